Background: an optimization exercise with open tools, aiming at small area. Do not read the settings as production practice. In this exercise RTL edits were held to simulation tests only and were not proved equivalent to the original. The runs stand in the order in which they began. Some may have run side by side, so a run need not build on the results above it, and the first need not be the original design. Some runs may be left out. An edit can pass the tests and still lose a function that they never use. Power figures rest on the tool's default switching activity, not on a simulated workload.

## flow/config.mk

```make
export PLATFORM = sky130hd
export DESIGN_NAME = wd1797_core
export DESIGN_NICKNAME = wd1797_core
export VERILOG_FILES = /design/flow/design.v
export SDC_FILE = /design/flow/constraint.sdc
export NUM_CORES = 4
export LEC_CHECK = 0
export CAP_MARGIN = 20
export CORE_MARGIN = 2
export CORE_UTILIZATION = 40
export SLEW_MARGIN = 20
```

## flow/constraint.sdc

```tcl
create_clock -name core_clock -period 10.0 [get_ports {clk}]
set_input_delay 2.0000 -clock core_clock [delete_from_list [all_inputs] [get_ports {clk}]]
set_output_delay 2.0000 -clock core_clock [all_outputs]
set_load 0.01 [all_outputs]
```

## flow/design.v

```verilog
module wd1797_core (
    input  wire        clk,
    input  wire        rst,           
    input  wire [6:0]  init_track,    
    input  wire        tick,          
    input  wire        rd,
    input  wire        wr,
    input  wire [2:0]  addr,
    input  wire [7:0]  wdata,
    output reg  [7:0]  rdata,
    input  wire        ready_in,      
    output wire [6:0]  med_cyl,
    output wire        med_side,
    output wire [12:0] med_pos,
    input  wire [7:0]  med_byte,
    output wire        intrq,
    output wire        drq,
    output wire        busy,
    output wire        hld,
    output wire        hlt,
    output wire        index_pulse,
    output wire        tg43,
    output wire        dirc,
    output wire        track00
);
    localparam integer G_CYL         = 80;
    localparam integer G_SPT         = 9;
    localparam integer G_SLEN        = 512;
    localparam integer TRACK_LEN     = 7500;
    localparam integer INDEX_WIDTH   = 1;         
    localparam integer SETTLE_T      = 1125;      
    localparam integer E_DELAY_T     = 563;       
    localparam integer HLT_DELAY_T   = 2250;      
    localparam integer HLD_IDLE_T    = 112500;    
    localparam integer SEARCH_REVS   = 5;
    localparam integer DAM_WINDOW    = 43;
    localparam integer ZERO_RUN_MIN  = 6;
    localparam integer WRITE_GAP     = 22;
    localparam integer WRITE_MARK    = 16;
    localparam [3:0] C_NONE = 4'd0,  C_RESTORE = 4'd1, C_SEEK = 4'd2,  C_STEP = 4'd3,
                     C_STEPIN = 4'd4, C_STEPOUT = 4'd5, C_RSEC = 4'd6, C_WSEC = 4'd7,
                     C_RADDR = 4'd8, C_RTRK = 4'd9,    C_WTRK = 4'd10, C_FINT = 4'd11;
    localparam [4:0] P_IDLE      = 5'd0,
                     P_T1_STEP   = 5'd1,
                     P_T1_SETTLE = 5'd2,
                     P_T1_WAITHLT= 5'd3,
                     P_T1_VERIFY = 5'd4,
                     P_X_EDELAY  = 5'd5,
                     P_X_WAITHLT = 5'd6,
                     P_SEC_ID    = 5'd7,
                     P_RS_DAM    = 5'd8,
                     P_RS_DATA   = 5'd9,
                     P_RS_CRC    = 5'd10,
                     P_WS_GAP    = 5'd11,
                     P_WS_MARK   = 5'd12,
                     P_WS_DATA   = 5'd13,
                     P_WS_CRC    = 5'd14,
                     P_RA_SEARCH = 5'd15,
                     P_RA_XFER   = 5'd16,
                     P_RT_XFER   = 5'd17,
                     P_WT_XFER   = 5'd18;
    function [15:0] crc_step;
        input [15:0] c;
        input [7:0]  b;
        integer i;
        reg [15:0] x;
        begin
            x = c ^ {b, 8'h00};
            for (i = 0; i < 8; i = i + 1)
                x = x[15] ? ((x << 1) ^ 16'h1021) : (x << 1);
            crc_step = x;
        end
    endfunction
    function [15:0] crc_pre;
        input [7:0] mark;
        begin
            crc_pre = crc_step(crc_step(crc_step(crc_step(16'hFFFF, 8'hA1), 8'hA1), 8'hA1), mark);
        end
    endfunction
    reg [7:0]  tr_q, sr_q, dr_q;
    reg        side_q;
    reg        ready_q;
    reg        command_done_q;
    reg [4:0]  phase_q;
    reg [3:0]  cmd_name_q;
    reg        layout2_q;            
    reg [7:0]  cmd_q;                
    reg [3:0]  armed_q;
    reg        seek_err_q, crc_err_q, rnf_q, lost_q, rtype_q;
    reg        drq_q, intrq_q;
    reg        hld_q, hlt_q;
    reg [15:0] t_hlt_q;
    reg [21:0] t_idle_q;
    reg        dir_q;
    reg        tg43_q;
    reg [6:0]  cur_trk_q;
    reg        ip_q;
    reg [4:0]  t_ipw_q;
    reg [12:0] rot_ptr_q;
    reg [14:0] t_step_q;
    reg [14:0] t_settle_q;
    reg [13:0] t_edelay_q;
    reg [15:0] crc_q;
    reg [7:0]  zr_q;
    reg [1:0]  sc_q;
    reg        am_found_q;
    reg [2:0]  id_count_q;
    reg [7:0]  id_buf_q [0:5];
    reg [2:0]  index_count_q;
    reg [5:0]  dam_count_q;
    reg [12:0] xfer_q;
    reg [1:0]  crc_count_q;
    reg [7:0]  crc_buf0_q;
    reg [4:0]  wcount_q;
    reg [7:0]  tr_n, sr_n, dr_n;
    reg        side_n;
    reg        ready_n;
    reg        command_done_n;
    reg [4:0]  phase_n;
    reg [3:0]  cmd_name_n;
    reg        layout2_n;
    reg [7:0]  cmd_n;
    reg [3:0]  armed_n;
    reg        seek_err_n, crc_err_n, rnf_n, lost_n, rtype_n;
    reg        drq_n, intrq_n;
    reg        hld_n, hlt_n;
    reg [15:0] t_hlt_n;
    reg [21:0] t_idle_n;
    reg        dir_n;
    reg        tg43_n;
    reg [6:0]  cur_trk_n;
    reg        ip_n;
    reg [4:0]  t_ipw_n;
    reg [12:0] rot_ptr_n;
    reg [14:0] t_step_n;
    reg [14:0] t_settle_n;
    reg [13:0] t_edelay_n;
    reg [15:0] crc_n;
    reg [7:0]  zr_n;
    reg [1:0]  sc_n;
    reg        am_found_n;
    reg [2:0]  id_count_n;
    reg [7:0]  id_buf_n [0:5];
    reg [2:0]  index_count_n;
    reg [5:0]  dam_count_n;
    reg [12:0] xfer_n;
    reg [1:0]  crc_count_n;
    reg [7:0]  crc_buf0_n;
    reg [4:0]  wcount_n;
    wire [1:0] f_rate = cmd_q[1:0];
    wire       f_V    = cmd_q[2];
    wire       f_h    = cmd_q[3];
    wire       f_u    = cmd_q[4];
    wire       f_m    = cmd_q[4];
    wire       f_b    = cmd_q[3];
    wire       f_E    = cmd_q[2];
    wire       f_side    = cmd_q[1];
    wire       f_a0   = cmd_q[0];
    reg [14:0] step_limit;
    always @(*) begin
        case (f_rate)
            2'd0: step_limit = 15'd225;      
            2'd1: step_limit = 15'd450;      
            2'd2: step_limit = 15'd750;      
            default: step_limit = 15'd1125;  
        endcase
    end
    wire [7:0] status = layout2_q ?
        {~ready_q, 1'b0, rtype_q, rnf_q, crc_err_q, lost_q, drq_q, ~command_done_q} :
        {~ready_q, 1'b0, hld_q & hlt_q, seek_err_q, crc_err_q, cur_trk_q == 7'd0, ip_q, ~command_done_q};
    always @(*) begin
        case (addr)
            3'd0:    rdata = status;
            3'd1:    rdata = tr_q;
            3'd2:    rdata = sr_q;
            3'd3:    rdata = dr_q;
            default: rdata = 8'h00;
        endcase
    end
    wire [12:0] next_ptr = (rot_ptr_q == TRACK_LEN - 1) ? 13'd0 : rot_ptr_q + 13'd1;
    assign med_cyl     = cur_trk_q;
    assign med_side    = side_q;
    assign med_pos     = next_ptr;
    assign intrq       = intrq_q;
    assign drq         = drq_q;
    assign busy        = ~command_done_q;
    assign hld         = hld_q;
    assign hlt         = hlt_q;
    assign index_pulse = ip_q;
    assign tg43        = tg43_q;
    assign dirc        = dir_q;
    assign track00     = (cur_trk_q == 7'd0);
    reg        be, ie;
    reg [7:0]  b;
    reg [7:0]  v;
    reg        fired;
    reg        moved;           
    reg        det_zero, det_sync;
    reg        id_done, id_ok;
    reg        old_ready;
    reg [7:0]  take_v;
    reg [8:0]  sr_plus1;
    integer    k;
    always @(*) begin
        tr_n = tr_q; sr_n = sr_q; dr_n = dr_q;
        side_n = side_q; ready_n = ready_q;
        command_done_n = command_done_q; phase_n = phase_q;
        cmd_name_n = cmd_name_q; layout2_n = layout2_q; cmd_n = cmd_q;
        armed_n = armed_q;
        seek_err_n = seek_err_q; crc_err_n = crc_err_q; rnf_n = rnf_q;
        lost_n = lost_q; rtype_n = rtype_q;
        drq_n = drq_q; intrq_n = intrq_q;
        hld_n = hld_q; hlt_n = hlt_q; t_hlt_n = t_hlt_q; t_idle_n = t_idle_q;
        dir_n = dir_q; tg43_n = tg43_q; cur_trk_n = cur_trk_q;
        ip_n = ip_q; t_ipw_n = t_ipw_q; rot_ptr_n = rot_ptr_q;
        t_step_n = t_step_q; t_settle_n = t_settle_q; t_edelay_n = t_edelay_q;
        crc_n = crc_q; zr_n = zr_q; sc_n = sc_q; am_found_n = am_found_q;
        id_count_n = id_count_q;
        for (k = 0; k < 6; k = k + 1) id_buf_n[k] = id_buf_q[k];
        index_count_n = index_count_q; dam_count_n = dam_count_q;
        xfer_n = xfer_q; crc_count_n = crc_count_q; crc_buf0_n = crc_buf0_q;
        wcount_n = wcount_q;
        be = 1'b0; ie = 1'b0; b = med_byte; v = wdata;
        fired = 1'b0; moved = 1'b0;
        det_zero = 1'b0; det_sync = 1'b0;
        id_done = 1'b0; id_ok = 1'b0;
        old_ready = ready_q; take_v = 8'h00; sr_plus1 = 9'd0;
        if (wr) begin
            case (addr)
                3'd0: begin
                    if (v[7:4] == 4'hD) begin
                        intrq_n = 1'b0;
                        armed_n = v[3:0];
                        if (!command_done_q) begin
                            if (v[3:0] == 4'h0 || v[3]) begin
                                command_done_n = 1'b1;
                                phase_n = P_IDLE;
                                drq_n = 1'b0;
                            end
                        end else begin
                            cmd_name_n = C_FINT;
                            layout2_n = 1'b0;
                            drq_n = 1'b0;
                        end
                        if (v[3]) intrq_n = 1'b1;
                    end else if (command_done_q) begin
                        intrq_n = 1'b0;
                        drq_n = 1'b0;
                        seek_err_n = 1'b0; crc_err_n = 1'b0; rnf_n = 1'b0;
                        lost_n = 1'b0; rtype_n = 1'b0;
                        cmd_n = v;
                        if (!v[7]) begin
                            layout2_n = 1'b0;
                            if (v[6:4] == 3'b000)      cmd_name_n = C_RESTORE;
                            else if (v[6:4] == 3'b001) cmd_name_n = C_SEEK;
                            else if (v[6:5] == 2'b01)  cmd_name_n = C_STEP;
                            else if (v[6:5] == 2'b10)  cmd_name_n = C_STEPIN;
                            else                       cmd_name_n = C_STEPOUT;
                        end else begin
                            layout2_n = 1'b1;
                            if (v[6:5] == 2'b00)       cmd_name_n = C_RSEC;
                            else if (v[6:5] == 2'b01)  cmd_name_n = C_WSEC;
                            else if (v[5:4] == 2'b00)  cmd_name_n = C_RADDR;
                            else if (v[5:4] == 2'b10)  cmd_name_n = C_RTRK;
                            else                       cmd_name_n = C_WTRK;
                        end
                        if (v[7] && !ready_q) begin
                            intrq_n = 1'b1;
                        end else begin
                            command_done_n = 1'b0;
                            if (!v[7]) begin
                                if (v[3]) begin
                                    if (!hld_q) begin
                                        hld_n = 1'b1; hlt_n = 1'b0; t_hlt_n = 16'd0;
                                    end
                                end else begin
                                    hld_n = 1'b0;
                                end
                                if (v[6:4] == 3'b000) dir_n = 1'b0;
                                else if (v[6:4] == 3'b001) begin
                                    if (dr_q > tr_q) dir_n = 1'b1;
                                    else if (dr_q < tr_q) dir_n = 1'b0;
                                end
                                else if (v[6:5] == 2'b10) dir_n = 1'b1;
                                else if (v[6:5] == 2'b11) dir_n = 1'b0;
                                t_step_n = 15'd0;
                                phase_n = P_T1_STEP;
                            end else begin
                                side_n = v[1];
                                if (!hld_q) begin
                                    hld_n = 1'b1; hlt_n = 1'b0; t_hlt_n = 16'd0;
                                end
                                t_edelay_n = 14'd0;
                                phase_n = v[2] ? P_X_EDELAY : P_X_WAITHLT;
                            end
                        end
                    end
                end
                3'd1: tr_n = v;
                3'd2: sr_n = v;
                3'd3: begin
                    dr_n = v;
                    if (drq_q && (cmd_name_q == C_WSEC || cmd_name_q == C_WTRK)) drq_n = 1'b0;
                end
                3'd4: side_n = v[0];
                default: ;
            endcase
        end else if (rd) begin
            if (addr == 3'd0) intrq_n = 1'b0;
            if (addr == 3'd3 && drq_q &&
                (cmd_name_q == C_RSEC || cmd_name_q == C_RADDR || cmd_name_q == C_RTRK))
                drq_n = 1'b0;
        end else if (ready_in != ready_q) begin
            ready_n = ready_in;
            if ((!old_ready && ready_in && armed_q[0]) || (old_ready && !ready_in && armed_q[1])) begin
                intrq_n = 1'b1;
                if (!command_done_q) begin
                    command_done_n = 1'b1;
                    phase_n = P_IDLE;
                    drq_n = 1'b0;
                end
            end
        end else if (tick) begin
            if (ip_q) begin
                if (t_ipw_q + 5'd1 >= INDEX_WIDTH) begin
                    ip_n = 1'b0;
                    t_ipw_n = 5'd0;
                end else begin
                    t_ipw_n = t_ipw_q + 5'd1;
                end
            end
            rot_ptr_n = next_ptr;
            be = 1'b1;
            if (next_ptr == 13'd0) begin
                ip_n = 1'b1;
                t_ipw_n = 5'd0;
                ie = 1'b1;
            end
            if (hld_q && !hlt_q) begin
                if (t_hlt_q + 16'd1 >= HLT_DELAY_T) begin
                    hlt_n = 1'b1;
                    t_hlt_n = 16'd0;
                end else begin
                    t_hlt_n = t_hlt_q + 16'd1;
                end
            end
            tg43_n = (tr_q > 8'd43);
            fired = ie && armed_q[2];
            if (fired) begin
                intrq_n = 1'b1;
                if (!command_done_q) begin
                    command_done_n = 1'b1;
                    phase_n = P_IDLE;
                    drq_n = 1'b0;
                end
            end else if (!command_done_q) begin
                det_zero = (b == 8'h00);
                det_sync = (b == 8'hA1) && (zr_q >= ZERO_RUN_MIN) && (sc_q < 2'd3);
                case (phase_q)
                    P_T1_STEP: begin
                        case (cmd_name_q)
                            C_RESTORE: begin
                                if (cur_trk_q != 7'd0) begin
                                    if (t_step_q + 15'd1 >= step_limit) begin
                                        t_step_n = 15'd0;
                                        cur_trk_n = cur_trk_q - 7'd1;
                                    end else begin
                                        t_step_n = t_step_q + 15'd1;
                                    end
                                end
                                if (cur_trk_n == 7'd0) begin
                                    tr_n = 8'd0;
                                    moved = 1'b1;
                                end
                            end
                            C_SEEK: begin
                                if (tr_q != dr_q) begin
                                    if (t_step_q + 15'd1 >= step_limit) begin
                                        t_step_n = 15'd0;
                                        if (dr_q > tr_q) begin
                                            dir_n = 1'b1;
                                            tr_n = tr_q + 8'd1;
                                            if (cur_trk_q < G_CYL - 1) cur_trk_n = cur_trk_q + 7'd1;
                                        end else begin
                                            dir_n = 1'b0;
                                            tr_n = tr_q - 8'd1;
                                            if (cur_trk_q > 7'd0) cur_trk_n = cur_trk_q - 7'd1;
                                        end
                                    end else begin
                                        t_step_n = t_step_q + 15'd1;
                                    end
                                end
                                if (tr_n == dr_q) moved = 1'b1;
                            end
                            default: begin
                                if (t_step_q + 15'd1 >= step_limit) begin
                                    t_step_n = 15'd0;
                                    if (!((!dir_q && cur_trk_q == 7'd0) ||
                                          (dir_q && cur_trk_q == G_CYL - 1))) begin
                                        if (dir_q) cur_trk_n = cur_trk_q + 7'd1;
                                        else       cur_trk_n = cur_trk_q - 7'd1;
                                        if (f_u) tr_n = dir_q ? tr_q + 8'd1 : tr_q - 8'd1;
                                    end
                                    moved = 1'b1;
                                end else begin
                                    t_step_n = t_step_q + 15'd1;
                                end
                            end
                        endcase
                        if (moved) begin
                            if (f_V) begin
                                if (!hld_n) begin
                                    hld_n = 1'b1; hlt_n = 1'b0; t_hlt_n = 16'd0;
                                end
                                t_settle_n = 15'd0;
                                phase_n = P_T1_SETTLE;
                            end else begin
                                command_done_n = 1'b1; phase_n = P_IDLE;
                                intrq_n = 1'b1; t_idle_n = 22'd0;
                            end
                        end
                    end
                    P_T1_SETTLE: begin
                        if (t_settle_q + 15'd1 >= SETTLE_T) begin
                            t_settle_n = 15'd0;
                            phase_n = P_T1_WAITHLT;
                        end else begin
                            t_settle_n = t_settle_q + 15'd1;
                        end
                    end
                    P_T1_WAITHLT: begin
                        if (hlt_n) begin
                            zr_n = 8'd0; sc_n = 2'd0; am_found_n = 1'b0;
                            id_count_n = 3'd0; index_count_n = 3'd0;
                            phase_n = P_T1_VERIFY;
                        end
                    end
                    P_T1_VERIFY, P_SEC_ID: begin
                        if (be) begin
                            if (!am_found_q) begin
                                if (det_zero) begin
                                    zr_n = (zr_q == 8'hFF) ? zr_q : zr_q + 8'd1;
                                    sc_n = 2'd0;
                                end else if (det_sync) begin
                                    sc_n = sc_q + 2'd1;
                                end else begin
                                    zr_n = 8'd0; sc_n = 2'd0;
                                    if (b == 8'hFE && sc_q == 2'd3) begin
                                        am_found_n = 1'b1;
                                        id_count_n = 3'd0;
                                        crc_n = crc_pre(8'hFE);
                                    end
                                end
                            end else begin
                                id_buf_n[id_count_q] = b;
                                id_count_n = id_count_q + 3'd1;
                                if (id_count_q < 3'd4) crc_n = crc_step(crc_q, b);
                                if (id_count_q == 3'd5) begin
                                    am_found_n = 1'b0;
                                    id_done = 1'b1;
                                    id_ok = (crc_q == {id_buf_q[4], b});
                                end
                            end
                            if (phase_q == P_T1_VERIFY) begin
                                if (id_done && id_buf_q[0] == tr_q) begin
                                    if (id_ok) begin
                                        command_done_n = 1'b1; phase_n = P_IDLE;
                                        intrq_n = 1'b1; t_idle_n = 22'd0;
                                        moved = 1'b1;
                                    end else begin
                                        crc_err_n = 1'b1;
                                    end
                                end
                            end else begin
                                if (id_done && id_buf_q[0] == tr_q && id_buf_q[1] == {7'd0, side_q} &&
                                    id_buf_q[2] == sr_q &&
                                    (f_b ? (id_buf_q[3][1:0] == 2'd2) : (id_buf_q[3][1:0] == 2'd1))) begin
                                    if (id_ok) begin
                                        if (cmd_name_q == C_RSEC) begin
                                            dam_count_n = 6'd0;
                                            zr_n = 8'd0; sc_n = 2'd0;
                                            phase_n = P_RS_DAM;
                                        end else begin
                                            wcount_n = 5'd0;
                                            drq_n = 1'b1;
                                            phase_n = P_WS_GAP;
                                        end
                                        moved = 1'b1;
                                    end else begin
                                        crc_err_n = 1'b1;
                                    end
                                end
                            end
                        end
                    end
                    P_RS_DAM: begin
                        if (be) begin
                            dam_count_n = dam_count_q + 6'd1;
                            if (det_zero) begin
                                zr_n = (zr_q == 8'hFF) ? zr_q : zr_q + 8'd1;
                                sc_n = 2'd0;
                            end else if (det_sync) begin
                                sc_n = sc_q + 2'd1;
                            end else begin
                                zr_n = 8'd0; sc_n = 2'd0;
                            end
                            if (!det_zero && !det_sync && sc_q == 2'd3 &&
                                (b == 8'hFB || b == 8'hF8)) begin
                                rtype_n = (b == 8'hF8);
                                crc_n = (b == 8'hF8) ? crc_pre(8'hF8) : crc_pre(8'hFB);
                                xfer_n = 13'd0;
                                phase_n = P_RS_DATA;
                                moved = 1'b1;
                            end else if (dam_count_q + 6'd1 >= DAM_WINDOW) begin
                                am_found_n = 1'b0;
                                zr_n = 8'd0; sc_n = 2'd0;
                                phase_n = P_SEC_ID;
                                moved = 1'b1;
                            end
                        end
                    end
                    P_RS_DATA: begin
                        if (be) begin
                            if (drq_q) lost_n = 1'b1;
                            dr_n = b;
                            drq_n = 1'b1;
                            crc_n = crc_step(crc_q, b);
                            xfer_n = xfer_q + 13'd1;
                            if (xfer_q + 13'd1 == G_SLEN) begin
                                crc_count_n = 2'd0;
                                phase_n = P_RS_CRC;
                            end
                        end
                    end
                    P_RS_CRC: begin
                        if (be) begin
                            crc_count_n = crc_count_q + 2'd1;
                            if (crc_count_q == 2'd0) begin
                                crc_buf0_n = b;
                            end else begin
                                if (crc_q != {crc_buf0_q, b}) begin
                                    crc_err_n = 1'b1;
                                    command_done_n = 1'b1; phase_n = P_IDLE;
                                    intrq_n = 1'b1; t_idle_n = 22'd0;
                                end else begin
                                    sr_plus1 = {1'b0, sr_q} + 9'd1;
                                    if (f_m && sr_plus1 <= G_SPT) begin
                                        sr_n = sr_q + 8'd1;
                                        zr_n = 8'd0; sc_n = 2'd0; am_found_n = 1'b0;
                                        id_count_n = 3'd0; index_count_n = 3'd0;
                                        phase_n = P_SEC_ID;
                                    end else begin
                                        command_done_n = 1'b1; phase_n = P_IDLE;
                                        intrq_n = 1'b1; t_idle_n = 22'd0;
                                    end
                                end
                            end
                        end
                    end
                    P_WS_GAP: begin
                        if (be) begin
                            wcount_n = wcount_q + 5'd1;
                            if (wcount_q + 5'd1 == WRITE_GAP) begin
                                if (drq_q) begin
                                    lost_n = 1'b1;
                                    drq_n = 1'b0;
                                    command_done_n = 1'b1; phase_n = P_IDLE;
                                    intrq_n = 1'b1; t_idle_n = 22'd0;
                                end else begin
                                    wcount_n = 5'd0;
                                    phase_n = P_WS_MARK;
                                end
                            end
                        end
                    end
                    P_WS_MARK: begin
                        if (be) begin
                            wcount_n = wcount_q + 5'd1;
                            if (wcount_q + 5'd1 == WRITE_MARK) begin
                                crc_n = f_a0 ? crc_pre(8'hF8) : crc_pre(8'hFB);
                                xfer_n = 13'd0;
                                phase_n = P_WS_DATA;
                            end
                        end
                    end
                    P_WS_DATA: begin
                        if (be) begin
                            if (drq_q) begin
                                lost_n = 1'b1;
                                take_v = 8'h00;
                            end else begin
                                take_v = dr_q;
                            end
                            crc_n = crc_step(crc_q, take_v);
                            xfer_n = xfer_q + 13'd1;
                            if (xfer_q + 13'd1 < G_SLEN) begin
                                drq_n = 1'b1;
                            end else begin
                                drq_n = 1'b0;
                                crc_count_n = 2'd0;
                                phase_n = P_WS_CRC;
                            end
                        end
                    end
                    P_WS_CRC: begin
                        if (be) begin
                            crc_count_n = crc_count_q + 2'd1;
                            if (crc_count_q == 2'd1) begin
                                sr_plus1 = {1'b0, sr_q} + 9'd1;
                                if (f_m && sr_plus1 <= G_SPT) begin
                                    sr_n = sr_q + 8'd1;
                                    zr_n = 8'd0; sc_n = 2'd0; am_found_n = 1'b0;
                                    id_count_n = 3'd0; index_count_n = 3'd0;
                                    phase_n = P_SEC_ID;
                                end else begin
                                    command_done_n = 1'b1; phase_n = P_IDLE;
                                    intrq_n = 1'b1; t_idle_n = 22'd0;
                                end
                            end
                        end
                    end
                    P_X_EDELAY: begin
                        if (t_edelay_q + 14'd1 >= E_DELAY_T) begin
                            t_edelay_n = 14'd0;
                            phase_n = P_X_WAITHLT;
                        end else begin
                            t_edelay_n = t_edelay_q + 14'd1;
                        end
                    end
                    P_X_WAITHLT: begin
                        if (hlt_n) begin
                            case (cmd_name_q)
                                C_RSEC, C_WSEC: begin
                                    zr_n = 8'd0; sc_n = 2'd0; am_found_n = 1'b0;
                                    id_count_n = 3'd0; index_count_n = 3'd0;
                                    phase_n = P_SEC_ID;
                                end
                                C_RADDR: begin
                                    zr_n = 8'd0; sc_n = 2'd0; am_found_n = 1'b0;
                                    id_count_n = 3'd0; index_count_n = 3'd0;
                                    phase_n = P_RA_SEARCH;
                                end
                                C_RTRK: begin
                                    xfer_n = 13'd0;
                                    phase_n = P_RT_XFER;
                                end
                                default: begin
                                    xfer_n = 13'd0;
                                    drq_n = 1'b1;
                                    phase_n = P_WT_XFER;
                                end
                            endcase
                        end
                    end
                    P_RA_SEARCH: begin
                        if (be) begin
                            if (det_zero) begin
                                zr_n = (zr_q == 8'hFF) ? zr_q : zr_q + 8'd1;
                                sc_n = 2'd0;
                            end else if (det_sync) begin
                                sc_n = sc_q + 2'd1;
                            end else begin
                                zr_n = 8'd0; sc_n = 2'd0;
                                if (b == 8'hFE && sc_q == 2'd3) begin
                                    crc_n = crc_pre(8'hFE);
                                    xfer_n = 13'd0;
                                    phase_n = P_RA_XFER;
                                    moved = 1'b1;
                                end
                            end
                        end
                    end
                    P_RA_XFER: begin
                        if (be) begin
                            if (drq_q) lost_n = 1'b1;
                            dr_n = b;
                            drq_n = 1'b1;
                            id_buf_n[xfer_q[2:0]] = b;
                            xfer_n = xfer_q + 13'd1;
                            if (xfer_q < 13'd4) crc_n = crc_step(crc_q, b);
                            if (xfer_q == 13'd5) begin
                                if (crc_q != {id_buf_q[4], b}) crc_err_n = 1'b1;
                                sr_n = id_buf_q[0];
                                command_done_n = 1'b1; phase_n = P_IDLE;
                                intrq_n = 1'b1; t_idle_n = 22'd0;
                            end
                        end
                    end
                    P_RT_XFER: begin
                        if (be) begin
                            if (drq_q) lost_n = 1'b1;
                            dr_n = b;
                            drq_n = 1'b1;
                            xfer_n = xfer_q + 13'd1;
                            if (xfer_q + 13'd1 == TRACK_LEN) begin
                                command_done_n = 1'b1; phase_n = P_IDLE;
                                intrq_n = 1'b1; t_idle_n = 22'd0;
                            end
                        end
                    end
                    P_WT_XFER: begin
                        if (be) begin
                            if (xfer_q == 13'd0 && drq_q) begin
                                lost_n = 1'b1;
                                drq_n = 1'b0;
                                command_done_n = 1'b1; phase_n = P_IDLE;
                                intrq_n = 1'b1; t_idle_n = 22'd0;
                            end else begin
                                if (drq_q) lost_n = 1'b1;
                                xfer_n = xfer_q + 13'd1;
                                if (xfer_q + 13'd1 < TRACK_LEN) begin
                                    drq_n = 1'b1;
                                end else begin
                                    drq_n = 1'b0;
                                    command_done_n = 1'b1; phase_n = P_IDLE;
                                    intrq_n = 1'b1; t_idle_n = 22'd0;
                                end
                            end
                        end
                    end
                    default: ;
                endcase
                if ((phase_q == P_T1_VERIFY || phase_q == P_SEC_ID ||
                     phase_q == P_RS_DAM || phase_q == P_RA_SEARCH) && !moved && ie) begin
                    index_count_n = index_count_q + 3'd1;
                    if (index_count_q + 3'd1 >= SEARCH_REVS) begin
                        if (phase_q == P_T1_VERIFY) seek_err_n = 1'b1;
                        else                        rnf_n = 1'b1;
                        command_done_n = 1'b1; phase_n = P_IDLE;
                        intrq_n = 1'b1; t_idle_n = 22'd0;
                    end
                end
            end
            if (!command_done_n) begin
                t_idle_n = 22'd0;
            end else if (hld_n) begin
                if (t_idle_n + 22'd1 >= HLD_IDLE_T) begin
                    hld_n = 1'b0;
                    t_idle_n = 22'd0;
                end else begin
                    t_idle_n = t_idle_n + 22'd1;
                end
            end
        end
    end
    always @(posedge clk) begin
        if (rst) begin
            tr_q <= 8'd0; sr_q <= 8'd0; dr_q <= 8'd0;
            side_q <= 1'b0;
            ready_q <= ready_in;
            command_done_q <= 1'b1;
            phase_q <= P_IDLE;
            cmd_name_q <= C_NONE;
            layout2_q <= 1'b0;
            cmd_q <= 8'd0;
            armed_q <= 4'd0;
            seek_err_q <= 1'b0; crc_err_q <= 1'b0; rnf_q <= 1'b0;
            lost_q <= 1'b0; rtype_q <= 1'b0;
            drq_q <= 1'b0; intrq_q <= 1'b0;
            hld_q <= 1'b0; hlt_q <= 1'b0; t_hlt_q <= 16'd0; t_idle_q <= 22'd0;
            dir_q <= 1'b0; tg43_q <= 1'b0;
            cur_trk_q <= init_track;
            ip_q <= 1'b0; t_ipw_q <= 5'd0;
            rot_ptr_q <= 13'd0;
            t_step_q <= 15'd0; t_settle_q <= 15'd0; t_edelay_q <= 14'd0;
            crc_q <= 16'd0; zr_q <= 8'd0; sc_q <= 2'd0; am_found_q <= 1'b0;
            id_count_q <= 3'd0;
            for (k = 0; k < 6; k = k + 1) id_buf_q[k] <= 8'd0;
            index_count_q <= 3'd0; dam_count_q <= 6'd0;
            xfer_q <= 13'd0; crc_count_q <= 2'd0; crc_buf0_q <= 8'd0;
            wcount_q <= 5'd0;
        end else begin
            tr_q <= tr_n; sr_q <= sr_n; dr_q <= dr_n;
            side_q <= side_n;
            ready_q <= ready_n;
            command_done_q <= command_done_n;
            phase_q <= phase_n;
            cmd_name_q <= cmd_name_n;
            layout2_q <= layout2_n;
            cmd_q <= cmd_n;
            armed_q <= armed_n;
            seek_err_q <= seek_err_n; crc_err_q <= crc_err_n; rnf_q <= rnf_n;
            lost_q <= lost_n; rtype_q <= rtype_n;
            drq_q <= drq_n; intrq_q <= intrq_n;
            hld_q <= hld_n; hlt_q <= hlt_n; t_hlt_q <= t_hlt_n; t_idle_q <= t_idle_n;
            dir_q <= dir_n; tg43_q <= tg43_n;
            cur_trk_q <= cur_trk_n;
            ip_q <= ip_n; t_ipw_q <= t_ipw_n;
            rot_ptr_q <= rot_ptr_n;
            t_step_q <= t_step_n; t_settle_q <= t_settle_n; t_edelay_q <= t_edelay_n;
            crc_q <= crc_n; zr_q <= zr_n; sc_q <= sc_n; am_found_q <= am_found_n;
            id_count_q <= id_count_n;
            for (k = 0; k < 6; k = k + 1) id_buf_q[k] <= id_buf_n[k];
            index_count_q <= index_count_n; dam_count_q <= dam_count_n;
            xfer_q <= xfer_n; crc_count_q <= crc_count_n; crc_buf0_q <= crc_buf0_n;
            wcount_q <= wcount_n;
        end
    end
endmodule
```

## flow/run.sh

```bash
#!/bin/bash
# synth_recipe.tcl (not shown) runs the flow's synth.tcl, then flattens the netlist and writes it again
# the make line also repeats each setting of config.mk as NAME=value (left out here)
make -C /OpenROAD-flow-scripts/flow DESIGN_CONFIG=/design/flow/config.mk WORK_HOME=/design/flow/orfs CLKGATE_MAP_FILE= SYNTH_SCRIPT=/design/flow/synth_recipe.tcl finish
```

==> results of run 1 <==
-- through the flow --
step                cells  power [mW]  setup slack [ns]  instance area (um2)
global route         3382        2.72             0.645                22400
finish               3384        2.61              1.24                22400
floorplan            2734        1.29              2.69                20200
global placement     3322        1.38              1.04                21300
CTS                  3381        2.64              1.45                22400
detailed placement   3323        1.38             0.889                21300
-- layout make-up --
class / count / area share
multi-input combinational: 2203 / 0.616
sequential: 265 / 0.240
clock buffer: 47 / 0.0461
timing repair buffer: 104 / 0.0425
tap: 672 / 0.0375
inverter: 80 / 0.0134
clock inverter: 11 / 0.00435
antenna: 2 / 0.000223
-- power by group --
| part | switching [mW] | total [mW] | leakage (nW) | internal, mW |
|---|---|---|---|---|
| Clock | 0.500 | 1.25 | 0.563 | 0.749 |
| Combinational | 0.179 | 0.274 | 4.83 | 0.0946 |
| Sequential | 0.0214 | 1.09 | 2.15 | 1.07 |
| Total | 0.701 | 2.61 | 7.54 | 1.91 |
-- worst reg2reg max path, delay by kind of cell, from the launching register on --
kind            cells  cell delay (ns)
flops               1             0.42
compound gates     10             2.86
simple gates       15             4.04
xor+xnor            1             0.21
fa+ha+maj           3             0.82
-- cells in the mapped netlist (all sizes together) (11+ instances only) --
cell | n | area [um2]
a21oi | 233 | 1170
o21a | 11 | 82.6
and4 | 13 | 114
buf | 25 | 121
nor2 | 318 | 1200
xnor2 | 104 | 911
and2 | 50 | 313
nor3 | 81 | 442
or2 | 13 | 81.3
or3 | 41 | 272
o21ai | 159 | 815
a21o | 13 | 97.6
nor4b | 15 | 159
mux2i | 73 | 731
clkbuf | 161 | 604
o211ai | 37 | 283
o22ai | 21 | 131
o221ai | 14 | 123
dfxtp | 257 | 5140
nand3b | 15 | 113
nor4 | 30 | 251
a31oi | 37 | 231
a211oi | 36 | 280
nor3b | 20 | 150
nor2b | 30 | 188
nand2b | 33 | 206
or4 | 15 | 120
ha | 63 | 788
nand3 | 106 | 536
inv | 80 | 300
a22oi | 26 | 195
nand4 | 45 | 282
and3 | 37 | 231
a311oi | 40 | 350
nand2 | 269 | 1010
xor2 | 40 | 350
-- layer usage --
layer,vias to the layer above,GRT usage,part of all wire,routed length (um)
li1,9889,-,-,-
met1,9773,0.341,0.45,30400
met2,732,0.394,0.45,30300
met3,143,0.0383,0.063,4220
met4,0,0.106,0.038,2570
met5,-,0,0,0
-- registers in the layout (all words and copies together), names as in the netlist, 3 cells and up --
name	cells
id_buf_q	34
t_idle_q	22
crc_q	16
t_hlt_q	16
t_settle_q	15
t_step_q	15
t_edelay_q	14
rot_ptr_q	13
xfer_q	13
crc_buf0_q	8
dr_q	8
sr_q	8
tr_q	8
zr_q	8
cur_trk_q	7
dam_count_q	6
cmd_q	5
phase_q	5
t_ipw_q	5
wcount_q	5
cmd_name_q	4
armed_q	3
id_count_q	3
index_count_q	3
-- layout by cell type, fill, tap and decap left out, types with 12 or more instances in the layout --
cell type / count
nand3b_1: 15
dfxtp_1: 257
clkbuf_16: 37
nand3_1: 105
or3_1: 38
nor2b_1: 30
and3_1: 37
nor3b_1: 20
a311oi_1: 40
inv_1: 80
clkdlybuf4s50_1: 68
a31oi_1: 37
nor4b_1: 12
nand2_1: 268
o22ai_1: 21
and4_1: 13
xnor2_1: 104
o221ai_1: 14
buf_4: 34
nand2b_1: 33
or2_2: 12
a211oi_1: 33
nor2_1: 317
nor3_1: 74
o21ai_0: 150
ha_1: 63
and2_1: 50
or4_1: 13
a22oi_1: 26
o211ai_1: 36
xor2_1: 40
a21o_1: 13
mux2i_1: 73
nand4_1: 45
a21oi_1: 232
nor4_1: 24
-- final timing paths --
kind                            start                   endpoint  slack (ns)  cells past startpoint
max                       med_byte[2]  t_idle_q[15]$_SDFFE_PP0P_        1.24                     23
min reg2reg      rtype_q$_SDFFE_PP0P_       rtype_q$_SDFFE_PP0P_        0.45                      2
max reg2reg  t_step_q[0]$_SDFFE_PP0P_  t_idle_q[15]$_SDFFE_PP0P_        1.57                     29
min              rtype_q$_SDFFE_PP0P_       rtype_q$_SDFFE_PP0P_        0.45                      2
-- cells by family (layout without fill, tap and decap cells) --
group                    count (synthesis)  after routing  synth area share
buffers and inverters                  266            242            0.0508
AO/OA/AOI/OAI                          751            751             0.243
AND/OR/NAND/NOR                       1158           1158             0.293
multiplexers                            86             86            0.0451
XOR/XNOR                               144            144            0.0624
adder cells (fa/ha/maj)                 64             64            0.0395
other                                    0              2                 0
flip-flops                             265            265             0.267
==> results by group, run 1 <==
CTS
  • Setup bufs post-CTS: 0
  • Total CTS buffers: 35
  • Skew-Pair Late Insertion Delay: 0.56 ns
  • Clk sinks: 265
  • # resized after CTS: 0
  • CTS tree: done
  • Htree depth: 2
  • Clock Pin Slew Worst Setup and Hold Paths: 0.05 ns
  • CTS Hold Bufs: 0
  • Max Buffers Root-to-Sink: 3
  • Root Buffer: clkbuf_16

Die
  • Die height: 229 um
  • Core area: 0.0500 mm2
  • Die area: 0.0523 mm2
  • # rows: 82
  • Chip width: 229 um
  • Ports: 70
  • Starting Density: 0.404

Power
  • Peak VDD IR: 0.000115 V
  • Pleak: 7.54 nW
  • P per Cell Area: 117 mW/mm2

GRT
  • Vias in the first global route: 19000
  • Largest net degree at the start of global routing: 94
  • Total congestion overflow: 0
  • Antenna violations before repair: 1
  • First-pass GRT wire length: 107000 um
  • All-Layer GR Usage: 0.251

STA
  • Ratio of final minimum period to clock period: 0.876
  • Worst rel slew slack: 0.226
  • Final hold vios: 0
  • Fmax: 114 MHz
  • Pins Over Slew Limit: 0
  • Tmin final: 8.76 ns
  • Final setup vio count: 0
  • Tightest Pin Transition: 1.16 ns
  • Hold_ws: 0.455 ns
  • RSZ-0062 raised after global routing: false
  • Clock skew: 0.0185 ns
  • Fin Setup TNS: 0 ns

Logic synthesis
  • Synth Instances: 2734
  • Synth Register Bits: 265
  • Number of synthesized flops with an enable pin: 8
  • Asr flop ratio synth: 0
  • Syn_nets: 2829
  • Syn. warnings: 3
  • Most used DFF post-synth: dfxtp_1
  • Mean post-synth cell area: 7.39 um2
  • Seq/Total Area, Yosys: 0.267
  • Netlist Area Pre-Place: 0.0202 mm2
  • Netlist cell types: 104

Worst setup path
  • Crit end category: flop
  • Critical path buffer and inverter count: 1
  • Critical Path AT: 9.23 ns
  • Worst stage delay on the critical path: 0.89 ns
  • Slowest stage cell, crit path: clkdlybuf4s50_1
  • Critical path type: in2reg
  • CP Cell Sequence: clkdlybuf4s50_1 > xnor2_1 > nand4_1 > nor4_1 > a21oi_1 > nor3_1 > and4b_1 > a22oi_1 > o21bai_1 > and2_1 > ha_1 > and3_1 > and2_1 > nand4_1 > nor3_1 > and4_1 > o211ai_1 > a21oi_1 > o21ai_0 > nor3b_1 > nor4_4 > a21oi_1 > nor3_1
  • Critical path peak fanout: 18
  • CP Launch Type: input pin
  • Crit path required time: 10.47 ns
  • CP top delay family: simple AND/OR/NAND/NOR gates

Detailed routing
  • DRC viols: 0
  • Vias: 20500
  • Drt via density: 6.07
  • Routed WL: 67500 um
  • DR WL/cell: 20.0 um
  • Final ANT Viol Nets: 0
  • Drt pass-1 iters: 8
  • DRT iter0 DRCs: 1750

Worst hold path
  • Min-delay worst type: reg2reg

Cells and area
  • Multi-input gate area: 0.0138 mm2
  • FF/Latch Area: 0.00539 mm2
  • Final Core Density: 0.449
  • FILL cells: 5137
  • Area growth from synthesis to layout: 11.1%
  • Share of cells above drive strength 1: 0.0642
  • Final nets: 2784

Placed design
  • DP HPWL: 49000 um
  • Buffers on Ports: 69
  • Gp weighted congestion: 0.993

Flow run
  • Max-Cap Viols: 0

Status
  • Status: no timing/DRC/antenna violations
==> run 2, diff against run 1 <==
==> flow/design.v (replaced) <==
module wd1797_core (
    input  wire        clk,
    input  wire        rst,           
    input  wire [6:0]  init_track,    
    input  wire        tick,          
    input  wire        rd,
    input  wire        wr,
    input  wire [2:0]  addr,
    input  wire [7:0]  wdata,
    output reg  [7:0]  rdata,
    input  wire        ready_in,      
    output wire [6:0]  med_cyl,
    output wire        med_side,
    output wire [12:0] med_pos,
    input  wire [7:0]  med_byte,
    output wire        intrq,
    output wire        drq,
    output wire        busy,
    output wire        hld,
    output wire        hlt,
    output wire        index_pulse,
    output wire        tg43,
    output wire        dirc,
    output wire        track00
);
    localparam integer TRACK_LEN     = 7500;
    localparam integer SETTLE_T      = 1125;      
    localparam integer E_DELAY_T     = 563;       
    localparam integer HLT_DELAY_T   = 2250;      
    localparam integer HLD_IDLE_T    = 112500;    
    localparam integer DAM_WINDOW    = 43;
    localparam integer WRITE_GAP     = 22;
    localparam integer WRITE_MARK    = 16;
    localparam [4:0] P_IDLE      = 5'd0,
                     P_T1_STEP   = 5'd1,
                     P_T1_SETTLE = 5'd2,
                     P_T1_WAITHLT= 5'd3,
                     P_T1_VERIFY = 5'd4,
                     P_X_EDELAY  = 5'd5,
                     P_X_WAITHLT = 5'd6,
                     P_SEC_ID    = 5'd7,
                     P_RS_DAM    = 5'd8,
                     P_RS_DATA   = 5'd9,
                     P_RS_CRC    = 5'd10,
                     P_WS_GAP    = 5'd11,
                     P_WS_MARK   = 5'd12,
                     P_WS_DATA   = 5'd13,
                     P_WS_CRC    = 5'd14,
                     P_RA_SEARCH = 5'd15,
                     P_RA_XFER   = 5'd16,
                     P_RT_XFER   = 5'd17,
                     P_WT_XFER   = 5'd18;
    function [15:0] crc_step;
        input [15:0] c;
        input [7:0]  b;
        integer i;
        reg [15:0] x;
        begin
            x = c ^ {b, 8'h00};
            for (i = 0; i < 8; i = i + 1)
                x = x[15] ? ((x << 1) ^ 16'h1021) : (x << 1);
            crc_step = x;
        end
    endfunction
    function [15:0] crc_pre;
        input [7:0] mark;
        begin
            crc_pre = crc_step(crc_step(crc_step(crc_step(16'hFFFF, 8'hA1), 8'hA1), 8'hA1), mark);
        end
    endfunction
    reg [7:0]  tr_q, sr_q, dr_q;
    reg        side_q;
    reg        ready_q;
    reg        busy_q;
    reg [4:0]  phase_q;
    reg        layout2_q;
    reg [7:0]  cmd_q;
    reg [3:0]  armed_q;
    reg        seek_err_q, crc_err_q, rnf_q, lost_q, rtype_q;
    reg        drq_q, intrq_q;
    reg        hld_q, hlt_q;
    reg [11:0] t_hlt_q;
    reg [16:0] t_idle_q;
    reg        dir_q;
    reg        tg43_q;
    reg [6:0]  cur_trk_q;
    reg        ip_q;
    reg [12:0] rot_ptr_q;
    reg [12:0] cnt_q;                
    reg [15:0] crc_q;
    reg [2:0]  zr_q;
    reg [1:0]  sc_q;
    reg        am_found_q;
    reg [7:0]  idb0_q, idb2_q;
    reg        idb1z_q, idb1o_q;
    reg [1:0]  idb3_q;
    reg [2:0]  index_count_q;
    reg [7:0]  tr_n, sr_n, dr_n;
    reg        side_n;
    reg        ready_n;
    reg        busy_n;
    reg [4:0]  phase_n;
    reg        layout2_n;
    reg [7:0]  cmd_n;
    reg [3:0]  armed_n;
    reg        seek_err_n, crc_err_n, rnf_n, lost_n, rtype_n;
    reg        drq_n, intrq_n;
    reg        hld_n, hlt_n;
    reg [11:0] t_hlt_n;
    reg [16:0] t_idle_n;
    reg        dir_n;
    reg        tg43_n;
    reg [6:0]  cur_trk_n;
    reg        ip_n;
    reg [12:0] rot_ptr_n;
    reg [12:0] cnt_n;
    reg [15:0] crc_n;
    reg [2:0]  zr_n;
    reg [1:0]  sc_n;
    reg        am_found_n;
    reg [7:0]  idb0_n, idb2_n;
    reg        idb1z_n, idb1o_n;
    reg [1:0]  idb3_n;
    reg [2:0]  index_count_n;
    wire [1:0] f_rate = cmd_q[1:0];
    wire       f_V    = cmd_q[2];
    wire       f_u    = cmd_q[4];
    wire       f_m    = cmd_q[4];
    wire       f_b    = cmd_q[3];
    wire       f_a0   = cmd_q[0];
    wire c_restore = (cmd_q[7:4] == 4'b0000);
    wire c_seek    = (cmd_q[7:4] == 4'b0001);
    wire c_rsec    = (cmd_q[7:5] == 3'b100);
    wire c_wsec    = (cmd_q[7:5] == 3'b101);
    wire c_raddr   = (cmd_q[7:4] == 4'b1100);
    wire c_rtrk    = (cmd_q[7:4] == 4'b1110);
    wire c_wtrk    = (cmd_q[7:4] == 4'b1111);
    reg [12:0] step_last;
    always @(*) begin
        case (f_rate)
            2'd0: step_last = 13'd224;
            2'd1: step_last = 13'd449;
            2'd2: step_last = 13'd749;
            default: step_last = 13'd1124;
        endcase
    end
    wire        trk0 = (cur_trk_q == 7'd0);
    wire [7:0] status = layout2_q ?
        {~ready_q, 1'b0, rtype_q, rnf_q, crc_err_q, lost_q, drq_q, busy_q} :
        {~ready_q, 1'b0, hld_q & hlt_q, seek_err_q, crc_err_q, trk0, ip_q, busy_q};
    always @(*) begin
        case (addr)
            3'd0:    rdata = status;
            3'd1:    rdata = tr_q;
            3'd2:    rdata = sr_q;
            3'd3:    rdata = dr_q;
            default: rdata = 8'h00;
        endcase
    end
    wire        wrap     = (rot_ptr_q == TRACK_LEN - 1);
    wire [12:0] next_ptr = wrap ? 13'd0 : rot_ptr_q + 13'd1;
    assign med_cyl     = cur_trk_q;
    assign med_side    = side_q;
    assign med_pos     = next_ptr;
    assign intrq       = intrq_q;
    assign drq         = drq_q;
    assign busy        = busy_q;
    assign hld         = hld_q;
    assign hlt         = hlt_q;
    assign index_pulse = ip_q;
    assign tg43        = tg43_q;
    assign dirc        = dir_q;
    assign track00     = trk0;
    reg        ie;
    reg [7:0]  b;
    reg [7:0]  v;
    reg        moved;
    reg        det_zero, det_sync;
    reg        id_done, id_ok;
    reg [7:0]  take_v;
    reg        finish;          
    wire [12:0] cnt_inc = cnt_q + 13'd1;
    always @(*) begin
        tr_n = tr_q; sr_n = sr_q; dr_n = dr_q;
        side_n = side_q; ready_n = ready_q;
        busy_n = busy_q; phase_n = phase_q;
        layout2_n = layout2_q; cmd_n = cmd_q;
        armed_n = armed_q;
        seek_err_n = seek_err_q; crc_err_n = crc_err_q; rnf_n = rnf_q;
        lost_n = lost_q; rtype_n = rtype_q;
        drq_n = drq_q; intrq_n = intrq_q;
        hld_n = hld_q; hlt_n = hlt_q; t_hlt_n = t_hlt_q; t_idle_n = t_idle_q;
        dir_n = dir_q; tg43_n = tg43_q; cur_trk_n = cur_trk_q;
        ip_n = ip_q; rot_ptr_n = rot_ptr_q;
        cnt_n = cnt_q;
        crc_n = crc_q; zr_n = zr_q; sc_n = sc_q; am_found_n = am_found_q;
        idb0_n = idb0_q; idb2_n = idb2_q; idb1z_n = idb1z_q; idb1o_n = idb1o_q;
        idb3_n = idb3_q;
        index_count_n = index_count_q;
        ie = 1'b0; b = med_byte; v = wdata;
        moved = 1'b0;
        det_zero = 1'b0; det_sync = 1'b0;
        id_done = 1'b0; id_ok = 1'b0;
        take_v = 8'h00;
        finish = 1'b0;
        if (wr) begin
            case (addr)
                3'd0: begin
                    if (v[7:4] == 4'hD) begin
                        intrq_n = 1'b0;
                        armed_n = v[3:0];
                        if (busy_q) begin
                            if (v[3:0] == 4'h0 || v[3]) begin
                                busy_n = 1'b0;
                                phase_n = P_IDLE;
                                drq_n = 1'b0;
                            end
                        end else begin
                            layout2_n = 1'b0;
                            drq_n = 1'b0;
                        end
                        if (v[3]) intrq_n = 1'b1;
                    end else if (!busy_q) begin
                        intrq_n = 1'b0;
                        drq_n = 1'b0;
                        seek_err_n = 1'b0; crc_err_n = 1'b0; rnf_n = 1'b0;
                        lost_n = 1'b0; rtype_n = 1'b0;
                        cmd_n = v;
                        layout2_n = v[7];
                        if (v[7] && !ready_q) begin
                            intrq_n = 1'b1;
                        end else begin
                            busy_n = 1'b1;
                            cnt_n = 13'd0;
                            if (!v[7]) begin
                                if (v[3]) begin
                                    if (!hld_q) begin
                                        hld_n = 1'b1; hlt_n = 1'b0; t_hlt_n = 12'd0;
                                    end
                                end else begin
                                    hld_n = 1'b0;
                                end
                                if (v[6:4] == 3'b000) dir_n = 1'b0;
                                else if (v[6:4] == 3'b001) begin
                                    if (dr_q > tr_q) dir_n = 1'b1;
                                    else if (dr_q < tr_q) dir_n = 1'b0;
                                end
                                else if (v[6:5] == 2'b10) dir_n = 1'b1;
                                else if (v[6:5] == 2'b11) dir_n = 1'b0;
                                phase_n = P_T1_STEP;
                            end else begin
                                side_n = v[1];
                                if (!hld_q) begin
                                    hld_n = 1'b1; hlt_n = 1'b0; t_hlt_n = 12'd0;
                                end
                                phase_n = v[2] ? P_X_EDELAY : P_X_WAITHLT;
                            end
                        end
                    end
                end
                3'd1: tr_n = v;
                3'd2: sr_n = v;
                3'd3: begin
                    dr_n = v;
                    if (c_wsec || c_wtrk) drq_n = 1'b0;
                end
                3'd4: side_n = v[0];
                default: ;
            endcase
        end else if (rd) begin
            if (addr == 3'd0) intrq_n = 1'b0;
            if (addr == 3'd3 && (c_rsec || c_raddr || c_rtrk))
                drq_n = 1'b0;
        end else if (ready_in != ready_q) begin
            ready_n = ready_in;
            if ((ready_in && armed_q[0]) || (!ready_in && armed_q[1])) begin
                intrq_n = 1'b1;
                busy_n = 1'b0;
                phase_n = P_IDLE;
                if (busy_q) drq_n = 1'b0;
            end
        end else if (tick) begin
            rot_ptr_n = next_ptr;
            ip_n = wrap;
            ie = wrap;
            if (hld_q && !hlt_q) begin
                if (t_hlt_q == HLT_DELAY_T - 1) begin
                    hlt_n = 1'b1;
                    t_hlt_n = 12'd0;
                end else begin
                    t_hlt_n = t_hlt_q + 12'd1;
                end
            end
            tg43_n = (tr_q > 8'd43);
            if (ie && armed_q[2]) begin
                intrq_n = 1'b1;
                if (busy_q) begin
                    busy_n = 1'b0;
                    phase_n = P_IDLE;
                    drq_n = 1'b0;
                end
            end else if (busy_q) begin
                det_zero = (b == 8'h00);
                det_sync = (b == 8'hA1) && zr_q[2] && zr_q[1] && (sc_q != 2'd3);
                case (phase_q)
                    P_T1_STEP: begin
                        if (c_restore) begin
                            if (!trk0) begin
                                if (cnt_q == step_last) begin
                                    cnt_n = 13'd0;
                                    cur_trk_n = cur_trk_q - 7'd1;
                                end else begin
                                    cnt_n = cnt_inc;
                                end
                            end
                            if (cur_trk_n == 7'd0) begin
                                tr_n = 8'd0;
                                moved = 1'b1;
                            end
                        end else if (c_seek) begin
                            if (tr_q != dr_q) begin
                                if (cnt_q == step_last) begin
                                    cnt_n = 13'd0;
                                    if (dr_q > tr_q) begin
                                        dir_n = 1'b1;
                                        tr_n = tr_q + 8'd1;
                                        if (cur_trk_q != 7'd79) cur_trk_n = cur_trk_q + 7'd1;
                                    end else begin
                                        dir_n = 1'b0;
                                        tr_n = tr_q - 8'd1;
                                        if (!trk0) cur_trk_n = cur_trk_q - 7'd1;
                                    end
                                end else begin
                                    cnt_n = cnt_inc;
                                end
                            end
                            if (tr_n == dr_q) moved = 1'b1;
                        end else begin
                            if (cnt_q == step_last) begin
                                cnt_n = 13'd0;
                                if (!((!dir_q && trk0) || (dir_q && cur_trk_q == 7'd79))) begin
                                    if (dir_q) cur_trk_n = cur_trk_q + 7'd1;
                                    else       cur_trk_n = cur_trk_q - 7'd1;
                                    if (f_u) tr_n = dir_q ? tr_q + 8'd1 : tr_q - 8'd1;
                                end
                                moved = 1'b1;
                            end else begin
                                cnt_n = cnt_inc;
                            end
                        end
                        if (moved) begin
                            if (f_V) begin
                                if (!hld_n) begin
                                    hld_n = 1'b1; hlt_n = 1'b0; t_hlt_n = 12'd0;
                                end
                                cnt_n = 13'd0;
                                phase_n = P_T1_SETTLE;
                            end else begin
                                finish = 1'b1;
                            end
                        end
                    end
                    P_T1_SETTLE: begin
                        if (cnt_q == SETTLE_T - 1) begin
                            phase_n = P_T1_WAITHLT;
                        end else begin
                            cnt_n = cnt_inc;
                        end
                    end
                    P_T1_WAITHLT: begin
                        if (hlt_n) begin
                            zr_n = 3'd0; sc_n = 2'd0; am_found_n = 1'b0;
                            index_count_n = 3'd0;
                            phase_n = P_T1_VERIFY;
                        end
                    end
                    P_T1_VERIFY, P_SEC_ID: begin
                        if (!am_found_q) begin
                            if (det_zero) begin
                                zr_n = (zr_q == 3'd7) ? zr_q : zr_q + 3'd1;
                                sc_n = 2'd0;
                            end else if (det_sync) begin
                                sc_n = sc_q + 2'd1;
                            end else begin
                                zr_n = 3'd0; sc_n = 2'd0;
                                if (b == 8'hFE && sc_q == 2'd3) begin
                                    am_found_n = 1'b1;
                                    cnt_n = 13'd0;
                                    crc_n = crc_pre(8'hFE);
                                end
                            end
                        end else begin
                            cnt_n = cnt_inc;
                            case (cnt_q[2:0])
                                3'd0: idb0_n = b;
                                3'd1: begin idb1z_n = (b == 8'h00); idb1o_n = (b == 8'h01); end
                                3'd2: idb2_n = b;
                                3'd3: idb3_n = b[1:0];
                                default: ;
                            endcase
                            if (cnt_q[2:0] != 3'd5) crc_n = crc_step(crc_q, b);
                            if (cnt_q[2:0] == 3'd5) begin
                                am_found_n = 1'b0;
                                id_done = 1'b1;
                                id_ok = (crc_q == {b, 8'h00});
                            end
                        end
                        if (phase_q == P_T1_VERIFY) begin
                            if (id_done && idb0_q == tr_q) begin
                                if (id_ok) begin
                                    finish = 1'b1;
                                    moved = 1'b1;
                                end else begin
                                    crc_err_n = 1'b1;
                                end
                            end
                        end else begin
                            if (id_done && idb0_q == tr_q && (side_q ? idb1o_q : idb1z_q) &&
                                idb2_q == sr_q &&
                                (f_b ? (idb3_q == 2'd2) : (idb3_q == 2'd1))) begin
                                if (id_ok) begin
                                    cnt_n = 13'd0;
                                    if (c_rsec) begin
                                        zr_n = 3'd0; sc_n = 2'd0;
                                        phase_n = P_RS_DAM;
                                    end else begin
                                        drq_n = 1'b1;
                                        phase_n = P_WS_GAP;
                                    end
                                    moved = 1'b1;
                                end else begin
                                    crc_err_n = 1'b1;
                                end
                            end
                        end
                    end
                    P_RS_DAM: begin
                        cnt_n = cnt_inc;
                        if (det_zero) begin
                            zr_n = (zr_q == 3'd7) ? zr_q : zr_q + 3'd1;
                            sc_n = 2'd0;
                        end else if (det_sync) begin
                            sc_n = sc_q + 2'd1;
                        end else begin
                            zr_n = 3'd0; sc_n = 2'd0;
                        end
                        if (!det_zero && !det_sync && sc_q == 2'd3 &&
                            (b == 8'hFB || b == 8'hF8)) begin
                            rtype_n = (b == 8'hF8);
                            crc_n = (b == 8'hF8) ? crc_pre(8'hF8) : crc_pre(8'hFB);
                            cnt_n = 13'd0;
                            phase_n = P_RS_DATA;
                            moved = 1'b1;
                        end else if (cnt_q == DAM_WINDOW - 1) begin
                            am_found_n = 1'b0;
                            zr_n = 3'd0; sc_n = 2'd0;
                            phase_n = P_SEC_ID;
                            moved = 1'b1;
                        end
                    end
                    P_RS_DATA: begin
                        if (drq_q) lost_n = 1'b1;
                        dr_n = b;
                        drq_n = 1'b1;
                        crc_n = crc_step(crc_q, b);
                        cnt_n = cnt_inc;
                        if (cnt_q == 13'd511) begin
                            cnt_n = 13'd0;
                            phase_n = P_RS_CRC;
                        end
                    end
                    P_RS_CRC: begin
                        cnt_n = cnt_inc;
                        if (cnt_q[0] == 1'b0) begin
                            crc_n = crc_step(crc_q, b);
                        end else begin
                            if (crc_q != {b, 8'h00}) begin
                                crc_err_n = 1'b1;
                                finish = 1'b1;
                            end else if (f_m && sr_q < 8'd9) begin
                                sr_n = sr_q + 8'd1;
                                zr_n = 3'd0; sc_n = 2'd0; am_found_n = 1'b0;
                                index_count_n = 3'd0;
                                phase_n = P_SEC_ID;
                            end else begin
                                finish = 1'b1;
                            end
                        end
                    end
                    P_WS_GAP: begin
                        cnt_n = cnt_inc;
                        if (cnt_q == WRITE_GAP - 1) begin
                            if (drq_q) begin
                                lost_n = 1'b1;
                                drq_n = 1'b0;
                                finish = 1'b1;
                            end else begin
                                cnt_n = 13'd0;
                                phase_n = P_WS_MARK;
                            end
                        end
                    end
                    P_WS_MARK: begin
                        cnt_n = cnt_inc;
                        if (cnt_q == WRITE_MARK - 1) begin
                            crc_n = f_a0 ? crc_pre(8'hF8) : crc_pre(8'hFB);
                            cnt_n = 13'd0;
                            phase_n = P_WS_DATA;
                        end
                    end
                    P_WS_DATA: begin
                        if (drq_q) begin
                            lost_n = 1'b1;
                            take_v = 8'h00;
                        end else begin
                            take_v = dr_q;
                        end
                        crc_n = crc_step(crc_q, take_v);
                        cnt_n = cnt_inc;
                        if (cnt_q != 13'd511) begin
                            drq_n = 1'b1;
                        end else begin
                            drq_n = 1'b0;
                            cnt_n = 13'd0;
                            phase_n = P_WS_CRC;
                        end
                    end
                    P_WS_CRC: begin
                        cnt_n = cnt_inc;
                        if (cnt_q[0] == 1'b1) begin
                            if (f_m && sr_q < 8'd9) begin
                                sr_n = sr_q + 8'd1;
                                zr_n = 3'd0; sc_n = 2'd0; am_found_n = 1'b0;
                                index_count_n = 3'd0;
                                phase_n = P_SEC_ID;
                            end else begin
                                finish = 1'b1;
                            end
                        end
                    end
                    P_X_EDELAY: begin
                        if (cnt_q == E_DELAY_T - 1) begin
                            phase_n = P_X_WAITHLT;
                        end else begin
                            cnt_n = cnt_inc;
                        end
                    end
                    P_X_WAITHLT: begin
                        if (hlt_n) begin
                            cnt_n = 13'd0;
                            if (c_rsec || c_wsec) begin
                                zr_n = 3'd0; sc_n = 2'd0; am_found_n = 1'b0;
                                index_count_n = 3'd0;
                                phase_n = P_SEC_ID;
                            end else if (c_raddr) begin
                                zr_n = 3'd0; sc_n = 2'd0; am_found_n = 1'b0;
                                index_count_n = 3'd0;
                                phase_n = P_RA_SEARCH;
                            end else if (c_rtrk) begin
                                phase_n = P_RT_XFER;
                            end else begin
                                drq_n = 1'b1;
                                phase_n = P_WT_XFER;
                            end
                        end
                    end
                    P_RA_SEARCH: begin
                        if (det_zero) begin
                            zr_n = (zr_q == 3'd7) ? zr_q : zr_q + 3'd1;
                            sc_n = 2'd0;
                        end else if (det_sync) begin
                            sc_n = sc_q + 2'd1;
                        end else begin
                            zr_n = 3'd0; sc_n = 2'd0;
                            if (b == 8'hFE && sc_q == 2'd3) begin
                                crc_n = crc_pre(8'hFE);
                                cnt_n = 13'd0;
                                phase_n = P_RA_XFER;
                                moved = 1'b1;
                            end
                        end
                    end
                    P_RA_XFER: begin
                        if (drq_q) lost_n = 1'b1;
                        dr_n = b;
                        drq_n = 1'b1;
                        if (cnt_q[2:0] == 3'd0) idb0_n = b;
                        cnt_n = cnt_inc;
                        if (cnt_q[2:0] != 3'd5) crc_n = crc_step(crc_q, b);
                        if (cnt_q[2:0] == 3'd5) begin
                            if (crc_q != {b, 8'h00}) crc_err_n = 1'b1;
                            sr_n = idb0_q;
                            finish = 1'b1;
                        end
                    end
                    P_RT_XFER: begin
                        if (drq_q) lost_n = 1'b1;
                        dr_n = b;
                        drq_n = 1'b1;
                        cnt_n = cnt_inc;
                        if (cnt_q == TRACK_LEN - 1) finish = 1'b1;
                    end
                    P_WT_XFER: begin
                        if (cnt_q == 13'd0 && drq_q) begin
                            lost_n = 1'b1;
                            drq_n = 1'b0;
                            finish = 1'b1;
                        end else begin
                            if (drq_q) lost_n = 1'b1;
                            cnt_n = cnt_inc;
                            if (cnt_q != TRACK_LEN - 1) begin
                                drq_n = 1'b1;
                            end else begin
                                drq_n = 1'b0;
                                finish = 1'b1;
                            end
                        end
                    end
                    default: ;
                endcase
                if ((phase_q == P_T1_VERIFY || phase_q == P_SEC_ID ||
                     phase_q == P_RS_DAM || phase_q == P_RA_SEARCH) && !moved && ie) begin
                    index_count_n = index_count_q + 3'd1;
                    if (index_count_q == 3'd4) begin
                        if (phase_q == P_T1_VERIFY) seek_err_n = 1'b1;
                        else                        rnf_n = 1'b1;
                        finish = 1'b1;
                    end
                end
                if (finish) begin
                    busy_n = 1'b0; phase_n = P_IDLE;
                    intrq_n = 1'b1; t_idle_n = 17'd0;
                end
            end
            if (busy_n) begin
                t_idle_n = 17'd0;
            end else if (hld_n) begin
                if (t_idle_n == HLD_IDLE_T - 1) begin
                    hld_n = 1'b0;
                    t_idle_n = 17'd0;
                end else begin
                    t_idle_n = t_idle_n + 17'd1;
                end
            end
        end
    end
    always @(posedge clk) begin
        if (rst) begin
            tr_q <= 8'd0; sr_q <= 8'd0; dr_q <= 8'd0;
            side_q <= 1'b0;
            ready_q <= ready_in;
            busy_q <= 1'b0;
            phase_q <= P_IDLE;
            layout2_q <= 1'b0;
            cmd_q <= 8'd0;
            armed_q <= 4'd0;
            seek_err_q <= 1'b0; crc_err_q <= 1'b0; rnf_q <= 1'b0;
            lost_q <= 1'b0; rtype_q <= 1'b0;
            drq_q <= 1'b0; intrq_q <= 1'b0;
            hld_q <= 1'b0; hlt_q <= 1'b0; t_hlt_q <= 12'd0; t_idle_q <= 17'd0;
            dir_q <= 1'b0; tg43_q <= 1'b0;
            cur_trk_q <= init_track;
            ip_q <= 1'b0;
            rot_ptr_q <= 13'd0;
            cnt_q <= 13'd0;
            crc_q <= 16'd0; zr_q <= 3'd0; sc_q <= 2'd0; am_found_q <= 1'b0;
            idb0_q <= 8'd0; idb2_q <= 8'd0; idb1z_q <= 1'b0; idb1o_q <= 1'b0;
            idb3_q <= 2'd0;
            index_count_q <= 3'd0;
        end else begin
            tr_q <= tr_n; sr_q <= sr_n; dr_q <= dr_n;
            side_q <= side_n;
            ready_q <= ready_n;
            busy_q <= busy_n;
            phase_q <= phase_n;
            layout2_q <= layout2_n;
            cmd_q <= cmd_n;
            armed_q <= armed_n;
            seek_err_q <= seek_err_n; crc_err_q <= crc_err_n; rnf_q <= rnf_n;
            lost_q <= lost_n; rtype_q <= rtype_n;
            drq_q <= drq_n; intrq_q <= intrq_n;
            hld_q <= hld_n; hlt_q <= hlt_n; t_hlt_q <= t_hlt_n; t_idle_q <= t_idle_n;
            dir_q <= dir_n; tg43_q <= tg43_n;
            cur_trk_q <= cur_trk_n;
            ip_q <= ip_n;
            rot_ptr_q <= rot_ptr_n;
            cnt_q <= cnt_n;
            crc_q <= crc_n; zr_q <= zr_n; sc_q <= sc_n; am_found_q <= am_found_n;
            idb0_q <= idb0_n; idb2_q <= idb2_n; idb1z_q <= idb1z_n; idb1o_q <= idb1o_n;
            idb3_q <= idb3_n;
            index_count_q <= index_count_n;
        end
    end
endmodule
==> run 2 against run 1 <==
Net effect: register-to-register slack better by 2.0 ns; final area down 34%; cell count is 31% lower; clock skew decreased by 0.0037 ns; routed wire length fell by 26%; flip-flop and latch count down 102; die area down 34%; setup slack improved by 1.6 ns; clock-buffer cell count is 30 lower; clock power shrank 43%; global-route usage up 3.1 points; via count fell by 29%; critical endpoint is now t_idle_q[16]$_SDFFE_PP0P_; highest routed layer unchanged.
==> results by group, run 2 <==
Status
  • Status: no timing/DRC/antenna violations (unchanged)

Worst hold path
  • Hold_sp: idb1o_q$_SDFFE_PP0P_ (was rtype_q$_SDFFE_PP0P_)
  • Min-delay worst type: reg2reg (unchanged)
  • Hold path depth: 2 (unchanged)
  • Hold Path End: idb1o_q$_SDFFE_PP0P_ (was rtype_q$_SDFFE_PP0P_)

Cells and area
  • Regs by FF count: t_idle_q (17), crc_q (16) (was id_buf_q (34), t_idle_q (22))
  • Commonest non-fill, non-tap cell in the layout: nor2_1 (unchanged)
  • Most frequent cells in the layout: nor2_1 (233), nand2_1 (226), dfxtp_1 (155) (was nor2_1 (317), nand2_1 (268), dfxtp_1 (257))
  • Top reg by flops: t_idle_q (was id_buf_q)
  • Final nets: 1929 (was 2784)
  • Multi-input gate area: 0.00929 mm2 (was 0.0138 mm2)
  • FF/Latch Area: 0.00334 mm2 (was 0.00539 mm2)
  • Share of cells above drive strength 1: 0.0590 (was 0.0642)
  • Area growth from synthesis to layout: 11.7% (was 11.1%)
  • Max reg flops: 17 (was 34)
  • FILL cells: 3377 (was 5137)
  • Ant diodes: 0 (was 2)
  • Final Core Density: 0.456 (was 0.449)

Logic synthesis
  • Synth Instances: 1886 (was 2734)
  • Top cell type's share of synthesized area: 0.233 (was 0.255)
  • Top cells by count, synth: nor2_1 (235), nand2_1 (226), dfxtp_1 (155), a21oi_1 (145), o21ai_0 (123) (was nor2_1 (317), nand2_1 (268), dfxtp_1 (257), a21oi_1 (232), clkbuf_1 (161))
  • Area leader, netlist: dfxtp_1 (unchanged)
  • Netlist Area Pre-Place: 0.0133 mm2 (was 0.0202 mm2)
  • Synth Register Bits: 163 (was 265)
  • Asr flop ratio synth: 0 (unchanged)
  • Count leader, synth: nor2_1 (unchanged)
  • Most used DFF post-synth: dfxtp_1 (unchanged)
  • Mean post-synth cell area: 7.06 um2 (was 7.39 um2)
  • Synth area leaders: dfxtp_1 (23%), nor2_1 (6.6%), nand2_1 (6.4%), a21oi_1 (5.5%), xnor2_1 (4.9%) (was dfxtp_1 (25%), nor2_1 (5.9%), a21oi_1 (5.7%), nand2_1 (5.0%), xnor2_1 (4.5%))
  • Netlist cell types: 97 (was 104)
  • Syn. warnings: 1 (was 3)
  • Number of synthesized flops with an enable pin: 8 (unchanged)
  • Seq/Total Area, Yosys: 0.251 (was 0.267)
  • Syn_nets: 1948 (was 2829)

STA
  • Ratio of final minimum period to clock period: 0.713 (was 0.876)
  • Hold_ws: 0.465 ns (was 0.455 ns)
  • Pins Over Slew Limit: 0 (unchanged)
  • Final setup vio count: 0 (unchanged)
  • Fin Setup TNS: 0 ns (unchanged)
  • Clock skew: 0.0148 ns (was 0.0185 ns)
  • Worst rel slew slack: 0.280 (was 0.226)
  • Final hold vios: 0 (unchanged)
  • RSZ-0062 raised after global routing: false (unchanged)
  • Tightest Pin Transition: 1.08 ns (was 1.16 ns)
  • Fmax: 140 MHz (was 114 MHz)
  • Tmin final: 7.13 ns (was 8.76 ns)

Detailed routing
  • DRC viols: 0 (unchanged)
  • Drt pass-1 iters: 6 (was 8)
  • DRT iter0 DRCs: 1662 (was 1750)
  • Final ANT Viol Nets: 0 (unchanged)
  • Vias: 14500 (was 20500)
  • Routed WL: 49800 um (was 67500 um)
  • DR WL/cell: 21.4 um (was 20.0 um)
  • Drt via density: 6.25 (was 6.07)

Die
  • Die area: 0.0348 mm2 (was 0.0523 mm2)
  • Die height: 186 um (was 229 um)
  • Core area: 0.0326 mm2 (was 0.0500 mm2)
  • Starting Density: 0.408 (was 0.404)
  • # rows: 66 (was 82)
  • Ports: 70 (unchanged)
  • Chip width: 186 um (was 229 um)

CTS
  • Clock Pin Slew Worst Setup and Hold Paths: 0.08 ns (was 0.05 ns)
  • CTS Hold Bufs: 0 (unchanged)
  • Setup bufs post-CTS: 0 (unchanged)
  • Htree depth: 4 (was 2)
  • Max Buffers Root-to-Sink: 2 (was 3)
  • Total CTS buffers: 17 (was 35)
  • Skew-Pair Late Insertion Delay: 0.46 ns (was 0.56 ns)
  • # resized after CTS: 0 (unchanged)
  • Clk sinks: 163 (was 265)
  • CTS tree: done (unchanged)
  • Root Buffer: clkbuf_16 (unchanged)

Placed design
  • Buffers on Ports: 69 (unchanged)
  • Gp weighted congestion: 0.952 (was 0.993)
  • DP HPWL: 36800 um (was 49000 um)

Worst setup path
  • Crit path required time: 10.35 ns (was 10.47 ns)
  • Crit end category: flop (unchanged)
  • Worst setup startpoint: med_byte[0] (was med_byte[2])
  • FF-to-FF path depth: 19 (was 29)
  • FF-to-FF Start: tr_q[5]$_SDFFE_PP0P_ (was t_step_q[0]$_SDFFE_PP0P_)
  • CP Launch Type: input pin (unchanged)
  • Critical path type: in2reg (unchanged)
  • Worst r2r dst: t_idle_q[15]$_SDFFE_PP0P_ (unchanged)
  • Reg2Reg Setup Slack: 3.57 ns (was 1.57 ns)
  • Critical Path AT: 7.49 ns (was 9.23 ns)
  • Critical path peak fanout: 13 (was 18)

GRT
  • First-pass GRT wire length: 78400 um (was 107000 um)
  • Largest net degree at the start of global routing: 54 (was 94)
  • All-Layer GR Usage: 0.282 (was 0.251)
  • Antenna violations before repair: 0 (was 1)
  • Vias in the first global route: 13300 (was 19000)
  • Total congestion overflow: 0 (unchanged)

Power
  • Pleak: 5.37 nW (was 7.54 nW)
  • Peak VDD IR: 0.000125 V (was 0.000115 V)
  • P per Cell Area: 114 mW/mm2 (was 117 mW/mm2)

Flow run
  • Max-Cap Viols: 0 (unchanged)
## run 2: area by class of cell
| cell class | count | area share |
|---|---|---|
| multi-input cells | 1539 | 0.625 |
| flip-flops and latches | 163 | 0.225 |
| repair buffers | 93 | 0.0581 |
| well taps | 442 | 0.0372 |
| clock buffers | 17 | 0.0286 |
| inverters | 53 | 0.0134 |
| clock inverters | 15 | 0.0130 |
## run 2: how the worst max path moves through the flow
| stage | to | slack [ns] | depth (start not counted) |
|---|---|---|---|
| after global placement | t_idle_q[16]$_SDFFE_PP0P_ | 2.79 | 20 |
| after detailed placement | t_idle_q[11]$_SDFFE_PP0P_ | 2.53 | 20 |
| final | t_idle_q[16]$_SDFFE_PP0P_ | 2.87 | 20 |
| after global routing | t_idle_q[12]$_SDFFE_PP0P_ | 2.41 | 20 |
| after CTS | t_idle_q[16]$_SDFFE_PP0P_ | 3.00 | 20 |
| after floorplan | t_idle_q[16]$_SDFFE_PP0P_ | 4.06 | 20 |
## run 2: layer usage
| layer | track usage | part of all wire | wire length, um |
|---|---|---|---|
| met2 | 0.434 | 0.44 | 21800 |
| met4 | 0.0948 | 0.025 | 1230 |
| met3 | 0.0513 | 0.087 | 4340 |
| met1 | 0.395 | 0.45 | 22500 |
| met5 | 0 | 0 | 0 |
## run 2: cell families after synthesis
group | Yosys count | share of synthesized area
AOI/OAI and AO/OA | 535 | 0.260
xor gates and xnor gates | 120 | 0.0790
adders and majority gates | 30 | 0.0282
buffers and inverters | 184 | 0.0539
DFF | 163 | 0.251
muxes | 39 | 0.0324
and+or+nand+nor | 815 | 0.295
## run 2: per-stage QoR
stage          cell area [um2]  power (mW)  instances  worst slack (ns)
2_1_floorplan            13300       0.878       1886              4.06
3_3_place_gp             14200       0.976       2289              2.79
3_5_place_dp             14200       0.978       2290              2.53
4_1_cts                  14900        1.69       2322              3.00
5_1_grt                  14900        1.75       2322              2.41
6_report                 14900        1.69       2322              2.87
## run 2: report_power, final
part | total, mW | switching (mW) | leakage (nW) | internal (mW)
Clock | 0.717 | 0.317 | 0.299 | 0.400
Combinational | 0.289 | 0.190 | 3.74 | 0.0996
Sequential | 0.683 | 0.0192 | 1.33 | 0.664
## run 2: critical path, cell delays in order
cell and delay [ns]:
clkdlybuf4s50_1 0.67, xnor2_1 0.43, nand2_1 0.11, nor4_2 0.47
nand2_1 0.18, o311ai_1 0.38, or2_2 0.19, nor3b_2 0.47
o311ai_1 0.19, nand3_1 0.46, and2_1 0.24, ha_1 0.23
and3_1 0.25, nand3_1 0.09, nor2_1 0.12, nand4_1 0.16
a21oi_1 0.27, nand2_1 0.10, o211a_1 0.23, a211o_1 0.26
==> run 3, diff against run 2 <==
==> flow/design.v (replaced) <==
module wd1797_core (
    input  wire        clk,
    input  wire        rst,           
    input  wire [6:0]  init_track,    
    input  wire        tick,          
    input  wire        rd,
    input  wire        wr,
    input  wire [2:0]  addr,
    input  wire [7:0]  wdata,
    output reg  [7:0]  rdata,
    input  wire        ready_in,      
    output wire [6:0]  med_cyl,
    output wire        med_side,
    output wire [12:0] med_pos,
    input  wire [7:0]  med_byte,
    output wire        intrq,
    output wire        drq,
    output wire        busy,
    output wire        hld,
    output wire        hlt,
    output wire        index_pulse,
    output wire        tg43,
    output wire        dirc,
    output wire        track00
);
    localparam integer TRACK_LEN     = 7500;
    localparam integer SETTLE_T      = 1125;      
    localparam integer E_DELAY_T     = 563;       
    localparam integer HLT_DELAY_T   = 2250;      
    localparam integer HLD_IDLE_T    = 112500;    
    localparam integer DAM_WINDOW    = 43;
    localparam integer WRITE_GAP     = 22;
    localparam integer WRITE_MARK    = 16;
    localparam [4:0] P_IDLE      = 5'd0,
                     P_T1_STEP   = 5'd1,
                     P_T1_SETTLE = 5'd2,
                     P_T1_WAITHLT= 5'd3,
                     P_T1_VERIFY = 5'd4,
                     P_SEC_ID    = 5'd5,
                     P_RS_DAM    = 5'd6,
                     P_RA_SEARCH = 5'd7,
                     P_RS_DATA   = 5'd8,
                     P_RA_XFER   = 5'd9,
                     P_RT_XFER   = 5'd10,
                     P_RS_CRC    = 5'd11,
                     P_X_EDELAY  = 5'd12,
                     P_X_WAITHLT = 5'd13,
                     P_WS_GAP    = 5'd16,
                     P_WS_MARK   = 5'd17,
                     P_WS_DATA   = 5'd18,
                     P_WS_CRC    = 5'd19,
                     P_WT_XFER   = 5'd20;
    function [15:0] crc_step;
        input [15:0] c;
        input [7:0]  d;
        reg [7:0] x;
        begin
            x = c[15:8] ^ d;
            x = x ^ (x >> 4);
            crc_step = {c[7:0], 8'h00} ^ ({8'h00, x} << 12) ^ ({8'h00, x} << 5) ^ {8'h00, x};
        end
    endfunction
    localparam [15:0] CRC_FE = 16'hB230;
    localparam [15:0] CRC_FB = 16'hE295;
    localparam [15:0] CRC_F8 = 16'hD2F6;
    reg [7:0]  tr_q, sr_q, dr_q;
    reg        side_q;
    reg        ready_q;
    reg [4:0]  phase_q;
    reg        layout2_q;
    reg [7:0]  cmd_q;
    reg [3:0]  armed_q;
    reg        seek_err_q, crc_err_q, rnf_q, lost_q, rtype_q;
    reg        drq_q, intrq_q;
    reg        hld_q, hlt_q;
    reg [11:0] t_hlt_q;
    reg [16:0] k_q;
    reg        f_q;
    reg        dir_q;
    reg        tg43_q;
    reg [6:0]  cur_trk_q;
    reg        ip_q;
    reg [12:0] rot_ptr_q;
    reg [15:0] crc_q;
    reg [2:0]  zr_q;
    reg [1:0]  sc_q;
    reg        am_found_q;
    reg [7:0]  idb0_q, idb2_q;
    reg        idb1z_q, idb1o_q;
    reg [1:0]  idb3_q;
    reg [2:0]  index_count_q;
    reg [7:0]  tr_n, sr_n, dr_n;
    reg        side_n;
    reg        ready_n;
    reg [4:0]  phase_n;
    reg        layout2_n;
    reg [7:0]  cmd_n;
    reg [3:0]  armed_n;
    reg        seek_err_n, crc_err_n, rnf_n, lost_n, rtype_n;
    reg        drq_n, intrq_n;
    reg        hld_n, hlt_n;
    reg [11:0] t_hlt_n;
    reg [16:0] k_n;
    reg        f_n;
    reg        dir_n;
    reg        tg43_n;
    reg [6:0]  cur_trk_n;
    reg        ip_n;
    reg [12:0] rot_ptr_n;
    reg [15:0] crc_n;
    reg [2:0]  zr_n;
    reg [1:0]  sc_n;
    reg        am_found_n;
    reg [7:0]  idb0_n, idb2_n;
    reg        idb1z_n, idb1o_n;
    reg [1:0]  idb3_n;
    reg [2:0]  index_count_n;
    wire       busy_q = (phase_q != P_IDLE);
    wire [1:0] f_rate = cmd_q[1:0];
    wire       f_V    = cmd_q[2];
    wire       f_u    = cmd_q[4];
    wire       f_m    = cmd_q[4];
    wire       f_b    = cmd_q[3];
    wire       f_a0   = cmd_q[0];
    wire c_restore = (cmd_q[6:4] == 3'b000);      
    wire c_seek    = (cmd_q[6:4] == 3'b001);      
    wire c_rsec    = (cmd_q[7:5] == 3'b100);
    wire c_wsec    = (cmd_q[7:5] == 3'b101);
    wire c_raddr   = (cmd_q[7:4] == 4'b1100);
    wire c_rtrk    = (cmd_q[7:4] == 4'b1110);
    wire c_wtrk    = (cmd_q[7:4] == 4'b1111);
    localparam [16:0] K_1 = 17'h00001;
    localparam [16:0] K_15 = 17'h07FFE;
    localparam [16:0] K_21 = 17'h1FF8F;
    localparam [16:0] K_42 = 17'h1C0FF;
    localparam [16:0] K_224 = 17'h0BB2B;
    localparam [16:0] K_449 = 17'h0A829;
    localparam [16:0] K_511 = 17'h0571D;
    localparam [16:0] K_562 = 17'h0EC7C;
    localparam [16:0] K_749 = 17'h06888;
    localparam [16:0] K_1124 = 17'h1B248;
    localparam [16:0] K_7499 = 17'h1E105;
    localparam [16:0] K_112499 = 17'h15800;
    localparam [11:0] H_2249 = 12'hA2E;
    wire [16:0] k_inc  = {k_q[15:0], ~(k_q[16] ^ k_q[13])};
    wire [16:0] cnt    = k_q;                        
    wire [16:0] c_inc  = f_q ? K_1 : k_inc;
    wire        k_last = (k_q == K_112499);
    wire        ix0 = !k_q[0];
    wire        ix1 = k_q[0] && !k_q[1];
    wire        ix2 = k_q[1] && !k_q[2];
    wire        ix3 = k_q[2] && !k_q[3];
    wire        ix5 = k_q[4] && !k_q[5];
    reg step_time;
    always @(*) begin
        case (f_rate)
            2'd0: step_time = (cnt == K_224);
            2'd1: step_time = (cnt == K_449);
            2'd2: step_time = (cnt == K_749);
            default: step_time = (cnt == K_1124);
        endcase
        step_time = step_time && !f_q;
    end
    wire [8:0] dmt  = {1'b0, dr_q} - {1'b0, tr_q};
    wire       d_eq = (dmt == 9'd0);
    wire       d_lt = dmt[8];
    wire       d_gt = !d_lt && !d_eq;
    wire       d_one = (dmt == 9'h001) || (dmt == 9'h1FF);
    wire        trk0 = (cur_trk_q == 7'd0);
    wire [7:0] status = layout2_q ?
        {~ready_q, 1'b0, rtype_q, rnf_q, crc_err_q, lost_q, drq_q, busy_q} :
        {~ready_q, 1'b0, hld_q & hlt_q, seek_err_q, crc_err_q, trk0, ip_q, busy_q};
    always @(*) begin
        case (addr)
            3'd0:    rdata = status;
            3'd1:    rdata = tr_q;
            3'd2:    rdata = sr_q;
            3'd3:    rdata = dr_q;
            default: rdata = 8'h00;
        endcase
    end
    wire        wrap     = (rot_ptr_q == TRACK_LEN - 1);
    wire [12:0] next_ptr = wrap ? 13'd0 : rot_ptr_q + 13'd1;
    assign med_cyl     = cur_trk_q;
    assign med_side    = side_q;
    assign med_pos     = next_ptr;
    assign intrq       = intrq_q;
    assign drq         = drq_q;
    assign busy        = busy_q;
    assign hld         = hld_q;
    assign hlt         = hlt_q;
    assign index_pulse = ip_q;
    assign tg43        = tg43_q;
    assign dirc        = dir_q;
    assign track00     = trk0;
    reg        ie;
    reg [7:0]  b;
    reg [7:0]  v;
    reg        moved;
    reg        det_zero, det_sync;
    reg        id_done, id_ok;
    reg [7:0]  crc_in;
    reg        crc_upd;
    reg        finish;
    reg        up, cur_ok;
    reg [16:0] cnt_n;
    reg        t_zero;          
    always @(*) begin
        tr_n = tr_q; sr_n = sr_q; dr_n = dr_q;
        side_n = side_q; ready_n = ready_q;
        phase_n = phase_q;
        layout2_n = layout2_q; cmd_n = cmd_q;
        armed_n = armed_q;
        seek_err_n = seek_err_q; crc_err_n = crc_err_q; rnf_n = rnf_q;
        lost_n = lost_q; rtype_n = rtype_q;
        drq_n = drq_q; intrq_n = intrq_q;
        hld_n = hld_q; hlt_n = hlt_q; t_hlt_n = t_hlt_q;
        k_n = k_q; f_n = f_q;
        dir_n = dir_q; tg43_n = tg43_q; cur_trk_n = cur_trk_q;
        ip_n = ip_q; rot_ptr_n = rot_ptr_q;
        crc_n = crc_q; zr_n = zr_q; sc_n = sc_q; am_found_n = am_found_q;
        idb0_n = idb0_q; idb2_n = idb2_q; idb1z_n = idb1z_q; idb1o_n = idb1o_q;
        idb3_n = idb3_q;
        index_count_n = index_count_q;
        ie = 1'b0; b = med_byte; v = wdata;
        moved = 1'b0;
        det_zero = 1'b0; det_sync = 1'b0;
        id_done = 1'b0; id_ok = 1'b0;
        crc_in = b; crc_upd = 1'b0;
        finish = 1'b0;
        up = 1'b0; cur_ok = 1'b0;
        cnt_n = cnt;
        t_zero = 1'b0;
        if (wr) begin
            case (addr)
                3'd0: begin
                    if (v[7:4] == 4'hD) begin
                        intrq_n = 1'b0;
                        armed_n = v[3:0];
                        if (busy_q) begin
                            if (v[3:0] == 4'h0 || v[3]) begin
                                phase_n = P_IDLE;
                                drq_n = 1'b0;
                                if (!f_q) k_n = 17'd0;
                            end
                        end else begin
                            layout2_n = 1'b0;
                            drq_n = 1'b0;
                        end
                        if (v[3]) intrq_n = 1'b1;
                    end else if (!busy_q) begin
                        intrq_n = 1'b0;
                        drq_n = 1'b0;
                        seek_err_n = 1'b0; crc_err_n = 1'b0; rnf_n = 1'b0;
                        lost_n = 1'b0; rtype_n = 1'b0;
                        cmd_n = v;
                        layout2_n = v[7];
                        if (v[7] && !ready_q) begin
                            intrq_n = 1'b1;
                        end else begin
                            f_n = 1'b1;
                            if (!v[7]) begin
                                if (v[3]) begin
                                    if (!hld_q) begin
                                        hld_n = 1'b1; hlt_n = 1'b0; t_hlt_n = 12'd0;
                                    end
                                end else begin
                                    hld_n = 1'b0;
                                end
                                if (v[6:4] == 3'b000) dir_n = 1'b0;
                                else if (v[6:4] == 3'b001) begin
                                    if (d_gt) dir_n = 1'b1;
                                    else if (d_lt) dir_n = 1'b0;
                                end
                                else if (v[6:5] == 2'b10) dir_n = 1'b1;
                                else if (v[6:5] == 2'b11) dir_n = 1'b0;
                                phase_n = P_T1_STEP;
                            end else begin
                                side_n = v[1];
                                if (!hld_q) begin
                                    hld_n = 1'b1; hlt_n = 1'b0; t_hlt_n = 12'd0;
                                end
                                phase_n = v[2] ? P_X_EDELAY : P_X_WAITHLT;
                            end
                        end
                    end
                end
                3'd1: tr_n = v;
                3'd2: sr_n = v;
                3'd3: begin
                    dr_n = v;
                    if (c_wsec || c_wtrk) drq_n = 1'b0;
                end
                3'd4: side_n = v[0];
                default: ;
            endcase
        end else if (rd) begin
            if (addr == 3'd0) intrq_n = 1'b0;
            if (addr == 3'd3 && (c_rsec || c_raddr || c_rtrk))
                drq_n = 1'b0;
        end else if (ready_in != ready_q) begin
            ready_n = ready_in;
            if ((ready_in && armed_q[0]) || (!ready_in && armed_q[1])) begin
                intrq_n = 1'b1;
                if (busy_q) begin
                    phase_n = P_IDLE;
                    drq_n = 1'b0;
                    if (!f_q) k_n = 17'd0;
                end
            end
        end else if (tick) begin
            rot_ptr_n = next_ptr;
            ip_n = wrap;
            ie = wrap;
            if (hld_q && !hlt_q) begin
                if (t_hlt_q == H_2249) begin
                    hlt_n = 1'b1;
                    t_hlt_n = 12'd0;
                end else begin
                    t_hlt_n = {t_hlt_q[10:0], ~(t_hlt_q[11] ^ t_hlt_q[10] ^ t_hlt_q[9] ^ t_hlt_q[3])};
                end
            end
            tg43_n = (tr_q > 8'd43);
            if (ie && armed_q[2]) begin
                intrq_n = 1'b1;
                if (busy_q) begin
                    phase_n = P_IDLE;
                    drq_n = 1'b0;
                    t_zero = !f_q;
                end
            end else if (busy_q) begin
                det_zero = (b == 8'h00);
                det_sync = (b == 8'hA1) && zr_q[2] && zr_q[1] && (sc_q != 2'd3);
                case (phase_q)
                    P_T1_STEP: begin
                        up = c_seek ? d_gt : dir_q;
                        cur_ok = up ? (c_seek ? (cur_trk_q < 7'd79) : (cur_trk_q != 7'd79)) : !trk0;
                        if (c_restore ? !trk0 : c_seek ? !d_eq : 1'b1) begin
                            if (step_time) begin
                                cnt_n = 17'd0;
                                dir_n = up;
                                if (cur_ok) cur_trk_n = up ? cur_trk_q + 7'd1 : cur_trk_q - 7'd1;
                                if (c_seek || (!c_restore && f_u && cur_ok))
                                    tr_n = up ? tr_q + 8'd1 : tr_q - 8'd1;
                            end else begin
                                cnt_n = c_inc;
                            end
                        end
                        if (c_restore) begin
                            moved = trk0 || (step_time && cur_trk_q == 7'd1);
                            if (moved) tr_n = 8'd0;
                        end else if (c_seek) begin
                            moved = d_eq || (step_time && d_one);
                        end else begin
                            moved = step_time;
                        end
                        if (moved) begin
                            if (f_V) begin
                                if (!hld_q) begin
                                    hld_n = 1'b1; hlt_n = 1'b0; t_hlt_n = 12'd0;
                                end
                                cnt_n = 17'd0;
                                phase_n = P_T1_SETTLE;
                            end else begin
                                finish = 1'b1;
                            end
                        end
                    end
                    P_T1_SETTLE: begin
                        if (cnt == K_1124) begin
                            phase_n = P_T1_WAITHLT;
                        end else begin
                            cnt_n = c_inc;
                        end
                    end
                    P_T1_WAITHLT: begin
                        if (hlt_n) begin
                            zr_n = 3'd0; sc_n = 2'd0; am_found_n = 1'b0;
                            index_count_n = 3'd0;
                            phase_n = P_T1_VERIFY;
                        end
                    end
                    P_T1_VERIFY, P_SEC_ID: begin
                        if (!am_found_q) begin
                            if (det_zero) begin
                                zr_n = (zr_q == 3'd7) ? zr_q : zr_q + 3'd1;
                                sc_n = 2'd0;
                            end else if (det_sync) begin
                                sc_n = sc_q + 2'd1;
                            end else begin
                                zr_n = 3'd0; sc_n = 2'd0;
                                if (b == 8'hFE && sc_q == 2'd3) begin
                                    am_found_n = 1'b1;
                                    cnt_n = 17'd0;
                                    crc_n = CRC_FE;
                                end
                            end
                        end else begin
                            cnt_n = c_inc;
                            if (ix0) idb0_n = b;
                            if (ix1) begin idb1z_n = (b == 8'h00); idb1o_n = (b == 8'h01); end
                            if (ix2) idb2_n = b;
                            if (ix3) idb3_n = b[1:0];
                            if (!ix5) crc_upd = 1'b1;
                            if (ix5) begin
                                am_found_n = 1'b0;
                                id_done = 1'b1;
                                id_ok = (crc_q == {b, 8'h00});
                            end
                        end
                        if (phase_q == P_T1_VERIFY) begin
                            if (id_done && idb0_q == tr_q) begin
                                if (id_ok) begin
                                    finish = 1'b1;
                                    moved = 1'b1;
                                end else begin
                                    crc_err_n = 1'b1;
                                end
                            end
                        end else begin
                            if (id_done && idb0_q == tr_q && (side_q ? idb1o_q : idb1z_q) &&
                                idb2_q == sr_q &&
                                (f_b ? (idb3_q == 2'd2) : (idb3_q == 2'd1))) begin
                                if (id_ok) begin
                                    cnt_n = 17'd0;
                                    if (c_rsec) begin
                                        zr_n = 3'd0; sc_n = 2'd0;
                                        phase_n = P_RS_DAM;
                                    end else begin
                                        drq_n = 1'b1;
                                        phase_n = P_WS_GAP;
                                    end
                                    moved = 1'b1;
                                end else begin
                                    crc_err_n = 1'b1;
                                end
                            end
                        end
                    end
                    P_RS_DAM: begin
                        cnt_n = c_inc;
                        if (det_zero) begin
                            zr_n = (zr_q == 3'd7) ? zr_q : zr_q + 3'd1;
                            sc_n = 2'd0;
                        end else if (det_sync) begin
                            sc_n = sc_q + 2'd1;
                        end else begin
                            zr_n = 3'd0; sc_n = 2'd0;
                        end
                        if (!det_zero && !det_sync && sc_q == 2'd3 &&
                            (b == 8'hFB || b == 8'hF8)) begin
                            rtype_n = (b == 8'hF8);
                            crc_n = (b == 8'hF8) ? CRC_F8 : CRC_FB;
                            cnt_n = 17'd0;
                            phase_n = P_RS_DATA;
                            moved = 1'b1;
                        end else if (cnt == K_42) begin
                            am_found_n = 1'b0;
                            zr_n = 3'd0; sc_n = 2'd0;
                            phase_n = P_SEC_ID;
                            moved = 1'b1;
                        end
                    end
                    P_RS_DATA: begin
                        if (drq_q) lost_n = 1'b1;
                        dr_n = b;
                        drq_n = 1'b1;
                        crc_upd = 1'b1;
                        cnt_n = c_inc;
                        if (cnt == K_511) begin
                            cnt_n = 17'd0;
                            phase_n = P_RS_CRC;
                        end
                    end
                    P_RS_CRC: begin
                        cnt_n = c_inc;
                        if (!cnt[0]) begin
                            crc_upd = 1'b1;
                        end else begin
                            if (crc_q != {b, 8'h00}) begin
                                crc_err_n = 1'b1;
                                finish = 1'b1;
                            end else if (f_m && sr_q < 8'd9) begin
                                sr_n = sr_q + 8'd1;
                                zr_n = 3'd0; sc_n = 2'd0; am_found_n = 1'b0;
                                index_count_n = 3'd0;
                                phase_n = P_SEC_ID;
                            end else begin
                                finish = 1'b1;
                            end
                        end
                    end
                    P_WS_GAP: begin
                        cnt_n = c_inc;
                        if (cnt == K_21) begin
                            if (drq_q) begin
                                lost_n = 1'b1;
                                drq_n = 1'b0;
                                finish = 1'b1;
                            end else begin
                                cnt_n = 17'd0;
                                phase_n = P_WS_MARK;
                            end
                        end
                    end
                    P_WS_MARK: begin
                        cnt_n = c_inc;
                        if (cnt == K_15) begin
                            crc_n = f_a0 ? CRC_F8 : CRC_FB;
                            cnt_n = 17'd0;
                            phase_n = P_WS_DATA;
                        end
                    end
                    P_WS_DATA: begin
                        if (drq_q) begin
                            lost_n = 1'b1;
                            crc_in = 8'h00;
                        end else begin
                            crc_in = dr_q;
                        end
                        crc_upd = 1'b1;
                        cnt_n = c_inc;
                        if (cnt != K_511) begin
                            drq_n = 1'b1;
                        end else begin
                            drq_n = 1'b0;
                            cnt_n = 17'd0;
                            phase_n = P_WS_CRC;
                        end
                    end
                    P_WS_CRC: begin
                        cnt_n = c_inc;
                        if (cnt[0]) begin
                            if (f_m && sr_q < 8'd9) begin
                                sr_n = sr_q + 8'd1;
                                zr_n = 3'd0; sc_n = 2'd0; am_found_n = 1'b0;
                                index_count_n = 3'd0;
                                phase_n = P_SEC_ID;
                            end else begin
                                finish = 1'b1;
                            end
                        end
                    end
                    P_X_EDELAY: begin
                        if (!f_q && cnt == K_562) begin
                            phase_n = P_X_WAITHLT;
                        end else begin
                            cnt_n = c_inc;
                        end
                    end
                    P_X_WAITHLT: begin
                        if (hlt_n) begin
                            cnt_n = 17'd0;
                            if (c_rsec || c_wsec) begin
                                zr_n = 3'd0; sc_n = 2'd0; am_found_n = 1'b0;
                                index_count_n = 3'd0;
                                phase_n = P_SEC_ID;
                            end else if (c_raddr) begin
                                zr_n = 3'd0; sc_n = 2'd0; am_found_n = 1'b0;
                                index_count_n = 3'd0;
                                phase_n = P_RA_SEARCH;
                            end else if (c_rtrk) begin
                                phase_n = P_RT_XFER;
                            end else begin
                                drq_n = 1'b1;
                                phase_n = P_WT_XFER;
                            end
                        end
                    end
                    P_RA_SEARCH: begin
                        if (det_zero) begin
                            zr_n = (zr_q == 3'd7) ? zr_q : zr_q + 3'd1;
                            sc_n = 2'd0;
                        end else if (det_sync) begin
                            sc_n = sc_q + 2'd1;
                        end else begin
                            zr_n = 3'd0; sc_n = 2'd0;
                            if (b == 8'hFE && sc_q == 2'd3) begin
                                crc_n = CRC_FE;
                                cnt_n = 17'd0;
                                phase_n = P_RA_XFER;
                                moved = 1'b1;
                            end
                        end
                    end
                    P_RA_XFER: begin
                        if (drq_q) lost_n = 1'b1;
                        dr_n = b;
                        drq_n = 1'b1;
                        if (ix0) idb0_n = b;
                        cnt_n = c_inc;
                        if (!ix5) crc_upd = 1'b1;
                        if (ix5) begin
                            if (crc_q != {b, 8'h00}) crc_err_n = 1'b1;
                            sr_n = idb0_q;
                            finish = 1'b1;
                        end
                    end
                    P_RT_XFER: begin
                        if (drq_q) lost_n = 1'b1;
                        dr_n = b;
                        drq_n = 1'b1;
                        cnt_n = c_inc;
                        if (cnt == K_7499) finish = 1'b1;
                    end
                    P_WT_XFER: begin
                        if (cnt == 17'd0 && drq_q) begin
                            lost_n = 1'b1;
                            drq_n = 1'b0;
                            finish = 1'b1;
                        end else begin
                            if (drq_q) lost_n = 1'b1;
                            cnt_n = c_inc;
                            if (cnt != K_7499) begin
                                drq_n = 1'b1;
                            end else begin
                                drq_n = 1'b0;
                                finish = 1'b1;
                            end
                        end
                    end
                    default: ;
                endcase
                if (crc_upd) crc_n = crc_step(crc_q, crc_in);
                if ((phase_q == P_T1_VERIFY || phase_q == P_SEC_ID ||
                     phase_q == P_RS_DAM || phase_q == P_RA_SEARCH) && !moved && ie) begin
                    index_count_n = index_count_q + 3'd1;
                    if (index_count_q == 3'd4) begin
                        if (phase_q == P_T1_VERIFY) seek_err_n = 1'b1;
                        else                        rnf_n = 1'b1;
                        finish = 1'b1;
                    end
                end
                if (finish) begin
                    phase_n = P_IDLE;
                    intrq_n = 1'b1;
                    t_zero = 1'b1;
                end
            end
            f_n = 1'b0;
            if (phase_n != P_IDLE) begin
                k_n = cnt_n;
            end else if (t_zero) begin
                k_n = {16'd0, hld_n};
            end else if (hld_n) begin
                if (k_last) begin
                    hld_n = 1'b0;
                    k_n = 17'd0;
                end else begin
                    k_n = k_inc;
                end
            end
        end
    end
    always @(posedge clk) begin
        if (rst) begin
            tr_q <= 8'd0; sr_q <= 8'd0; dr_q <= 8'd0;
            side_q <= 1'b0;
            ready_q <= ready_in;
            phase_q <= P_IDLE;
            layout2_q <= 1'b0;
            armed_q <= 4'd0;
            seek_err_q <= 1'b0; crc_err_q <= 1'b0; rnf_q <= 1'b0;
            lost_q <= 1'b0; rtype_q <= 1'b0;
            drq_q <= 1'b0; intrq_q <= 1'b0;
            hld_q <= 1'b0; hlt_q <= 1'b0;
            k_q <= 17'd0;
            dir_q <= 1'b0; tg43_q <= 1'b0;
            cur_trk_q <= init_track;
            ip_q <= 1'b0;
            rot_ptr_q <= 13'd0;
            cmd_q <= 8'd0; t_hlt_q <= 12'd0; f_q <= 1'b0; crc_q <= 16'd0; zr_q <= 3'd0; sc_q <= 2'd0; am_found_q <= 1'b0;
            idb0_q <= 8'd0; idb2_q <= 8'd0; idb1z_q <= 1'b0; idb1o_q <= 1'b0; idb3_q <= 2'd0; index_count_q <= 3'd0;
        end else begin
            cmd_q <= cmd_n;
            t_hlt_q <= t_hlt_n;
            f_q <= f_n;
            crc_q <= crc_n; zr_q <= zr_n; sc_q <= sc_n; am_found_q <= am_found_n;
            idb0_q <= idb0_n; idb2_q <= idb2_n; idb1z_q <= idb1z_n; idb1o_q <= idb1o_n;
            idb3_q <= idb3_n;
            index_count_q <= index_count_n;
            tr_q <= tr_n; sr_q <= sr_n; dr_q <= dr_n;
            side_q <= side_n;
            ready_q <= ready_n;
            phase_q <= phase_n;
            layout2_q <= layout2_n;
            armed_q <= armed_n;
            seek_err_q <= seek_err_n; crc_err_q <= crc_err_n; rnf_q <= rnf_n;
            lost_q <= lost_n; rtype_q <= rtype_n;
            drq_q <= drq_n; intrq_q <= intrq_n;
            hld_q <= hld_n; hlt_q <= hlt_n;
            k_q <= k_n;
            dir_q <= dir_n; tg43_q <= tg43_n;
            cur_trk_q <= cur_trk_n;
            ip_q <= ip_n;
            rot_ptr_q <= rot_ptr_n;
        end
    end
endmodule
==> run 3 against run 2 <==
Net effect: area after synthesis is 14% lower; fmax grew 16%; sequential power is 8.1% lower; synthesized cell count is 19% lower; flip-flop and latch count is 13 lower; core utilization is 0.82 points higher; hold slack got worse by 0.0094 ns; combinational power shrank 25%; first-iteration DRC count fell by 17%.
==> results by group, run 3 <==
Detailed routing
  • Drt via density: 6.20 (was 6.25)
  • Final ANT Viol Nets: 0 (unchanged)
  • Drt pass-1 iters: 6 (unchanged)
  • DRC viols: 0 (unchanged)
  • DR WL/cell: 21.6 um (was 21.4 um)
  • Vias: 12000 (was 14500)
  • DRT iter0 DRCs: 1386 (was 1662)
  • Routed WL: 41800 um (was 49800 um)

CTS
  • Total CTS buffers: 17 (unchanged)
  • Clk sinks: 150 (was 163)
  • Clock Pin Slew Worst Setup and Hold Paths: 0.08 ns (about the same)
  • CTS Hold Bufs: 0 (unchanged)
  • Htree depth: 4 (unchanged)
  • CTS tree: done (unchanged)
  • Root Buffer: clkbuf_16 (unchanged)
  • Skew-Pair Late Insertion Delay: 0.45 ns (was 0.46 ns)
  • Max Buffers Root-to-Sink: 2 (unchanged)
  • Setup bufs post-CTS: 0 (unchanged)
  • # resized after CTS: 0 (unchanged)

Logic synthesis
  • Seq/Total Area, Yosys: 0.269 (was 0.251)
  • Synth area leaders: dfxtp_1 (25%), nor2_1 (7.0%), nand2_1 (5.0%), mux2i_1 (4.5%), a21oi_1 (4.3%) (was dfxtp_1 (23%), nor2_1 (6.6%), nand2_1 (6.4%), a21oi_1 (5.5%), xnor2_1 (4.9%))
  • Top cells by count, synth: nor2_1 (215), nand2_1 (154), dfxtp_1 (142), a21oi_1 (99), o21ai_0 (75) (was nor2_1 (235), nand2_1 (226), dfxtp_1 (155), a21oi_1 (145), o21ai_0 (123))
  • Synth Register Bits: 150 (was 163)
  • Synth Instances: 1532 (was 1886)
  • Netlist cell types: 101 (was 97)
  • Area leader, netlist: dfxtp_1 (unchanged)
  • Count leader, synth: nor2_1 (unchanged)
  • Mean post-synth cell area: 7.49 um2 (was 7.06 um2)
  • Asr flop ratio synth: 0 (unchanged)
  • Top cell type's share of synthesized area: 0.248 (was 0.233)
  • Number of synthesized flops with an enable pin: 8 (unchanged)
  • Most used DFF post-synth: dfxtp_1 (unchanged)
  • Syn. warnings: 1 (unchanged)
  • Netlist Area Pre-Place: 0.0115 mm2 (was 0.0133 mm2)
  • Syn_nets: 1594 (was 1948)

Cells and area
  • Final nets: 1605 (was 1929)
  • Top reg by flops: k_q (was t_idle_q)
  • Final Instance Area: 0.0130 mm2 (was 0.0149 mm2)
  • Most frequent cells in the layout: nor2_1 (215), nand2_1 (154), dfxtp_1 (142) (was nor2_1 (233), nand2_1 (226), dfxtp_1 (155))
  • Commonest non-fill, non-tap cell in the layout: nor2_1 (unchanged)
  • Post-layout instance count excluding filler cells: 1934 (was 2322)
  • Regs by FF count: k_q (17), crc_q (16), rot_ptr_q (13) (was t_idle_q (17), crc_q (16))
  • Ant diodes: 0 (unchanged)
  • Area growth from synthesis to layout: 13.3% (was 11.7%)
  • Share of cells above drive strength 1: 0.0604 (was 0.0590)
  • Max reg flops: 17 (unchanged)

Worst setup path
  • Crit end category: output pin (was flop)
  • Worst stage delay on the critical path: 0.73 ns (was 0.67 ns)
  • Critical path type: in2out (was in2reg)
  • Slowest stage cell, crit path: clkdlybuf4s50_1 (unchanged)
  • CP Launch Type: input pin (unchanged)
  • Most used cell, CP: clkdlybuf4s50_1 (was nand2_1)
  • Critical Path AT: 4.15 ns (was 7.49 ns)
  • Critical path peak fanout: 11 (was 13)
  • CP Cell Sequence: clkdlybuf4s50_1 > nor2b_1 > a22oi_1 > o221ai_1 > clkdlybuf4s50_1 (was clkdlybuf4s50_1 > xnor2_1 > nand2_1 > nor4_2 > nand2_1 > o311ai_1 > or2_2 > nor3b_2 > o311ai_1 > nand3_1 > and2_1 > ha_1 > and3_1 > nand3_1 > nor2_1 > nand4_1 > a21oi_1 > nand2_1 > o211a_1 > a211o_1)
  • Crit path required time: 8.00 ns (was 10.35 ns)

Power
  • P_sw: 490 uW (was 526 uW)
  • P per Cell Area: 117 mW/mm2 (was 114 mW/mm2)
  • Pleak: 4.69 nW (was 5.37 nW)
  • Final Power: 1.52 mW (was 1.69 mW)
  • Comb pwr share: 0.142 (was 0.171)
  • Clk network pwr share: 0.447 (was 0.424)
  • Peak VDD IR: 0.0000828 V (was 0.000125 V)
  • Switching share of power: 0.321 (was 0.311)
  • Seq pwr share: 0.412 (was 0.404)
  • Int Pwr: 1.03 mW (was 1.16 mW)

STA
  • Final hold vios: 0 (unchanged)
  • Fmax: 163 MHz (was 140 MHz)
  • Clock skew: 0.0183 ns (was 0.0148 ns)
  • Final setup vio count: 0 (unchanged)
  • Tmin final: 6.15 ns (was 7.13 ns)
  • Tightest Pin Transition: 1.04 ns (was 1.08 ns)
  • Fin Setup TNS: 0 ns (unchanged)
  • Pins Over Slew Limit: 0 (unchanged)
  • Worst rel slew slack: 0.302 (was 0.280)
  • Ratio of final minimum period to clock period: 0.615 (was 0.713)
  • RSZ-0062 raised after global routing: false (unchanged)

Die
  • Chip width: 173 um (was 186 um)
  • # rows: 61 (was 66)
  • Starting Density: 0.409 (was 0.408)
  • Die height: 173 um (was 186 um)
  • Ports: 70 (unchanged)
  • Core area: 0.0280 mm2 (was 0.0326 mm2)
  • Die area: 0.0300 mm2 (was 0.0348 mm2)

GRT
  • Largest net degree at the start of global routing: 87 (was 54)
  • Antenna violations before repair: 0 (unchanged)
  • Total congestion overflow: 0 (unchanged)
  • All-Layer GR Usage: 0.274 (was 0.282)
  • First-pass GRT wire length: 65600 um (was 78400 um)
  • Vias in the first global route: 11000 (was 13300)

Placed design
  • Buffers on Ports: 69 (unchanged)
  • Gp weighted congestion: 0.976 (was 0.952)
  • Placed cell count: 1901 (was 2290)
  • DP HPWL: 30800 um (was 36800 um)
  • Post-DP Area: 0.0124 mm2 (was 0.0142 mm2)

Flow run
  • Max-Cap Viols: 0 (unchanged)

Worst hold path
  • Min-delay worst type: reg2reg (unchanged)

Status
  • Status: no timing/DRC/antenna violations (unchanged)
run 3: cell types whose count changed in the layout (fill, tap and decap cells not counted), sizes merged, moves of 18 or more:
cell and delta:
nand2 -73, o21ai -56, a21oi -46, xnor2 -39, and3 -27, nor2 -19, mux2i +18
run 3: routing by layer:
metal,vias up,global-route usage,share of wire
li1,5617,-,-
met1,5686,0.395,0.45
met2,604,0.416,0.44
met3,80,0.0404,0.087
met4,0,0.0925,0.026
met5,-,0,0
run 3: metrics by stage:
stage | utilization | hold WS (ns) | setup WS (ns)
after global placement | 0.441 | 0.439 | 3.94
after global routing | 0.464 | 0.518 | 3.73
after floorplan | - | 0.432 | 4.97
after CTS | 0.464 | 0.456 | 3.89
after detailed placement | 0.441 | 0.445 | 3.89
final | 0.464 | 0.456 | 3.85
run 3: critical path: cells and delay by family:
family                 cells  cell delay [ns]
buffers and inverters      2             1.31
and+or+nand+nor            1             0.44
AOI/OAI and AO/OA          2             0.39
run 3: layout make-up:
class                      count  area [um2]
clock buffer                  17         425
clock inverter                15         199
tap                          378         473
sequential                   150        3080
inverter                      40         150
timing repair buffer          83         786
fill                        2900       15000
multi-input combinational   1251        7880
run 3: kinds of logic after synthesis:
family | after synthesis | synth area share
buffers and inverters | 131 | 0.0447
XOR/XNOR | 90 | 0.0687
AND/OR/NAND/NOR | 692 | 0.302
multiplexers | 61 | 0.0573
adder cells (fa/ha/maj) | 30 | 0.0340
AO/OA/AOI/OAI | 378 | 0.224
flip-flops | 150 | 0.269
run 3: path summary, 6_finish.rpt:
check                             from                    to  slack (ns)  cells after the start
hold reg to reg   idb1o_q$_SDFFE_PP0P_  idb1o_q$_SDFFE_PP0P_        0.46                      2
setup reg to reg  tr_q[1]$_SDFFE_PP0P_  tr_q[7]$_SDFFE_PP0P_        4.87                     17
hold / removal    idb1o_q$_SDFFE_PP0P_  idb1o_q$_SDFFE_PP0P_        0.46                      2
setup / recovery               addr[0]              rdata[4]        3.85                      5
run 3: power groups by stage:
stage | clock network [mW] | logic, mW | registers, mW
global placement | 0 | 0.209 | 0.641
floorplan | 0 | 0.142 | 0.635
detailed placement | 0 | 0.210 | 0.641
CTS | 0.692 | 0.211 | 0.627
finish | 0.681 | 0.216 | 0.628
global route | 0.715 | 0.233 | 0.629
==> run 4, diff against run 3 <==
==> flow/flow/run.sh (new file) <==
#!/bin/bash
# Standard ORFS flow, with the combinational logic of the standard synthesis
# re-mapped for area by ABC. Registers are kept as the very same cell
# instances (names and cell types) as the standard synthesis made them.
set -euo pipefail
R=orfs/results/${FLOW_PLATFORM}/wd1797_core/base
bash standard.sh synth > 1_standard_synth.log 2>&1
cp $R/1_2_yosys.v standard_synth.v
RESYN_IN=$PWD/standard_synth.v RESYN_OUT=$PWD/$R/1_2_yosys.v \
RESYN_SCRIPT=$PWD/flow/area.abc RESYN_STUBS=$PWD/flow/seq_stubs.v \
  yosys -c flow/resyn.tcl > 2_resyn_yosys.log 2>&1
rm -f $R/1_synth.odb $R/1_synth.sdc
bash standard.sh > 3_standard_finish.log 2>&1
==> flow/flow/area.abc (new file) <==
strash
&get -n
&st
&dch -f
&nf -R 1000
&put
mfs2 -a
strash
&get -n
&st
&dch -f
&nf -R 1000
&put
==> flow/flow/resyn.tcl (new file) <==
# Re-map the combinational logic of the standard synthesis netlist for area.
# Flip-flops stay the very same cell instances (same names, same cell types).
yosys -import
set lib $::env(FLOW_HOME)/platforms/sky130hd/lib/sky130_fd_sc_hd__tt_025C_1v80.lib
set in  $::env(RESYN_IN)
set out $::env(RESYN_OUT)
set script $::env(RESYN_SCRIPT)
set seq {sky130_fd_sc_hd__dfxtp_1 sky130_fd_sc_hd__dfxtp_2 sky130_fd_sc_hd__dfxtp_4 sky130_fd_sc_hd__edfxtp_1}
# every sequential cell of the netlist must be one of the stubbed ones
foreach c [split [exec grep -o {sky130_fd_sc_hd__[a-z0-9_]*} $in | sort -u] "\n"] {
  if {[regexp {__(df|edf|dl|sdf|sedf)} $c] && [lsearch $seq $c] < 0} { error "unexpected sequential cell $c" }
}
read_liberty -ignore_miss_func $lib
foreach c $seq { delete $c }
read_verilog -lib $::env(RESYN_STUBS)
read_verilog $in
hierarchy -top $::env(FLOW_TOP)
flatten -noscopeinfo
# the cell models' internal wire names must not name nets of the design
yosys rename -hide w:*.*
opt_clean -purge
abc -script $script -liberty $lib -dont_use *lpflow* -dont_use *probe*
opt_clean -purge
# swap the cell models for plain liberty blackboxes before checking/writing
delete sky130_fd_sc_hd__*
read_liberty -lib $lib
hilomap -singleton -hicell sky130_fd_sc_hd__conb_1 HI -locell sky130_fd_sc_hd__conb_1 LO
insbuf -buf sky130_fd_sc_hd__buf_4 A X
splitnets
opt_clean -purge
stat -liberty $lib
check -assert
write_verilog -noattr -nohex -nodec $out
==> flow/flow/seq_stubs.v (new file) <==
(* blackbox *) module sky130_fd_sc_hd__dfxtp_1 (input CLK, input D, output Q); endmodule
(* blackbox *) module sky130_fd_sc_hd__dfxtp_2 (input CLK, input D, output Q); endmodule
(* blackbox *) module sky130_fd_sc_hd__dfxtp_4 (input CLK, input D, output Q); endmodule
(* blackbox *) module sky130_fd_sc_hd__edfxtp_1 (input CLK, input D, input DE, output Q); endmodule
==> flow/standard.sh (new file) <==
#!/bin/bash
# synth_recipe.tcl (not shown) runs the flow's synth.tcl, then flattens the netlist and writes it again
# the make line also repeats each setting of config.mk as NAME=value (left out here)
make -C /OpenROAD-flow-scripts/flow DESIGN_CONFIG=/design/flow/config.mk WORK_HOME=/design/flow/orfs CLKGATE_MAP_FILE= SYNTH_SCRIPT=/design/flow/synth_recipe.tcl "${@:-finish}"
removed: flow/run.sh
==> run 4 against run 3 <==
Net effect: flip-flop and latch count unchanged; register-to-register slack lost 0.79 ns; sequential power grew 0.6%; power down 3.8%; core utilization rose by 2.2 points; still clean; fmax shrank 4.2%; area after synthesis down 16%; sequential share of layout area up 3.1 points; die area shrank 15%; cell count is 10% lower.
==> results by group, run 4 <==
GRT
  • Vias in the first global route: 10100 (was 11000)
  • GR Util met1: 0.381 (was 0.395)
  • Total congestion overflow: 0 (unchanged)
  • M2 GR Usage: 0.448 (was 0.416)
  • Gr busiest metal: met2 (unchanged)
  • Met3 GRT Util: 0.0440 (was 0.0404)
  • All-Layer GR Usage: 0.282 (was 0.274)
  • First-pass GRT wire length: 57400 um (was 65600 um)
  • Largest net degree at the start of global routing: 71 (was 87)
  • Antenna violations before repair: 0 (unchanged)

Logic synthesis
  • Mean post-synth cell area: 7.42 um2 (was 7.49 um2)
  • Syn. warnings: 1 (unchanged)
  • Syn_nets: 1335 (was 1594)
  • Synth Instances: 1303 (was 1532)
  • Netlist Area Pre-Place: 0.00967 mm2 (was 0.0115 mm2)

STA
  • Final setup vio count: 0 (unchanged)
  • Pins Over Slew Limit: 0 (unchanged)
  • Fmax: 156 MHz (was 163 MHz)
  • Final hold vios: 0 (unchanged)
  • Hold_ws: 0.471 ns (was 0.456 ns)
  • RSZ-0062 raised after global routing: false (unchanged)
  • Fin Setup TNS: 0 ns (unchanged)
  • Tmin final: 6.42 ns (was 6.15 ns)
  • Worst rel slew slack: 0.323 (was 0.302)
  • Tightest Pin Transition: 1.00 ns (was 1.04 ns)
  • Clock skew: 0.0175 ns (was 0.0183 ns)
  • Ratio of final minimum period to clock period: 0.642 (was 0.615)

Detailed routing
  • Drt pass-1 iters: 8 (was 6)
  • DRC viols: 0 (unchanged)
  • Routed WL: 36900 um (was 41800 um)
  • DR WL/cell: 21.2 um (was 21.6 um)
  • DRT iter0 DRCs: 1117 (was 1386)
  • Vias: 10800 (was 12000)
  • Drt via density: 6.19 (was 6.20)
  • Final ANT Viol Nets: 0 (unchanged)

CTS
  • Clock Pin Slew Worst Setup and Hold Paths: 0.06 ns (was 0.08 ns)
  • Setup bufs post-CTS: 0 (unchanged)
  • Skew-Pair Late Insertion Delay: 0.43 ns (was 0.45 ns)
  • Clk sinks: 150 (unchanged)
  • Htree depth: 4 (unchanged)
  • Max Buffers Root-to-Sink: 2 (unchanged)
  • CTS tree: done (unchanged)
  • # resized after CTS: 0 (unchanged)
  • Total CTS buffers: 17 (unchanged)
  • Root Buffer: clkbuf_16 (unchanged)
  • CTS Hold Bufs: 0 (unchanged)

Cells and area
  • FILL cells: 2447 (was 2900)
  • Ant diodes: 0 (unchanged)
  • Commonest non-fill, non-tap cell in the layout: nor2_1 (unchanged)
  • Share of cells above drive strength 1: 0.0366 (was 0.0604)
  • Most frequent cells in the layout: nor2_1 (220), nand2_1 (166), dfxtp_1 (142) (was nor2_1 (215), nand2_1 (154), dfxtp_1 (142))
  • Area growth from synthesis to layout: 18.7% (was 13.3%)
  • Max reg flops: 17 (unchanged)
  • Regs by FF count: k_q (17), crc_q (16), rot_ptr_q (13) (unchanged)
  • Final nets: 1441 (was 1605)
  • Multi-input gate area: 0.00652 mm2 (was 0.00788 mm2)
  • Top reg by flops: k_q (unchanged)
  • FF/Latch Area: 0.00308 mm2 (unchanged)

Power
  • Pleak: 4.03 nW (was 4.69 nW)
  • P per Cell Area: 128 mW/mm2 (was 117 mW/mm2)
  • Peak VDD IR: 0.0000927 V (was 0.0000828 V)

Die
  • Chip width: 159 um (was 173 um)
  • Starting Density: 0.410 (was 0.409)
  • # rows: 56 (was 61)
  • Core area: 0.0236 mm2 (was 0.0280 mm2)
  • Die area: 0.0254 mm2 (was 0.0300 mm2)
  • Die height: 159 um (was 173 um)
  • Ports: 70 (unchanged)

Worst setup path
  • Crit path required time: 8.00 ns (about the same)
  • Crit end category: output pin (unchanged)
  • Critical path peak fanout: 15 (was 11)
  • Critical path type: in2out (unchanged)
  • Critical Path AT: 4.42 ns (was 4.15 ns)
  • CP Launch Type: input pin (unchanged)

Flow run
  • Max-Cap Viols: 0 (unchanged)

Placed design
  • DP HPWL: 27500 um (was 30800 um)
  • Gp weighted congestion: 1.02 (was 0.976)
  • Buffers on Ports: 69 (unchanged)

Status
  • Status: no timing/DRC/antenna violations (unchanged)

Worst hold path
  • Min-delay worst type: reg2reg (unchanged)
run 4: changes by cell type in the layout (fill, tap and decap cells not counted), moves of 12 or more:
cell,before,now
ha_1,28,0
inv_1,39,0
a22o_1,13,36
xnor2_1,35,48
nand2_1,154,166
a21oi_1,99,87
clkinv_1,1,20
and2_1,12,0
mux2i_1,51,17
xor2_1,55,39
run 4: path summary, 6_finish.rpt:
| kind | cells past startpoint | start | slack, ns | end |
|---|---|---|---|---|
| max | 5 | addr[2] | 3.58 | rdata[5] |
| max reg2reg | 22 | tr_q[0]$_SDFFE_PP0P_ | 4.08 | k_q[8]$_SDFFE_PP0P_ |
| min reg2reg | 2 | rnf_q$_SDFFE_PP0P_ | 0.47 | rnf_q$_SDFFE_PP0P_ |
| min | 2 | rnf_q$_SDFFE_PP0P_ | 0.47 | rnf_q$_SDFFE_PP0P_ |
run 4: critical path, cell delays in order:
cell and delay [ns]:
clkdlybuf4s50_1 0.71, nor3_1 0.71, o21ai_0 0.18, o22ai_1 0.23, clkdlybuf4s50_1 0.58
run 4: routing by layer:
layer  share of wire  wire length (um)  vias to the layer above
li1                -                 -                     5096
met1            0.44             16200                     5132
met2            0.46             16900                      459
met3           0.068              2520                       92
met4           0.036              1350                        0
met5               0                 0                        -
run 4: where the power goes:
part	leakage (nW)	switching [mW]	total, mW	internal [mW]
sequential	1.23	0.0199	0.632	0.612
clock	0.280	0.278	0.648	0.370
combinational	2.52	0.117	0.187	0.0696
run 4: layout make-up:
cell class / instances / area share
tap: 319 / 0.0348
sequential: 150 / 0.269
inverter: 18 / 0.00589
multi-input combinational: 1134 / 0.568
clock inverter: 14 / 0.0131
clock buffer: 18 / 0.0374
timing repair buffer: 88 / 0.0719
run 4: through the flow:
stage          std cells  total power [mW]  setup WS (ns)  utilization  instance area, um2
5_1_grt             1741              1.52           3.44        0.486               11500
2_1_floorplan       1303             0.742           4.22            -                9670
6_report            1741              1.47           3.58        0.486               11500
4_1_cts             1740              1.47           3.57        0.486               11500
3_3_place_gp        1708             0.827           3.63        0.461               10900
3_5_place_dp        1708             0.827           3.45        0.461               10900
==> run 5, diff against run 4 <==
--- a/flow/design.v
+++ b/flow/design.v
@@ -70,7 +70,7 @@
     reg        layout2_q;
     reg [7:0]  cmd_q;
     reg [3:0]  armed_q;
-    reg        seek_err_q, crc_err_q, rnf_q, lost_q, rtype_q;
+    reg        nf_q, crc_err_q, lost_q, rtype_q;    
     reg        drq_q, intrq_q;
     reg        hld_q, hlt_q;
     reg [11:0] t_hlt_q;
@@ -87,7 +87,6 @@
     reg        am_found_q;
     reg [7:0]  idb0_q, idb2_q;
     reg        idb1z_q, idb1o_q;
-    reg [1:0]  idb3_q;
     reg [2:0]  index_count_q;
     reg [7:0]  tr_n, sr_n, dr_n;
     reg        side_n;
@@ -96,7 +95,7 @@
     reg        layout2_n;
     reg [7:0]  cmd_n;
     reg [3:0]  armed_n;
-    reg        seek_err_n, crc_err_n, rnf_n, lost_n, rtype_n;
+    reg        nf_n, crc_err_n, lost_n, rtype_n;
     reg        drq_n, intrq_n;
     reg        hld_n, hlt_n;
     reg [11:0] t_hlt_n;
@@ -113,7 +112,6 @@
     reg        am_found_n;
     reg [7:0]  idb0_n, idb2_n;
     reg        idb1z_n, idb1o_n;
-    reg [1:0]  idb3_n;
     reg [2:0]  index_count_n;
     wire       busy_q = (phase_q != P_IDLE);
     wire [1:0] f_rate = cmd_q[1:0];
@@ -142,10 +140,25 @@
     localparam [16:0] K_7499 = 17'h1E105;
     localparam [16:0] K_112499 = 17'h15800;
     localparam [11:0] H_2249 = 12'hA2E;
+    function kat;
+        input [16:0] k, m, v;
+        kat = ((k & m) == v);
+    endfunction
+    wire k15   = kat(k_q, 17'h04000, 17'h04000);
+    wire k21   = kat(k_q, 17'h10040, 17'h10000);
+    wire k42   = kat(k_q, 17'h12400, 17'h10000);
+    wire k224  = kat(k_q, 17'h1E000, 17'h0A000);
+    wire k449  = kat(k_q, 17'h1F400, 17'h0A000);
+    wire k511  = kat(k_q, 17'h1F900, 17'h05100);
+    wire k562  = kat(k_q, 17'h1D888, 17'h0C808);
+    wire k749  = kat(k_q, 17'h1DA80, 17'h04880);
+    wire k1124 = kat(k_q, 17'h1F680, 17'h1B200);
+    wire k7499 = kat(k_q, 17'h1BFE0, 17'h1A100);
+    wire k0    = kat(k_q, 17'h1BF49, 17'h00000);
     wire [16:0] k_inc  = {k_q[15:0], ~(k_q[16] ^ k_q[13])};
     wire [16:0] cnt    = k_q;                        
     wire [16:0] c_inc  = f_q ? K_1 : k_inc;
-    wire        k_last = (k_q == K_112499);
+    wire        k_last = kat(k_q, 17'h1FEFF, 17'h15800);
     wire        ix0 = !k_q[0];
     wire        ix1 = k_q[0] && !k_q[1];
     wire        ix2 = k_q[1] && !k_q[2];
@@ -154,10 +167,10 @@
     reg step_time;
     always @(*) begin
         case (f_rate)
-            2'd0: step_time = (cnt == K_224);
-            2'd1: step_time = (cnt == K_449);
-            2'd2: step_time = (cnt == K_749);
-            default: step_time = (cnt == K_1124);
+            2'd0: step_time = k224;
+            2'd1: step_time = k449;
+            2'd2: step_time = k749;
+            default: step_time = k1124;
         endcase
         step_time = step_time && !f_q;
     end
@@ -168,8 +181,8 @@
     wire       d_one = (dmt == 9'h001) || (dmt == 9'h1FF);
     wire        trk0 = (cur_trk_q == 7'd0);
     wire [7:0] status = layout2_q ?
-        {~ready_q, 1'b0, rtype_q, rnf_q, crc_err_q, lost_q, drq_q, busy_q} :
-        {~ready_q, 1'b0, hld_q & hlt_q, seek_err_q, crc_err_q, trk0, ip_q, busy_q};
+        {~ready_q, 1'b0, rtype_q, nf_q, crc_err_q, lost_q, drq_q, busy_q} :
+        {~ready_q, 1'b0, hld_q & hlt_q, nf_q & ~cmd_q[7], crc_err_q, trk0, ip_q, busy_q};
     always @(*) begin
         case (addr)
             3'd0:    rdata = status;
@@ -179,7 +192,7 @@
             default: rdata = 8'h00;
         endcase
     end
-    wire        wrap     = (rot_ptr_q == TRACK_LEN - 1);
+    wire        wrap     = ((rot_ptr_q & 13'h1D4B) == 13'h1D4B);    
     wire [12:0] next_ptr = wrap ? 13'd0 : rot_ptr_q + 13'd1;
     assign med_cyl     = cur_trk_q;
     assign med_side    = side_q;
@@ -211,7 +224,7 @@
         phase_n = phase_q;
         layout2_n = layout2_q; cmd_n = cmd_q;
         armed_n = armed_q;
-        seek_err_n = seek_err_q; crc_err_n = crc_err_q; rnf_n = rnf_q;
+        nf_n = nf_q; crc_err_n = crc_err_q;
         lost_n = lost_q; rtype_n = rtype_q;
         drq_n = drq_q; intrq_n = intrq_q;
         hld_n = hld_q; hlt_n = hlt_q; t_hlt_n = t_hlt_q;
@@ -220,7 +233,6 @@
         ip_n = ip_q; rot_ptr_n = rot_ptr_q;
         crc_n = crc_q; zr_n = zr_q; sc_n = sc_q; am_found_n = am_found_q;
         idb0_n = idb0_q; idb2_n = idb2_q; idb1z_n = idb1z_q; idb1o_n = idb1o_q;
-        idb3_n = idb3_q;
         index_count_n = index_count_q;
         ie = 1'b0; b = med_byte; v = wdata;
         moved = 1'b0;
@@ -251,7 +263,7 @@
                     end else if (!busy_q) begin
                         intrq_n = 1'b0;
                         drq_n = 1'b0;
-                        seek_err_n = 1'b0; crc_err_n = 1'b0; rnf_n = 1'b0;
+                        nf_n = 1'b0; crc_err_n = 1'b0;
                         lost_n = 1'b0; rtype_n = 1'b0;
                         cmd_n = v;
                         layout2_n = v[7];
@@ -313,7 +325,7 @@
             ip_n = wrap;
             ie = wrap;
             if (hld_q && !hlt_q) begin
-                if (t_hlt_q == H_2249) begin
+                if ((t_hlt_q & 12'hFBE) == 12'hA2E) begin
                     hlt_n = 1'b1;
                     t_hlt_n = 12'd0;
                 end else begin
@@ -367,7 +379,7 @@
                         end
                     end
                     P_T1_SETTLE: begin
-                        if (cnt == K_1124) begin
+                        if (k1124) begin
                             phase_n = P_T1_WAITHLT;
                         end else begin
                             cnt_n = c_inc;
@@ -400,7 +412,10 @@
                             if (ix0) idb0_n = b;
                             if (ix1) begin idb1z_n = (b == 8'h00); idb1o_n = (b == 8'h01); end
                             if (ix2) idb2_n = b;
-                            if (ix3) idb3_n = b[1:0];
+                            if (ix3) begin
+                                idb1z_n = idb1z_q && (f_b ? (b[1:0] == 2'd2) : (b[1:0] == 2'd1));
+                                idb1o_n = idb1o_q && (f_b ? (b[1:0] == 2'd2) : (b[1:0] == 2'd1));
+                            end
                             if (!ix5) crc_upd = 1'b1;
                             if (ix5) begin
                                 am_found_n = 1'b0;
@@ -419,8 +434,7 @@
                             end
                         end else begin
                             if (id_done && idb0_q == tr_q && (side_q ? idb1o_q : idb1z_q) &&
-                                idb2_q == sr_q &&
-                                (f_b ? (idb3_q == 2'd2) : (idb3_q == 2'd1))) begin
+                                idb2_q == sr_q) begin
                                 if (id_ok) begin
                                     cnt_n = 17'd0;
                                     if (c_rsec) begin
@@ -454,7 +468,7 @@
                             cnt_n = 17'd0;
                             phase_n = P_RS_DATA;
                             moved = 1'b1;
-                        end else if (cnt == K_42) begin
+                        end else if (k42) begin
                             am_found_n = 1'b0;
                             zr_n = 3'd0; sc_n = 2'd0;
                             phase_n = P_SEC_ID;
@@ -467,7 +481,7 @@
                         drq_n = 1'b1;
                         crc_upd = 1'b1;
                         cnt_n = c_inc;
-                        if (cnt == K_511) begin
+                        if (k511) begin
                             cnt_n = 17'd0;
                             phase_n = P_RS_CRC;
                         end
@@ -492,7 +506,7 @@
                     end
                     P_WS_GAP: begin
                         cnt_n = c_inc;
-                        if (cnt == K_21) begin
+                        if (k21) begin
                             if (drq_q) begin
                                 lost_n = 1'b1;
                                 drq_n = 1'b0;
@@ -505,7 +519,7 @@
                     end
                     P_WS_MARK: begin
                         cnt_n = c_inc;
-                        if (cnt == K_15) begin
+                        if (k15) begin
                             crc_n = f_a0 ? CRC_F8 : CRC_FB;
                             cnt_n = 17'd0;
                             phase_n = P_WS_DATA;
@@ -520,7 +534,7 @@
                         end
                         crc_upd = 1'b1;
                         cnt_n = c_inc;
-                        if (cnt != K_511) begin
+                        if (!k511) begin
                             drq_n = 1'b1;
                         end else begin
                             drq_n = 1'b0;
@@ -542,7 +556,7 @@
                         end
                     end
                     P_X_EDELAY: begin
-                        if (!f_q && cnt == K_562) begin
+                        if (!f_q && k562) begin
                             phase_n = P_X_WAITHLT;
                         end else begin
                             cnt_n = c_inc;
@@ -601,17 +615,17 @@
                         dr_n = b;
                         drq_n = 1'b1;
                         cnt_n = c_inc;
-                        if (cnt == K_7499) finish = 1'b1;
+                        if (k7499) finish = 1'b1;
                     end
                     P_WT_XFER: begin
-                        if (cnt == 17'd0 && drq_q) begin
+                        if (k0 && drq_q) begin
                             lost_n = 1'b1;
                             drq_n = 1'b0;
                             finish = 1'b1;
                         end else begin
                             if (drq_q) lost_n = 1'b1;
                             cnt_n = c_inc;
-                            if (cnt != K_7499) begin
+                            if (!k7499) begin
                                 drq_n = 1'b1;
                             end else begin
                                 drq_n = 1'b0;
@@ -626,8 +640,7 @@
                      phase_q == P_RS_DAM || phase_q == P_RA_SEARCH) && !moved && ie) begin
                     index_count_n = index_count_q + 3'd1;
                     if (index_count_q == 3'd4) begin
-                        if (phase_q == P_T1_VERIFY) seek_err_n = 1'b1;
-                        else                        rnf_n = 1'b1;
+                        nf_n = 1'b1;
                         finish = 1'b1;
                     end
                 end
@@ -660,7 +673,7 @@
             phase_q <= P_IDLE;
             layout2_q <= 1'b0;
             armed_q <= 4'd0;
-            seek_err_q <= 1'b0; crc_err_q <= 1'b0; rnf_q <= 1'b0;
+            nf_q <= 1'b0; crc_err_q <= 1'b0;
             lost_q <= 1'b0; rtype_q <= 1'b0;
             drq_q <= 1'b0; intrq_q <= 1'b0;
             hld_q <= 1'b0; hlt_q <= 1'b0;
@@ -670,14 +683,13 @@
             ip_q <= 1'b0;
             rot_ptr_q <= 13'd0;
             cmd_q <= 8'd0; t_hlt_q <= 12'd0; f_q <= 1'b0; crc_q <= 16'd0; zr_q <= 3'd0; sc_q <= 2'd0; am_found_q <= 1'b0;
-            idb0_q <= 8'd0; idb2_q <= 8'd0; idb1z_q <= 1'b0; idb1o_q <= 1'b0; idb3_q <= 2'd0; index_count_q <= 3'd0;
+            idb0_q <= 8'd0; idb2_q <= 8'd0; idb1z_q <= 1'b0; idb1o_q <= 1'b0;  index_count_q <= 3'd0;
         end else begin
             cmd_q <= cmd_n;
             t_hlt_q <= t_hlt_n;
             f_q <= f_n;
             crc_q <= crc_n; zr_q <= zr_n; sc_q <= sc_n; am_found_q <= am_found_n;
             idb0_q <= idb0_n; idb2_q <= idb2_n; idb1z_q <= idb1z_n; idb1o_q <= idb1o_n;
-            idb3_q <= idb3_n;
             index_count_q <= index_count_n;
             tr_q <= tr_n; sr_q <= sr_n; dr_q <= dr_n;
             side_q <= side_n;
@@ -685,7 +697,7 @@
             phase_q <= phase_n;
             layout2_q <= layout2_n;
             armed_q <= armed_n;
-            seek_err_q <= seek_err_n; crc_err_q <= crc_err_n; rnf_q <= rnf_n;
+            nf_q <= nf_n; crc_err_q <= crc_err_n;
             lost_q <= lost_n; rtype_q <= rtype_n;
             drq_q <= drq_n; intrq_q <= intrq_n;
             hld_q <= hld_n; hlt_q <= hlt_n;
==> flow/flow/run.sh (replaced) <==
#!/bin/bash
# Standard ORFS flow with three changes:
#  1. the combinational logic of the standard synthesis is re-mapped for area
#     by ABC (flow/resyn.tcl); registers stay the very same cell instances;
#  2. ports are buffered with the smallest buffer (buf_1);
#  3. CTS does not add dummy loads to the clock tree.
set -euo pipefail
R=orfs/results/${FLOW_PLATFORM}/wd1797_core/base
bash standard.sh synth > 1_standard_synth.log 2>&1
cp $R/1_2_yosys.v standard_synth.v
RESYN_IN=$PWD/standard_synth.v RESYN_OUT=$PWD/$R/1_2_yosys.v \
RESYN_SCRIPT=$PWD/flow/area.abc RESYN_STUBS=$PWD/flow/seq_stubs.v \
  yosys -c flow/resyn.tcl > 2_resyn_yosys.log 2>&1
rm -f $R/1_synth.odb $R/1_synth.sdc
bash standard.sh \
  BUFFER_PORTS_ARGS="-buffer_cell sky130_fd_sc_hd__buf_1" \
  CTS_ARGS="-sink_clustering_enable -repair_clock_nets -dont_use_dummy_load" \
  finish > 3_standard_finish.log 2>&1
==> run 5 against run 4 <==
Net effect: critical path type unchanged; clock-buffer cell count down 1; synthesized cell count down 4.5%; area after synthesis down 3.6%; still clean; sequential share of layout area up 1.9 points; via count down 5.0%; clock skew up 0.0037 ns; clock power down about 20%; combinational power down 7%; critical path depth unchanged; power down 10%; cell count down 4.7%; setup slack better by 0.93 ns.
==> results by group, run 5 <==
Status
  • Status: no timing/DRC/antenna violations (unchanged)

Worst setup path
  • FF-to-FF Start: tr_q[0]$_SDFFE_PP0P_ (unchanged)
  • Critical Path AT: 3.49 ns (was 4.42 ns)
  • CP Launch Type: input pin (unchanged)
  • Critical path type: in2out (unchanged)
  • Critical path peak fanout: 14 (was 15)
  • Reg2Reg Setup Slack: 4.69 ns (was 4.08 ns)
  • CP Cell Sequence: buf_1 > nor3_1 > a32oi_1 > o21ai_0 > buf_1 (was clkdlybuf4s50_1 > nor3_1 > o21ai_0 > o22ai_1 > clkdlybuf4s50_1)
  • Crit end category: output pin (unchanged)
  • Worst stage delay on the critical path: 0.67 ns (was 0.71 ns)
  • Most used cell, CP: buf_1 (was clkdlybuf4s50_1)
  • Slowest stage cell, crit path: nor3_1 (was clkdlybuf4s50_1)
  • Worst r2r dst: tr_q[6]$_SDFFE_PP0P_ (was k_q[8]$_SDFFE_PP0P_)
  • FF-to-FF path depth: 24 (was 22)
  • Crit path required time: 8.00 ns (about the same)

GRT
  • Vias in the first global route: 9486 (was 10100)
  • First-pass GRT wire length: 53600 um (was 57400 um)
  • Total congestion overflow: 0 (unchanged)
  • All-Layer GR Usage: 0.280 (was 0.282)
  • Largest net degree at the start of global routing: 71 (unchanged)
  • Antenna violations before repair: 0 (unchanged)

CTS
  • Htree depth: 4 (unchanged)
  • CTS Hold Bufs: 0 (unchanged)
  • Clk sinks: 147 (was 150)
  • Root Buffer: clkbuf_16 (unchanged)
  • Max Buffers Root-to-Sink: 2 (unchanged)
  • Skew-Pair Late Insertion Delay: 0.43 ns (about the same)
  • # resized after CTS: 0 (unchanged)
  • Total CTS buffers: 17 (unchanged)
  • CTS tree: done (unchanged)
  • Clock Pin Slew Worst Setup and Hold Paths: 0.05 ns (was 0.06 ns)
  • Setup bufs post-CTS: 0 (unchanged)

Cells and area
  • Regs by FF count: k_q (17), crc_q (16), rot_ptr_q (13) (unchanged)
  • Ant diodes: 0 (unchanged)
  • Final Instance Area: 0.0105 mm2 (was 0.0115 mm2)
  • Final nets: 1380 (was 1441)
  • Most frequent cells in the layout: nor2_1 (181), nand2_1 (155), dfxtp_1 (139) (was nor2_1 (220), nand2_1 (166), dfxtp_1 (142))
  • FILL cells: 2385 (was 2447)
  • Max reg flops: 17 (unchanged)
  • Area growth from synthesis to layout: 12.9% (was 18.7%)
  • Commonest non-fill, non-tap cell in the layout: nor2_1 (unchanged)
  • Multi-input gate area: 0.00623 mm2 (was 0.00652 mm2)
  • Top reg by flops: k_q (unchanged)
  • Final Core Density: 0.462 (was 0.486)
  • Share of cells above drive strength 1: 0.0267 (was 0.0366)
  • FF/Latch Area: 0.00302 mm2 (was 0.00308 mm2)

Logic synthesis
  • Syn. warnings: 1 (unchanged)
  • Synth Instances: 1245 (was 1303)
  • Netlist Area Pre-Place: 0.00932 mm2 (was 0.00967 mm2)
  • Syn_nets: 1277 (was 1335)
  • Mean post-synth cell area: 7.49 um2 (was 7.42 um2)

Placed design
  • Buffers on Ports: 69 (unchanged)
  • DP HPWL: 25700 um (was 27500 um)
  • Post-DP Area: 0.0101 mm2 (was 0.0109 mm2)
  • Gp weighted congestion: 1.01 (was 1.02)

Die
  • Ports: 70 (unchanged)
  • Die area: 0.0245 mm2 (was 0.0254 mm2)
  • # rows: 55 (was 56)
  • Starting Density: 0.409 (was 0.410)
  • Core area: 0.0228 mm2 (was 0.0236 mm2)
  • Die height: 157 um (was 159 um)
  • Chip width: 157 um (was 159 um)

Detailed routing
  • Vias: 10200 (was 10800)
  • Routed WL: 34300 um (was 36900 um)
  • DRT iter0 DRCs: 990 (was 1117)
  • Final ANT Viol Nets: 0 (unchanged)
  • Drt via density: 6.18 (was 6.19)
  • Drt pass-1 iters: 7 (was 8)
  • DRC viols: 0 (unchanged)
  • DR WL/cell: 20.7 um (was 21.2 um)

Power
  • Pleak: 3.69 nW (was 4.03 nW)
  • Final Power: 1.31 mW (was 1.47 mW)
  • P per Cell Area: 125 mW/mm2 (was 128 mW/mm2)
  • Peak VDD IR: 0.0000893 V (was 0.0000927 V)

STA
  • Clock skew: 0.0212 ns (was 0.0175 ns)
  • Ratio of final minimum period to clock period: 0.549 (was 0.642)
  • Tightest Pin Transition: 0.875 ns (was 1.00 ns)
  • Tmin final: 5.49 ns (was 6.42 ns)
  • Fin Setup TNS: 0 ns (unchanged)
  • RSZ-0062 raised after global routing: false (unchanged)
  • Pins Over Slew Limit: 0 (unchanged)
  • Hold_ws: 0.473 ns (was 0.471 ns)
  • Final setup vio count: 0 (unchanged)
  • Final hold vios: 0 (unchanged)
  • Worst rel slew slack: 0.415 (was 0.323)
  • Fmax: 182 MHz (was 156 MHz)

Worst hold path
  • Hold Path End: nf_q$_SDFFE_PP0P_ (was rnf_q$_SDFFE_PP0P_)
  • Hold path depth: 1 (was 2)
  • Min-delay worst type: reg2reg (unchanged)
  • Hold_sp: nf_q$_SDFFE_PP0P_ (was rnf_q$_SDFFE_PP0P_)

Flow run
  • Max-Cap Viols: 0 (unchanged)
run 5: cell types whose count changed in the layout (fill, tap and decap cells not counted), sizes merged, moves of 8 or more:
cell	before	now
o21ai	78	87
nand4	27	15
mux2i	17	29
a22oi	20	41
buf	21	83
nand2	166	155
a31oi	21	13
clkdlybuf4s50	67	0
a21oi	88	112
nor2	220	182
a22o	36	26
a211oi	20	10
run 5: worst max-delay path, delay by kind of cell:
family                 cells  cell delay (ns)
AOI/OAI and AO/OA          2             0.37
buffers and inverters      2             0.44
and+or+nand+nor            1             0.67
run 5: cell type report:
cell class | instances | share of cell area
multi-input cells | 1078 | 0.592
well taps | 313 | 0.0372
flip-flops and latches | 147 | 0.287
inverters | 19 | 0.00678
repair buffers | 85 | 0.0364
clock buffers | 17 | 0.0404
run 5: worst max path at each step:
stage                         start              endpoint  slack [ns]  cells after the start
6_report                    addr[2]              rdata[4]        4.51                      5
2_1_floorplan  tr_q[0]$_SDFFE_PP0P_  tr_q[6]$_SDFFE_PP0P_        4.42                     24
4_1_cts                     addr[2]              rdata[4]        4.52                      5
3_3_place_gp                addr[2]              rdata[4]        4.53                      5
3_5_place_dp                addr[2]              rdata[4]        4.51                      5
5_1_grt        dr_q[0]$_SDFFE_PP0P_  tr_q[6]$_SDFFE_PP0P_        4.04                     27
run 5: per-stage QoR:
step	std cells	worst slack, ns
2_1_floorplan	1245	4.42
3_3_place_gp	1641	4.53
3_5_place_dp	1641	4.51
4_1_cts	1658	4.52
5_1_grt	1659	4.04
6_report	1659	4.51
run 5: power by group:
part	leakage [nW]	switching [mW]	internal [mW]
logic	2.28	0.116	0.0571
registers	1.20	0.0203	0.601
clock network	0.209	0.225	0.294
total	3.69	0.361	0.952
run 5: metal layers:
layer,wire (um),vias to the layer above,GRT usage
met1,15100,4872,0.382
li1,-,4845,-
met3,2630,74,0.0415
met2,15700,454,0.454
met4,931,0,0.0944
met5,0,-,0
==> run 6, diff against run 5 <==
--- a/flow/flow/resyn.tcl
+++ b/flow/flow/resyn.tcl
@@ -8,7 +8,7 @@
 set seq {sky130_fd_sc_hd__dfxtp_1 sky130_fd_sc_hd__dfxtp_2 sky130_fd_sc_hd__dfxtp_4 sky130_fd_sc_hd__edfxtp_1}
 # every sequential cell of the netlist must be one of the stubbed ones
 foreach c [split [exec grep -o {sky130_fd_sc_hd__[a-z0-9_]*} $in | sort -u] "\n"] {
-  if {[regexp {__(df|edf|dl|sdf|sedf)} $c] && [lsearch $seq $c] < 0} { error "unexpected sequential cell $c" }
+  if {[regexp {__(df[a-z]*p|edf[a-z]*|dl[xr][a-z]*|dlclkp|sdf[a-z]*|sedf[a-z]*)_} $c] && [lsearch $seq $c] < 0} { error "unexpected sequential cell $c" }
 }
 read_liberty -ignore_miss_func $lib
 foreach c $seq { delete $c }
==> run 6 against run 5 <==
Net effect: via count is the same; area after synthesis stayed put; die area did not move; core utilization unchanged; non-clock buffer count is the same; critical path depth did not move; combinational power about the same; final area is the same; first-iteration DRC count stayed put; global-route usage unchanged; fmax unchanged; critical path type unchanged.
==> results by group, run 6 <==
GRT
  • M2 GR Usage: 0.454 (unchanged)
  • GR Util met1: 0.382 (unchanged)
  • Vias in the first global route: 9486 (unchanged)
  • Largest net degree at the start of global routing: 71 (unchanged)
  • All-Layer GR Usage: 0.280 (unchanged)
  • First-pass GRT wire length: 53600 um (unchanged)
  • Met3 GRT Util: 0.0415 (unchanged)
  • Total congestion overflow: 0 (unchanged)
  • Gr busiest metal: met2 (unchanged)
  • Antenna violations before repair: 0 (unchanged)

Power
  • Seq pwr share: 0.473 (about the same)
  • Comb pwr share: 0.132 (about the same)
  • Peak VDD IR: 0.0000893 V (unchanged)
  • Final Power: 1.31 mW (unchanged)
  • Clk network pwr share: 0.395 (about the same)
  • P_sw: 361 uW (unchanged)
  • P per Cell Area: 125 mW/mm2 (unchanged)
  • Int Pwr: 952 uW (unchanged)
  • Pleak: 3.69 nW (unchanged)
  • Switching share of power: 0.275 (unchanged)

Cells and area
  • Most frequent cells in the layout: nor2_1 (181), nand2_1 (155), dfxtp_1 (139) (unchanged)
  • Final nets: 1380 (unchanged)
  • Area growth from synthesis to layout: 12.9% (unchanged)
  • Ant diodes: 0 (unchanged)
  • Final Core Density: 0.462 (unchanged)
  • Max reg flops: 17 (unchanged)
  • Post-layout instance count excluding filler cells: 1659 (unchanged)
  • Top reg by flops: k_q (unchanged)
  • Share of cells above drive strength 1: 0.0267 (unchanged)
  • Regs by FF count: k_q (17), crc_q (16), rot_ptr_q (13) (unchanged)
  • Commonest non-fill, non-tap cell in the layout: nor2_1 (unchanged)
  • Final Instance Area: 0.0105 mm2 (unchanged)

STA
  • Clock skew: 0.0212 ns (unchanged)
  • Final setup vio count: 0 (unchanged)
  • Final hold vios: 0 (unchanged)
  • RSZ-0062 raised after global routing: false (unchanged)
  • Hold_ws: 0.473 ns (unchanged)
  • Ratio of final minimum period to clock period: 0.549 (unchanged)
  • Tmin final: 5.49 ns (unchanged)
  • Setup WS post-layout: 4.51 ns (unchanged)
  • Worst rel slew slack: 0.415 (unchanged)
  • Tightest Pin Transition: 0.875 ns (unchanged)
  • Pins Over Slew Limit: 0 (unchanged)
  • Fin Setup TNS: 0 ns (unchanged)
  • Fmax: 182 MHz (unchanged)

Logic synthesis
  • Mean post-synth cell area: 7.49 um2 (unchanged)
  • Syn_nets: 1277 (unchanged)
  • Syn. warnings: 1 (unchanged)
  • Netlist Area Pre-Place: 0.00932 mm2 (unchanged)
  • Synth Instances: 1245 (unchanged)

Die
  • # rows: 55 (unchanged)
  • Starting Density: 0.409 (unchanged)
  • Die height: 157 um (unchanged)
  • Ports: 70 (unchanged)
  • Die area: 0.0245 mm2 (unchanged)
  • Chip width: 157 um (unchanged)
  • Core area: 0.0228 mm2 (unchanged)

Placed design
  • Pre-CTS setup slack: 4.51 ns (unchanged)
  • Buffers on Ports: 69 (unchanged)
  • Placed cell count: 1641 (unchanged)
  • DP HPWL: 25700 um (unchanged)
  • Post-DP Area: 0.0101 mm2 (unchanged)
  • Gp weighted congestion: 1.01 (unchanged)

CTS
  • Setup bufs post-CTS: 0 (unchanged)
  • Clk sinks: 147 (unchanged)
  • Max Buffers Root-to-Sink: 2 (unchanged)
  • CTS tree: done (unchanged)
  • CTS Hold Bufs: 0 (unchanged)
  • # resized after CTS: 0 (unchanged)
  • Skew-Pair Late Insertion Delay: 0.43 ns (about the same)
  • Htree depth: 4 (unchanged)
  • Clock Pin Slew Worst Setup and Hold Paths: 0.05 ns (about the same)
  • Total CTS buffers: 17 (unchanged)
  • Root Buffer: clkbuf_16 (unchanged)

Detailed routing
  • DRC viols: 0 (unchanged)
  • Drt via density: 6.18 (unchanged)
  • Drt pass-1 iters: 7 (unchanged)
  • Vias: 10200 (unchanged)
  • DRT iter0 DRCs: 990 (unchanged)
  • DR WL/cell: 20.7 um (unchanged)
  • Routed WL: 34300 um (unchanged)
  • Final ANT Viol Nets: 0 (unchanged)

Worst setup path
  • Crit path required time: 8.00 ns (about the same)
  • Reg2Reg Setup Slack: 4.69 ns (about the same)
  • Critical path peak fanout: 14 (unchanged)
  • Crit end category: output pin (unchanged)
  • Critical path type: in2out (unchanged)
  • Critical Path AT: 3.49 ns (about the same)
  • CP Launch Type: input pin (unchanged)

Worst hold path
  • Min-delay worst type: reg2reg (unchanged)

Status
  • Status: no timing/DRC/antenna violations (unchanged)

Flow run
  • Max-Cap Viols: 0 (unchanged)
[run 6: cell counts in the layout (fill, tap and decap cells not counted)]
Identical to the previous run, type by type.
[run 6: layout make-up]
class | count | area [um2]
flip-flops and latches | 147 | 3020
clock buffers | 17 | 425
repair buffers | 85 | 383
inverters | 19 | 71.3
well taps | 313 | 392
fillers | 2385 | 12300
multi-input cells | 1078 | 6230
[run 6: power by group through the flow]
stage | registers (mW) | logic [mW] | clock network [mW]
floorplan | 0.628 | 0.105 | 0
global route | 0.622 | 0.190 | 0.549
finish | 0.621 | 0.173 | 0.519
global placement | 0.633 | 0.168 | 0
detailed placement | 0.633 | 0.168 | 0
CTS | 0.621 | 0.169 | 0.525
[run 6: critical path: stages]
cell and delay, ns:
buf_1 0.26, nor3_1 0.67, a32oi_1 0.23, o21ai_0 0.14, buf_1 0.18
[run 6: routing by layer]
layer | up-vias | share of wire
li1 | 4845 | -
met3 | 74 | 0.077
met5 | - | 0
met1 | 4872 | 0.44
met4 | 0 | 0.027
met2 | 454 | 0.46
[run 6: final timing paths]
kind                        startpoint                    to  cells past startpoint
setup reg to reg  tr_q[0]$_SDFFE_PP0P_  tr_q[6]$_SDFFE_PP0P_                     24
hold / removal       nf_q$_SDFFE_PP0P_     nf_q$_SDFFE_PP0P_                      1
setup / recovery               addr[2]              rdata[4]                      5
hold reg to reg      nf_q$_SDFFE_PP0P_     nf_q$_SDFFE_PP0P_                      1
==> run 7, diff against run 6 <==
==> flow/flow/run.sh (replaced) <==
#!/bin/bash
# Standard ORFS flow with three changes:
#  1. the combinational logic of the standard synthesis is re-synthesized and re-mapped for area
#     by ABC (flow/resyn.tcl); registers stay the very same cell instances;
#  2. ports are buffered with the smallest buffer (buf_1);
#  3. CTS does not add dummy loads to the clock tree and uses smaller clock buffers.
set -euo pipefail
R=orfs/results/${FLOW_PLATFORM}/wd1797_core/base
bash standard.sh synth > 1_standard_synth.log 2>&1
cp $R/1_2_yosys.v standard_synth.v
RESYN_IN=$PWD/standard_synth.v RESYN_OUT=$PWD/$R/1_2_yosys.v \
RESYN_SCRIPT=$PWD/flow/area.abc RESYN_STUBS=$PWD/flow/seq_stubs.v \
  yosys -c flow/resyn.tcl > 2_resyn_yosys.log 2>&1
rm -f $R/1_synth.odb $R/1_synth.sdc
bash standard.sh \
  BUFFER_PORTS_ARGS="-buffer_cell sky130_fd_sc_hd__buf_1" \
  CTS_ARGS="-sink_clustering_enable -repair_clock_nets -dont_use_dummy_load -buf_list sky130_fd_sc_hd__clkbuf_8" \
  finish > 3_standard_finish.log 2>&1
==> flow/flow/area.abc (replaced) <==
strash
&get -n
&deepsyn -T 300
&dch -f
&nf -R 1000
&put
mfs2 -a
strash
&get -n
&st
&dch -f
&nf -R 1000
&put
==> run 7 against run 6 <==
Net effect: clock skew up 0.011 ns; global-route usage down 1.9 points; critical endpoint is now rdata[3]; hold slack worse by 0.0098 ns; power down 16%; routed wire length down 17%; largest cell class unchanged; flip-flop and latch count unchanged; highest routed layer unchanged.
==> results by group, run 7 <==
Status
  • Status: no timing/DRC/antenna violations (unchanged)

Detailed routing
  • Final ANT Viol Nets: 0 (unchanged)
  • Drt via density: 6.14 (was 6.18)
  • Vias: 8629 (was 10200)
  • Routed WL: 28500 um (was 34300 um)
  • Drt pass-1 iters: 7 (unchanged)
  • DRC viols: 0 (unchanged)
  • DR WL/cell: 20.3 um (was 20.7 um)
  • DRT iter0 DRCs: 845 (was 990)

Worst setup path
  • Crit end category: output pin (unchanged)
  • Critical path type: in2out (unchanged)
  • Reg2Reg Setup Slack: 5.31 ns (was 4.69 ns)
  • CP Cell Sequence: buf_1 > or2_0 > o22ai_1 > a2111oi_0 > buf_1 (was buf_1 > nor3_1 > a32oi_1 > o21ai_0 > buf_1)
  • Slowest stage cell, crit path: a2111oi_0 (was nor3_1)
  • FF-to-FF path depth: 20 (was 24)
  • Critical Path AT: 3.84 ns (was 3.49 ns)
  • CP Launch Type: input pin (unchanged)
  • Critical path peak fanout: 8 (was 14)
  • FF-to-FF Start: tr_q[0]$_SDFFE_PP0P_ (unchanged)
  • Worst stage delay on the critical path: 0.85 ns (was 0.67 ns)
  • Most used cell, CP: buf_1 (unchanged)
  • Crit path required time: 8.00 ns (about the same)
  • Worst r2r dst: t_hlt_q[1]$_SDFFE_PP0P_ (was tr_q[6]$_SDFFE_PP0P_)

Worst hold path
  • Min-delay worst type: reg2reg (unchanged)
  • Hold path depth: 2 (was 1)
  • Hold Path End: idb1z_q$_SDFFE_PP0P_ (was nf_q$_SDFFE_PP0P_)
  • Hold_sp: idb1z_q$_SDFFE_PP0P_ (was nf_q$_SDFFE_PP0P_)

GRT
  • Largest net degree at the start of global routing: 53 (was 71)
  • All-Layer GR Usage: 0.261 (was 0.280)
  • Vias in the first global route: 7822 (was 9486)
  • First-pass GRT wire length: 44500 um (was 53600 um)
  • Antenna violations before repair: 0 (unchanged)
  • Total congestion overflow: 0 (unchanged)

CTS
  • # resized after CTS: 0 (unchanged)
  • Max Buffers Root-to-Sink: 2 (unchanged)
  • Skew-Pair Late Insertion Delay: 0.47 ns (was 0.43 ns)
  • Root Buffer: clkbuf_8 (was clkbuf_16)
  • CTS tree: done (unchanged)
  • Clock Pin Slew Worst Setup and Hold Paths: 0.06 ns (was 0.05 ns)
  • CTS Hold Bufs: 0 (unchanged)
  • Setup bufs post-CTS: 0 (unchanged)
  • Total CTS buffers: 17 (unchanged)
  • Clk sinks: 147 (unchanged)
  • Htree depth: 4 (unchanged)

Cells and area
  • Final nets: 1170 (was 1380)
  • Top reg by flops: k_q (unchanged)
  • Commonest non-fill, non-tap cell in the layout: dfxtp_1 (was nor2_1)
  • Max reg flops: 17 (unchanged)
  • Area growth from synthesis to layout: 11.5% (was 12.9%)
  • Ant diodes: 0 (unchanged)
  • Most frequent cells in the layout: dfxtp_1 (139), nand2_1 (120), nor2_1 (111) (was nor2_1 (181), nand2_1 (155), dfxtp_1 (139))
  • Share of cells above drive strength 1: 0.0308 (was 0.0267)
  • Regs by FF count: k_q (17), crc_q (16), rot_ptr_q (13) (unchanged)
  • FILL cells: 2064 (was 2385)

Power
  • Peak VDD IR: 0.0000848 V (was 0.0000893 V)
  • Clk network pwr share: 0.321 (was 0.395)
  • Seq pwr share: 0.560 (was 0.473)
  • P per Cell Area: 120 mW/mm2 (was 125 mW/mm2)
  • Comb pwr share: 0.119 (was 0.132)
  • P_sw: 306 uW (was 361 uW)
  • Switching share of power: 0.278 (was 0.275)
  • Int Pwr: 793 uW (was 952 uW)
  • Pleak: 3.22 nW (was 3.69 nW)

Logic synthesis
  • Syn_nets: 1067 (was 1277)
  • Syn. warnings: 1 (unchanged)
  • Mean post-synth cell area: 7.93 um2 (was 7.49 um2)
  • Netlist Area Pre-Place: 0.00821 mm2 (was 0.00932 mm2)
  • Synth Instances: 1035 (was 1245)

STA
  • Pins Over Slew Limit: 0 (unchanged)
  • Final setup vio count: 0 (unchanged)
  • Final hold vios: 0 (unchanged)
  • Fin Setup TNS: 0 ns (unchanged)
  • Clock skew: 0.0326 ns (was 0.0212 ns)
  • Ratio of final minimum period to clock period: 0.584 (was 0.549)
  • Tmin final: 5.84 ns (was 5.49 ns)
  • Worst rel slew slack: 0.323 (was 0.415)
  • Tightest Pin Transition: 0.991 ns (was 0.875 ns)
  • Setup WS post-layout: 4.16 ns (was 4.51 ns)
  • RSZ-0062 raised after global routing: false (unchanged)
  • Fmax: 171 MHz (was 182 MHz)

Flow run
  • Max-Cap Viols: 0 (unchanged)

Die
  • Ports: 70 (unchanged)
  • Chip width: 147 um (was 157 um)
  • Core area: 0.0202 mm2 (was 0.0228 mm2)
  • Starting Density: 0.407 (was 0.409)
  • Die height: 147 um (was 157 um)
  • # rows: 52 (was 55)
  • Die area: 0.0217 mm2 (was 0.0245 mm2)

Placed design
  • Buffers on Ports: 69 (unchanged)
  • Gp weighted congestion: 0.966 (was 1.01)
  • Pre-CTS setup slack: 4.23 ns (was 4.51 ns)
  • DP HPWL: 21200 um (was 25700 um)
==> run 7: worst max-delay path by stage <==
| stage | endpoint | depth (start not counted) | slack, ns | start |
|---|---|---|---|---|
| 2_1_floorplan | rdata[3] | 3 | 4.99 | addr[0] |
| 3_3_place_gp | rdata[3] | 5 | 4.22 | addr[1] |
| 3_5_place_dp | rdata[3] | 5 | 4.23 | addr[0] |
| 4_1_cts | rdata[3] | 5 | 4.22 | addr[1] |
| 5_1_grt | rdata[3] | 5 | 4.09 | addr[0] |
| 6_report | rdata[3] | 5 | 4.16 | addr[1] |
==> run 7: power by group through the flow <==
stage               Sequential, mW  Combinational, mW  Clock (mW)
floorplan                    0.624             0.0763           0
global placement             0.628              0.127           0
detailed placement           0.628              0.127           0
CTS                          0.615              0.127       0.359
global route                 0.616              0.142       0.379
finish                       0.615              0.130       0.353
==> run 7: layout make-up <==
| type | count | area (um2) | share of cell area |
|---|---|---|---|
| timing repair buffer | 85 | 380 | 0.0415 |
| tap | 270 | 338 | 0.0369 |
| sequential | 147 | 3020 | 0.330 |
| multi-input combinational | 854 | 5060 | 0.552 |
| clock buffer | 17 | 234 | 0.0255 |
| inverter | 33 | 124 | 0.0135 |
==> run 7: critical path: cells and delay by family <==
| family | cells | cell delay, ns |
|---|---|---|
| buf+inv | 2 | 0.45 |
| simple gates | 1 | 0.41 |
| compound gates | 2 | 0.98 |
==> run 7: per-stage QoR <==
step	instance area (um2)	utilization	hold WS, ns	instances	power, mW
after floorplan	8210	-	0.425	1035	0.700
after global placement	8920	0.442	0.449	1389	0.755
after detailed placement	8920	0.442	0.454	1389	0.755
after CTS	9160	0.454	0.463	1406	1.10
after global routing	9160	0.454	0.487	1406	1.14
final	9160	0.454	0.463	1406	1.10
==> run 7: routing by layer <==
layer / vias to the layer above / wire, um / global-route usage
met5: - / 0 / 0
met4: 0 / 493 / 0.0649
met3: 44 / 2090 / 0.0525
met2: 357 / 12700 / 0.404
met1: 4121 / 13200 / 0.373
li1: 4107 / - / -
==> run 8, diff against run 7 <==
--- a/flow/design.v
+++ b/flow/design.v
@@ -82,8 +82,7 @@
     reg        ip_q;
     reg [12:0] rot_ptr_q;
     reg [15:0] crc_q;
-    reg [2:0]  zr_q;
-    reg [1:0]  sc_q;
+    reg [3:0]  z_q;                 
     reg        am_found_q;
     reg [7:0]  idb0_q, idb2_q;
     reg        idb1z_q, idb1o_q;
@@ -107,8 +106,7 @@
     reg        ip_n;
     reg [12:0] rot_ptr_n;
     reg [15:0] crc_n;
-    reg [2:0]  zr_n;
-    reg [1:0]  sc_n;
+    reg [3:0]  z_n;
     reg        am_found_n;
     reg [7:0]  idb0_n, idb2_n;
     reg        idb1z_n, idb1o_n;
@@ -180,6 +178,12 @@
     wire       d_gt = !d_lt && !d_eq;
     wire       d_one = (dmt == 9'h001) || (dmt == 9'h1FF);
     wire        trk0 = (cur_trk_q == 7'd0);
+    wire        det_zero = (med_byte == 8'h00);
+    wire        z6       = z_q[3];
+    wire        det_sync = (med_byte == 8'hA1) && z6 && !(z_q[1] && z_q[0]);
+    wire        z_am     = z6 && z_q[1] && z_q[0];
+    wire [3:0]  z_upd    = det_zero ? ((z6 || z_q[2] && z_q[0]) ? 4'b1000 : z_q + 4'd1) :
+                           det_sync ? {2'b10, z_q[1:0] + 2'd1} : 4'd0;
     wire [7:0] status = layout2_q ?
         {~ready_q, 1'b0, rtype_q, nf_q, crc_err_q, lost_q, drq_q, busy_q} :
         {~ready_q, 1'b0, hld_q & hlt_q, nf_q & ~cmd_q[7], crc_err_q, trk0, ip_q, busy_q};
@@ -210,7 +214,6 @@
     reg [7:0]  b;
     reg [7:0]  v;
     reg        moved;
-    reg        det_zero, det_sync;
     reg        id_done, id_ok;
     reg [7:0]  crc_in;
     reg        crc_upd;
@@ -231,12 +234,11 @@
         k_n = k_q; f_n = f_q;
         dir_n = dir_q; tg43_n = tg43_q; cur_trk_n = cur_trk_q;
         ip_n = ip_q; rot_ptr_n = rot_ptr_q;
-        crc_n = crc_q; zr_n = zr_q; sc_n = sc_q; am_found_n = am_found_q;
+        crc_n = crc_q; z_n = z_q; am_found_n = am_found_q;
         idb0_n = idb0_q; idb2_n = idb2_q; idb1z_n = idb1z_q; idb1o_n = idb1o_q;
         index_count_n = index_count_q;
         ie = 1'b0; b = med_byte; v = wdata;
         moved = 1'b0;
-        det_zero = 1'b0; det_sync = 1'b0;
         id_done = 1'b0; id_ok = 1'b0;
         crc_in = b; crc_upd = 1'b0;
         finish = 1'b0;
@@ -341,8 +343,6 @@
                     t_zero = !f_q;
                 end
             end else if (busy_q) begin
-                det_zero = (b == 8'h00);
-                det_sync = (b == 8'hA1) && zr_q[2] && zr_q[1] && (sc_q != 2'd3);
                 case (phase_q)
                     P_T1_STEP: begin
                         up = c_seek ? d_gt : dir_q;
@@ -387,25 +387,18 @@
                     end
                     P_T1_WAITHLT: begin
                         if (hlt_n) begin
-                            zr_n = 3'd0; sc_n = 2'd0; am_found_n = 1'b0;
+                            z_n = 4'd0; am_found_n = 1'b0;
                             index_count_n = 3'd0;
                             phase_n = P_T1_VERIFY;
                         end
                     end
                     P_T1_VERIFY, P_SEC_ID: begin
                         if (!am_found_q) begin
-                            if (det_zero) begin
-                                zr_n = (zr_q == 3'd7) ? zr_q : zr_q + 3'd1;
-                                sc_n = 2'd0;
-                            end else if (det_sync) begin
-                                sc_n = sc_q + 2'd1;
-                            end else begin
-                                zr_n = 3'd0; sc_n = 2'd0;
-                                if (b == 8'hFE && sc_q == 2'd3) begin
-                                    am_found_n = 1'b1;
-                                    cnt_n = 17'd0;
-                                    crc_n = CRC_FE;
-                                end
+                            z_n = z_upd;
+                            if (b == 8'hFE && z_am) begin
+                                am_found_n = 1'b1;
+                                cnt_n = 17'd0;
+                                crc_n = CRC_FE;
                             end
                         end else begin
                             cnt_n = c_inc;
@@ -438,7 +431,7 @@
                                 if (id_ok) begin
                                     cnt_n = 17'd0;
                                     if (c_rsec) begin
-                                        zr_n = 3'd0; sc_n = 2'd0;
+                                        z_n = 4'd0;
                                         phase_n = P_RS_DAM;
                                     end else begin
                                         drq_n = 1'b1;
@@ -453,16 +446,8 @@
                     end
                     P_RS_DAM: begin
                         cnt_n = c_inc;
-                        if (det_zero) begin
-                            zr_n = (zr_q == 3'd7) ? zr_q : zr_q + 3'd1;
-                            sc_n = 2'd0;
-                        end else if (det_sync) begin
-                            sc_n = sc_q + 2'd1;
-                        end else begin
-                            zr_n = 3'd0; sc_n = 2'd0;
-                        end
-                        if (!det_zero && !det_sync && sc_q == 2'd3 &&
-                            (b == 8'hFB || b == 8'hF8)) begin
+                        z_n = z_upd;
+                        if (z_am && (b == 8'hFB || b == 8'hF8)) begin
                             rtype_n = (b == 8'hF8);
                             crc_n = (b == 8'hF8) ? CRC_F8 : CRC_FB;
                             cnt_n = 17'd0;
@@ -470,7 +455,7 @@
                             moved = 1'b1;
                         end else if (k42) begin
                             am_found_n = 1'b0;
-                            zr_n = 3'd0; sc_n = 2'd0;
+                            z_n = 4'd0;
                             phase_n = P_SEC_ID;
                             moved = 1'b1;
                         end
@@ -496,7 +481,7 @@
                                 finish = 1'b1;
                             end else if (f_m && sr_q < 8'd9) begin
                                 sr_n = sr_q + 8'd1;
-                                zr_n = 3'd0; sc_n = 2'd0; am_found_n = 1'b0;
+                                z_n = 4'd0; am_found_n = 1'b0;
                                 index_count_n = 3'd0;
                                 phase_n = P_SEC_ID;
                             end else begin
@@ -547,7 +532,7 @@
                         if (cnt[0]) begin
                             if (f_m && sr_q < 8'd9) begin
                                 sr_n = sr_q + 8'd1;
-                                zr_n = 3'd0; sc_n = 2'd0; am_found_n = 1'b0;
+                                z_n = 4'd0; am_found_n = 1'b0;
                                 index_count_n = 3'd0;
                                 phase_n = P_SEC_ID;
                             end else begin
@@ -566,11 +551,11 @@
                         if (hlt_n) begin
                             cnt_n = 17'd0;
                             if (c_rsec || c_wsec) begin
-                                zr_n = 3'd0; sc_n = 2'd0; am_found_n = 1'b0;
+                                z_n = 4'd0; am_found_n = 1'b0;
                                 index_count_n = 3'd0;
                                 phase_n = P_SEC_ID;
                             end else if (c_raddr) begin
-                                zr_n = 3'd0; sc_n = 2'd0; am_found_n = 1'b0;
+                                z_n = 4'd0; am_found_n = 1'b0;
                                 index_count_n = 3'd0;
                                 phase_n = P_RA_SEARCH;
                             end else if (c_rtrk) begin
@@ -582,19 +567,12 @@
                         end
                     end
                     P_RA_SEARCH: begin
-                        if (det_zero) begin
-                            zr_n = (zr_q == 3'd7) ? zr_q : zr_q + 3'd1;
-                            sc_n = 2'd0;
-                        end else if (det_sync) begin
-                            sc_n = sc_q + 2'd1;
-                        end else begin
-                            zr_n = 3'd0; sc_n = 2'd0;
-                            if (b == 8'hFE && sc_q == 2'd3) begin
-                                crc_n = CRC_FE;
-                                cnt_n = 17'd0;
-                                phase_n = P_RA_XFER;
-                                moved = 1'b1;
-                            end
+                        z_n = z_upd;
+                        if (b == 8'hFE && z_am) begin
+                            crc_n = CRC_FE;
+                            cnt_n = 17'd0;
+                            phase_n = P_RA_XFER;
+                            moved = 1'b1;
                         end
                     end
                     P_RA_XFER: begin
@@ -682,13 +660,13 @@
             cur_trk_q <= init_track;
             ip_q <= 1'b0;
             rot_ptr_q <= 13'd0;
-            cmd_q <= 8'd0; t_hlt_q <= 12'd0; f_q <= 1'b0; crc_q <= 16'd0; zr_q <= 3'd0; sc_q <= 2'd0; am_found_q <= 1'b0;
+            cmd_q <= 8'd0; t_hlt_q <= 12'd0; f_q <= 1'b0; crc_q <= 16'd0; z_q <= 4'd0; am_found_q <= 1'b0;
             idb0_q <= 8'd0; idb2_q <= 8'd0; idb1z_q <= 1'b0; idb1o_q <= 1'b0;  index_count_q <= 3'd0;
         end else begin
             cmd_q <= cmd_n;
             t_hlt_q <= t_hlt_n;
             f_q <= f_n;
-            crc_q <= crc_n; zr_q <= zr_n; sc_q <= sc_n; am_found_q <= am_found_n;
+            crc_q <= crc_n; z_q <= z_n; am_found_q <= am_found_n;
             idb0_q <= idb0_n; idb2_q <= idb2_n; idb1z_q <= idb1z_n; idb1o_q <= idb1o_n;
             index_count_q <= index_count_n;
             tr_q <= tr_n; sr_q <= sr_n; dr_q <= dr_n;
==> flow/flow/run.sh (replaced) <==
#!/bin/bash
# Standard ORFS flow with these changes:
#  1. the combinational logic of the standard synthesis is re-synthesized
#     (ABC &deepsyn, three random seeds in parallel, the smallest result is
#     kept) and re-mapped for area by flow/resyn.tcl; the registers stay the
#     very same cell instances (names and cell types) as the standard
#     synthesis made them;
#  2. ports are buffered with the smallest buffer (buf_1);
#  3. global placement is not timing-driven (it only added buffers);
#  4. CTS does not add dummy loads and uses clkbuf_8 clock buffers.
set -euo pipefail
R=orfs/results/${FLOW_PLATFORM}/wd1797_core/base
bash standard.sh synth > 1_standard_synth.log 2>&1
cp $R/1_2_yosys.v standard_synth.v
for s in 1 2 3; do
  sed "s/SEED/$s/" flow/area.abc > area_seed$s.abc
  RESYN_IN=$PWD/standard_synth.v RESYN_OUT=$PWD/resyn_seed$s.v \
  RESYN_SCRIPT=$PWD/area_seed$s.abc RESYN_STUBS=$PWD/flow/seq_stubs.v \
    yosys -c flow/resyn.tcl > 2_resyn_yosys_seed$s.log 2>&1 &
done
wait
best=""; best_area=""
for s in 1 2 3; do
  if [[ -s resyn_seed$s.v ]]; then
    a=$(grep "Chip area" 2_resyn_yosys_seed$s.log | tail -1 | awk '{print $NF}')
    if [[ -z "$best" ]] || awk "BEGIN{exit !($a < $best_area)}"; then best=$s; best_area=$a; fi
  fi
done
[[ -n "$best" ]]
echo "kept seed $best, area $best_area" > 2_resyn_choice.log
cp resyn_seed$best.v $R/1_2_yosys.v
rm -f $R/1_synth.odb $R/1_synth.sdc
bash standard.sh \
  GPL_TIMING_DRIVEN=0 \
  BUFFER_PORTS_ARGS="-buffer_cell sky130_fd_sc_hd__buf_1" \
  CTS_ARGS="-sink_clustering_enable -repair_clock_nets -dont_use_dummy_load -buf_list sky130_fd_sc_hd__clkbuf_8" \
  finish > 3_standard_finish.log 2>&1
==> flow/flow/area.abc (replaced) <==
strash
&get -n
&deepsyn -T 600 -S SEED
&dch -f
&nf -R 1000
&put
mfs2 -a
strash
&get -n
&st
&dch -f
&nf -R 1000
&put
==> run 8 against run 7 <==
Net effect: still clean; setup slack worse by 0.92 ns; fmax is 14% lower; routed wire length fell by 7.3%; sequential share of layout area up 0.83 points; critical path type is now in2reg; largest cell class unchanged; highest routed layer unchanged.
==> results by group, run 8 <==
Worst setup path
  • Worst stage delay on the critical path: 0.82 ns (was 0.85 ns)
  • CP Cell Sequence: buf_1 > xnor2_1 > nand3_1 > a211o_1 > nor4_1 > nand3_1 > and2_0 > a21oi_1 > nor4_1 > a211oi_1 > nand2_1 > nor3_1 > nand2b_1 > o211ai_1 > buf_4 > a22o_1 (was buf_1 > or2_0 > o22ai_1 > a2111oi_0 > buf_1)
  • Critical Path AT: 7.13 ns (was 3.84 ns)
  • Critical path peak fanout: 11 (was 8)
  • Critical path type: in2reg (was in2out)
  • Crit path required time: 10.37 ns (was 8.00 ns)
  • Crit end category: flop (was output pin)
  • Slowest stage cell, crit path: nor4_1 (was a2111oi_0)
  • CP Launch Type: input pin (unchanged)

Die
  • Ports: 70 (unchanged)
  • Starting Density: 0.409 (was 0.407)
  • Die height: 146 um (was 147 um)
  • # rows: 51 (was 52)
  • Chip width: 146 um (was 147 um)
  • Die area: 0.0212 mm2 (was 0.0217 mm2)
  • Core area: 0.0196 mm2 (was 0.0202 mm2)

STA
  • Fmax: 148 MHz (was 171 MHz)
  • Tightest Pin Transition: 1.00 ns (was 0.991 ns)
  • Ratio of final minimum period to clock period: 0.675 (was 0.584)
  • Final hold vios: 0 (unchanged)
  • Final setup vio count: 0 (unchanged)
  • Worst rel slew slack: 0.327 (was 0.323)
  • Clock skew: 0.0452 ns (was 0.0326 ns)
  • Pins Over Slew Limit: 0 (unchanged)
  • RSZ-0062 raised after global routing: false (unchanged)
  • Fin Setup TNS: 0 ns (unchanged)
  • Tmin final: 6.75 ns (was 5.84 ns)

Detailed routing
  • DRT iter0 DRCs: 713 (was 845)
  • Vias: 8119 (was 8629)
  • Drt pass-1 iters: 10 (was 7)
  • DRC viols: 0 (unchanged)
  • Final ANT Viol Nets: 0 (unchanged)
  • DR WL/cell: 19.8 um (was 20.3 um)
  • Routed WL: 26400 um (was 28500 um)
  • Drt via density: 6.09 (was 6.14)

GRT
  • Met3 GRT Util: 0.0486 (was 0.0525)
  • Vias in the first global route: 7431 (was 7822)
  • M2 GR Usage: 0.393 (was 0.404)
  • Gr busiest metal: met2 (unchanged)
  • First-pass GRT wire length: 42000 um (was 44500 um)
  • Total congestion overflow: 0 (unchanged)
  • Largest net degree at the start of global routing: 35 (was 53)
  • All-Layer GR Usage: 0.248 (was 0.261)
  • GR Util met1: 0.349 (was 0.373)
  • Antenna violations before repair: 0 (unchanged)

Cells and area
  • Share of cells above drive strength 1: 0.0215 (was 0.0308)
  • Final Instance Area: 0.00888 mm2 (was 0.00916 mm2)
  • Area growth from synthesis to layout: 10.8% (was 11.5%)
  • Commonest non-fill, non-tap cell in the layout: dfxtp_1 (unchanged)
  • Most frequent cells in the layout: dfxtp_1 (138), nand2_1 (99), nor2_1 (97) (was dfxtp_1 (139), nand2_1 (120), nor2_1 (111))
  • Regs by FF count: k_q (17), crc_q (16), rot_ptr_q (13) (unchanged)
  • Max reg flops: 17 (unchanged)
  • Ant diodes: 0 (unchanged)
  • Final nets: 1103 (was 1170)
  • FILL cells: 2032 (was 2064)
  • Top reg by flops: k_q (unchanged)

Placed design
  • Gp weighted congestion: 0.958 (was 0.966)
  • DP HPWL: 19400 um (was 21200 um)
  • Post-DP Area: 0.00864 mm2 (was 0.00892 mm2)
  • Buffers on Ports: 69 (unchanged)

CTS
  • CTS Hold Bufs: 0 (unchanged)
  • Clk sinks: 146 (was 147)
  • Setup bufs post-CTS: 0 (unchanged)
  • Clock Pin Slew Worst Setup and Hold Paths: 0.07 ns (was 0.06 ns)
  • Total CTS buffers: 17 (unchanged)
  • Skew-Pair Late Insertion Delay: 0.47 ns (about the same)
  • Max Buffers Root-to-Sink: 2 (unchanged)
  • # resized after CTS: 0 (unchanged)
  • Htree depth: 4 (unchanged)
  • CTS tree: done (unchanged)
  • Root Buffer: clkbuf_8 (unchanged)

Logic synthesis
  • Syn_nets: 1013 (was 1067)
  • Mean post-synth cell area: 8.17 um2 (was 7.93 um2)
  • Syn. warnings: 1 (unchanged)
  • Synth Instances: 981 (was 1035)
  • Netlist Area Pre-Place: 0.00801 mm2 (was 0.00821 mm2)

Power
  • Pleak: 3.08 nW (was 3.22 nW)
  • Switching share of power: 0.278 (about the same)
  • Clk network pwr share: 0.328 (was 0.321)
  • Peak VDD IR: 0.0000800 V (was 0.0000848 V)
  • Comb pwr share: 0.110 (was 0.119)
  • P_sw: 302 uW (was 306 uW)
  • P per Cell Area: 123 mW/mm2 (was 120 mW/mm2)
  • Seq pwr share: 0.562 (was 0.560)
  • Int Pwr: 786 uW (was 793 uW)

Flow run
  • Max-Cap Viols: 0 (unchanged)

Status
  • Status: no timing/DRC/antenna violations (unchanged)

Worst hold path
  • Min-delay worst type: reg2reg (unchanged)
run 8: per-stage QoR:
stage           util  total power, mW  setup WS, ns  std cells  hold WS (ns)
2_1_floorplan      -            0.692          4.67        981         0.433
3_3_place_gp   0.439            0.740          2.86       1315         0.456
3_5_place_dp   0.441            0.742          2.95       1317         0.463
4_1_cts        0.453             1.09          3.40       1334         0.477
5_1_grt        0.453             1.13          2.87       1334         0.503
6_report       0.453             1.09          3.25       1334         0.472
run 8: critical path: cells and delay by family:
kind | cells | cell delay (ns)
compound gates | 5 | 1.64
xor+xnor | 1 | 0.18
buf+inv | 2 | 0.69
simple gates | 8 | 2.59
run 8: final cells by class:
type	instances	area, um2	share of cell area
Multi-Input combinational cell	806	4910	0.553
Sequential cell	146	3000	0.338
Tap cell	265	332	0.0374
Timing Repair Buffer	71	288	0.0324
Clock buffer	17	234	0.0264
Inverter	29	109	0.0123
run 8: worst paths after layout:
path,start,end,slack [ns],depth (start not counted)
max reg2reg,crc_q[2]$_SDFFE_PP0P_,k_q[2]$_SDFFE_PP0P_,4.61,15
max,med_byte[0],k_q[2]$_SDFFE_PP0P_,3.25,16
min reg2reg,t_hlt_q[0]$_SDFFE_PP0P_,t_hlt_q[1]$_SDFFE_PP0P_,0.47,1
min,t_hlt_q[0]$_SDFFE_PP0P_,t_hlt_q[1]$_SDFFE_PP0P_,0.47,1
run 8: layer usage:
layer / wire, um / vias up
li1: - / 3902
met1: 12200 / 3835
met2: 11900 / 345
met3: 1860 / 37
met4: 415 / 0
met5: 0 / -
run 8: power by group through the flow:
stage / sequential, mW / combinational, mW / clock [mW]
3_5_place_dp: 0.624 / 0.117 / 0
5_1_grt: 0.613 / 0.132 / 0.387
6_report: 0.611 / 0.119 / 0.357
3_3_place_gp: 0.624 / 0.116 / 0
2_1_floorplan: 0.621 / 0.0710 / 0
4_1_cts: 0.611 / 0.118 / 0.362
==> run 9, diff against run 8 <==
==> flow/flow/run.sh (replaced) <==
#!/bin/bash
# Standard ORFS flow with three changes:
#  1. the combinational logic of the standard synthesis is re-mapped for area
#     by ABC (flow/resyn.tcl); registers stay the very same cell instances;
#  2. ports are buffered with the smallest buffer (buf_1);
#  3. CTS does not add dummy loads to the clock tree.
set -euo pipefail
R=orfs/results/${FLOW_PLATFORM}/wd1797_core/base
bash standard.sh synth > 1_standard_synth.log 2>&1
cp $R/1_2_yosys.v standard_synth.v
RESYN_IN=$PWD/standard_synth.v RESYN_OUT=$PWD/$R/1_2_yosys.v \
RESYN_SCRIPT=$PWD/flow/area.abc RESYN_STUBS=$PWD/flow/seq_stubs.v \
  yosys -c flow/resyn.tcl > 2_resyn_yosys.log 2>&1
rm -f $R/1_synth.odb $R/1_synth.sdc
bash standard.sh GPL_TIMING_DRIVEN=0 \
  BUFFER_PORTS_ARGS="-buffer_cell sky130_fd_sc_hd__buf_1" \
  CTS_ARGS="-sink_clustering_enable -repair_clock_nets -dont_use_dummy_load -buf_list sky130_fd_sc_hd__clkbuf_16 -sink_clustering_size 30 -sink_clustering_max_diameter 100" \
  finish > 3_standard_finish.log 2>&1
==> flow/flow/area.abc (replaced) <==
strash
&get -n
&st
&dch -f
&nf -R 1000
&put
mfs2 -a
strash
&get -n
&st
&dch -f
&nf -R 1000
&put
==> run 9 against run 8 <==
Net effect: first-iteration DRC count up 88%; hold slack lost 0.012 ns; clock-buffer cell count unchanged; fmax increased by 16%; core utilization up 0.73 points; sequential share of layout area down 6.2 points; die area up 20%.
==> results by group, run 9 <==
Cells and area
  • Final nets: 1459 (was 1103)
  • FILL cells: 2509 (was 2032)
  • Max reg flops: 17 (unchanged)
  • Top reg by flops: k_q (unchanged)
  • Ant diodes: 0 (unchanged)
  • Area growth from synthesis to layout: 12.5% (was 10.8%)
  • Post-layout instance count excluding filler cells: 1744 (was 1334)
  • Share of cells above drive strength 1: 0.0211 (was 0.0215)
  • Most frequent cells in the layout: nor2_1 (210), nand2_1 (147), dfxtp_1 (138) (was dfxtp_1 (138), nand2_1 (99), nor2_1 (97))
  • Commonest non-fill, non-tap cell in the layout: nor2_1 (was dfxtp_1)
  • Regs by FF count: k_q (17), crc_q (16), rot_ptr_q (13) (unchanged)

Worst setup path
  • Crit end category: flop (unchanged)
  • Critical path type: in2reg (unchanged)
  • Crit path required time: 10.32 ns (was 10.37 ns)
  • Critical path peak fanout: 12 (was 11)
  • CP Launch Type: input pin (unchanged)
  • Critical Path AT: 6.14 ns (was 7.13 ns)

Detailed routing
  • DR WL/cell: 20.8 um (was 19.8 um)
  • DRT iter0 DRCs: 1341 (was 713)
  • Vias: 10800 (was 8119)
  • DRC viols: 0 (unchanged)
  • Routed WL: 36200 um (was 26400 um)
  • Final ANT Viol Nets: 0 (unchanged)
  • Drt via density: 6.20 (was 6.09)
  • Drt pass-1 iters: 6 (was 10)

STA
  • Worst rel slew slack: 0.268 (was 0.327)
  • Clock skew: 0.0229 ns (was 0.0452 ns)
  • Final setup vio count: 0 (unchanged)
  • Tmin final: 5.82 ns (was 6.75 ns)
  • Pins Over Slew Limit: 0 (unchanged)
  • Fin Setup TNS: 0 ns (unchanged)
  • Ratio of final minimum period to clock period: 0.582 (was 0.675)
  • RSZ-0062 raised after global routing: false (unchanged)
  • Fmax: 172 MHz (was 148 MHz)
  • Final hold vios: 0 (unchanged)
  • Setup WS post-layout: 4.18 ns (was 3.25 ns)
  • Hold_ws: 0.460 ns (was 0.472 ns)
  • Tightest Pin Transition: 1.10 ns (was 1.00 ns)

Die
  • # rows: 56 (was 51)
  • Ports: 70 (unchanged)
  • Die area: 0.0254 mm2 (was 0.0212 mm2)
  • Starting Density: 0.409 (about the same)
  • Core area: 0.0236 mm2 (was 0.0196 mm2)
  • Chip width: 159 um (was 146 um)
  • Die height: 159 um (was 146 um)

CTS
  • Clock Pin Slew Worst Setup and Hold Paths: 0.06 ns (was 0.07 ns)
  • Total CTS buffers: 17 (unchanged)
  • # resized after CTS: 0 (unchanged)
  • CTS Hold Bufs: 0 (unchanged)
  • Skew-Pair Late Insertion Delay: 0.44 ns (was 0.47 ns)
  • CTS tree: done (unchanged)
  • Setup bufs post-CTS: 0 (unchanged)
  • Clk sinks: 146 (unchanged)
  • Root Buffer: clkbuf_16 (was clkbuf_8)
  • Htree depth: 4 (unchanged)
  • Max Buffers Root-to-Sink: 2 (unchanged)

GRT
  • Total congestion overflow: 0 (unchanged)
  • All-Layer GR Usage: 0.280 (was 0.248)
  • GR Util met1: 0.383 (was 0.349)
  • Antenna violations before repair: 0 (unchanged)
  • Met3 GRT Util: 0.0563 (was 0.0486)
  • M2 GR Usage: 0.448 (was 0.393)
  • Gr busiest metal: met2 (unchanged)
  • First-pass GRT wire length: 56500 um (was 42000 um)
  • Largest net degree at the start of global routing: 41 (was 35)
  • Vias in the first global route: 9814 (was 7431)

Logic synthesis
  • Netlist Area Pre-Place: 0.00966 mm2 (was 0.00801 mm2)
  • Syn. warnings: 1 (unchanged)
  • Mean post-synth cell area: 7.25 um2 (was 8.17 um2)
  • Synth Instances: 1333 (was 981)
  • Syn_nets: 1365 (was 1013)

Flow run
  • Max-Cap Viols: 0 (unchanged)

Power
  • Final Power: 1.36 mW (was 1.09 mW)
  • Pleak: 3.80 nW (was 3.08 nW)
  • Peak VDD IR: 0.0000748 V (was 0.0000800 V)
  • P per Cell Area: 125 mW/mm2 (was 123 mW/mm2)

Placed design
  • Buffers on Ports: 69 (unchanged)
  • DP HPWL: 27200 um (was 19400 um)
  • Gp weighted congestion: 0.964 (was 0.958)
  • Pre-CTS setup slack: 3.88 ns (was 2.95 ns)
  • Placed cell count: 1727 (was 1317)

Status
  • Status: no timing/DRC/antenna violations (unchanged)

Worst hold path
  • Min-delay worst type: reg2reg (unchanged)
[run 9: routing by layer]
layer / wire (um) / vias to the layer above
li1: - / 5132
met5: 0 / -
met1: 16000 / 5147
met3: 2990 / 64
met2: 16400 / 470
met4: 862 / 0
[run 9: final timing paths]
path | cells after the start | startpoint | end | slack, ns
max | 15 | med_byte[1] | k_q[5]$_SDFFE_PP0P_ | 4.18
min | 2 | armed_q[1]$_SDFFE_PP0P_ | armed_q[1]$_SDFFE_PP0P_ | 0.46
max reg2reg | 20 | tr_q[0]$_SDFFE_PP0P_ | tr_q[5]$_SDFFE_PP0P_ | 4.91
min reg2reg | 2 | armed_q[1]$_SDFFE_PP0P_ | armed_q[1]$_SDFFE_PP0P_ | 0.46
[run 9: area by class of cell]
type	instances	area [um2]	area share
repair buffers	75	359	0.0330
inverters	20	75.1	0.00691
multi-input cells	1167	6610	0.608
well taps	319	399	0.0367
flip-flops and latches	146	3000	0.276
clock buffers	17	425	0.0391
[run 9: stage by stage]
step                 util  area [um2]
floorplan               -        9660
global placement    0.437       10300
detailed placement  0.442       10400
CTS                 0.460       10900
global route        0.460       10900
finish              0.460       10900
[run 9: worst max-delay path, stage by stage]
cell,delay (ns)
buf_1,0.54
xnor2_1,0.19
nand4_1,0.13
or4_1,0.60
nor3_1,0.77
o21ai_0,0.19
nand2_1,0.12
nand2_1,0.09
nor3_1,0.25
or2_0,0.29
nand2_1,0.13
or2_0,0.33
a22oi_1,0.24
nor4_1,0.08
a22o_1,0.19
[run 9: power breakdown]
group          total, mW  internal, mW  switching, mW
Clock              0.527         0.294          0.233
Sequential         0.630         0.600         0.0301
Combinational      0.202        0.0701          0.132
==> run 10, diff against run 9 <==
--- a/flow/flow/run.sh
+++ b/flow/flow/run.sh
@@ -14,5 +14,5 @@
 rm -f $R/1_synth.odb $R/1_synth.sdc
 bash standard.sh GPL_TIMING_DRIVEN=0 \
   BUFFER_PORTS_ARGS="-buffer_cell sky130_fd_sc_hd__buf_1" \
-  CTS_ARGS="-sink_clustering_enable -repair_clock_nets -dont_use_dummy_load -buf_list sky130_fd_sc_hd__clkbuf_16 -sink_clustering_size 30 -sink_clustering_max_diameter 100" \
+  CTS_ARGS="-sink_clustering_enable -repair_clock_nets -dont_use_dummy_load -buf_list sky130_fd_sc_hd__clkbuf_8 -sink_clustering_size 20 -sink_clustering_max_diameter 80" \
   finish > 3_standard_finish.log 2>&1
==> run 10 against run 9 <==
Net effect: combinational power barely moved; register-to-register slack got worse by 0.05 ns; critical path depth fell by 9; clock-buffer cell count did not move; area after synthesis did not move; sequential power barely moved; global-route usage fell by 0.20 points; flip-flop and latch count did not move; die area did not move; largest cell class unchanged.
==> results by group, run 10 <==
Status
  • Status: no timing/DRC/antenna violations (unchanged)

Placed design
  • Pre-CTS setup slack: 3.88 ns (unchanged)
  • DP HPWL: 27200 um (unchanged)
  • Buffers on Ports: 69 (unchanged)
  • Post-DP Area: 0.0104 mm2 (unchanged)
  • Gp weighted congestion: 0.964 (unchanged)
  • Placed cell count: 1727 (unchanged)

Cells and area
  • Regs by FF count: k_q (17), crc_q (16), rot_ptr_q (13) (unchanged)
  • Most frequent cells in the layout: nor2_1 (210), nand2_1 (147), dfxtp_1 (138) (unchanged)
  • Final Core Density: 0.452 (was 0.460)
  • Final nets: 1459 (unchanged)
  • Final Instance Area: 0.0107 mm2 (was 0.0109 mm2)
  • Max reg flops: 17 (unchanged)
  • Ant diodes: 0 (unchanged)
  • Share of cells above drive strength 1: 0.0211 (unchanged)
  • Top reg by flops: k_q (unchanged)
  • Post-layout instance count excluding filler cells: 1744 (unchanged)
  • Commonest non-fill, non-tap cell in the layout: nor2_1 (unchanged)
  • Area growth from synthesis to layout: 10.5% (was 12.5%)

STA
  • RSZ-0062 raised after global routing: false (unchanged)
  • Tightest Pin Transition: 1.10 ns (about the same)
  • Tmin final: 5.86 ns (was 5.82 ns)
  • Pins Over Slew Limit: 0 (unchanged)
  • Final hold vios: 0 (unchanged)
  • Ratio of final minimum period to clock period: 0.586 (was 0.582)
  • Clock skew: 0.0363 ns (was 0.0229 ns)
  • Setup WS post-layout: 4.14 ns (was 4.18 ns)
  • Worst rel slew slack: 0.269 (was 0.268)
  • Hold_ws: 0.462 ns (was 0.460 ns)
  • Fmax: 171 MHz (was 172 MHz)
  • Final setup vio count: 0 (unchanged)
  • Fin Setup TNS: 0 ns (unchanged)

Logic synthesis
  • Mean post-synth cell area: 7.25 um2 (unchanged)
  • Syn. warnings: 1 (unchanged)
  • Netlist Area Pre-Place: 0.00966 mm2 (unchanged)
  • Synth Instances: 1333 (unchanged)
  • Syn_nets: 1365 (unchanged)

Detailed routing
  • Final ANT Viol Nets: 0 (unchanged)
  • Drt via density: 6.20 (about the same)
  • DR WL/cell: 20.8 um (about the same)
  • DRT iter0 DRCs: 1299 (was 1341)
  • Routed WL: 36200 um (about the same)
  • Drt pass-1 iters: 10 (was 6)
  • Vias: 10800 (about the same)
  • DRC viols: 0 (unchanged)

CTS
  • Setup bufs post-CTS: 0 (unchanged)
  • Clk sinks: 146 (unchanged)
  • Root Buffer: clkbuf_8 (was clkbuf_16)
  • Htree depth: 4 (unchanged)
  • CTS tree: done (unchanged)
  • Max Buffers Root-to-Sink: 2 (unchanged)
  • CTS Hold Bufs: 0 (unchanged)
  • Total CTS buffers: 17 (unchanged)
  • # resized after CTS: 0 (unchanged)
  • Skew-Pair Late Insertion Delay: 0.48 ns (was 0.44 ns)
  • Clock Pin Slew Worst Setup and Hold Paths: 0.08 ns (was 0.06 ns)

Die
  • Core area: 0.0236 mm2 (unchanged)
  • # rows: 56 (unchanged)
  • Starting Density: 0.409 (unchanged)
  • Ports: 70 (unchanged)
  • Die area: 0.0254 mm2 (unchanged)
  • Chip width: 159 um (unchanged)
  • Die height: 159 um (unchanged)

Worst setup path
  • Critical path peak fanout: 27 (was 12)
  • Crit path required time: 8.00 ns (was 10.32 ns)
  • CP Cell Sequence: or3_1 > nor3_1 > clkinv_1 > a222oi_1 > a21oi_1 > buf_1 (was buf_1 > xnor2_1 > nand4_1 > or4_1 > nor3_1 > o21ai_0 > nand2_1 > nand2_1 > nor3_1 > or2_0 > nand2_1 > or2_0 > a22oi_1 > nor4_1 > a22o_1)
  • Worst stage delay on the critical path: 0.77 ns (about the same)
  • CP Launch Type: flop (was input pin)
  • Critical path buffer and inverter count: 2 (was 1)
  • Critical Path AT: 3.86 ns (was 6.14 ns)
  • Critical path type: reg2out (was in2reg)
  • Crit end category: output pin (was flop)
  • Slowest stage cell, crit path: nor3_1 (unchanged)
  • CP top delay family: simple AND/OR/NAND/NOR gates (unchanged)

GRT
  • Vias in the first global route: 9730 (was 9814)
  • Antenna violations before repair: 0 (unchanged)
  • Largest net degree at the start of global routing: 41 (unchanged)
  • All-Layer GR Usage: 0.278 (was 0.280)
  • Total congestion overflow: 0 (unchanged)
  • First-pass GRT wire length: 56400 um (was 56500 um)

Worst hold path
  • Min-delay worst type: reg2reg (unchanged)

Flow run
  • Max-Cap Viols: 0 (unchanged)

Power
  • Peak VDD IR: 0.0000635 V (was 0.0000748 V)
  • Final Power: 1.19 mW (was 1.36 mW)
  • Pleak: 3.72 nW (was 3.80 nW)
  • P per Cell Area: 112 mW/mm2 (was 125 mW/mm2)
-- run 10: power breakdown --
group | internal [mW] | switching [mW]
clock network | 0.150 | 0.210
registers | 0.599 | 0.0299
logic | 0.0701 | 0.132
-- run 10: cell type report --
| cell class | instances | area [um2] |
|---|---|---|
| multi-input combinational | 1167 | 6610 |
| tap | 319 | 399 |
| sequential | 146 | 3000 |
| inverter | 20 | 75.1 |
| fill | 2531 | 12900 |
| timing repair buffer | 75 | 359 |
| clock buffer | 17 | 234 |
-- run 10: worst reg2reg max path: stages (launching register included) --
cell and delay (ns):
dfxtp_1 0.57, nand2b_1 0.16, maj3_1 0.40, nand2_1 0.09
and2_0 0.17, xnor2_1 0.10, or4_1 0.52, nor3_1 0.15
nand3_1 0.18, or2_0 0.38, a22oi_2 0.35, buf_6 0.23
maj3_1 0.23, a21o_1 0.09, o21ai_0 0.12, o21ai_0 0.39
and2_0 0.31, nor2_1 0.10, nor3_1 0.25, xnor2_1 0.15
o21ai_0 0.08
-- run 10: final timing paths --
| kind | to | cells past startpoint | start | slack [ns] |
|---|---|---|---|---|
| setup / recovery | rdata[0] | 6 | phase_q[2]$_SDFFE_PP0P_ | 4.14 |
| hold / removal | armed_q[1]$_SDFFE_PP0P_ | 2 | armed_q[1]$_SDFFE_PP0P_ | 0.46 |
| setup reg to reg | tr_q[5]$_SDFFE_PP0P_ | 20 | tr_q[0]$_SDFFE_PP0P_ | 4.86 |
| hold reg to reg | armed_q[1]$_SDFFE_PP0P_ | 2 | armed_q[1]$_SDFFE_PP0P_ | 0.46 |
-- run 10: metal layers --
metal	part of all wire	track usage	up-vias
li1	-	-	5124
met1	0.45	0.388	5134
met2	0.46	0.445	505
met3	0.080	0.0521	45
met4	0.017	0.0657	0
met5	0	0	-
==> run 11, diff against run 10 <==
==> flow/flow/run.sh (replaced) <==
#!/bin/bash
# Standard ORFS flow with these changes:
#  1. the combinational logic of the standard synthesis is re-synthesized
#     (ABC &deepsyn, eight random seeds, four at a time, the smallest result is
#     kept) and re-mapped for area by flow/resyn.tcl; the registers stay the
#     very same cell instances (names and cell types) as the standard
#     synthesis made them;
#  2. ports are buffered with the smallest buffer (buf_1);
#  3. global placement is not timing-driven (it only added buffers);
#  4. CTS does not add dummy loads and uses clkbuf_8 clock buffers.
set -euo pipefail
R=orfs/results/${FLOW_PLATFORM}/wd1797_core/base
bash standard.sh synth > 1_standard_synth.log 2>&1
cp $R/1_2_yosys.v standard_synth.v
for batch in "1 2 3 4" "5 6 7 8"; do
  for s in $batch; do
    sed "s/SEED/$s/" flow/area.abc > area_seed$s.abc
    RESYN_IN=$PWD/standard_synth.v RESYN_OUT=$PWD/resyn_seed$s.v \
    RESYN_SCRIPT=$PWD/area_seed$s.abc RESYN_STUBS=$PWD/flow/seq_stubs.v \
      yosys -c flow/resyn.tcl > 2_resyn_yosys_seed$s.log 2>&1 &
  done
  wait
done
best=""; best_area=""
for s in 1 2 3 4 5 6 7 8; do
  if [[ -s resyn_seed$s.v ]]; then
    a=$(grep "Chip area" 2_resyn_yosys_seed$s.log | tail -1 | awk '{print $NF}')
    if [[ -z "$best" ]] || awk "BEGIN{exit !($a < $best_area)}"; then best=$s; best_area=$a; fi
  fi
done
[[ -n "$best" ]]
echo "kept seed $best, area $best_area" > 2_resyn_choice.log
cp resyn_seed$best.v $R/1_2_yosys.v
rm -f $R/1_synth.odb $R/1_synth.sdc
bash standard.sh \
  GPL_TIMING_DRIVEN=0 \
  BUFFER_PORTS_ARGS="-buffer_cell sky130_fd_sc_hd__buf_1" \
  CTS_ARGS="-sink_clustering_enable -repair_clock_nets -dont_use_dummy_load -buf_list sky130_fd_sc_hd__clkbuf_8" \
  finish > 3_standard_finish.log 2>&1
==> flow/flow/area.abc (replaced) <==
strash
&get -n
&deepsyn -T 300 -S SEED
&dch -f
&nf -R 1000
&put
mfs2 -a
strash
&get -n
&st
&dch -f
&nf -R 1000
&put
==> run 11 against run 10 <==
Net effect: clock skew grew 0.0037 ns; power shrank 9.3%; sequential power fell by 3%; sequential share of layout area is 5.4 points higher; clock-buffer cell count stayed put; via count is 24% lower; core utilization increased by 0.35 points; non-clock buffer count down 4; global-route usage fell by 2.5 points; critical endpoint is now k_q[1]$_SDFFE_PP0P_; highest routed layer unchanged.
==> results by group, run 11 <==
Status
  • Status: no timing/DRC/antenna violations (unchanged)

STA
  • Clock skew: 0.0400 ns (was 0.0363 ns)
  • Ratio of final minimum period to clock period: 0.654 (was 0.586)
  • Pins Over Slew Limit: 0 (unchanged)
  • Worst rel slew slack: 0.274 (was 0.269)
  • Final hold vios: 0 (unchanged)
  • Fmax: 153 MHz (was 171 MHz)
  • RSZ-0062 raised after global routing: false (unchanged)
  • Tightest Pin Transition: 1.09 ns (was 1.10 ns)
  • Final setup vio count: 0 (unchanged)
  • Fin Setup TNS: 0 ns (unchanged)
  • Tmin final: 6.54 ns (was 5.86 ns)
  • Hold_ws: 0.485 ns (was 0.462 ns)

Cells and area
  • Max reg flops: 17 (unchanged)
  • Ant diodes: 0 (unchanged)
  • Final nets: 1134 (was 1459)
  • Regs by FF count: k_q (17), crc_q (16), rot_ptr_q (13) (unchanged)
  • Most frequent cells in the layout: dfxtp_1 (138), nand2_1 (125), nor2_1 (107) (was nor2_1 (210), nand2_1 (147), dfxtp_1 (138))
  • Top reg by flops: k_q (unchanged)
  • Share of cells above drive strength 1: 0.0227 (was 0.0211)
  • Final Instance Area: 0.00896 mm2 (was 0.0107 mm2)
  • Final Core Density: 0.456 (was 0.452)
  • Area growth from synthesis to layout: 10.9% (was 10.5%)
  • Commonest non-fill, non-tap cell in the layout: dfxtp_1 (was nor2_1)
  • Post-layout instance count excluding filler cells: 1365 (was 1744)

CTS
  • Clock Pin Slew Worst Setup and Hold Paths: 0.07 ns (was 0.08 ns)
  • Htree depth: 4 (unchanged)
  • CTS Hold Bufs: 0 (unchanged)
  • CTS tree: done (unchanged)
  • Root Buffer: clkbuf_8 (unchanged)
  • Skew-Pair Late Insertion Delay: 0.48 ns (about the same)
  • # resized after CTS: 0 (unchanged)
  • Max Buffers Root-to-Sink: 2 (unchanged)
  • Clk sinks: 146 (unchanged)
  • Setup bufs post-CTS: 0 (unchanged)
  • Total CTS buffers: 17 (unchanged)

Logic synthesis
  • Mean post-synth cell area: 7.98 um2 (was 7.25 um2)
  • Synth Instances: 1012 (was 1333)
  • Netlist Area Pre-Place: 0.00808 mm2 (was 0.00966 mm2)
  • Syn. warnings: 1 (unchanged)
  • Syn_nets: 1044 (was 1365)

Detailed routing
  • Metal-1 WL: 12700 um (was 16200 um)
  • Drt via density: 6.05 (was 6.20)
  • Drt pass-1 iters: 6 (was 10)
  • DR WL/cell: 20.2 um (was 20.8 um)
  • Vias: 8265 (was 10800)
  • Met3 wire length: 1980 um (was 2900 um)
  • DRC viols: 0 (unchanged)
  • Wire length on met2: 12300 um (was 16500 um)
  • Final ANT Viol Nets: 0 (unchanged)
  • DRT iter0 DRCs: 775 (was 1299)
  • Routed WL: 27600 um (was 36200 um)
  • Highest routed layer: met4 (unchanged)

Power
  • Switching share of power: 0.276 (was 0.312)
  • Clk network pwr share: 0.328 (was 0.302)
  • Peak VDD IR: 0.0000768 V (was 0.0000635 V)
  • Int Pwr: 782 uW (was 819 uW)
  • P_sw: 298 uW (was 372 uW)
  • P per Cell Area: 121 mW/mm2 (was 112 mW/mm2)
  • Comb pwr share: 0.108 (was 0.170)
  • Pleak: 3.05 nW (was 3.72 nW)
  • Seq pwr share: 0.564 (was 0.528)

Worst setup path
  • Slowest stage cell, crit path: a31oi_1 (was nor3_1)
  • FF-to-FF path depth: 22 (was 20)
  • Worst setup startpoint: med_byte[0] (was phase_q[2]$_SDFFE_PP0P_)
  • Worst r2r dst: tr_q[5]$_SDFFE_PP0P_ (unchanged)
  • Crit end category: flop (was output pin)
  • Reg2Reg Setup Slack: 4.40 ns (was 4.86 ns)
  • Worst setup path end: k_q[1]$_SDFFE_PP0P_ (was rdata[0])
  • Crit path required time: 10.38 ns (was 8.00 ns)
  • Critical path type: in2reg (was reg2out)
  • Worst stage delay on the critical path: 0.75 ns (was 0.77 ns)
  • FF-to-FF Start: tr_q[1]$_SDFFE_PP0P_ (was tr_q[0]$_SDFFE_PP0P_)
  • CP Cell Sequence: buf_1 > xor2_1 > a221oi_1 > o211ai_1 > or3_1 > nand2b_1 > or3_1 > nand4_1 > o21ai_0 > or4_1 > a21oi_1 > and3_1 > a21oi_1 > nor2_1 > clkinv_1 > a31oi_1 > a22o_1 (was or3_1 > nor3_1 > clkinv_1 > a222oi_1 > a21oi_1 > buf_1)
  • CP Launch Type: input pin (was flop)
  • Critical path peak fanout: 11 (was 27)
  • Critical Path AT: 6.91 ns (was 3.86 ns)

Die
  • Chip width: 146 um (was 159 um)
  • Core area: 0.0197 mm2 (was 0.0236 mm2)
  • Die height: 146 um (was 159 um)
  • # rows: 51 (was 56)
  • Die area: 0.0213 mm2 (was 0.0254 mm2)
  • Ports: 70 (unchanged)
  • Starting Density: 0.411 (was 0.409)

Placed design
  • Gp weighted congestion: 0.944 (was 0.964)
  • Buffers on Ports: 69 (unchanged)
  • Placed cell count: 1348 (was 1727)
  • Post-DP Area: 0.00871 mm2 (was 0.0104 mm2)
  • DP HPWL: 20300 um (was 27200 um)

GRT
  • Largest net degree at the start of global routing: 27 (was 41)
  • Vias in the first global route: 7536 (was 9730)
  • All-Layer GR Usage: 0.253 (was 0.278)
  • First-pass GRT wire length: 42700 um (was 56400 um)
  • Antenna violations before repair: 0 (unchanged)
  • Total congestion overflow: 0 (unchanged)

Worst hold path
  • Min-delay worst type: reg2reg (unchanged)

Flow run
  • Max-Cap Viols: 0 (unchanged)
-- run 11: layout make-up --
cell class | instances | area (um2)
Tap cell | 265 | 332
Clock buffer | 17 | 234
Fill cell | 2061 | 10700
Multi-Input combinational cell | 839 | 4990
Timing Repair Buffer | 71 | 295
Inverter | 27 | 101
Sequential cell | 146 | 3000
-- run 11: per-stage QoR --
stage                     worst slack [ns]  total power, mW
after floorplan                       4.47            0.686
after global placement                2.51            0.735
after detailed placement              3.06            0.737
after CTS                             3.52             1.08
after global routing                  3.13             1.12
final                                 3.46             1.08
-- run 11: worst min-delay path by stage --
stage          cells after the start               startpoint                      end  slack (ns)
2_1_floorplan                      2     idb1o_q$_SDFFE_PP0P_     idb1o_q$_SDFFE_PP0P_        0.43
4_1_cts                            1  armed_q[1]$_SDFFE_PP0P_  armed_q[1]$_SDFFE_PP0P_        0.48
6_report                           1  armed_q[0]$_SDFFE_PP0P_  armed_q[0]$_SDFFE_PP0P_        0.48
5_1_grt                            1  armed_q[0]$_SDFFE_PP0P_  armed_q[0]$_SDFFE_PP0P_        0.50
3_5_place_dp                       1  armed_q[1]$_SDFFE_PP0P_  armed_q[1]$_SDFFE_PP0P_        0.46
3_3_place_gp                       1  armed_q[1]$_SDFFE_PP0P_  armed_q[1]$_SDFFE_PP0P_        0.46
-- run 11: power groups by stage --
stage,Sequential (mW),Combinational [mW],Clock (mW)
final,0.610,0.117,0.354
after global routing,0.611,0.128,0.381
after CTS,0.609,0.115,0.359
after detailed placement,0.623,0.114,0
after global placement,0.623,0.112,0
after floorplan,0.619,0.0676,0
-- run 11: worst max-delay path, delay by kind of cell --
family,cells,cell delay (ns)
xor+xnor,1,0.13
buf+inv,2,0.55
simple gates,7,2.44
compound gates,7,1.80
-- run 11: routing by layer --
layer  up-vias  global-route usage
li1       4008                   -
met1      3859               0.355
met2       357               0.392
met3        41              0.0444
met4         0              0.0879
met5         -                   0
==> run 12, diff against run 11 <==
--- a/flow/design.v
+++ b/flow/design.v
@@ -82,11 +82,9 @@
     reg        ip_q;
     reg [12:0] rot_ptr_q;
     reg [15:0] crc_q;
-    reg [3:0]  z_q;                 
-    reg        am_found_q;
-    reg [7:0]  idb0_q, idb2_q;
-    reg        idb1z_q, idb1o_q;
-    reg [2:0]  index_count_q;
+    wire [3:0] z_q           = t_hlt_q[7:4];    
+    wire       am_found_q    = t_hlt_q[3];
+    wire [2:0] index_count_q = t_hlt_q[2:0];
     reg [7:0]  tr_n, sr_n, dr_n;
     reg        side_n;
     reg        ready_n;
@@ -108,9 +106,8 @@
     reg [15:0] crc_n;
     reg [3:0]  z_n;
     reg        am_found_n;
-    reg [7:0]  idb0_n, idb2_n;
-    reg        idb1z_n, idb1o_n;
     reg [2:0]  index_count_n;
+    reg        srch_wr;         
     wire       busy_q = (phase_q != P_IDLE);
     wire [1:0] f_rate = cmd_q[1:0];
     wire       f_V    = cmd_q[2];
@@ -157,11 +154,15 @@
     wire [16:0] cnt    = k_q;                        
     wire [16:0] c_inc  = f_q ? K_1 : k_inc;
     wire        k_last = kat(k_q, 17'h1FEFF, 17'h15800);
-    wire        ix0 = !k_q[0];
-    wire        ix1 = k_q[0] && !k_q[1];
-    wire        ix2 = k_q[1] && !k_q[2];
-    wire        ix3 = k_q[2] && !k_q[3];
-    wire        ix5 = k_q[4] && !k_q[5];
+    wire        ix0 = !z_q[2] && !z_q[1] && !z_q[0];
+    wire        ix1 = !z_q[2] && !z_q[1] && z_q[0];
+    wire        ix2 = z_q[1] && !z_q[0];
+    wire        ix3 = z_q[1] && z_q[0];
+    wire        ix5 = z_q[2] && z_q[0];
+    wire [7:0]  idb0  = k_q[7:0];
+    wire [7:0]  idb2  = k_q[15:8];
+    wire        idb1z = k_q[16];
+    wire        idb1o = z_q[3];
     reg step_time;
     always @(*) begin
         case (f_rate)
@@ -235,8 +236,8 @@
         dir_n = dir_q; tg43_n = tg43_q; cur_trk_n = cur_trk_q;
         ip_n = ip_q; rot_ptr_n = rot_ptr_q;
         crc_n = crc_q; z_n = z_q; am_found_n = am_found_q;
-        idb0_n = idb0_q; idb2_n = idb2_q; idb1z_n = idb1z_q; idb1o_n = idb1o_q;
         index_count_n = index_count_q;
+        srch_wr = 1'b0;
         ie = 1'b0; b = med_byte; v = wdata;
         moved = 1'b0;
         id_done = 1'b0; id_ok = 1'b0;
@@ -389,35 +390,37 @@
                         if (hlt_n) begin
                             z_n = 4'd0; am_found_n = 1'b0;
                             index_count_n = 3'd0;
+                            srch_wr = 1'b1;
                             phase_n = P_T1_VERIFY;
                         end
                     end
                     P_T1_VERIFY, P_SEC_ID: begin
+                        srch_wr = 1'b1;
                         if (!am_found_q) begin
                             z_n = z_upd;
                             if (b == 8'hFE && z_am) begin
-                                am_found_n = 1'b1;
-                                cnt_n = 17'd0;
+                                am_found_n = 1'b1;       
                                 crc_n = CRC_FE;
                             end
                         end else begin
-                            cnt_n = c_inc;
-                            if (ix0) idb0_n = b;
-                            if (ix1) begin idb1z_n = (b == 8'h00); idb1o_n = (b == 8'h01); end
-                            if (ix2) idb2_n = b;
+                            z_n = {z_q[3], z_q[2:0] + 3'd1};
+                            if (ix0) cnt_n[7:0] = b;
+                            if (ix1) begin cnt_n[16] = (b == 8'h00); z_n[3] = (b == 8'h01); end
+                            if (ix2) cnt_n[15:8] = b;
                             if (ix3) begin
-                                idb1z_n = idb1z_q && (f_b ? (b[1:0] == 2'd2) : (b[1:0] == 2'd1));
-                                idb1o_n = idb1o_q && (f_b ? (b[1:0] == 2'd2) : (b[1:0] == 2'd1));
+                                cnt_n[16] = idb1z && (f_b ? (b[1:0] == 2'd2) : (b[1:0] == 2'd1));
+                                z_n[3]    = idb1o && (f_b ? (b[1:0] == 2'd2) : (b[1:0] == 2'd1));
                             end
                             if (!ix5) crc_upd = 1'b1;
                             if (ix5) begin
+                                z_n = 4'd0;
                                 am_found_n = 1'b0;
                                 id_done = 1'b1;
                                 id_ok = (crc_q == {b, 8'h00});
                             end
                         end
                         if (phase_q == P_T1_VERIFY) begin
-                            if (id_done && idb0_q == tr_q) begin
+                            if (id_done && idb0 == tr_q) begin
                                 if (id_ok) begin
                                     finish = 1'b1;
                                     moved = 1'b1;
@@ -426,8 +429,8 @@
                                 end
                             end
                         end else begin
-                            if (id_done && idb0_q == tr_q && (side_q ? idb1o_q : idb1z_q) &&
-                                idb2_q == sr_q) begin
+                            if (id_done && idb0 == tr_q && (side_q ? idb1o : idb1z) &&
+                                idb2 == sr_q) begin
                                 if (id_ok) begin
                                     cnt_n = 17'd0;
                                     if (c_rsec) begin
@@ -445,6 +448,7 @@
                         end
                     end
                     P_RS_DAM: begin
+                        srch_wr = 1'b1;
                         cnt_n = c_inc;
                         z_n = z_upd;
                         if (z_am && (b == 8'hFB || b == 8'hF8)) begin
@@ -483,6 +487,7 @@
                                 sr_n = sr_q + 8'd1;
                                 z_n = 4'd0; am_found_n = 1'b0;
                                 index_count_n = 3'd0;
+                                srch_wr = 1'b1;
                                 phase_n = P_SEC_ID;
                             end else begin
                                 finish = 1'b1;
@@ -534,6 +539,7 @@
                                 sr_n = sr_q + 8'd1;
                                 z_n = 4'd0; am_found_n = 1'b0;
                                 index_count_n = 3'd0;
+                                srch_wr = 1'b1;
                                 phase_n = P_SEC_ID;
                             end else begin
                                 finish = 1'b1;
@@ -553,10 +559,12 @@
                             if (c_rsec || c_wsec) begin
                                 z_n = 4'd0; am_found_n = 1'b0;
                                 index_count_n = 3'd0;
+                                srch_wr = 1'b1;
                                 phase_n = P_SEC_ID;
                             end else if (c_raddr) begin
                                 z_n = 4'd0; am_found_n = 1'b0;
                                 index_count_n = 3'd0;
+                                srch_wr = 1'b1;
                                 phase_n = P_RA_SEARCH;
                             end else if (c_rtrk) begin
                                 phase_n = P_RT_XFER;
@@ -567,24 +575,25 @@
                         end
                     end
                     P_RA_SEARCH: begin
+                        srch_wr = 1'b1;
                         z_n = z_upd;
                         if (b == 8'hFE && z_am) begin
-                            crc_n = CRC_FE;
-                            cnt_n = 17'd0;
+                            crc_n = CRC_FE;              
                             phase_n = P_RA_XFER;
                             moved = 1'b1;
                         end
                     end
                     P_RA_XFER: begin
+                        srch_wr = 1'b1;
                         if (drq_q) lost_n = 1'b1;
                         dr_n = b;
                         drq_n = 1'b1;
-                        if (ix0) idb0_n = b;
-                        cnt_n = c_inc;
+                        z_n = {z_q[3], z_q[2:0] + 3'd1};
+                        if (ix0) cnt_n[7:0] = b;
                         if (!ix5) crc_upd = 1'b1;
                         if (ix5) begin
                             if (crc_q != {b, 8'h00}) crc_err_n = 1'b1;
-                            sr_n = idb0_q;
+                            sr_n = idb0;
                             finish = 1'b1;
                         end
                     end
@@ -628,6 +637,7 @@
                     t_zero = 1'b1;
                 end
             end
+            if (srch_wr) t_hlt_n[7:0] = {z_n, am_found_n, index_count_n};
             f_n = 1'b0;
             if (phase_n != P_IDLE) begin
                 k_n = cnt_n;
@@ -660,15 +670,12 @@
             cur_trk_q <= init_track;
             ip_q <= 1'b0;
             rot_ptr_q <= 13'd0;
-            cmd_q <= 8'd0; t_hlt_q <= 12'd0; f_q <= 1'b0; crc_q <= 16'd0; z_q <= 4'd0; am_found_q <= 1'b0;
-            idb0_q <= 8'd0; idb2_q <= 8'd0; idb1z_q <= 1'b0; idb1o_q <= 1'b0;  index_count_q <= 3'd0;
+            cmd_q <= 8'd0; t_hlt_q <= 12'd0; f_q <= 1'b0; crc_q <= 16'd0;
         end else begin
             cmd_q <= cmd_n;
             t_hlt_q <= t_hlt_n;
             f_q <= f_n;
-            crc_q <= crc_n; z_q <= z_n; am_found_q <= am_found_n;
-            idb0_q <= idb0_n; idb2_q <= idb2_n; idb1z_q <= idb1z_n; idb1o_q <= idb1o_n;
-            index_count_q <= index_count_n;
+            crc_q <= crc_n;
             tr_q <= tr_n; sr_q <= sr_n; dr_q <= dr_n;
             side_q <= side_n;
             ready_q <= ready_n;
==> run 12 against run 11 <==
Net effect: clock skew shrank 0.0051 ns; highest routed layer unchanged; power decreased by 10%; critical path type unchanged; cell count fell by 3.2%; hold slack got worse by 0.0010 ns; first-iteration DRC count is 18% higher; core utilization down 0.40 points; sequential power is 16% lower; via count increased by 1.1%.
==> results by group, run 12 <==
Die
  • # rows: 50 (was 51)
  • Ports: 70 (unchanged)
  • Chip width: 141 um (was 146 um)
  • Die area: 0.0200 mm2 (was 0.0213 mm2)
  • Starting Density: 0.406 (was 0.411)
  • Die height: 141 um (was 146 um)
  • Core area: 0.0186 mm2 (was 0.0197 mm2)

Worst hold path
  • Min-delay worst type: reg2reg (unchanged)

Status
  • Status: no timing/DRC/antenna violations (unchanged)

GRT
  • Total congestion overflow: 0 (unchanged)
  • All-Layer GR Usage: 0.286 (was 0.253)
  • Largest net degree at the start of global routing: 35 (was 27)
  • Vias in the first global route: 7672 (was 7536)
  • First-pass GRT wire length: 44400 um (was 42700 um)
  • Antenna violations before repair: 0 (unchanged)

CTS
  • Clock Pin Slew Worst Setup and Hold Paths: 0.07 ns (about the same)
  • CTS Hold Bufs: 0 (unchanged)
  • Root Buffer: clkbuf_8 (unchanged)
  • CTS tree: done (unchanged)
  • Max Buffers Root-to-Sink: 2 (unchanged)
  • Setup bufs post-CTS: 0 (unchanged)
  • # resized after CTS: 0 (unchanged)
  • Total CTS buffers: 17 (unchanged)
  • Skew-Pair Late Insertion Delay: 0.47 ns (was 0.48 ns)
  • Htree depth: 4 (unchanged)
  • Clk sinks: 120 (was 146)

STA
  • Pins Over Slew Limit: 0 (unchanged)
  • Tightest Pin Transition: 0.946 ns (was 1.09 ns)
  • Final setup vio count: 0 (unchanged)
  • Ratio of final minimum period to clock period: 0.677 (was 0.654)
  • Worst rel slew slack: 0.365 (was 0.274)
  • RSZ-0062 raised after global routing: false (unchanged)
  • Clock skew: 0.0349 ns (was 0.0400 ns)
  • Tmin final: 6.77 ns (was 6.54 ns)
  • Setup WS post-layout: 3.23 ns (was 3.46 ns)
  • Fmax: 148 MHz (was 153 MHz)
  • Fin Setup TNS: 0 ns (unchanged)
  • Final hold vios: 0 (unchanged)

Power
  • Peak VDD IR: 0.0000748 V (was 0.0000768 V)
  • Switching share of power: 0.294 (was 0.276)
  • Seq pwr share: 0.527 (was 0.564)
  • P_sw: 286 uW (was 298 uW)
  • Pleak: 2.87 nW (was 3.05 nW)
  • Int Pwr: 686 uW (was 782 uW)
  • P per Cell Area: 115 mW/mm2 (was 121 mW/mm2)
  • Clk network pwr share: 0.339 (was 0.328)
  • Comb pwr share: 0.134 (was 0.108)
  • Final Power: 971 uW (was 1.08 mW)

Logic synthesis
  • Synth Instances: 997 (was 1012)
  • Mean post-synth cell area: 7.58 um2 (was 7.98 um2)
  • Syn_nets: 1029 (was 1044)
  • Netlist Area Pre-Place: 0.00756 mm2 (was 0.00808 mm2)
  • Syn. warnings: 1 (unchanged)

Cells and area
  • Post-layout instance count excluding filler cells: 1321 (was 1365)
  • Most frequent cells in the layout: nand2_1 (127), dfxtp_1 (112), nor2_1 (108) (was dfxtp_1 (138), nand2_1 (125), nor2_1 (107))
  • Area growth from synthesis to layout: 11.4% (was 10.9%)
  • Max reg flops: 17 (unchanged)
  • Final nets: 1121 (was 1134)
  • Share of cells above drive strength 1: 0.0258 (was 0.0227)
  • Regs by FF count: k_q (17), crc_q (16), rot_ptr_q (13) (unchanged)
  • Ant diodes: 0 (unchanged)
  • Commonest non-fill, non-tap cell in the layout: nand2_1 (was dfxtp_1)
  • Final Instance Area: 0.00842 mm2 (was 0.00896 mm2)
  • Top reg by flops: k_q (unchanged)

Placed design
  • Post-DP Area: 0.00818 mm2 (was 0.00871 mm2)
  • DP HPWL: 21500 um (was 20300 um)
  • Placed cell count: 1304 (was 1348)
  • Gp weighted congestion: 0.997 (was 0.944)
  • Pre-CTS setup slack: 2.94 ns (was 3.06 ns)
  • Buffers on Ports: 69 (unchanged)

Detailed routing
  • Drt via density: 6.33 (was 6.05)
  • DRC viols: 0 (unchanged)
  • Routed WL: 28800 um (was 27600 um)
  • Vias: 8356 (was 8265)
  • DR WL/cell: 21.8 um (was 20.2 um)
  • Drt pass-1 iters: 7 (was 6)
  • Final ANT Viol Nets: 0 (unchanged)
  • DRT iter0 DRCs: 918 (was 775)

Worst setup path
  • Critical path peak fanout: 14 (was 11)
  • CP Launch Type: input pin (unchanged)
  • Critical path type: in2reg (unchanged)
  • Crit end category: flop (unchanged)
  • Crit path required time: 10.39 ns (was 10.38 ns)
  • Critical Path AT: 7.16 ns (was 6.91 ns)

Flow run
  • Max-Cap Viols: 0 (unchanged)
==> run 12: area by class of cell <==
type                       instances  area [um2]
tap                              234         293
clock buffer                      17         234
fill                            1980       10200
inverter                          55         206
timing repair buffer              73         314
multi-input combinational        821        4890
sequential                       120        2480
buffer                             1        7.51
==> run 12: metal layers <==
layer,GRT usage,up-vias,share of wire
met5,0,-,0
met4,0.103,0,0.025
met1,0.383,3980,0.43
met3,0.0628,51,0.084
met2,0.455,375,0.46
li1,-,3950,-
==> run 12: through the flow <==
| step | util | hold slack (ns) |
|---|---|---|
| after floorplan | - | 0.425 |
| after global placement | 0.435 | 0.462 |
| after detailed placement | 0.439 | 0.467 |
| after CTS | 0.452 | 0.486 |
| after global routing | 0.452 | 0.499 |
| final | 0.452 | 0.484 |
==> run 12: path summary, 6_finish.rpt <==
check,cells after the start,startpoint,slack (ns),endpoint
max,19,med_byte[0],3.23,k_q[15]$_SDFFE_PP0P_
min,1,armed_q[1]$_SDFFE_PP0P_,0.48,armed_q[1]$_SDFFE_PP0P_
max reg2reg,17,tr_q[2]$_SDFFE_PP0P_,4.80,t_hlt_q[2]$_SDFFE_PP0P_
min reg2reg,1,armed_q[1]$_SDFFE_PP0P_,0.48,armed_q[1]$_SDFFE_PP0P_
==> run 12: power by group through the flow <==
stage / registers, mW / clock network (mW) / logic (mW)
floorplan: 0.516 / 0 / 0.0747
global placement: 0.522 / 0 / 0.124
detailed placement: 0.522 / 0 / 0.126
CTS: 0.511 / 0.335 / 0.127
global route: 0.513 / 0.354 / 0.142
finish: 0.512 / 0.330 / 0.130
==> run 12: worst max-delay path: stages <==
cell	delay, ns
buf_1	0.49
clkinv_1	0.38
nor2_1	0.26
o21ai_0	0.10
o21ai_0	0.12
nor2_1	0.09
nor2_1	0.23
nand2_1	0.11
nor3_1	0.49
nor2_1	0.13
nor4b_1	0.21
a31oi_1	0.35
o21ai_0	0.24
nor2_1	0.59
nand2_1	0.10
a21oi_1	0.32
and2_0	0.63
a222oi_1	0.24
clkinv_1	0.07
==> run 13, diff against run 12 <==
--- a/flow/design.v
+++ b/flow/design.v
@@ -73,7 +73,6 @@
     reg        nf_q, crc_err_q, lost_q, rtype_q;    
     reg        drq_q, intrq_q;
     reg        hld_q, hlt_q;
-    reg [11:0] t_hlt_q;
     reg [16:0] k_q;
     reg        f_q;
     reg        dir_q;
@@ -82,9 +81,10 @@
     reg        ip_q;
     reg [12:0] rot_ptr_q;
     reg [15:0] crc_q;
-    wire [3:0] z_q           = t_hlt_q[7:4];    
-    wire       am_found_q    = t_hlt_q[3];
-    wire [2:0] index_count_q = t_hlt_q[2:0];
+    wire [11:0] t_hlt_q = crc_q[11:0];
+    reg [3:0]  z_q;                 
+    reg        am_found_q;
+    reg [2:0]  index_count_q;
     reg [7:0]  tr_n, sr_n, dr_n;
     reg        side_n;
     reg        ready_n;
@@ -96,6 +96,7 @@
     reg        drq_n, intrq_n;
     reg        hld_n, hlt_n;
     reg [11:0] t_hlt_n;
+    reg        hlt_wr;          
     reg [16:0] k_n;
     reg        f_n;
     reg        dir_n;
@@ -107,7 +108,6 @@
     reg [3:0]  z_n;
     reg        am_found_n;
     reg [2:0]  index_count_n;
-    reg        srch_wr;         
     wire       busy_q = (phase_q != P_IDLE);
     wire [1:0] f_rate = cmd_q[1:0];
     wire       f_V    = cmd_q[2];
@@ -231,13 +231,12 @@
         nf_n = nf_q; crc_err_n = crc_err_q;
         lost_n = lost_q; rtype_n = rtype_q;
         drq_n = drq_q; intrq_n = intrq_q;
-        hld_n = hld_q; hlt_n = hlt_q; t_hlt_n = t_hlt_q;
+        hld_n = hld_q; hlt_n = hlt_q; t_hlt_n = t_hlt_q; hlt_wr = 1'b0;
         k_n = k_q; f_n = f_q;
         dir_n = dir_q; tg43_n = tg43_q; cur_trk_n = cur_trk_q;
         ip_n = ip_q; rot_ptr_n = rot_ptr_q;
         crc_n = crc_q; z_n = z_q; am_found_n = am_found_q;
         index_count_n = index_count_q;
-        srch_wr = 1'b0;
         ie = 1'b0; b = med_byte; v = wdata;
         moved = 1'b0;
         id_done = 1'b0; id_ok = 1'b0;
@@ -277,7 +276,7 @@
                             if (!v[7]) begin
                                 if (v[3]) begin
                                     if (!hld_q) begin
-                                        hld_n = 1'b1; hlt_n = 1'b0; t_hlt_n = 12'd0;
+                                        hld_n = 1'b1; hlt_n = 1'b0; t_hlt_n = 12'd0; hlt_wr = 1'b1;
                                     end
                                 end else begin
                                     hld_n = 1'b0;
@@ -293,7 +292,7 @@
                             end else begin
                                 side_n = v[1];
                                 if (!hld_q) begin
-                                    hld_n = 1'b1; hlt_n = 1'b0; t_hlt_n = 12'd0;
+                                    hld_n = 1'b1; hlt_n = 1'b0; t_hlt_n = 12'd0; hlt_wr = 1'b1;
                                 end
                                 phase_n = v[2] ? P_X_EDELAY : P_X_WAITHLT;
                             end
@@ -328,6 +327,7 @@
             ip_n = wrap;
             ie = wrap;
             if (hld_q && !hlt_q) begin
+                hlt_wr = 1'b1;
                 if ((t_hlt_q & 12'hFBE) == 12'hA2E) begin
                     hlt_n = 1'b1;
                     t_hlt_n = 12'd0;
@@ -370,7 +370,7 @@
                         if (moved) begin
                             if (f_V) begin
                                 if (!hld_q) begin
-                                    hld_n = 1'b1; hlt_n = 1'b0; t_hlt_n = 12'd0;
+                                    hld_n = 1'b1; hlt_n = 1'b0; t_hlt_n = 12'd0; hlt_wr = 1'b1;
                                 end
                                 cnt_n = 17'd0;
                                 phase_n = P_T1_SETTLE;
@@ -390,12 +390,10 @@
                         if (hlt_n) begin
                             z_n = 4'd0; am_found_n = 1'b0;
                             index_count_n = 3'd0;
-                            srch_wr = 1'b1;
                             phase_n = P_T1_VERIFY;
                         end
                     end
                     P_T1_VERIFY, P_SEC_ID: begin
-                        srch_wr = 1'b1;
                         if (!am_found_q) begin
                             z_n = z_upd;
                             if (b == 8'hFE && z_am) begin
@@ -448,7 +446,6 @@
                         end
                     end
                     P_RS_DAM: begin
-                        srch_wr = 1'b1;
                         cnt_n = c_inc;
                         z_n = z_upd;
                         if (z_am && (b == 8'hFB || b == 8'hF8)) begin
@@ -487,7 +484,6 @@
                                 sr_n = sr_q + 8'd1;
                                 z_n = 4'd0; am_found_n = 1'b0;
                                 index_count_n = 3'd0;
-                                srch_wr = 1'b1;
                                 phase_n = P_SEC_ID;
                             end else begin
                                 finish = 1'b1;
@@ -539,7 +535,6 @@
                                 sr_n = sr_q + 8'd1;
                                 z_n = 4'd0; am_found_n = 1'b0;
                                 index_count_n = 3'd0;
-                                srch_wr = 1'b1;
                                 phase_n = P_SEC_ID;
                             end else begin
                                 finish = 1'b1;
@@ -559,12 +554,10 @@
                             if (c_rsec || c_wsec) begin
                                 z_n = 4'd0; am_found_n = 1'b0;
                                 index_count_n = 3'd0;
-                                srch_wr = 1'b1;
                                 phase_n = P_SEC_ID;
                             end else if (c_raddr) begin
                                 z_n = 4'd0; am_found_n = 1'b0;
                                 index_count_n = 3'd0;
-                                srch_wr = 1'b1;
                                 phase_n = P_RA_SEARCH;
                             end else if (c_rtrk) begin
                                 phase_n = P_RT_XFER;
@@ -575,7 +568,6 @@
                         end
                     end
                     P_RA_SEARCH: begin
-                        srch_wr = 1'b1;
                         z_n = z_upd;
                         if (b == 8'hFE && z_am) begin
                             crc_n = CRC_FE;              
@@ -584,7 +576,6 @@
                         end
                     end
                     P_RA_XFER: begin
-                        srch_wr = 1'b1;
                         if (drq_q) lost_n = 1'b1;
                         dr_n = b;
                         drq_n = 1'b1;
@@ -637,7 +628,6 @@
                     t_zero = 1'b1;
                 end
             end
-            if (srch_wr) t_hlt_n[7:0] = {z_n, am_found_n, index_count_n};
             f_n = 1'b0;
             if (phase_n != P_IDLE) begin
                 k_n = cnt_n;
@@ -652,6 +642,7 @@
                 end
             end
         end
+        if (hlt_wr) crc_n[11:0] = t_hlt_n;
     end
     always @(posedge clk) begin
         if (rst) begin
@@ -670,12 +661,13 @@
             cur_trk_q <= init_track;
             ip_q <= 1'b0;
             rot_ptr_q <= 13'd0;
-            cmd_q <= 8'd0; t_hlt_q <= 12'd0; f_q <= 1'b0; crc_q <= 16'd0;
+            cmd_q <= 8'd0; f_q <= 1'b0; crc_q <= 16'd0; z_q <= 4'd0; am_found_q <= 1'b0;
+              index_count_q <= 3'd0;
         end else begin
             cmd_q <= cmd_n;
-            t_hlt_q <= t_hlt_n;
             f_q <= f_n;
-            crc_q <= crc_n;
+            crc_q <= crc_n; z_q <= z_n; am_found_q <= am_found_n;
+            index_count_q <= index_count_n;
             tr_q <= tr_n; sr_q <= sr_n; dr_q <= dr_n;
             side_q <= side_n;
             ready_q <= ready_n;
==> run 13 against run 12 <==
Net effect: die area decreased by 2.0%; clock skew shrank 0.0039 ns; fmax is 6.9% lower; clock power fell by 4%; highest routed layer unchanged; area after synthesis down 2.0%; largest cell class unchanged; still clean on timing, DRC and antenna; power shrank 3.0%; sequential share of layout area down 0.31 points; setup slack lost 0.51 ns.
==> results by group, run 13 <==
Cells and area
  • Max reg flops: 17 (unchanged)
  • Final nets: 1124 (was 1121)
  • Regs by FF count: k_q (17), crc_q (16), rot_ptr_q (13) (unchanged)
  • Post-layout instance count excluding filler cells: 1319 (was 1321)
  • Final Core Density: 0.455 (was 0.452)
  • Commonest non-fill, non-tap cell in the layout: nand2_1 (unchanged)
  • FILL cells: 1867 (was 1980)
  • Area growth from synthesis to layout: 11.2% (was 11.4%)
  • Most frequent cells in the layout: nand2_1 (152), dfxtp_1 (108), nor2_1 (98) (was nand2_1 (127), dfxtp_1 (112), nor2_1 (108))
  • Share of cells above drive strength 1: 0.0239 (was 0.0258)
  • Ant diodes: 0 (unchanged)
  • Top reg by flops: k_q (unchanged)

STA
  • Fmax: 138 MHz (was 148 MHz)
  • Clock skew: 0.0310 ns (was 0.0349 ns)
  • Worst rel slew slack: 0.299 (was 0.365)
  • Fin Setup TNS: 0 ns (unchanged)
  • Tightest Pin Transition: 1.04 ns (was 0.946 ns)
  • Final hold vios: 0 (unchanged)
  • Setup WS post-layout: 2.73 ns (was 3.23 ns)
  • Tmin final: 7.27 ns (was 6.77 ns)
  • Final setup vio count: 0 (unchanged)
  • Ratio of final minimum period to clock period: 0.727 (was 0.677)
  • RSZ-0062 raised after global routing: false (unchanged)
  • Pins Over Slew Limit: 0 (unchanged)

Logic synthesis
  • Synth Instances: 1002 (was 997)
  • Syn. warnings: 1 (unchanged)
  • Syn_nets: 1034 (was 1029)
  • Netlist Area Pre-Place: 0.00741 mm2 (was 0.00756 mm2)
  • Mean post-synth cell area: 7.39 um2 (was 7.58 um2)

Power
  • Pleak: 2.88 nW (was 2.87 nW)
  • Final Power: 943 uW (was 971 uW)
  • P per Cell Area: 114 mW/mm2 (was 115 mW/mm2)
  • Peak VDD IR: 0.000102 V (was 0.0000748 V)

Die
  • Die height: 140 um (was 141 um)
  • # rows: 49 (was 50)
  • Ports: 70 (unchanged)
  • Core area: 0.0181 mm2 (was 0.0186 mm2)
  • Starting Density: 0.409 (was 0.406)
  • Chip width: 140 um (was 141 um)
  • Die area: 0.0196 mm2 (was 0.0200 mm2)

Worst setup path
  • Reg2Reg Setup Slack: 3.67 ns (was 4.80 ns)
  • Slowest stage cell, crit path: nor4b_2 (was and2_0)
  • CP Cell Sequence: buf_1 > xor2_1 > nor4_1 > nand4_1 > or4_1 > or2_0 > or3_1 > and2_0 > o21ai_0 > nor2b_1 > nor3_1 > o21ai_0 > a21oi_1 > and3_1 > nand2_1 > nor4b_2 > a21oi_1 > a22oi_1 > nand2_1 (was buf_1 > clkinv_1 > nor2_1 > o21ai_0 > o21ai_0 > nor2_1 > nor2_1 > nand2_1 > nor3_1 > nor2_1 > nor4b_1 > a31oi_1 > o21ai_0 > nor2_1 > nand2_1 > a21oi_1 > and2_0 > a222oi_1 > clkinv_1)
  • Crit path required time: 10.33 ns (was 10.39 ns)
  • Worst setup path end: k_q[1]$_SDFFE_PP0P_ (was k_q[15]$_SDFFE_PP0P_)
  • CP Launch Type: input pin (unchanged)
  • Critical Path AT: 7.60 ns (was 7.16 ns)
  • Critical path peak fanout: 9 (was 14)
  • Worst stage delay on the critical path: 0.80 ns (was 0.63 ns)
  • Crit end category: flop (unchanged)
  • Worst r2r dst: k_q[1]$_SDFFE_PP0P_ (was t_hlt_q[2]$_SDFFE_PP0P_)
  • Critical path type: in2reg (unchanged)
  • FF-to-FF Start: phase_q[4]$_SDFFE_PP0P_ (was tr_q[2]$_SDFFE_PP0P_)
  • Worst setup startpoint: med_byte[2] (was med_byte[0])
  • FF-to-FF path depth: 20 (was 17)

CTS
  • Setup bufs post-CTS: 0 (unchanged)
  • Clock Pin Slew Worst Setup and Hold Paths: 0.06 ns (was 0.07 ns)
  • # resized after CTS: 0 (unchanged)
  • CTS tree: done (unchanged)
  • Htree depth: 4 (unchanged)
  • Root Buffer: clkbuf_8 (unchanged)
  • Clk sinks: 116 (was 120)
  • Total CTS buffers: 17 (unchanged)
  • CTS Hold Bufs: 0 (unchanged)
  • Skew-Pair Late Insertion Delay: 0.45 ns (was 0.47 ns)
  • Max Buffers Root-to-Sink: 2 (unchanged)

Placed design
  • DP HPWL: 21100 um (was 21500 um)
  • Pre-CTS setup slack: 2.36 ns (was 2.94 ns)
  • Placed cell count: 1302 (was 1304)
  • Gp weighted congestion: 0.995 (was 0.997)
  • Buffers on Ports: 69 (unchanged)

Detailed routing
  • Final ANT Viol Nets: 0 (unchanged)
  • DRT iter0 DRCs: 951 (was 918)
  • Vias: 8412 (was 8356)
  • Met3 wire length: 2830 um (was 2420 um)
  • DR WL/cell: 21.3 um (was 21.8 um)
  • Drt via density: 6.38 (was 6.33)
  • Wire length on met2: 11900 um (was 13100 um)
  • Metal-1 WL: 12400 um (was 12500 um)
  • Highest routed layer: met4 (unchanged)
  • Drt pass-1 iters: 21 (was 7)
  • Routed WL: 28100 um (was 28800 um)
  • DRC viols: 0 (unchanged)

Status
  • Status: no timing/DRC/antenna violations (unchanged)

GRT
  • Total congestion overflow: 0 (unchanged)
  • Vias in the first global route: 7531 (was 7672)
  • Largest net degree at the start of global routing: 30 (was 35)
  • Antenna violations before repair: 0 (unchanged)
  • All-Layer GR Usage: 0.282 (was 0.286)
  • First-pass GRT wire length: 42800 um (was 44400 um)

Flow run
  • Max-Cap Viols: 0 (unchanged)

Worst hold path
  • Min-delay worst type: reg2reg (unchanged)
-- run 13: stage by stage --
step           area (um2)  hold slack [ns]
5_1_grt              8240            0.474
2_1_floorplan        7410            0.420
3_3_place_gp         7950            0.431
6_report             8240            0.457
4_1_cts              8240            0.455
3_5_place_dp         8000            0.438
-- run 13: how the worst min path moves through the flow --
stage	startpoint	to	depth (start not counted)
floorplan	lost_q$_SDFFE_PP0P_	lost_q$_SDFFE_PP0P_	2
global placement	lost_q$_SDFFE_PP0P_	lost_q$_SDFFE_PP0P_	2
detailed placement	lost_q$_SDFFE_PP0P_	lost_q$_SDFFE_PP0P_	2
CTS	lost_q$_SDFFE_PP0P_	lost_q$_SDFFE_PP0P_	2
global route	lost_q$_SDFFE_PP0P_	lost_q$_SDFFE_PP0P_	2
finish	lost_q$_SDFFE_PP0P_	lost_q$_SDFFE_PP0P_	2
-- run 13: report_power, final --
group          internal, mW  total (mW)  switching [mW]
Combinational        0.0433       0.128          0.0845
Sequential            0.479       0.498          0.0195
Clock                 0.149       0.317           0.168
-- run 13: layer usage --
layer,track usage,vias to the layer above
li1,-,3926
met3,0.0793,66
met2,0.408,484
met1,0.396,3936
met5,0,-
met4,0.112,0
-- run 13: area by class of cell --
type | instances | area [um2] | area share
clock buffer | 17 | 234 | 0.0284
multi-input combinational | 845 | 4870 | 0.591
timing repair buffer | 71 | 285 | 0.0346
sequential | 116 | 2400 | 0.292
tap | 229 | 287 | 0.0348
buffer | 1 | 7.51 | 0.000911
inverter | 40 | 150 | 0.0182
-- run 13: worst max-delay path: cells and delay by family --
family                    cells  cell delay [ns]
AOI/OAI and AO/OA             5             1.27
xor gates and xnor gates      1             0.12
buffers and inverters         1             0.38
and+or+nand+nor              12             3.80
==> run 14, diff against run 13 <==
==> flow/flow/area.abc (replaced) <==
strash
&get -n
&deepsyn -T 600 -S SEED
&dch -f
&nf -R 1000
&put
mfs2 -a
strash
&get -n
&st
&dch -f
&nf -R 1000
&put
==> run 14 against run 13 <==
Net effect: cell count barely moved; clock skew down 0.0099 ns; register-to-register slack improved by 0.22 ns; global-route usage is 0.28 points higher; routed wire length increased by 0.23%; non-clock buffer count increased by 1; setup slack gained 0.011 ns; clock-buffer cell count unchanged; fmax grew 0.16%.
==> results by group, run 14 <==
Worst setup path
  • Critical path type: in2reg (unchanged)
  • Critical path peak fanout: 12 (was 9)
  • Reg2Reg Setup Slack: 3.89 ns (was 3.67 ns)
  • FF-to-FF path depth: 20 (unchanged)
  • CP Launch Type: input pin (unchanged)
  • FF-to-FF Start: phase_q[2]$_SDFFE_PP0P_ (was phase_q[4]$_SDFFE_PP0P_)
  • Critical Path AT: 7.66 ns (was 7.60 ns)
  • Crit end category: flop (unchanged)
  • Worst r2r dst: k_q[12]$_SDFFE_PP0P_ (was k_q[1]$_SDFFE_PP0P_)
  • Crit path required time: 10.40 ns (was 10.33 ns)

Detailed routing
  • Vias: 8356 (was 8412)
  • DR WL/cell: 21.4 um (was 21.3 um)
  • Drt pass-1 iters: 5 (was 21)
  • Drt via density: 6.34 (was 6.38)
  • Final ANT Viol Nets: 0 (unchanged)
  • DRT iter0 DRCs: 950 (was 951)
  • DRC viols: 0 (unchanged)
  • Routed WL: 28200 um (was 28100 um)

CTS
  • Htree depth: 4 (unchanged)
  • Skew-Pair Late Insertion Delay: 0.46 ns (was 0.45 ns)
  • Total CTS buffers: 17 (unchanged)
  • Max Buffers Root-to-Sink: 2 (unchanged)
  • CTS tree: done (unchanged)
  • CTS Hold Bufs: 0 (unchanged)
  • Clk sinks: 116 (unchanged)
  • Root Buffer: clkbuf_8 (unchanged)
  • Clock Pin Slew Worst Setup and Hold Paths: 0.07 ns (was 0.06 ns)
  • # resized after CTS: 0 (unchanged)
  • Setup bufs post-CTS: 0 (unchanged)

STA
  • Pins Over Slew Limit: 0 (unchanged)
  • Ratio of final minimum period to clock period: 0.726 (was 0.727)
  • Setup WS post-layout: 2.74 ns (was 2.73 ns)
  • Final setup vio count: 0 (unchanged)
  • Tmin final: 7.26 ns (was 7.27 ns)
  • RSZ-0062 raised after global routing: false (unchanged)
  • Worst rel slew slack: 0.250 (was 0.299)
  • Clock skew: 0.0211 ns (was 0.0310 ns)
  • Final hold vios: 0 (unchanged)
  • Tightest Pin Transition: 1.10 ns (was 1.04 ns)
  • Fin Setup TNS: 0 ns (unchanged)
  • Fmax: 138 MHz (about the same)

Worst hold path
  • Min-delay worst type: reg2reg (unchanged)
  • Hold Path End: tg43_q$_SDFFE_PP0P_ (was lost_q$_SDFFE_PP0P_)
  • Hold path depth: 1 (was 2)
  • Hold_sp: tg43_q$_SDFFE_PP0P_ (was lost_q$_SDFFE_PP0P_)

Logic synthesis
  • Netlist Area Pre-Place: 0.00743 mm2 (was 0.00741 mm2)
  • Synth Instances: 1000 (was 1002)
  • Mean post-synth cell area: 7.43 um2 (was 7.39 um2)
  • Syn_nets: 1032 (was 1034)
  • Syn. warnings: 1 (unchanged)

Placed design
  • Gp weighted congestion: 1.00 (was 0.995)
  • Post-DP Area: 0.00803 mm2 (was 0.00800 mm2)
  • DP HPWL: 21200 um (was 21100 um)
  • Buffers on Ports: 69 (unchanged)
  • Pre-CTS setup slack: 2.50 ns (was 2.36 ns)

Die
  • Chip width: 140 um (about the same)
  • Die height: 140 um (about the same)
  • Ports: 70 (unchanged)
  • # rows: 49 (unchanged)
  • Die area: 0.0197 mm2 (was 0.0196 mm2)
  • Starting Density: 0.411 (was 0.409)
  • Core area: 0.0181 mm2 (unchanged)

GRT
  • All-Layer GR Usage: 0.285 (was 0.282)
  • Total congestion overflow: 0 (unchanged)
  • Antenna violations before repair: 0 (unchanged)
  • Largest net degree at the start of global routing: 32 (was 30)
  • First-pass GRT wire length: 43700 um (was 42800 um)
  • Vias in the first global route: 7611 (was 7531)

Power
  • P per Cell Area: 114 mW/mm2 (about the same)
  • Pleak: 2.82 nW (was 2.88 nW)
  • Peak VDD IR: 0.0000793 V (was 0.000102 V)

Cells and area
  • Final Instance Area: 0.00828 mm2 (was 0.00824 mm2)
  • FILL cells: 1927 (was 1867)
  • Regs by FF count: k_q (17), crc_q (16), rot_ptr_q (13) (unchanged)
  • Ant diodes: 0 (unchanged)
  • Top reg by flops: k_q (unchanged)
  • Commonest non-fill, non-tap cell in the layout: nand2_1 (unchanged)
  • Most frequent cells in the layout: nand2_1 (168), dfxtp_1 (108), nor2_1 (87) (was nand2_1 (152), dfxtp_1 (108), nor2_1 (98))
  • Final Core Density: 0.458 (was 0.455)
  • Final nets: 1123 (was 1124)
  • Max reg flops: 17 (unchanged)
  • Share of cells above drive strength 1: 0.0239 (about the same)
  • Area growth from synthesis to layout: 11.4% (was 11.2%)

Flow run
  • Max-Cap Viols: 0 (unchanged)

Status
  • Status: no timing/DRC/antenna violations (unchanged)
run 14: area by class of cell:
cell class              count  area [um2]  area share
clock buffers              17         234      0.0283
multi-input cells         843        4890       0.591
repair buffers             72         308      0.0372
plain buffers               1        7.51    0.000907
flip-flops and latches    116        2400       0.290
well taps                 229         287      0.0346
inverters                  40         150      0.0181
run 14: per-layer routing:
layer  routed length [um]  track usage
met1                12300        0.401
met2                12300        0.440
met3                 2600       0.0451
met4                  919        0.108
met5                    0            0
run 14: how the worst max path moves through the flow:
stage,startpoint,end,slack [ns]
5_1_grt,med_byte[1],k_q[12]$_SDFFE_PP0P_,2.28
2_1_floorplan,med_byte[1],k_q[0]$_SDFFE_PP0P_,4.17
4_1_cts,med_byte[1],k_q[12]$_SDFFE_PP0P_,2.97
3_3_place_gp,med_byte[1],k_q[0]$_SDFFE_PP0P_,1.96
3_5_place_dp,med_byte[1],k_q[12]$_SDFFE_PP0P_,2.50
6_report,med_byte[1],k_q[12]$_SDFFE_PP0P_,2.74
run 14: critical path, stage by stage:
cell	delay [ns]
buf_1	0.37
clkinv_1	0.32
a221oi_1	0.32
o2111ai_1	0.16
nor4_1	0.72
nand2_1	0.20
or2_0	0.33
nand3_1	0.13
clkinv_1	0.08
nand4_1	0.11
nor3_1	0.08
a211oi_1	0.40
o31a_1	0.23
and3_1	0.28
nand2_1	0.14
a41o_1	0.25
o21ai_1	0.76
clkinv_1	0.23
nor2_1	0.31
a22oi_1	0.11
nand2_1	0.10
run 14: per-stage QoR:
step                hold WS [ns]  std cells  power (mW)
floorplan                  0.434       1000       0.575
global route               0.505       1318       0.979
global placement           0.462       1298       0.627
CTS                        0.481       1317       0.943
finish                     0.481       1318       0.942
detailed placement         0.466       1300       0.628
run 14: power by group:
group / internal [mW] / leakage (nW) / total (mW) / switching (mW)
combinational: 0.0424 / 1.74 / 0.125 / 0.0830
sequential: 0.478 / 0.951 / 0.496 / 0.0179
clock: 0.149 / 0.122 / 0.321 / 0.172
total: 0.669 / 2.82 / 0.942 / 0.273

==> static timing again, ports no longer ideal <==
In the flow no input, the clock included, has a driving cell. The finished layouts below were timed again as built, in two steps.
Step 1: set_driving_cell puts a clkbuf_16 on clk and a buf_2 on each other input, an assumption about the parent block.
Step 2 adds t to the input delays and takes it off the output delays; t is the mean of the earliest and latest rising clock arrival at the registers after step 1. Input paths then give back, and output paths get back, about the clock's delay inside the block.
a / b / c = no drivers / after step 1 / after step 2; a / b = the first two.
run	shift t [ns]	setup slack, ns	worst data-port slew with drivers (ns)
run 1	0.603	1.239 / 1.271 / 0.668	0.10
run 2	0.506	2.866 / 2.874 / 2.368	0.06
run 3	0.494	3.852 / 3.825 / 3.825	0.04
run 4	0.475	3.581 / 3.561 / 3.358	0.05
run 5	0.467	4.513 / 4.492 / 4.310	0.05
run 6	0.467	4.513 / 4.492 / 4.310	0.05
run 7	0.498	4.163 / 4.124 / 4.124	0.05
run 8	0.494	3.247 / 3.269 / 2.775	0.03
run 9	0.474	4.175 / 4.158 / 3.723	0.05
run 10	0.502	4.142 / 4.097 / 3.774	0.05
run 11	0.499	3.465 / 3.481 / 2.982	0.05
run 12	0.494	3.234 / 3.254 / 2.759	0.04
run 13	0.482	2.729 / 2.747 / 2.265	0.03
run 14	0.486	2.740 / 2.757 / 2.270	0.05
After both steps every run listed still meets setup and hold. The setup slack of run 1, which loses most, moves by +0.032 ns with the drivers and by -0.571 ns with both steps.
